This is an optimization exercise on Yosys and OpenROAD, whose aim is small area, a short achievable clock period and few clock cycles, not a production implementation. RTL that was checked went through simulation tests only; none was proved equivalent to the original. The runs stand in the order in which they began. Some may have run side by side, so a run need not build on the results above it, and the first need not be the original design. Some runs may be left out. An edit can pass the tests and still lose a function that they never use. For runs 5 and 8 to 11, only the layout was checked, not whether the RTL still works. Power is estimated from default activity; no workload was simulated.

<file path="design/flow/run.sh">
#!/bin/bash
# synth_recipe.tcl (not shown) runs the flow's synth.tcl, then flattens the netlist and writes it again
# the make line also repeats each setting of config.mk as NAME=value (left out here)
make -C /OpenROAD-flow-scripts/flow DESIGN_CONFIG=/design/flow/config.mk WORK_HOME=/design/flow/orfs CLKGATE_MAP_FILE= SYNTH_SCRIPT=/design/flow/synth_recipe.tcl finish
</file>
<file path="design/flow/config.mk">
export PLATFORM = sky130hd
export DESIGN_NAME = sdseq
export DESIGN_NICKNAME = sdseq
export VERILOG_FILES = /design/flow/design.v
export SDC_FILE = /design/flow/constraint.sdc
export NUM_CORES = 4
export LEC_CHECK = 0
export CAP_MARGIN = 20
export CORE_MARGIN = 2
export CORE_UTILIZATION = 40
export SLEW_MARGIN = 20
</file>
<file path="design/flow/constraint.sdc">
create_clock -name core_clock -period 10.0 [get_ports {clk}]
set_input_delay 2.0000 -clock core_clock [delete_from_list [all_inputs] [get_ports {clk}]]
set_output_delay 2.0000 -clock core_clock [all_outputs]
set_load 0.01 [all_outputs]
</file>
<file path="design/flow/design.v">
module sdseq (
    input             clk,
    input             rst,           
    input             op_valid,
    output            op_ready,
    input      [7:0]  op_code,
    input      [63:0] op_arg,
    output reg        rsp_valid,
    output reg [3:0]  rsp_err,
    output reg [63:0] rsp_data,
    output reg        cmd_valid,
    output reg [24:0] cmd_word,
    input             eng_done,
    output     [14:0] sdcr1,
    output     [14:0] sdcr2,
    output     [27:0] sdtr1,
    output     [27:0] sdtr2,
    output     [24:5] sdcmr,
    output     [13:1] sdrtr,
    output reg        busy,            
    output reg        clk_gate,
    output reg        handle_valid,
    output reg        handle_bank,
    output reg [2:0]  phase1,
    output reg [2:0]  phase2,
    output reg [1:0]  delay_ok,
    output reg        refresh_programmed,
    output     [1:0]  ready
);
    localparam OP_MAKE_CONFIG   = 8'h10;
    localparam OP_CONFIGURE     = 8'h11;
    localparam OP_SEND_COMMAND  = 8'h20;
    localparam OP_SET_WP        = 8'h21;
    localparam OP_SET_NRFS      = 8'h22;
    localparam OP_SET_REFRESH   = 8'h23;
    localparam OP_WP            = 8'h24;
    localparam OP_BANK          = 8'h25;
    localparam OP_DELAY         = 8'h26;
    localparam OP_MEMORY_VIEW   = 8'h30;
    localparam E_OK     = 4'd0;
    localparam E_TZERO  = 4'd5;
    localparam E_RANGE  = 4'd6;
    localparam E_UNAVL  = 4'd7;
    localparam E_NOHND  = 4'd8;
    localparam E_ESZERO = 4'd9;
    localparam E_REFUSE = 4'd15;
    localparam PH_POWERUP   = 3'd0;
    localparam PH_CLKEN     = 3'd1;
    localparam PH_PRECHG    = 3'd2;
    localparam PH_REFRESHED = 3'd3;
    localparam PH_MODELOAD  = 3'd4;
    localparam PH_VIOLATED  = 3'd5;
    localparam M_CLKEN = 3'd1;
    localparam M_PALL  = 3'd2;
    localparam M_AREF  = 3'd3;
    localparam M_LMR   = 3'd4;
    localparam [31:0] BANK1_BASE = 32'hA000_0000;
    localparam [31:0] BANK2_BASE = 32'hD000_0000;
    localparam S_IDLE = 2'd0;
    localparam S_EXEC = 2'd1;
    localparam S_WAIT = 2'd2;
    localparam S_DIV  = 2'd3;
    reg [1:0]  state;
    reg [7:0]  op;
    reg [63:0] arg;
    reg [14:0] cr1, cr2;
    reg [27:0] tr1, tr2;
    reg [3:0]  cmr_nrfs;
    reg [15:0] cmr_mrd;
    reg [12:0] rtr_count;
    reg [31:0] div_rem;
    reg [31:0] div_quo;
    reg [31:0] div_den;
    reg [5:0]  div_cnt;
    assign op_ready = (state == S_IDLE);
    assign sdcr1 = cr1;
    assign sdcr2 = cr2;
    assign sdtr1 = tr1;
    assign sdtr2 = tr2;
    assign sdcmr = {cmr_mrd, cmr_nrfs};
    assign sdrtr = rtr_count;
    assign ready[0] = handle_valid && !handle_bank && phase1 == PH_MODELOAD && refresh_programmed;
    assign ready[1] = handle_valid &&  handle_bank && phase2 == PH_MODELOAD && refresh_programmed;
    wire [4:0] t_mrd = arg[4:0];
    wire [4:0] t_xsr = arg[9:5];
    wire [4:0] t_ras = arg[14:10];
    wire [4:0] t_rc  = arg[19:15];
    wire [4:0] t_wr  = arg[24:20];
    wire [4:0] t_rp  = arg[29:25];
    wire [4:0] t_rcd = arg[34:30];
    wire [2:0] c_cas = arg[37:35];
    wire [3:0] c_col = arg[41:38];
    wire [3:0] c_row = arg[45:42];
    wire [1:0] c_div = arg[47:46];
    wire [1:0] c_pipe = arg[49:48];
    wire       c_wp  = arg[50];
    wire       c_rburst = arg[51];
    wire [1:0] c_dw  = arg[53:52];
    wire       c_ba  = arg[54];
    wire       c_bank = arg[55];
    wire cfg_zero = (t_mrd == 5'd0) || (t_xsr == 5'd0) || (t_ras == 5'd0) || (t_rc == 5'd0) ||
                    (t_wr == 5'd0) || (t_rp == 5'd0) || (t_rcd == 5'd0);
    wire cfg_range = (t_mrd > 5'd16) || (t_xsr > 5'd16) || (t_ras > 5'd16) || (t_rc > 5'd16) ||
                     (t_wr > 5'd16) || (t_rp > 5'd16) || (t_rcd > 5'd16) ||
                     (c_cas < 3'd1) || (c_cas > 3'd3) ||
                     (c_col < 4'd8) || (c_col > 4'd11) ||
                     (c_row < 4'd11) || (c_row > 4'd13) ||
                     (c_div < 2'd2) ||
                     (c_pipe > 2'd2) ||
                     (c_dw == 2'd3);
    wire [3:0] cfg_err = cfg_zero ? E_TZERO : cfg_range ? E_RANGE : E_OK;
    wire [1:0] f_nc   = c_col[1:0];             
    wire [1:0] f_nr   = c_row[1:0] - 2'd3;      
    wire [3:0] f_tmrd = t_mrd - 5'd1;
    wire [3:0] f_txsr = t_xsr - 5'd1;
    wire [3:0] f_tras = t_ras - 5'd1;
    wire [3:0] f_trc  = t_rc  - 5'd1;
    wire [3:0] f_twr  = t_wr  - 5'd1;
    wire [3:0] f_trp  = t_rp  - 5'd1;
    wire [3:0] f_trcd = t_rcd - 5'd1;
    wire [9:0] cr_bank   = {c_wp, c_cas[1:0], c_ba, c_dw, f_nr, f_nc};
    wire [4:0] cr_shared = {c_pipe, c_rburst, c_div};
    wire [2:0]  k_mode = arg[2:0];
    wire        k_ctb2 = arg[3];
    wire        k_ctb1 = arg[4];
    wire        k_valid = (k_mode >= M_CLKEN) && (k_mode <= M_LMR);
    function [2:0] next_phase;
        input [2:0] ph;
        input       dok;
        input [2:0] mode;
        begin
            next_phase = PH_VIOLATED;
            case (mode)
                M_CLKEN: if (ph == PH_POWERUP)          next_phase = PH_CLKEN;
                M_PALL:  if (ph == PH_CLKEN && dok)     next_phase = PH_PRECHG;
                M_AREF:  if (ph == PH_PRECHG)           next_phase = PH_REFRESHED;
                M_LMR:   if (ph == PH_REFRESHED)        next_phase = PH_MODELOAD;
                default: next_phase = PH_VIOLATED;
            endcase
        end
    endfunction
    wire [2:0] ph1_next = next_phase(phase1, delay_ok[0], k_mode);
    wire [2:0] ph2_next = next_phase(phase2, delay_ok[1], k_mode);
    wire [32:0] div_shift = {div_rem, div_quo[31]};
    wire [32:0] div_diff  = div_shift - {1'b0, div_den};
    wire        div_ge    = !div_diff[32];
    always @(posedge clk) begin
        if (rst) begin
            state     <= S_IDLE;
            op        <= 8'd0;
            arg       <= 64'd0;
            rsp_valid <= 1'b0;
            rsp_err   <= 4'd0;
            rsp_data  <= 64'd0;
            cmd_valid <= 1'b0;
            cmd_word  <= 25'd0;
            cr1       <= 15'h02D0;
            cr2       <= 15'h02D0;
            tr1       <= 28'hFFFFFFF;
            tr2       <= 28'hFFFFFFF;
            cmr_nrfs  <= 4'd0;
            cmr_mrd   <= 16'd0;
            rtr_count <= 13'd0;
            busy      <= 1'b0;
            clk_gate  <= 1'b0;
            handle_valid <= 1'b0;
            handle_bank  <= 1'b0;
            phase1    <= PH_POWERUP;
            phase2    <= PH_POWERUP;
            delay_ok  <= 2'b00;
            refresh_programmed <= 1'b0;
            div_rem   <= 32'd0;
            div_quo   <= 32'd0;
            div_den   <= 32'd0;
            div_cnt   <= 6'd0;
        end else begin
            rsp_valid <= 1'b0;
            cmd_valid <= 1'b0;
            case (state)
            S_IDLE: begin
                if (op_valid) begin
                    op    <= op_code;
                    arg   <= op_arg;
                    state <= S_EXEC;
                end
            end
            S_EXEC: begin
                state    <= S_IDLE;
                rsp_valid <= 1'b1;
                rsp_err  <= E_OK;
                rsp_data <= 64'd0;
                case (op)
                OP_MAKE_CONFIG: begin
                    rsp_err <= cfg_err;
                end
                OP_CONFIGURE: begin
                    if (handle_valid)
                        rsp_err <= E_UNAVL;
                    else if (cfg_err != E_OK)
                        rsp_err <= cfg_err;
                    else begin
                        clk_gate     <= 1'b1;
                        handle_valid <= 1'b1;
                        handle_bank  <= c_bank;
                        cr1[14:10]   <= cr_shared;
                        tr1[15:12]   <= f_trc;
                        tr1[23:20]   <= f_trp;
                        if (!c_bank) begin
                            cr1[9:0]   <= cr_bank;
                            tr1[3:0]   <= f_tmrd;
                            tr1[7:4]   <= f_txsr;
                            tr1[11:8]  <= f_tras;
                            tr1[19:16] <= f_twr;
                            tr1[27:24] <= f_trcd;
                        end else begin
                            cr2[9:0]   <= cr_bank;
                            tr2[3:0]   <= f_tmrd;
                            tr2[7:4]   <= f_txsr;
                            tr2[11:8]  <= f_tras;
                            tr2[19:16] <= f_twr;
                            tr2[27:24] <= f_trcd;
                        end
                    end
                end
                OP_SEND_COMMAND: begin
                    if (!handle_valid)
                        rsp_err <= E_NOHND;
                    else if (!k_valid)
                        rsp_err <= E_REFUSE;
                    else begin
                        rsp_valid <= 1'b0;
                        state     <= S_WAIT;
                        cmr_nrfs  <= arg[8:5];
                        cmr_mrd   <= arg[24:9];
                        cmd_valid <= 1'b1;
                        cmd_word  <= arg[24:0];
                        busy      <= 1'b1;
                        if (k_ctb1) begin
                            phase1 <= ph1_next;
                            if (k_mode == M_CLKEN && phase1 == PH_POWERUP)
                                delay_ok[0] <= 1'b0;
                        end
                        if (k_ctb2) begin
                            phase2 <= ph2_next;
                            if (k_mode == M_CLKEN && phase2 == PH_POWERUP)
                                delay_ok[1] <= 1'b0;
                        end
                    end
                end
                OP_SET_WP: begin
                    if (!handle_valid)
                        rsp_err <= E_NOHND;
                    else if (!handle_bank)
                        cr1[9] <= arg[0];
                    else
                        cr2[9] <= arg[0];
                end
                OP_SET_NRFS: begin
                    if (!handle_valid)
                        rsp_err <= E_NOHND;
                    else if (arg[7:0] > 8'd15)
                        rsp_err <= E_RANGE;
                    else
                        cmr_nrfs <= arg[3:0];
                end
                OP_SET_REFRESH: begin
                    if (!handle_valid)
                        rsp_err <= E_NOHND;
                    else if (arg[15:0] > 16'd8191)
                        rsp_err <= E_RANGE;
                    else begin
                        rtr_count <= arg[12:0];
                        refresh_programmed <= 1'b1;
                    end
                end
                OP_WP: begin
                    if (!handle_valid)
                        rsp_err <= E_NOHND;
                    else
                        rsp_data <= {63'd0, handle_bank ? cr2[9] : cr1[9]};
                end
                OP_BANK: begin
                    if (!handle_valid)
                        rsp_err <= E_NOHND;
                    else
                        rsp_data <= {63'd0, handle_bank};
                end
                OP_DELAY: begin
                    if (arg[31:0] != 32'd0) begin
                        if (phase1 == PH_CLKEN) delay_ok[0] <= 1'b1;
                        if (phase2 == PH_CLKEN) delay_ok[1] <= 1'b1;
                    end
                end
                OP_MEMORY_VIEW: begin
                    if (!handle_valid)
                        rsp_err <= E_NOHND;
                    else if (arg[31:0] == 32'd0)
                        rsp_err <= E_ESZERO;
                    else begin
                        rsp_valid <= 1'b0;
                        state     <= S_DIV;
                        div_rem   <= 32'd0;
                        div_quo   <= arg[63:32];
                        div_den   <= arg[31:0];
                        div_cnt   <= 6'd0;
                    end
                end
                default: rsp_err <= E_REFUSE;
                endcase
            end
            S_WAIT: begin
                if (eng_done && busy) begin
                    busy      <= 1'b0;
                    rsp_valid <= 1'b1;
                    rsp_err   <= E_OK;
                    rsp_data  <= 64'd0;
                    state     <= S_IDLE;
                end
            end
            S_DIV: begin
                div_rem <= div_ge ? div_diff[31:0] : div_shift[31:0];
                div_quo <= {div_quo[30:0], div_ge};
                div_cnt <= div_cnt + 6'd1;
                if (div_cnt == 6'd31) begin
                    rsp_valid <= 1'b1;
                    rsp_err   <= E_OK;
                    rsp_data  <= {handle_bank ? BANK2_BASE : BANK1_BASE, div_quo[30:0], div_ge};
                    state     <= S_IDLE;
                end
            end
            endcase
        end
    end
endmodule
</file>
==> impl_metrics.toml, run 1 <==
[timing]
setup_viol = 0
hold_ws_ps = 451
period_needed_ps = 4270
tightestPinTransition_ps = 1090
drv_slew = 0
slew_headroom_pct = 27.2
finalCritPeriodShare_pct = 42.7
clock.fmax_mhz = 234
fin_worst_skew_ps = 31.3
finalHoldViolCount = 0
rsz0062_at_grt = "false"
final.setup.tns_ps = 0

[critical_path]
r2r_setup_slack_ps = 5730
worstSetupPathDepth = 9
critical_path_arrival_ps = 4710
worst-endpoint-required_ps = 10440
cp_top_family = "simple AND/OR/NAND/NOR gates"
reg2reg_from = "arg[10]$_SDFFE_PP0P_"
startpoint = "arg[10]$_SDFFE_PP0P_"
cp-endpoint = "tr1[1]$_SDFFE_PP1P_"
r2r_cells = 9
worstPathCellList = "inv_1, ha_1, or3b_2, a22oi_1, nand3_1, a2111oi_4, nand4b_2, nand2b_2, a211o_1"
path_buf_inv = 1
rr_endpoint = "tr1[1]$_SDFFE_PP1P_"
start_kind = "flop"
cp_max_fo = 50
slowest_delay_ps = 980
critical_path_class = "reg2reg"
end_kind = "flop"
crit_path_top_delay_cell = "nand2b_2"

[floorplanning]
coreArea_um2 = 38800
dieHeight_um = 203
rows = 72
floorplan.initialDensity_pct = 40.7
ios = 306
die_area_um2 = 41200
die_x_um = 203

[yosys]
yosysSeqAreaShare_pct = 43.7
syn_area_um2 = 15800
syn-instance-count = 1957
synth_flop_cell = "dfxtp_1"
synth.cells.most_frequent = "401 x nand2_1, 345 x dfxtp_1, 245 x a21oi_1"
synth-edff-count = 0
syn_area_per_cell_um2 = 8.08
yosysTopAreaCellShare_pct = 43.7
synth_area_leader_cell = "dfxtp_1"
synth-seq-cells = 345
synthArstFlopShare_pct = 0
synth.most_common_cell = "nand2_1"
yosysUniqueCellTypes = 70
ys_warn_count = 1
synthTopCellsByArea = "dfxtp_1 44%, nand2_1 9.5%, a21oi_1 7.8%"

[run]
max-cap-violations = 0

[power]
ir_worst_vdd_v = 0.0000943
power_mw = 3.10
power_per_cell_area_nw_per_um2 = 157
leakage_nw = 7.42

[grt]
first_global_vias = 13400
grt_max_degree = 96
use_met3_pct = 3.63
grt_usage_pct = 23.2
met1_usage_pct = 31.7
antenna_found_initial = 0
top_usage_layer = "met2"
gr-usage-met2_pct = 37.8
grt.overflow.total = 0
grt_pass1_wl_mm = 76.2

[hold_path]
hold_depth = 2
hp-class = "reg2reg"

[cells_and_area]
drive_above_1_share_pct = 5.43
area_delta_synth_final_pct = 25.3
utilization_pct = 51.0
num-fill-cells = 3681
nNetsFinal = 2250
antenna_cells = 0
stdcell_count = 2674

[clock_network]
cts.path.max_buffers = 3
cts_buffers = 40
path_clk_slew_ps = 60
cts_setup_buffers = 0
cts_sinks = 345
root_buffer = "clkbuf_16"
clkLatencyLatePin_ps = 560
cts_max_level = 2
cts_tree = "built"
cts-resized-gates = 0
cts_hold_buf = 0

[placed_design]
gp_congestion = 0.887
dpl.hpwl_mm = 34.2
post-place-cells = 2599
port_buffers = 264

[detailed_routing]
vias_per_cell = 5.26
ant_nets = 0
route.detailed.drc = 0
drt_wl_total_mm = 49.3
vias = 14100
drt_iter0_markers = 941
drt-pass1-iter-count = 5
wl_per_cell_um = 18.4

[run_status]
status = "finished clean"
per-stage QoR:
step / instance area (um^2) / worst slack [ps]
2_1_floorplan: 16000 / 6720
3_3_place_gp: 18400 / 5780
6_report: 19800 / 5730
4_1_cts: 19800 / 5740
5_1_grt: 19800 / 5400
3_5_place_dp: 18400 / 5740
cell usage in the layout (no fill, tap or decap), types with 10 or more instances in the layout:
master,count
nand2_1,400
dfxtp_1,345
clkdlybuf4s50_1,263
a21oi_1,244
nor2_1,166
inv_1,72
a22oi_1,67
a211o_1,49
ha_1,49
mux2i_1,47
conb_1,41
clkbuf_16,40
o21ai_0,32
xnor2_1,30
nor3_1,27
o21ai_1,23
nand3_1,19
nand2b_1,18
a211oi_1,13
xor2_1,12
clkbuf_8,12
a21o_1,11
buf_4,11
nand4_1,10
nand3b_1,10
clkbuf_1,10
power breakdown:
group | leakage [nW] | internal, mW | switching [mW] | total, mW
logic | 3.96 | 0.0728 | 0.109 | 0.182
registers | 2.79 | 1.39 | 0.0358 | 1.43
clock network | 0.661 | 0.888 | 0.604 | 1.49
worst min-delay path by stage:
stage,startpoint,endpoint,slack (ps)
after floorplan,div_den[31]$_SDFFE_PP0P_,div_den[31]$_SDFFE_PP0P_,430
after global placement,clk_gate$_SDFFE_PP0P_,clk_gate$_SDFFE_PP0P_,440
after detailed placement,clk_gate$_SDFFE_PP0P_,clk_gate$_SDFFE_PP0P_,440
after CTS,clk_gate$_SDFFE_PP0P_,clk_gate$_SDFFE_PP0P_,450
after global routing,cr1[11]$_SDFFE_PP0P_,cr1[11]$_SDFFE_PP0P_,470
final,div_den[28]$_SDFFE_PP0P_,div_den[28]$_SDFFE_PP0P_,450
cell type report:
| class | instances | area (um^2) | share of cell area (%) |
|---|---|---|---|
| multi-input combinational | 1388 | 7870 | 39.7 |
| clock inverter | 12 | 153 | 0.770 |
| clock buffer | 62 | 1200 | 6.07 |
| timing repair buffer | 277 | 2770 | 14.0 |
| sequential | 345 | 6910 | 34.8 |
| inverter | 72 | 270 | 1.36 |
| tap | 518 | 648 | 3.27 |
worst reg2reg max path: stages, from the launching register on:
cell and delay, ps:
dfxtp_1 390, inv_1 140, ha_1 230, or3b_2 510
a22oi_1 200, nand3_1 160, a2111oi_4 320, nand4b_2 700
nand2b_2 990, a211o_1 520
cell families (layout without fill, tap and decap cells):
group | Yosys count | in the layout | share of synthesized area [%]
AOI/OAI and AO/OA | 497 | 497 | 19.8
xor gates and xnor gates | 43 | 43 | 2.50
adders and majority gates | 50 | 50 | 4.00
buffers and inverters | 263 | 423 | 7.85
DFF | 345 | 345 | 43.7
muxes | 49 | 49 | 3.12
other | 2 | 41 | 0.0475
and+or+nand+nor | 708 | 708 | 19.1
sequential cells by signal, summed over array words and instances, names as in the netlist, 4 cells and up:
register	count
rsp_data	35
cr1	15
div_den	32
rsp_err	4
tr1	28
rtr_count	13
tr2	20
op	8
div_rem	32
arg	64
cmd_word	9
div_quo	32
cmr_mrd	16
cmr_nrfs	4
sdcr2	10
div_cnt	6
routing by layer:
metal,part of all wire (%),vias up,routed length (um)
met4,2.6,0,1300
met1,46,6683,22600
met3,5.4,79,2680
met5,0,-,0
li1,-,6919,-
met2,46,392,22700
Testbench counts, summed over its fixed seeds: cycles 38,816.
==> run 2, diff against run 1 <==
--- a/design/flow/design.v
+++ b/design/flow/design.v
@@ -8,7 +8,7 @@
     output reg        rsp_valid,
     output reg [3:0]  rsp_err,
-    output reg [63:0] rsp_data,
+    output     [63:0] rsp_data,
     output reg        cmd_valid,
-    output reg [24:0] cmd_word,
+    output     [24:0] cmd_word,
     input             eng_done,
     output     [14:0] sdcr1,
@@ -55,13 +55,4 @@
     localparam M_AREF  = 3'd3;
     localparam M_LMR   = 3'd4;
-    localparam [31:0] BANK1_BASE = 32'hA000_0000;
-    localparam [31:0] BANK2_BASE = 32'hD000_0000;
-    localparam S_IDLE = 2'd0;
-    localparam S_EXEC = 2'd1;
-    localparam S_WAIT = 2'd2;
-    localparam S_DIV  = 2'd3;
-    reg [1:0]  state;
-    reg [7:0]  op;
-    reg [63:0] arg;
     reg [14:0] cr1, cr2;
     reg [27:0] tr1, tr2;
@@ -69,9 +60,14 @@
     reg [15:0] cmr_mrd;
     reg [12:0] rtr_count;
-    reg [31:0] div_rem;
-    reg [31:0] div_quo;
-    reg [31:0] div_den;
-    reg [5:0]  div_cnt;
-    assign op_ready = (state == S_IDLE);
+    reg [4:0]  cmd_lo;           
+    reg [31:0] rsp_lo;
+    reg        rsp_view;         
+    reg        div_run;          
+    reg        div_setup;        
+    reg [31:0] div_rem;          
+    reg [31:0] div_den;          
+    reg [4:0]  div_cnt;          
+    assign op_ready = !busy && !div_run;
+    wire   accept   = op_valid && op_ready;
     assign sdcr1 = cr1;
     assign sdcr2 = cr2;
@@ -80,6 +76,10 @@
     assign sdcmr = {cmr_mrd, cmr_nrfs};
     assign sdrtr = rtr_count;
+    assign cmd_word = {cmr_mrd, cmr_nrfs, cmd_lo};
+    assign rsp_data = {rsp_view, rsp_view & handle_bank, rsp_view & ~handle_bank,
+                       rsp_view & handle_bank, 28'd0, rsp_lo};
     assign ready[0] = handle_valid && !handle_bank && phase1 == PH_MODELOAD && refresh_programmed;
     assign ready[1] = handle_valid &&  handle_bank && phase2 == PH_MODELOAD && refresh_programmed;
+    wire [63:0] arg = op_arg;
     wire [4:0] t_mrd = arg[4:0];
     wire [4:0] t_xsr = arg[9:5];
@@ -142,17 +142,24 @@
     wire [2:0] ph1_next = next_phase(phase1, delay_ok[0], k_mode);
     wire [2:0] ph2_next = next_phase(phase2, delay_ok[1], k_mode);
-    wire [32:0] div_shift = {div_rem, div_quo[31]};
-    wire [32:0] div_diff  = div_shift - {1'b0, div_den};
+    function [4:0] msb_pos;
+        input [31:0] v;
+        integer i;
+        begin
+            msb_pos = 5'd0;
+            for (i = 0; i < 32; i = i + 1)
+                if (v[i]) msb_pos = i[4:0];
+        end
+    endfunction
+    wire [4:0]  msb_rem   = msb_pos(div_rem);
+    wire [4:0]  msb_den   = msb_pos(div_den);
+    wire        quo_zero  = msb_den > msb_rem;      
+    wire [4:0]  align     = msb_rem - msb_den;
+    wire [32:0] div_diff  = {1'b0, div_rem} - {1'b0, div_den};
     wire        div_ge    = !div_diff[32];
     always @(posedge clk) begin
         if (rst) begin
-            state     <= S_IDLE;
-            op        <= 8'd0;
-            arg       <= 64'd0;
             rsp_valid <= 1'b0;
-            rsp_err   <= 4'd0;
-            rsp_data  <= 64'd0;
+            rsp_view  <= 1'b0;
             cmd_valid <= 1'b0;
-            cmd_word  <= 25'd0;
             cr1       <= 15'h02D0;
             cr2       <= 15'h02D0;
@@ -170,25 +177,15 @@
             delay_ok  <= 2'b00;
             refresh_programmed <= 1'b0;
-            div_rem   <= 32'd0;
-            div_quo   <= 32'd0;
-            div_den   <= 32'd0;
-            div_cnt   <= 6'd0;
+            div_run   <= 1'b0;
+            div_setup <= 1'b0;
         end else begin
             rsp_valid <= 1'b0;
             cmd_valid <= 1'b0;
-            case (state)
-            S_IDLE: begin
-                if (op_valid) begin
-                    op    <= op_code;
-                    arg   <= op_arg;
-                    state <= S_EXEC;
-                end
-            end
-            S_EXEC: begin
-                state    <= S_IDLE;
+            if (accept) begin
                 rsp_valid <= 1'b1;
-                rsp_err  <= E_OK;
-                rsp_data <= 64'd0;
-                case (op)
+                rsp_err   <= E_OK;
+                rsp_lo    <= 32'd0;
+                rsp_view  <= 1'b0;
+                case (op_code)
                 OP_MAKE_CONFIG: begin
                     rsp_err <= cfg_err;
@@ -230,9 +227,8 @@
                     else begin
                         rsp_valid <= 1'b0;
-                        state     <= S_WAIT;
                         cmr_nrfs  <= arg[8:5];
                         cmr_mrd   <= arg[24:9];
+                        cmd_lo    <= arg[4:0];
                         cmd_valid <= 1'b1;
-                        cmd_word  <= arg[24:0];
                         busy      <= 1'b1;
                         if (k_ctb1) begin
@@ -278,5 +274,5 @@
                         rsp_err <= E_NOHND;
                     else
-                        rsp_data <= {63'd0, handle_bank ? cr2[9] : cr1[9]};
+                        rsp_lo <= {31'd0, handle_bank ? cr2[9] : cr1[9]};
                 end
                 OP_BANK: begin
@@ -284,5 +280,5 @@
                         rsp_err <= E_NOHND;
                     else
-                        rsp_data <= {63'd0, handle_bank};
+                        rsp_lo <= {31'd0, handle_bank};
                 end
                 OP_DELAY: begin
@@ -299,9 +295,8 @@
                     else begin
                         rsp_valid <= 1'b0;
-                        state     <= S_DIV;
-                        div_rem   <= 32'd0;
-                        div_quo   <= arg[63:32];
+                        div_run   <= 1'b1;
+                        div_setup <= 1'b1;
+                        div_rem   <= arg[63:32];
                         div_den   <= arg[31:0];
-                        div_cnt   <= 6'd0;
                     end
                 end
@@ -309,25 +304,36 @@
                 endcase
             end
-            S_WAIT: begin
-                if (eng_done && busy) begin
-                    busy      <= 1'b0;
-                    rsp_valid <= 1'b1;
-                    rsp_err   <= E_OK;
-                    rsp_data  <= 64'd0;
-                    state     <= S_IDLE;
-                end
+            if (busy && eng_done) begin
+                busy      <= 1'b0;
+                rsp_valid <= 1'b1;
+                rsp_err   <= E_OK;
+                rsp_lo    <= 32'd0;
+                rsp_view  <= 1'b0;
             end
-            S_DIV: begin
-                div_rem <= div_ge ? div_diff[31:0] : div_shift[31:0];
-                div_quo <= {div_quo[30:0], div_ge};
-                div_cnt <= div_cnt + 6'd1;
-                if (div_cnt == 6'd31) begin
-                    rsp_valid <= 1'b1;
-                    rsp_err   <= E_OK;
-                    rsp_data  <= {handle_bank ? BANK2_BASE : BANK1_BASE, div_quo[30:0], div_ge};
-                    state     <= S_IDLE;
+            if (div_run) begin
+                if (div_setup) begin
+                    div_setup <= 1'b0;
+                    rsp_lo    <= 32'd0;
+                    div_den   <= div_den << align;
+                    div_cnt   <= align;
+                    if (quo_zero) begin
+                        div_run   <= 1'b0;
+                        rsp_valid <= 1'b1;
+                        rsp_err   <= E_OK;
+                        rsp_view  <= 1'b1;
+                    end
+                end else begin
+                    div_rem <= div_ge ? div_diff[31:0] : div_rem;
+                    div_den <= div_den >> 1;
+                    rsp_lo  <= {rsp_lo[30:0], div_ge};
+                    div_cnt <= div_cnt - 5'd1;
+                    if (div_cnt == 5'd0) begin
+                        div_run   <= 1'b0;
+                        rsp_valid <= 1'b1;
+                        rsp_err   <= E_OK;
+                        rsp_view  <= 1'b1;
+                    end
                 end
             end
-            endcase
         end
     end
==> run 2 against run 1 <==
  * Clock power fell by 28%
  * Global-route usage rose by 2.5 points
  * Power fell by 26%
  * Synthesized cell count fell by 12%
  * Clock skew fell by 14 ps
==> impl_metrics.toml, run 2 <==
[run_status]
status = "finished clean"

[floorplanning]
ios = 306
dieHeight_um = 199
die_area_um2 = 39500
coreArea_um2 = 37500
die_x_um = 199
rows = 71
floorplan.initialDensity_pct = 40.4

[placed_design]
dpl.hpwl_mm = 37.9
place_ws_ps = 4110
gp_congestion = 0.923
post-place-cells = 2383
port_buffers = 264

[grt]
antenna_found_initial = 0
grt.overflow.total = 0
grt_pass1_wl_mm = 79.1
grt_usage_pct = 25.7
grt_max_degree = 87
first_global_vias = 13200

[yosys]
syn_area_um2 = 15200
yosysSeqAreaShare_pct = 38.2
synth-seq-cells = 234
synth.cells.most_frequent = "258 x nand2_1, 135 x a21oi_1, 124 x dfxtp_1"
synth.most_common_cell = "nand2_1"
synthArstFlopShare_pct = 0
ys_warn_count = 1
yosysUniqueCellTypes = 81
synth-edff-count = 110
yosysTopAreaCellShare_pct = 21.8
syn_area_per_cell_um2 = 8.84
synthTopCellsByArea = "edfxtp_1 22%, dfxtp_1 16%, nand2_1 6.4%"
synth_area_leader_cell = "edfxtp_1"
synth_flop_cell = "dfxtp_1"
syn-instance-count = 1715

[detailed_routing]
route.detailed.drc = 0
wl_per_cell_um = 21.2
drt_wl_total_mm = 51.6
vias_per_cell = 5.59
drt_iter0_markers = 906
drt-pass1-iter-count = 5
ant_nets = 0
vias = 13600

[clock_network]
cts_tree = "built"
cts_sinks = 234
cts_setup_buffers = 0
path_clk_slew_ps = 60
cts_buffers = 29
root_buffer = "clkbuf_16"
cts.path.max_buffers = 3
cts-resized-gates = 0
cts_max_level = 1
clkLatencyLatePin_ps = 550
cts_hold_buf = 0

[timing]
rsz0062_at_grt = "false"
finalHoldViolCount = 0
final.setup.tns_ps = 0
fin_worst_skew_ps = 17.0
period_needed_ps = 5590
clock.fmax_mhz = 179
slew_headroom_pct = 32.5
finalCritPeriodShare_pct = 55.9
drv_slew = 0
setup_viol = 0
layout_setup_ws_ps = 4410
tightestPinTransition_ps = 1010

[critical_path]
worst-endpoint-required_ps = 10320
r2r_setup_slack_ps = 4410
cp_max_fo = 31
r2r_cells = 17
start_kind = "flop"
end_kind = "flop"
critical_path_class = "reg2reg"
critical_path_arrival_ps = 5900

[power]
leakage_nw = 7.27
ir_worst_vdd_v = 0.000123
power_per_cell_area_nw_per_um2 = 122

[run]
max-cap-violations = 0

[cells_and_area]
area_delta_synth_final_pct = 24.1
layout_commonest_cell = "clkdlybuf4s50_1"
nNetsFinal = 2036
stdcell_count = 2437
layout_common_cells = "263 x clkdlybuf4s50_1, 258 x nand2_1, 133 x a21oi_1"
biggestRegsByFlops = "div_den (32), div_rem (32), rsp_lo (32)"
antenna_cells = 0
drive_above_1_share_pct = 7.22

[hold_path]
hp-class = "reg2reg"
hold_depth = 2
[run 2: cell types whose count changed after synthesis, sizes merged, moves of 44 or more]
cell and change:
dfxtp -221, nand2 -142, edfxtp +110, a21oi -109
nor2 -65, o211ai +62, a22oi -59, a211o -44
[run 2: cell families (layout without fill, tap and decap cells)]
group | Yosys count | after routing | synth area share (%)
other | 2 | 41 | 0.0495
flip-flops | 234 | 234 | 38.2
buffers and inverters | 247 | 419 | 8.44
XOR/XNOR | 37 | 37 | 2.19
AND/OR/NAND/NOR | 588 | 588 | 18.6
multiplexers | 106 | 106 | 8.47
AO/OA/AOI/OAI | 445 | 445 | 19.4
adder cells (fa/ha/maj) | 56 | 56 | 4.72
[run 2: worst max-delay path, cell delays in order (launching register included)]
cell and delay, ps:
edfxtp_1 510, o311ai_0 430, a311oi_1 170, o311ai_0 390, a311oi_1 180, o311ai_0 290, a311oi_1 140, o311a_1 350
fa_1 510, buf_4 370, clkinv_1 560, mux2i_1 400, nand2_1 80, nand2_1 160, nor2_1 60, a21oi_1 270
nor2_1 80, o32ai_1 390
[run 2: cell type report]
cell class,count,area [um^2]
clock buffers,40,858
clock inverters,13,131
flip-flops and latches,234,5790
repair buffers,285,2820
fillers,3605,18700
multi-input cells,1273,8270
inverters,81,304
well taps,511,639
[run 2: path summary, 6_finish.rpt]
check | startpoint | endpoint
worst min register to register | cr1[11]$_SDFFE_PP0P_ | cr1[11]$_SDFFE_PP0P_
worst max register to register | div_den[5]$_DFFE_PP_ | div_den[31]$_DFFE_PP_
worst min-delay path | cr1[11]$_SDFFE_PP0P_ | cr1[11]$_SDFFE_PP0P_
worst max-delay path | div_den[5]$_DFFE_PP_ | div_den[31]$_DFFE_PP_
[run 2: stage by stage]
step	hold slack, ps	area (um^2)	util (%)	total power, mW
global placement	435	17800	47.5	1.22
detailed placement	443	17800	47.5	1.22
finish	446	18800	50.2	2.29
floorplan	470	15300	-	1.15
CTS	449	18800	50.1	2.31
global route	458	18800	50.2	2.36
[run 2: report_power, final]
group          switching (mW)  internal [mW]  total (mW)  leakage [nW]
logic                   0.110         0.0746       0.185          4.77
clock network           0.430          0.651        1.08         0.492
registers             0.00958           1.01        1.02          2.00
[run 2: routing by layer]
layer / share of wire (%) / vias to the layer above / GRT usage, %
met1: 44 / 6534 / 34.6
met4: 1.9 / 0 / 5.11
met5: 0 / - / 0
met2: 47 / 512 / 42.7
met3: 7.5 / 73 / 5.56
li1: - / 6496 / -
Testbench counts for the RTL of run 2, summed over its fixed seeds: cycles 22,935.
==> run 3, diff against run 2 <==
--- a/design/flow/design.v
+++ b/design/flow/design.v
@@ -157,4 +157,8 @@
     wire [32:0] div_diff  = {1'b0, div_rem} - {1'b0, div_den};
     wire        div_ge    = !div_diff[32];
+    wire [31:0] div_r1    = div_ge ? div_diff[31:0] : div_rem;
+    wire [32:0] div_diff2 = {1'b0, div_r1} - {2'b0, div_den[31:1]};
+    wire        div_ge2   = !div_diff2[32];
+    wire [31:0] div_r2    = div_ge2 ? div_diff2[31:0] : div_r1;
     always @(posedge clk) begin
         if (rst) begin
@@ -324,9 +328,14 @@
                     end
                 end else begin
-                    div_rem <= div_ge ? div_diff[31:0] : div_rem;
-                    div_den <= div_den >> 1;
-                    rsp_lo  <= {rsp_lo[30:0], div_ge};
-                    div_cnt <= div_cnt - 5'd1;
+                    div_den <= div_den >> 2;
+                    div_cnt <= div_cnt - 5'd2;
                     if (div_cnt == 5'd0) begin
+                        div_rem <= div_r1;
+                        rsp_lo  <= {rsp_lo[30:0], div_ge};
+                    end else begin
+                        div_rem <= div_r2;
+                        rsp_lo  <= {rsp_lo[29:0], div_ge, div_ge2};
+                    end
+                    if (div_cnt <= 5'd1) begin
                         div_run   <= 1'b0;
                         rsp_valid <= 1'b1;
==> run 3 against run 2 <==
  * Setup slack worse by 1600 ps
  * Non-clock buffer count increased by 3
  * Register-to-register slack got worse by 1600 ps
  * Combinational power grew to 2.6 times the previous value
  * Global-route usage is 1.3 points higher
==> impl_metrics.toml, run 3 <==
[run_status]
status = "finished clean"

[clock_network]
clkLatencyLatePin_ps = 590
path_clk_slew_ps = 60
root_buffer = "clkbuf_16"
cts_sinks = 234
cts_max_level = 1
cts_setup_buffers = 0
cts-resized-gates = 0
cts_buffers = 29
cts.path.max_buffers = 3
cts_hold_buf = 0
cts_tree = "built"

[grt]
first_global_vias = 16200
grt_max_degree = 88
grt_pass1_wl_mm = 94.0
grt.overflow.total = 0
grt_usage_pct = 27.0
antenna_found_initial = 1

[yosys]
syn_area_per_cell_um2 = 8.21
synthArstFlopShare_pct = 0
synth-seq-cells = 234
yosysUniqueCellTypes = 79
synth_flop_cell = "dfxtp_1"
synth.cells.most_frequent = "336 x nand2_1, 209 x a21oi_1, 163 x nor2_1"
yosysTopAreaCellShare_pct = 19.2
syn_area_um2 = 17200
synth_area_leader_cell = "edfxtp_1"
synthTopCellsByArea = "edfxtp_1 19%, dfxtp_1 14%, nand2_1 7.3%"
synth.most_common_cell = "nand2_1"
yosysSeqAreaShare_pct = 33.7
ys_warn_count = 1
syn-instance-count = 2091
synth-edff-count = 110

[cells_and_area]
multi_input_area_um2 = 10300
biggestRegsByFlops = "div_den (32), div_rem (32), rsp_lo (32)"
layout_commonest_cell = "nand2_1"
layout_common_cells = "335 x nand2_1, 263 x clkdlybuf4s50_1, 208 x a21oi_1"
area_delta_synth_final_pct = 22.3
seq_area_um2 = 5790
antenna_cells = 0
drive_above_1_share_pct = 5.73
num-fill-cells = 4082
nNetsFinal = 2443
utilization_pct = 49.8

[power]
power_per_cell_area_nw_per_um2 = 124
leakage_nw = 8.25
ir_worst_vdd_v = 0.000128

[critical_path]
cp_max_fo = 54
worst-endpoint-required_ps = 10430
critical_path_class = "reg2reg"
end_kind = "flop"
critical_path_arrival_ps = 7650
r2r_cells = 23
start_kind = "flop"

[floorplanning]
dieHeight_um = 211
rows = 75
floorplan.initialDensity_pct = 40.7
die_x_um = 211
coreArea_um2 = 42100
ios = 306
die_area_um2 = 44600

[timing]
period_needed_ps = 7220
clock.fmax_mhz = 139
finalHoldViolCount = 0
fin_worst_skew_ps = 22.0
drv_slew = 0
setup_viol = 0
finalCritPeriodShare_pct = 72.2
final.setup.tns_ps = 0
slew_headroom_pct = 31.7
tightestPinTransition_ps = 1030
rsz0062_at_grt = "false"

[detailed_routing]
vias = 16500
ant_nets = 0
route.detailed.drc = 0
drt_iter0_markers = 1530
vias_per_cell = 5.82
wl_per_cell_um = 21.7
drt-pass1-iter-count = 5
drt_wl_total_mm = 61.6

[hold_path]
hp-class = "reg2reg"
hold_depth = 2

[placed_design]
gp_congestion = 0.927
port_buffers = 264
dpl.hpwl_mm = 45.8

[run]
max-cap-violations = 0
[run 3: cell count changes after synthesis, moves of 18 or more]
cell	previous run	this run
a211oi_1	18	57
a21oi_1	135	209
and2_1	34	5
clkbuf_1	74	92
ha_1	54	85
inv_1	78	102
nand2_1	258	336
nor2_1	102	163
o211ai_1	56	78
o21ai_0	85	113
[run 3: logic make-up after synthesis]
family / Yosys count / synth area share [%]
buffers and inverters: 273 / 7.52
adder cells (fa/ha/maj): 88 / 6.55
AO/OA/AOI/OAI: 606 / 22.7
AND/OR/NAND/NOR: 719 / 18.5
multiplexers: 108 / 7.88
other: 2 / 0.0437
flip-flops: 234 / 33.7
XOR/XNOR: 61 / 3.11
[run 3: worst max-delay path, stage by stage, from the launching register on]
cell	delay (ps)
edfxtp_1	360
inv_1	100
ha_1	170
inv_1	50
fa_1	400
a21oi_1	250
nor3_1	90
nor3_1	490
a211oi_2	190
nor2_2	210
o31a_2	860
o21ai_0	290
ha_1	450
nand4_1	200
nor4_1	260
o221ai_1	220
and2_1	270
o21ai_0	470
or2_2	210
a31oi_1	130
a31oi_4	250
buf_4	500
mux2_2	400
a21oi_1	130
[run 3: power by group]
part / leakage, nW / switching (mW) / total [mW] / internal, mW
Clock: 0.495 / 0.453 / 1.09 / 0.637
Combinational: 5.72 / 0.287 / 0.474 / 0.186
Sequential: 2.04 / 0.0155 / 1.03 / 1.01
Total: 8.25 / 0.756 / 2.59 / 1.84
[run 3: final timing paths]
kind                                            from                    to  slack (ps)
worst max-delay path            div_rem[0]$_DFFE_PN_  div_rem[0]$_DFFE_PN_        2780
worst min-delay path            cr1[11]$_SDFFE_PP0P_  cr1[11]$_SDFFE_PP0P_         450
worst max register to register  div_rem[0]$_DFFE_PN_  div_rem[0]$_DFFE_PN_        2780
worst min register to register  cr1[11]$_SDFFE_PP0P_  cr1[11]$_SDFFE_PP0P_         450
[run 3: stage by stage]
stage	std cells	setup slack (ps)	instance area, um^2	total power [mW]	hold WS [ps]
final	2841	2780	21000	2.59	450
after global routing	2841	2250	21000	2.69	477
after CTS	2841	2900	21000	2.61	454
after detailed placement	2787	2920	20000	1.51	440
after global placement	2786	3000	20000	1.51	435
after floorplan	2130	4260	17300	1.37	465
[run 3: cell type report]
cell class	count	share of cell area (%)
clock buffer	45	4.38
tap	539	3.21
clock inverter	9	0.352
timing repair buffer	288	13.5
inverter	103	1.85
multi-input combinational	1623	49.1
sequential	234	27.6
[run 3: routing by layer]
metal / wire length (um) / global-route usage, % / up-vias
li1: - / - / 7876
met1: 25600 / 34.6 / 7831
met2: 27900 / 43.6 / 721
met3: 5740 / 7.61 / 101
met4: 2210 / 9.35 / 4
met5: 107 / 1.56 / -
Testbench counts for the RTL of run 3, summed over its fixed seeds: cycles 14,549.
==> run 4, diff against run 3 <==
--- a/design/flow/config.mk
+++ b/design/flow/config.mk
@@ -9,3 +9,4 @@
 export CORE_MARGIN = 2
 export CORE_UTILIZATION = 40
+export SETUP_SLACK_MARGIN = 5
 export SLEW_MARGIN = 20
==> run 4 against run 3 <==
  * Non-clock buffer count is 142 higher
  * Still clean
  * First-iteration DRC count is 17% higher
  * Cell area is 13% higher
  * Final cell count is 5.1% higher
  * Largest power group unchanged
  * Highest routed layer unchanged
  * Clock power hardly changed
==> impl_metrics.toml, run 4 <==
[timing]
finalHoldViolCount = 0
slew_headroom_pct = 42.9
period_needed_ps = 5540
fin_worst_skew_ps = 14.0
drv_slew = 0
finalCritPeriodShare_pct = 55.4
rsz0062_at_grt = "true"
clock.fmax_mhz = 180
tightestPinTransition_ps = 857
setup_viol = 0
hold_ws_ps = 448
final.setup.tns_ps = 0

[cells_and_area]
biggestRegsByFlops = "div_den (32), div_rem (32), rsp_lo (32)"
layout_commonest_cell = "nand2_1"
area_delta_synth_final_pct = 38.3
antenna_cells = 0
nNetsFinal = 2588
stdcell_count = 2985
stdcell_area_um2 = 23700
layout_common_cells = "324 x nand2_1, 262 x clkdlybuf4s50_1, 186 x a21oi_1"
drive_above_1_share_pct = 18.6

[floorplanning]
die_area_um2 = 44600
dieHeight_um = 211
rows = 75
ios = 306
die_x_um = 211
coreArea_um2 = 42100
floorplan.initialDensity_pct = 40.7

[yosys]
syn_area_per_cell_um2 = 8.21
ys_warn_count = 1
syn_area_um2 = 17200
yosysUniqueCellTypes = 79
yosysSeqAreaShare_pct = 33.7
yosysTopAreaCellShare_pct = 19.2
synthArstFlopShare_pct = 0
synthTopCellsByArea = "edfxtp_1 19%, dfxtp_1 14%, nand2_1 7.3%"
synth_area_leader_cell = "edfxtp_1"
synth-edff-count = 110
syn-instance-count = 2091
synth.most_common_cell = "nand2_1"
synth.cells.most_frequent = "336 x nand2_1, 209 x a21oi_1, 163 x nor2_1"
synth-seq-cells = 234
synth_flop_cell = "dfxtp_1"

[hold_path]
worstHoldStart = "cr1[11]$_SDFFE_PP0P_"
hold-path-endpoint = "cr1[11]$_SDFFE_PP0P_"
hp-class = "reg2reg"
hold_depth = 2

[power]
p_switching_mw = 0.847
p_comb_share_pct = 24.0
switching_share_pct = 30.0
power_per_cell_area_nw_per_um2 = 119
power_mw = 2.82
clkPwrFrac_pct = 39.5
seq_power_share_pct = 36.5
intPower_mw = 1.98
leakage_nw = 9.20
ir_worst_vdd_v = 0.000129

[grt]
grt_max_degree = 64
grt_pass1_wl_mm = 103
grt.overflow.total = 0
top_usage_layer = "met2"
antenna_found_initial = 5
use_met3_pct = 7.30
grt_usage_pct = 29.9
first_global_vias = 17000
met1_usage_pct = 38.7
gr-usage-met2_pct = 49.1

[placed_design]
port_buffers = 264
dpl.hpwl_mm = 47.1
gp_congestion = 0.972
post-place-cells = 2788
placed_area_um2 = 20100

[clock_network]
cts_buffers = 29
clkLatencyLatePin_ps = 590
cts_sinks = 234
cts.path.max_buffers = 3
cts_max_level = 1
path_clk_slew_ps = 60
cts_tree = "built"
cts_hold_buf = 0
root_buffer = "clkbuf_16"

[run]
max-cap-violations = 0

[critical_path]
start_kind = "flop"
worst-endpoint-required_ps = 10310
critical_path_arrival_ps = 5850
rr_endpoint = "rsp_lo[0]$_DFFE_PP_"
r2r_setup_slack_ps = 4460
critical_path_class = "reg2reg"
r2r_cells = 23
end_kind = "flop"
cp_max_fo = 7
reg2reg_from = "div_rem[18]$_DFFE_PN_"

[detailed_routing]
drt_iter0_markers = 1793
route.detailed.drc = 0
vias_per_cell = 6.00
vias = 17900
drt_wl_total_mm = 69.7
ant_nets = 0
wl_per_cell_um = 23.4
drt-pass1-iter-count = 8

[run_status]
status = "finished clean"
[run 4: cell counts after synthesis]
No cell type changed its count.
[run 4: cell families after synthesis]
family | share of synthesized area (%)
AO/OA/AOI/OAI | 22.7
XOR/XNOR | 3.11
adder cells (fa/ha/maj) | 6.55
buffers and inverters | 7.52
flip-flops | 33.7
multiplexers | 7.88
other | 0.0437
AND/OR/NAND/NOR | 18.5
[run 4: per-layer routing]
metal  part of all wire (%)  vias to the layer above
met2                     46                      870
met4                    3.9                       10
met3                    9.1                      190
met5                  0.098                        -
met1                     41                     8647
li1                       -                     8188
[run 4: worst max path at each step]
stage | endpoint | slack (ps) | startpoint | cells after the start
3_5_place_dp | rsp_lo[0]$_DFFE_PP_ | 3350 | div_den[0]$_DFFE_PP_ | 23
2_1_floorplan | div_rem[21]$_DFFE_PN_ | 4950 | div_rem[0]$_DFFE_PN_ | 25
4_1_cts | rsp_lo[0]$_DFFE_PP_ | 4640 | div_rem[21]$_DFFE_PN_ | 22
3_3_place_gp | rsp_lo[0]$_DFFE_PP_ | 3350 | div_den[0]$_DFFE_PP_ | 23
6_report | rsp_lo[0]$_DFFE_PP_ | 4460 | div_rem[18]$_DFFE_PN_ | 23
5_1_grt | div_rem[22]$_DFFE_PN_ | 4370 | div_rem[7]$_DFFE_PN_ | 23
[run 4: worst max-delay path: stages, from the launching register on]
cell and delay [ps]:
edfxtp_1 530, ha_4 370, nand4_1 140, or3_4 410
a211oi_4 240, nor2_4 80, buf_4 160, o31ai_4 290
mux2_4 230, ha_1 170, inv_1 60, fa_2 370
a211oi_4 270, nor2_4 90, o221ai_2 200, and2_4 210
o21ai_4 70, or2_4 260, a31oi_4 210, a31oi_4 160
buf_12 190, buf_6 120, o21ai_4 250, o21ai_4 150
[run 4: power groups by stage]
stage / sequential, mW / clock [mW] / combinational [mW]
after global routing: 1.03 / 1.17 / 0.715
after floorplan: 1.05 / 0 / 0.329
after detailed placement: 1.05 / 0 / 0.477
after CTS: 1.03 / 1.13 / 0.583
final: 1.03 / 1.12 / 0.678
after global placement: 1.05 / 0 / 0.477
[run 4: stage by stage]
step	setup WS, ps	utilization, %
after global placement	3350	47.7
final	4460	56.4
after detailed placement	3350	47.7
after CTS	4640	53.9
after floorplan	4950	-
after global routing	4370	56.4
[run 4: final cells by class]
| type | count | area [um^2] |
|---|---|---|
| fill | 3762 | 18400 |
| multi-input combinational | 1626 | 11600 |
| tap | 539 | 674 |
| clock inverter | 15 | 171 |
| timing repair buffer | 430 | 4290 |
| clock buffer | 38 | 831 |
| sequential | 234 | 5790 |
| inverter | 103 | 392 |
[run 4: what timing repair did]
action,4_1_cts,5_1_grt
setup buffers,97,33
gates cloned,10,3
endpoints found under the setup margin,146,135
gates resized for setup,134,172
pin swaps,80,62
==> run 5, diff against run 4 <==
--- a/design/flow/design.v
+++ b/design/flow/design.v
@@ -144,15 +144,24 @@
     function [4:0] msb_pos;
         input [31:0] v;
-        integer i;
+        reg   [15:0] v16;
+        reg   [7:0]  v8;
+        reg   [3:0]  v4;
+        reg   [1:0]  v2;
         begin
-            msb_pos = 5'd0;
-            for (i = 0; i < 32; i = i + 1)
-                if (v[i]) msb_pos = i[4:0];
+            msb_pos[4] = |v[31:16];
+            v16        = msb_pos[4] ? v[31:16] : v[15:0];
+            msb_pos[3] = |v16[15:8];
+            v8         = msb_pos[3] ? v16[15:8] : v16[7:0];
+            msb_pos[2] = |v8[7:4];
+            v4         = msb_pos[2] ? v8[7:4] : v8[3:0];
+            msb_pos[1] = |v4[3:2];
+            v2         = msb_pos[1] ? v4[3:2] : v4[1:0];
+            msb_pos[0] = v2[1];
         end
     endfunction
-    wire [4:0]  msb_rem   = msb_pos(div_rem);
-    wire [4:0]  msb_den   = msb_pos(div_den);
-    wire        quo_zero  = msb_den > msb_rem;      
-    wire [4:0]  align     = msb_rem - msb_den;
+    wire [4:0]  msb_num   = msb_pos(arg[63:32]);
+    wire [4:0]  msb_den   = msb_pos(arg[31:0]);
+    wire        quo_zero  = msb_den > msb_num;      
+    wire [4:0]  align     = msb_num - msb_den;
     wire [32:0] div_diff  = {1'b0, div_rem} - {1'b0, div_den};
     wire        div_ge    = !div_diff[32];
@@ -298,9 +307,14 @@
                         rsp_err <= E_ESZERO;
                     else begin
-                        rsp_valid <= 1'b0;
-                        div_run   <= 1'b1;
-                        div_setup <= 1'b1;
                         div_rem   <= arg[63:32];
                         div_den   <= arg[31:0];
+                        div_cnt   <= align;
+                        if (quo_zero) begin
+                            rsp_view  <= 1'b1;
+                        end else begin
+                            rsp_valid <= 1'b0;
+                            div_run   <= 1'b1;
+                            div_setup <= 1'b1;
+                        end
                     end
                 end
@@ -319,12 +333,5 @@
                     div_setup <= 1'b0;
                     rsp_lo    <= 32'd0;
-                    div_den   <= div_den << align;
-                    div_cnt   <= align;
-                    if (quo_zero) begin
-                        div_run   <= 1'b0;
-                        rsp_valid <= 1'b1;
-                        rsp_err   <= E_OK;
-                        rsp_view  <= 1'b1;
-                    end
+                    div_den   <= div_den << div_cnt;
                 end else begin
                     div_den <= div_den >> 2;
--- a/design/flow/config.mk
+++ b/design/flow/config.mk
@@ -9,4 +9,3 @@
 export CORE_MARGIN = 2
 export CORE_UTILIZATION = 40
-export SETUP_SLACK_MARGIN = 5
 export SLEW_MARGIN = 20
==> run 5 against run 4 <==
  * Still clean on timing, DRC and antenna
  * Synthesized cell count increased by 3.5%
  * Critical path depth unchanged
  * Die area increased by 1.4%
  * Clock skew increased by 2.1 ps
  * First-iteration DRC count decreased by 14%
==> impl_metrics.toml, run 5 <==
[detailed_routing]
route.detailed.drc = 0
top_layer_used = "met5"
ant_nets = 0
vias_per_cell = 5.89
drt_wl_total_mm = 68.9
dr_wl_met3_mm = 5.19
vias = 17400
drt_iter0_markers = 1550
wl_per_cell_um = 23.4
drt-pass1-iter-count = 5
wl_met1_mm = 28.4
wl_met2_mm = 32.6

[grt]
grt_usage_pct = 29.9
grt_max_degree = 69
grt_pass1_wl_mm = 103
first_global_vias = 16700
antenna_found_initial = 3
grt.overflow.total = 0

[yosys]
synthTopCellsByArea = "edfxtp_1 19%, dfxtp_1 14%, nand2_1 7.9%"
syn-instance-count = 2164
yosysUniqueCellTypes = 84
synth.most_common_cell = "nand2_1"
synth_area_leader_cell = "edfxtp_1"
ys_warn_count = 1
syn_area_per_cell_um2 = 8.05
syn_area_um2 = 17400
synth-edff-count = 110
synth_flop_cell = "dfxtp_1"
yosysSeqAreaShare_pct = 33.2
synthArstFlopShare_pct = 0
yosysTopAreaCellShare_pct = 19.0
synth.cells.most_frequent = "367 x nand2_1, 216 x a21oi_1, 144 x nor2_1"
synth-seq-cells = 234

[critical_path]
cp_max_fo = 27
critical_path_arrival_ps = 7790
worst-endpoint-required_ps = 10320
critical_path_class = "reg2reg"
start_kind = "flop"
end_kind = "flop"

[floorplanning]
rows = 76
ios = 306
floorplan.initialDensity_pct = 40.5
die_area_um2 = 45200
coreArea_um2 = 43000
dieHeight_um = 213
die_x_um = 213

[power]
leakage_nw = 8.39
power_per_cell_area_nw_per_um2 = 121
ir_worst_vdd_v = 0.000131

[cells_and_area]
layout_common_cells = "367 x nand2_1, 263 x clkdlybuf4s50_1, 213 x a21oi_1"
drive_above_1_share_pct = 5.51
biggestRegsByFlops = "div_den (32), div_rem (32), rsp_lo (32)"
layout_commonest_cell = "nand2_1"
nNetsFinal = 2503
area_delta_synth_final_pct = 21.9

[clock_network]
cts_buffers = 29
cts_setup_buffers = 0
cts-resized-gates = 0
cts_max_level = 1
root_buffer = "clkbuf_16"
cts_tree = "built"
cts_sinks = 234
path_clk_slew_ps = 60
cts.path.max_buffers = 3
clkLatencyLatePin_ps = 590
cts_hold_buf = 0

[timing]
tightestPinTransition_ps = 1060
finalCritPeriodShare_pct = 74.8
period_needed_ps = 7480
setup_viol = 0
rsz0062_at_grt = "false"
finalHoldViolCount = 0
clock.fmax_mhz = 134
fin_worst_skew_ps = 16.1
slew_headroom_pct = 29.3
final.setup.tns_ps = 0
hold_ws_ps = 453
drv_slew = 0

[placed_design]
port_buffers = 264
dpl.hpwl_mm = 50.9
gp_congestion = 0.962

[run]
max-cap-violations = 0

[run_status]
status = "finished clean"

[hold_path]
hp-class = "reg2reg"
==> run 5: changes by cell type after synthesis, sizes merged, moves of 12 or more <==
cell | previous run | this run
mux4 | 21 | 9
nand2 | 336 | 367
a211oi | 58 | 24
o21a | 10 | 22
nor2b | 30 | 9
clkbuf | 92 | 110
and3 | 8 | 42
nor2 | 164 | 147
==> run 5: critical path, cell delays in order, from the launching register on <==
cell and delay (ps):
edfxtp_1 400, inv_1 80, ha_1 150, inv_1 50, fa_1 420, a211oi_1 250
o21ai_1 170, o221ai_1 350, a41oi_1 360, a21oi_2 660, buf_4 380, o21ai_0 180
ha_1 370, a211oi_1 390, o211ai_1 270, a41oi_1 290, nand2_1 150, a41oi_1 250
buf_4 190, o311ai_1 210, o21ai_4 860, buf_4 390, mux2i_1 240, a21oi_1 80
==> run 5: worst paths after layout <==
kind	start	to	slack [ps]	cells past startpoint
worst max-delay path	div_rem[0]$_DFFE_PN_	div_rem[4]$_DFFE_PN_	2520	23
worst min-delay path	cr1[11]$_SDFFE_PP0P_	cr1[11]$_SDFFE_PP0P_	450	2
worst max register to register	div_rem[0]$_DFFE_PN_	div_rem[4]$_DFFE_PN_	2520	23
worst min register to register	cr1[11]$_SDFFE_PP0P_	cr1[11]$_SDFFE_PP0P_	450	2
==> run 5: metrics by stage <==
step / cells / power, mW / worst slack (ps) / cell area, um^2 / util, %
4_1_cts: 2944 / 2.57 / 2520 / 21200 / 49.3
2_1_floorplan: 2203 / 1.36 / 4230 / 17600 / -
6_report: 2947 / 2.56 / 2520 / 21200 / 49.4
5_1_grt: 2946 / 2.65 / 1930 / 21200 / 49.4
3_3_place_gp: 2890 / 1.51 / 2260 / 20200 / 47.1
3_5_place_dp: 2890 / 1.51 / 2350 / 20200 / 47.1
==> run 5: kinds of logic after synthesis <==
logic type | Yosys count | synth area share, %
xor gates and xnor gates | 58 | 2.92
and+or+nand+nor | 769 | 20.1
buffers and inverters | 286 | 7.66
AOI/OAI and AO/OA | 622 | 22.8
other | 2 | 0.0431
DFF | 234 | 33.2
muxes | 104 | 6.70
adders and majority gates | 89 | 6.52
==> run 5: cell type report <==
cell class | instances | area (um^2)
Fill cell | 4220 | 21800
Multi-Input combinational cell | 1683 | 10500
Sequential cell | 234 | 5790
Timing Repair Buffer | 298 | 2930
Clock buffer | 43 | 861
Tap cell | 585 | 732
Inverter | 92 | 347
Clock inverter | 11 | 80.1
Antenna cell | 1 | 2.50
==> run 5: layer usage <==
metal | vias to the layer above | global-route usage [%]
met5 | - | 0
met4 | 2 | 11.7
met3 | 139 | 4.39
met2 | 757 | 49.8
li1 | 8110 | -
met1 | 8364 | 39.0
==> run 5: power breakdown <==
part	internal, mW	leakage (nW)	switching, mW
combinational	0.182	5.88	0.294
clock	0.598	0.470	0.456
sequential	1.02	2.04	0.0109
==> run 6, diff against run 5 <==
--- a/design/flow/design.v
+++ b/design/flow/design.v
@@ -164,10 +164,12 @@
     wire        quo_zero  = msb_den > msb_num;      
     wire [4:0]  align     = msb_num - msb_den;
-    wire [32:0] div_diff  = {1'b0, div_rem} - {1'b0, div_den};
-    wire        div_ge    = !div_diff[32];
-    wire [31:0] div_r1    = div_ge ? div_diff[31:0] : div_rem;
-    wire [32:0] div_diff2 = {1'b0, div_r1} - {2'b0, div_den[31:1]};
-    wire        div_ge2   = !div_diff2[32];
-    wire [31:0] div_r2    = div_ge2 ? div_diff2[31:0] : div_r1;
+    wire [33:0] div_da    = {2'b0, div_rem} - {2'b0, div_den};                        
+    wire [33:0] div_db    = {2'b0, div_rem} - {3'b0, div_den[31:1]};                  
+    wire [33:0] div_dc    = {2'b0, div_rem} - {2'b0, div_den} - {3'b0, div_den[31:1]};  
+    wire        div_ge    = !div_da[33];
+    wire        div_ge2   = div_ge ? !div_dc[33] : !div_db[33];
+    wire [31:0] div_r1    = div_ge ? div_da[31:0] : div_rem;
+    wire [31:0] div_r2    = div_ge ? (div_ge2 ? div_dc[31:0] : div_da[31:0])
+                                   : (div_ge2 ? div_db[31:0] : div_rem);
     always @(posedge clk) begin
         if (rst) begin
==> design/flow/flow/run.sh (new file) <==
#!/bin/bash
set -euo pipefail
bash standard.sh SETUP_SLACK_MARGIN=6.5 finish > standard_flow.log 2>&1
==> design/flow/standard.sh (new file) <==
#!/bin/bash
# synth_recipe.tcl (not shown) runs the flow's synth.tcl, then flattens the netlist and writes it again
# the make line also repeats each setting of config.mk as NAME=value (left out here)
make -C /OpenROAD-flow-scripts/flow DESIGN_CONFIG=/design/flow/config.mk WORK_HOME=/design/flow/orfs CLKGATE_MAP_FILE= SYNTH_SCRIPT=/design/flow/synth_recipe.tcl "${@:-finish}"
removed: design/flow/run.sh
==> run 6 against run 5 <==
  * Flip-flop and latch count is the same
  * Setup slack improved by 2200 ps
  * Synthesized cell count grew 8.8%
  * Die area rose by 7.6%
  * Critical path depth unchanged
  * Clock skew is 8.5 ps higher
  * Still clean on timing, DRC and antenna
  * Core utilization up 8.1 points
  * Cell area is 26% higher
  * Area after synthesis is 7.8% higher
  * Non-clock buffer count rose by 200
==> impl_metrics.toml, run 6 <==
[timing]
setup_viol = 0
tightestPinTransition_ps = 1110
final.setup.tns_ps = 0
clock.fmax_mhz = 189
fin_worst_skew_ps = 24.6
rsz0062_at_grt = "true"
period_needed_ps = 5280
finalHoldViolCount = 0
drv_slew = 0
slew_headroom_pct = 26.1
layout_setup_ws_ps = 4720
finalCritPeriodShare_pct = 52.8

[cells_and_area]
biggestRegsByFlops = "div_den (32), div_rem (32), rsp_lo (32)"
area_delta_synth_final_pct = 42.3
nNetsFinal = 2929
drive_above_1_share_pct = 24.5
layout_common_cells = "372 x nand2_1, 197 x a21oi_1, 162 x dlygate4sd2_1"
stdcell_count = 3362
stdcell_area_um2 = 26700
antenna_cells = 0
layout_commonest_cell = "nand2_1"

[detailed_routing]
vias = 20700
route.detailed.drc = 0
drt_iter0_markers = 2101
drt_wl_total_mm = 85.4
ant_nets = 0
wl_per_cell_um = 25.4
drt-pass1-iter-count = 8
vias_per_cell = 6.17

[clock_network]
cts_hold_buf = 0
cts.path.max_buffers = 3
root_buffer = "clkbuf_16"
cts_max_level = 1
cts_sinks = 234
clkLatencyLatePin_ps = 610
cts_tree = "built"
cts_buffers = 29
path_clk_slew_ps = 60

[grt]
met1_usage_pct = 42.4
top_usage_layer = "met2"
grt_pass1_wl_mm = 123
first_global_vias = 19800
use_met3_pct = 6.87
grt.overflow.total = 0
gr-usage-met2_pct = 54.9
antenna_found_initial = 0
grt_max_degree = 85
grt_usage_pct = 33.6

[placed_design]
dpl.hpwl_mm = 56.4
post-place-cells = 3088
place_ws_ps = 2960
placed_area_um2 = 22000
port_buffers = 264
gp_congestion = 0.982

[power]
power_per_cell_area_nw_per_um2 = 107
p_comb_share_pct = 24.5
ir_worst_vdd_v = 0.000126
seq_power_share_pct = 36.0
intPower_mw = 1.97
p_switching_mw = 0.896
leakage_nw = 11.3
clkPwrFrac_pct = 39.6
switching_share_pct = 31.2

[critical_path]
cp-endpoint = "div_rem[6]$_DFFE_PP_"
reg2reg_from = "div_den[0]$_DFFE_PP_"
worstPathCellList = "ha_4, inv_2, fa_2, a211oi_4, nor3_2, o41a_4, o21ai_4, a21o_1, o21bai_1, xor2_1, ha_1, a21o_1, a21o_1, a21o_1, a21o_1, a21oi_2, o21ai_4, buf_6, o21ai_4, nor2_4, buf_12, a222oi_1, a21oi_1"
startpoint = "div_den[0]$_DFFE_PP_"
crit_path_frequent_cell = "a21o_1"
slowest_delay_ps = 470
r2r_cells = 23
critical_path_class = "reg2reg"
r2r_setup_slack_ps = 4720
worst-endpoint-required_ps = 10320
cp_max_fo = 4
end_kind = "flop"
rr_endpoint = "div_rem[6]$_DFFE_PP_"
start_kind = "flop"
crit_path_top_delay_cell = "edfxtp_1"
critical_path_arrival_ps = 5590

[yosys]
syn-instance-count = 2354
synthTopCellsByArea = "edfxtp_1 18%, dfxtp_1 13%, nand2_1 8.3%"
synth_comb_area_leader = "compound AO/OA/AOI/OAI gates"
yosysUniqueCellTypes = 93
syn_area_per_cell_um2 = 7.97
syn_area_um2 = 18800
yosysTopAreaCellShare_pct = 17.6
synth-edff-count = 110
synthArstFlopShare_pct = 0
synth-seq-cells = 234
synth.most_common_cell = "nand2_1"
synth_flop_cell = "dfxtp_1"
synthAdderAreaFrac_pct = 8.23
synth_area_leader_cell = "edfxtp_1"
synth_xor_area_share_pct = 4.11
synth_compound_area_share_pct = 24.6
synth.cells.most_frequent = "415 x nand2_1, 241 x a21oi_1, 157 x nor2_1"
ys_warn_count = 1
yosysSeqAreaShare_pct = 30.8
synth.mux.area_fraction_pct = 4.74
synthSimpleGateAreaFrac_pct = 20.1

[floorplanning]
rows = 79
die_area_um2 = 48700
dieHeight_um = 221
floorplan.initialDensity_pct = 40.4
die_x_um = 221
ios = 306
coreArea_um2 = 46500

[hold_path]
hp-class = "reg2reg"
hold_depth = 2

[run_status]
status = "finished clean"

[run]
max-cap-violations = 0
==> run 6: changes by cell type after synthesis, sizes merged, moves of 18 or more <==
cell | before | now
a21o | 29 | 47
ha | 86 | 117
nand2 | 367 | 415
mux2i | 85 | 45
a21oi | 216 | 242
and3 | 42 | 20
==> run 6: metal layers <==
layer / wire length (um) / part of all wire (%)
met4: 4820 / 5.6
met1: 33300 / 39
met5: 0 / 0
met3: 7900 / 9.3
met2: 39400 / 46
==> run 6: cells by family (layout without fill, tap and decap cells) <==
logic type | count (synthesis) | count (layout)
and+or+nand+nor | 837 | 852
xor gates and xnor gates | 88 | 88
buffers and inverters | 293 | 640
muxes | 66 | 66
other | 2 | 41
AOI/OAI and AO/OA | 713 | 713
adders and majority gates | 121 | 121
DFF | 234 | 234
==> run 6: repair_timing <==
item	4_1_cts	5_1_grt
gates resized for setup	503	231
pin swaps	120	103
endpoints found under the hold margin	0	0
gates cloned	24	0
endpoints found under the setup margin	387	263
setup buffers	138	57
==> run 6: critical path: cells and delay by family (launching register included) <==
kind / cells / cell delay, ps
fa+ha+maj: 3 / 860
xor+xnor: 1 / 260
buf+inv: 3 / 320
simple gates: 2 / 180
compound gates: 14 / 2890
flops: 1 / 470
==> run 6: metrics by stage <==
step / utilization [%] / power, mW / hold slack, ps
after global routing: 57.5 / 2.96 / 468
after CTS: 54.7 / 2.80 / 457
after detailed placement: 47.3 / 1.59 / 446
after floorplan: - / 1.42 / 476
final: 57.5 / 2.87 / 451
after global placement: 47.3 / 1.58 / 439
==> run 6: worst min-delay path by stage <==
| stage | startpoint | endpoint | slack (ps) |
|---|---|---|---|
| after CTS | cr1[3]$_SDFFE_PP0P_ | cr1[3]$_SDFFE_PP0P_ | 460 |
| after detailed placement | rtr_count[5]$_SDFFE_PP0P_ | rtr_count[5]$_SDFFE_PP0P_ | 450 |
| final | rtr_count[3]$_SDFFE_PP0P_ | rtr_count[3]$_SDFFE_PP0P_ | 450 |
| after global placement | rtr_count[0]$_SDFFE_PP0P_ | rtr_count[0]$_SDFFE_PP0P_ | 440 |
| after floorplan | cr1[0]$_SDFFE_PP0P_ | cr1[0]$_SDFFE_PP0P_ | 480 |
| after global routing | rtr_count[12]$_SDFFE_PP0P_ | rtr_count[12]$_SDFFE_PP0P_ | 470 |
==> run 6: power by group through the flow <==
stage / sequential [mW] / combinational, mW / clock (mW)
floorplan: 1.05 / 0.372 / 0
global placement: 1.05 / 0.532 / 0
detailed placement: 1.05 / 0.537 / 0
CTS: 1.03 / 0.623 / 1.15
global route: 1.03 / 0.744 / 1.18
finish: 1.03 / 0.702 / 1.14
==> run 6: area by class of cell <==
type                            instances  area, um^2
Multi-Input combinational cell       1881       13700
Tap cell                              607         759
Clock buffer                           45         921
Inverter                               88         365
Fill cell                            4298       19800
Clock inverter                          9        95.1
Sequential cell                       234        5800
Timing Repair Buffer                  498        5040
Testbench counts for the RTL of run 6, summed over its fixed seeds: cycles 14,399.
==> run 7, diff against run 6 <==
==> design/flow/run.sh (new file) <==
#!/bin/bash
# synth_recipe.tcl (not shown) runs the flow's synth.tcl, then flattens the netlist and writes it again
# the make line also repeats each setting of config.mk as NAME=value (left out here)
make -C /OpenROAD-flow-scripts/flow DESIGN_CONFIG=/design/flow/config.mk WORK_HOME=/design/flow/orfs CLKGATE_MAP_FILE= SYNTH_SCRIPT=/design/flow/synth_recipe.tcl finish
--- a/design/flow/config.mk
+++ b/design/flow/config.mk
@@ -9,3 +9,4 @@
 export CORE_MARGIN = 2
 export CORE_UTILIZATION = 40
+export SETUP_SLACK_MARGIN = 5
 export SLEW_MARGIN = 20
removed: design/flow/flow/run.sh
removed: design/flow/standard.sh
==> run 7 against run 6 <==
  * Still clean
  * Register-to-register slack worse by 20 ps
  * Worst hold slack improved by 6.4 ps
  * Via count shrank 5.9%
  * Flip-flop and latch count unchanged
  * Final cell count shrank 3.8%
  * Cell area shrank 9.0%
  * Count of clock-buffer cells in the layout grew 2
  * Clock power barely moved
==> impl_metrics.toml, run 7 <==
[detailed_routing]
vias = 19500
drt_iter0_markers = 2162
drt-pass1-iter-count = 8
wl_per_cell_um = 23.5
route.detailed.drc = 0
drt_wl_total_mm = 76.1
ant_nets = 0
vias_per_cell = 6.03

[cells_and_area]
nNetsFinal = 2800
layout_common_cells = "411 x nand2_1, 236 x clkdlybuf4s50_1, 217 x a21oi_1"
num-fill-cells = 4390
biggestRegsByFlops = "div_den (32), div_rem (32), rsp_lo (32)"
area_delta_synth_final_pct = 29.4
utilization_pct = 52.3
drive_above_1_share_pct = 14.5
layout_commonest_cell = "nand2_1"

[critical_path]
critical_path_class = "reg2reg"
reg2reg_from = "div_den[14]$_DFFE_PP_"
cp_max_fo = 7
rr_endpoint = "div_rem[29]$_DFFE_PP_"
start_kind = "flop"
r2r_setup_slack_ps = 4700
end_kind = "flop"
critical_path_arrival_ps = 5590
worst-endpoint-required_ps = 10290
r2r_cells = 22

[timing]
setup_viol = 0
drv_slew = 0
final.setup.tns_ps = 0
hold_ws_ps = 458
finalCritPeriodShare_pct = 53.0
fin_worst_skew_ps = 29.7
tightestPinTransition_ps = 1200
finalHoldViolCount = 0
period_needed_ps = 5300
rsz0062_at_grt = "true"
clock.fmax_mhz = 189
slew_headroom_pct = 20.0

[yosys]
syn_area_um2 = 18800
yosysUniqueCellTypes = 93
synth.cells.most_frequent = "415 x nand2_1, 241 x a21oi_1, 157 x nor2_1"
synthTopCellsByArea = "edfxtp_1 18%, dfxtp_1 13%, nand2_1 8.3%"
syn-instance-count = 2354
yosysSeqAreaShare_pct = 30.8
synth_area_leader_cell = "edfxtp_1"
synthArstFlopShare_pct = 0
synth_flop_cell = "dfxtp_1"
synth-seq-cells = 234
ys_warn_count = 1
synth-edff-count = 110
syn_area_per_cell_um2 = 7.97
yosysTopAreaCellShare_pct = 17.6
synth.most_common_cell = "nand2_1"

[floorplanning]
floorplan.initialDensity_pct = 40.4
dieHeight_um = 221
coreArea_um2 = 46500
ios = 306
die_x_um = 221
die_area_um2 = 48700
rows = 79

[clock_network]
cts_max_level = 1
cts.path.max_buffers = 3
root_buffer = "clkbuf_16"
cts_buffers = 30
path_clk_slew_ps = 60
cts_sinks = 234
cts_hold_buf = 0
clkLatencyLatePin_ps = 610
cts_tree = "built"

[hold_path]
worstHoldStart = "rtr_count[5]$_SDFFE_PP0P_"
hp-class = "reg2reg"
hold_depth = 2
hold-path-endpoint = "rtr_count[5]$_SDFFE_PP0P_"

[placed_design]
gp_congestion = 0.972
port_buffers = 264
dpl.hpwl_mm = 54.9

[power]
leakage_nw = 9.75
power_per_cell_area_nw_per_um2 = 117
ir_worst_vdd_v = 0.000131

[grt]
grt.overflow.total = 0
grt_max_degree = 61
antenna_found_initial = 5
first_global_vias = 18300
grt_usage_pct = 30.0
grt_pass1_wl_mm = 112

[run_status]
status = "finished clean"

[run]
max-cap-violations = 0
-- run 7: area by class of cell --
type | count | area (um^2) | share of cell area, %
clock buffer | 47 | 1010 | 4.17
sequential | 234 | 5790 | 23.8
antenna | 1 | 2.50 | 0.0103
tap | 607 | 759 | 3.13
multi-input combinational | 1868 | 12700 | 52.2
timing repair buffer | 381 | 3640 | 15.0
inverter | 88 | 335 | 1.38
clock inverter | 9 | 81.3 | 0.335
-- run 7: cells by family after synthesis --
| family | Yosys count | share of synthesized area, % |
|---|---|---|
| and+or+nand+nor | 837 | 20.1 |
| muxes | 66 | 4.74 |
| xor gates and xnor gates | 88 | 4.11 |
| adders and majority gates | 121 | 8.23 |
| buffers and inverters | 293 | 7.37 |
| other | 2 | 0.0400 |
| DFF | 234 | 30.8 |
| AOI/OAI and AO/OA | 713 | 24.6 |
-- run 7: worst max path at each step --
| stage | from | end | slack [ps] | depth (start not counted) |
|---|---|---|---|---|
| after floorplan | op_arg[26] | div_cnt[4]$_DFFE_PN_ | 4590 | 18 |
| after global placement | op_arg[42] | sdcr2[8]$_SDFFE_PP0P_ | 2620 | 12 |
| after detailed placement | op_arg[20] | rsp_view$_SDFF_PP0_ | 2770 | 21 |
| after CTS | div_rem[0]$_DFFE_PP_ | div_rem[27]$_DFFE_PP_ | 4820 | 24 |
| after global routing | div_den[11]$_DFFE_PP_ | div_rem[27]$_DFFE_PP_ | 4570 | 20 |
| final | div_den[14]$_DFFE_PP_ | div_rem[29]$_DFFE_PP_ | 4700 | 22 |
-- run 7: per-layer routing --
metal	share of wire, %	vias up	global-route usage [%]	wire [um]
met5	0.064	-	0	49
met4	4.1	8	12.1	3120
met3	7.9	186	5.31	6000
met2	46	970	49.0	35300
met1	42	9344	39.1	31700
li1	-	9007	-	-
-- run 7: timing repair --
| action | in CTS | in global routing |
|---|---|---|
| endpoints found under the hold margin | 0 | 0 |
| gates cloned | 2 | 0 |
| gates resized for setup | 192 | 91 |
| endpoints found under the setup margin | 154 | 63 |
| setup buffers | 51 | 35 |
| pin swaps | 83 | 70 |
-- run 7: critical path, cell delays in order (launching register included) --
cell and delay [ps]:
edfxtp_1 530, inv_1 180, ha_1 470, nand2_1 130
nor2_1 120, o211ai_1 250, a2111oi_4 490, nor2_2 140
xnor2_2 240, ha_1 320, a21o_1 180, a21o_1 220
a21oi_2 160, nand2_2 90, o31ai_4 350, o21ai_4 170
o21ai_4 240, nor2_4 70, buf_8 150, buf_4 130
buf_6 120, a22oi_2 160, a22oi_1 90
-- run 7: metrics by stage --
stage | cell area [um^2] | cells | setup WS [ps] | power [mW]
6_report | 24300 | 3235 | 4700 | 2.83
5_1_grt | 24300 | 3234 | 4570 | 2.93
4_1_cts | 23800 | 3198 | 4820 | 2.79
3_5_place_dp | 21600 | 3089 | 2770 | 1.56
3_3_place_gp | 21600 | 3088 | 2620 | 1.56
2_1_floorplan | 18900 | 2393 | 4590 | 1.40
-- run 7: power breakdown --
group	switching, mW	internal, mW
sequential	0.0156	1.02
combinational	0.368	0.256
clock	0.472	0.702
total	0.855	1.97
==> run 8, diff against run 7 <==
--- a/design/flow/design.v
+++ b/design/flow/design.v
@@ -160,11 +160,40 @@
         end
     endfunction
-    wire [4:0]  msb_num   = msb_pos(arg[63:32]);
-    wire [4:0]  msb_den   = msb_pos(arg[31:0]);
+    reg  [4:0]  msb_num;
+    reg  [4:0]  msb_den;
     wire        quo_zero  = msb_den > msb_num;      
     wire [4:0]  align     = msb_num - msb_den;
-    wire [33:0] div_da    = {2'b0, div_rem} - {2'b0, div_den};                        
-    wire [33:0] div_db    = {2'b0, div_rem} - {3'b0, div_den[31:1]};                  
-    wire [33:0] div_dc    = {2'b0, div_rem} - {2'b0, div_den} - {3'b0, div_den[31:1]};  
+    function [33:0] add34;
+        input [33:0] a;
+        input [33:0] b;
+        input        cin;
+        reg   [33:0] p, g, p0;
+        integer l, j;
+        begin
+            p0 = a ^ b;
+            p  = p0;
+            g  = a & b;
+            g[0] = g[0] | (p[0] & cin);
+            for (l = 0; l < 6; l = l + 1)
+                for (j = (2 << l) - 1; j < 34; j = j + (2 << l)) begin
+                    g[j] = g[j] | (p[j] & g[j - (1 << l)]);
+                    p[j] = p[j] & p[j - (1 << l)];
+                end
+            for (l = 4; l >= 0; l = l - 1)
+                for (j = 3 * (1 << l) - 1; j < 34; j = j + (2 << l)) begin
+                    g[j] = g[j] | (p[j] & g[j - (1 << l)]);
+                    p[j] = p[j] & p[j - (1 << l)];
+                end
+            add34 = p0 ^ {g[32:0], cin};
+        end
+    endfunction
+    wire [33:0] div_da    = add34({2'b0, div_rem}, ~{2'b0, div_den}, 1'b1);                        
+    wire [33:0] div_db    = add34({2'b0, div_rem}, ~{3'b0, div_den[31:1]}, 1'b1);                  
+    wire [33:0] div_cr    = ~{2'b0, div_rem};
+    wire [33:0] div_cd    = {2'b0, div_den};
+    wire [33:0] div_ch    = {3'b0, div_den[31:1]};
+    wire [33:0] div_cs    = div_cr ^ div_cd ^ div_ch;
+    wire [33:0] div_cc    = (div_cr & div_cd) | (div_cr & div_ch) | (div_cd & div_ch);
+    wire [33:0] div_dc    = ~add34(div_cs, {div_cc[32:0], 1'b0}, 1'b0);                         
     wire        div_ge    = !div_da[33];
     wire        div_ge2   = div_ge ? !div_dc[33] : !div_db[33];
@@ -311,12 +340,9 @@
                         div_rem   <= arg[63:32];
                         div_den   <= arg[31:0];
-                        div_cnt   <= align;
-                        if (quo_zero) begin
-                            rsp_view  <= 1'b1;
-                        end else begin
-                            rsp_valid <= 1'b0;
-                            div_run   <= 1'b1;
-                            div_setup <= 1'b1;
-                        end
+                        msb_num   <= msb_pos(arg[63:32]);
+                        msb_den   <= msb_pos(arg[31:0]);
+                        rsp_valid <= 1'b0;
+                        div_run   <= 1'b1;
+                        div_setup <= 1'b1;
                     end
                 end
@@ -335,5 +361,12 @@
                     div_setup <= 1'b0;
                     rsp_lo    <= 32'd0;
-                    div_den   <= div_den << div_cnt;
+                    div_den   <= div_den << align;
+                    div_cnt   <= align;
+                    if (quo_zero) begin
+                        div_run   <= 1'b0;
+                        rsp_valid <= 1'b1;
+                        rsp_err   <= E_OK;
+                        rsp_view  <= 1'b1;
+                    end
                 end else begin
                     div_den <= div_den >> 2;
==> run 8 against run 7 <==
  * Area after synthesis is 6.1% higher
  * Setup slack better by 430 ps
  * Synthesized cell count is 4.0% lower
  * Largest cell class unchanged
  * Still clean
  * Clock power is 9% lower
  * Highest routed layer is now met4
  * Global-route usage is 2.9 points lower
==> impl_metrics.toml, run 8 <==
[run_status]
status = "finished clean"

[critical_path]
start_kind = "input pin"
cp_max_fo = 29
worst-endpoint-required_ps = 10350
critical_path_class = "in2reg"
critical_path_arrival_ps = 5220
r2r_setup_slack_ps = 5230
end_kind = "flop"

[grt]
grt_max_degree = 69
first_global_vias = 17600
grt.overflow.total = 0
grt_pass1_wl_mm = 107
grt_usage_pct = 27.1
antenna_found_initial = 1

[cells_and_area]
seq_area_um2 = 6090
antenna_cells = 0
layout_common_cells = "334 x nand2_1, 261 x clkdlybuf4s50_1, 190 x a21oi_1"
layout_commonest_cell = "nand2_1"
drive_above_1_share_pct = 6.63
biggestRegsByFlops = "div_den (32), div_rem (32), rsp_lo (32)"
multi_input_area_um2 = 12500
num-fill-cells = 4735
area_delta_synth_final_pct = 20.7
nNetsFinal = 2798

[floorplanning]
die_x_um = 227
dieHeight_um = 227
rows = 81
die_area_um2 = 51600
coreArea_um2 = 49100
floorplan.initialDensity_pct = 40.6
ios = 306

[clock_network]
cts_buffers = 29
cts_tree = "built"
cts_max_level = 1
cts.path.max_buffers = 3
root_buffer = "clkbuf_16"
path_clk_slew_ps = 60
clkLatencyLatePin_ps = 610
cts_hold_buf = 0
cts_sinks = 244

[timing]
period_needed_ps = 4870
clock.fmax_mhz = 205
setup_viol = 0
tightestPinTransition_ps = 967
finalHoldViolCount = 0
final.setup.tns_ps = 0
drv_slew = 0
fin_worst_skew_ps = 51.4
finalCritPeriodShare_pct = 48.7
rsz0062_at_grt = "false"
slew_headroom_pct = 35.3

[yosys]
syn_area_per_cell_um2 = 8.82
synth_area_leader_cell = "edfxtp_1"
synth.cells.most_frequent = "336 x nand2_1, 193 x a21oi_1, 181 x inv_1"
yosysTopAreaCellShare_pct = 18.1
yosysUniqueCellTypes = 82
synth.most_common_cell = "nand2_1"
syn-instance-count = 2259
ys_warn_count = 1
synth-edff-count = 120
syn_area_um2 = 19900
yosysSeqAreaShare_pct = 30.6
synth_flop_cell = "dfxtp_1"
synthArstFlopShare_pct = 0
synthTopCellsByArea = "edfxtp_1 18%, dfxtp_1 12%, ha_1 11%"
synth-seq-cells = 244

[power]
power_mw = 2.51
leakage_nw = 9.99
ir_worst_vdd_v = 0.000120
power_per_cell_area_nw_per_um2 = 104

[detailed_routing]
drt_wl_total_mm = 70.9
vias_per_cell = 5.64
ant_nets = 0
wl_per_cell_um = 22.5
vias = 17800
drt_iter0_markers = 1354
drt-pass1-iter-count = 6
route.detailed.drc = 0

[placed_design]
gp_congestion = 0.918
port_buffers = 264
dpl.hpwl_mm = 53.0

[run]
max-cap-violations = 0

[hold_path]
hp-class = "reg2reg"
run 8: changes by cell type after synthesis, sizes merged, moves of 22 or more:
cell	delta
nor2	-22
inv	+97
clkbuf	-41
mux2i	+28
a21oi	-47
nand2	-77
ha	+59
fa	+75
run 8: routing by layer:
layer  vias to the layer above  track usage [%]  routed length [um]  share of wire [%]
li1                       8219                -                   -                  -
met5                         -                0                   0                  0
met1                      8639             35.9               29300                 41
met2                       813             44.3               33100                 47
met4                         0             8.79                2260                3.2
met3                       124             5.45                6190                8.7
run 8: final timing paths:
kind	from	end	depth (start not counted)
worst max-delay path	op_arg[30]	div_rem[0]$_DFFE_PP_	10
worst min register to register	cr1[5]$_SDFFE_PP0P_	cr1[5]$_SDFFE_PP0P_	2
worst min-delay path	cr1[5]$_SDFFE_PP0P_	cr1[5]$_SDFFE_PP0P_	2
worst max register to register	div_den[6]$_DFFE_PP_	div_rem[30]$_DFFE_PP_	15
run 8: what timing repair did:
action | CTS | global route
pin swaps | 1 | 1
setup endpoints to repair | 79 | 80
resized for setup | 7 | 11
cloned | 2 | 0
setup buffers | 0 | 14
run 8: metrics by stage:
stage | setup slack [ps] | utilization (%) | hold slack [ps] | instances | cell area (um^2)
2_1_floorplan | 5240 | - | 465 | 2298 | 20100
6_report | 5130 | 49.0 | 458 | 3154 | 24000
3_5_place_dp | 4090 | 46.6 | 450 | 3083 | 22900
3_3_place_gp | 4210 | 46.6 | 443 | 3083 | 22900
4_1_cts | 4990 | 48.7 | 461 | 3139 | 23900
5_1_grt | 4980 | 49.0 | 483 | 3154 | 24000
run 8: final cells by class:
cell class                      instances  share of cell area, %
Tap cell                              664                   3.46
Clock buffer                           39                   3.48
Inverter                              183                   2.86
Timing Repair Buffer                  309                   12.5
Clock inverter                         15                  0.463
Sequential cell                       244                   25.3
Multi-Input combinational cell       1700                   52.0
run 8: critical path, stage by stage:
cell	delay (ps)
clkdlybuf4s50_1	600
inv_1	230
ha_1	190
and3_1	200
and4_2	420
nand4_1	270
and2_4	440
o21ai_0	330
o21ai_0	130
a221oi_1	400
run 8: cells by family (layout without fill, tap and decap cells):
kind of cell	after synthesis	in the layout	synth area share [%]
AOI/OAI and AO/OA	579	579	18.9
xor gates and xnor gates	66	66	2.90
adders and majority gates	255	255	19.0
buffers and inverters	356	546	8.22
DFF	244	244	30.6
muxes	87	87	5.08
other	2	41	0.0377
and+or+nand+nor	670	672	15.3
run 8: report_power, final:
part | switching (mW) | internal [mW] | total [mW]
logic | 0.221 | 0.141 | 0.362
registers | 0.0164 | 1.06 | 1.08
clock network | 0.477 | 0.596 | 1.07
total | 0.714 | 1.80 | 2.51
==> run 9, diff against run 8 <==
--- a/design/flow/design.v
+++ b/design/flow/design.v
@@ -188,17 +188,10 @@
         end
     endfunction
-    wire [33:0] div_da    = add34({2'b0, div_rem}, ~{2'b0, div_den}, 1'b1);                        
-    wire [33:0] div_db    = add34({2'b0, div_rem}, ~{3'b0, div_den[31:1]}, 1'b1);                  
-    wire [33:0] div_cr    = ~{2'b0, div_rem};
-    wire [33:0] div_cd    = {2'b0, div_den};
-    wire [33:0] div_ch    = {3'b0, div_den[31:1]};
-    wire [33:0] div_cs    = div_cr ^ div_cd ^ div_ch;
-    wire [33:0] div_cc    = (div_cr & div_cd) | (div_cr & div_ch) | (div_cd & div_ch);
-    wire [33:0] div_dc    = ~add34(div_cs, {div_cc[32:0], 1'b0}, 1'b0);                         
+    wire [33:0] div_da    = add34({2'b0, div_rem}, ~{2'b0, div_den}, 1'b1);          
     wire        div_ge    = !div_da[33];
-    wire        div_ge2   = div_ge ? !div_dc[33] : !div_db[33];
     wire [31:0] div_r1    = div_ge ? div_da[31:0] : div_rem;
-    wire [31:0] div_r2    = div_ge ? (div_ge2 ? div_dc[31:0] : div_da[31:0])
-                                   : (div_ge2 ? div_db[31:0] : div_rem);
+    wire [33:0] div_db    = add34({2'b0, div_r1}, ~{3'b0, div_den[31:1]}, 1'b1);     
+    wire        div_ge2   = !div_db[33];
+    wire [31:0] div_r2    = div_ge2 ? div_db[31:0] : div_r1;
     always @(posedge clk) begin
         if (rst) begin
==> run 9 against run 8 <==
  * Flip-flop and latch count unchanged
  * Final cell count is 14% lower
  * First-iteration DRC count fell by 7.8%
  * Die area decreased by 14%
  * Count of clock-buffer cells in the layout grew 1
  * Highest routed layer is now met5
  * Critical path depth up 17
==> impl_metrics.toml, run 9 <==
[detailed_routing]
drt_wl_total_mm = 63.8
drt-pass1-iter-count = 5
wl_per_cell_um = 23.4
ant_nets = 0
vias_per_cell = 5.79
vias = 15800
route.detailed.drc = 0
drt_iter0_markers = 1248

[critical_path]
critical_path_arrival_ps = 6110
reg2reg_from = "div_den[6]$_DFFE_PP_"
start_kind = "flop"
end_kind = "flop"
startpoint = "div_den[6]$_DFFE_PP_"
rr_endpoint = "div_rem[21]$_DFFE_PN_"
critical_path_class = "reg2reg"
slowest_delay_ps = 420
r2r_setup_slack_ps = 4200
crit_path_top_delay_cell = "edfxtp_1"
crit_path_frequent_cell = "a21oi_2"
worst-endpoint-required_ps = 10310
r2r_cells = 27
cp_max_fo = 7

[floorplanning]
floorplan.initialDensity_pct = 40.5
coreArea_um2 = 42000
dieHeight_um = 210
ios = 306
rows = 75
die_area_um2 = 44300
die_x_um = 210

[clock_network]
cts.path.max_buffers = 3
clkLatencyLatePin_ps = 600
root_buffer = "clkbuf_16"
cts_hold_buf = 0
path_clk_slew_ps = 60
cts_sinks = 244
cts_buffers = 30
cts_tree = "built"
cts_max_level = 1

[timing]
final.setup.tns_ps = 0
finalHoldViolCount = 0
fin_worst_skew_ps = 25.7
setup_viol = 0
clock.fmax_mhz = 172
finalCritPeriodShare_pct = 58.0
tightestPinTransition_ps = 1210
drv_slew = 0
period_needed_ps = 5800
slew_headroom_pct = 18.6
rsz0062_at_grt = "true"

[yosys]
ys_warn_count = 1
synth-edff-count = 120
syn_area_per_cell_um2 = 8.92
synth.cells.most_frequent = "268 x nand2_1, 163 x a21oi_1, 139 x nor2_1"
syn_area_um2 = 17000
yosysTopAreaCellShare_pct = 21.1
yosysSeqAreaShare_pct = 35.7
synth-seq-cells = 244
synth_flop_cell = "dfxtp_1"
synthTopCellsByArea = "edfxtp_1 21%, dfxtp_1 15%, ha_1 6.2%"
synth.most_common_cell = "nand2_1"
synth_area_leader_cell = "edfxtp_1"
syn-instance-count = 1910
yosysUniqueCellTypes = 84
synthArstFlopShare_pct = 0

[cells_and_area]
layout_common_cells = "262 x nand2_1, 254 x clkdlybuf4s50_1, 150 x a21oi_1"
drive_above_1_share_pct = 14.4
nNetsFinal = 2356
biggestRegsByFlops = "div_den (32), div_rem (32), rsp_lo (32)"
area_delta_synth_final_pct = 30.0
stdcell_count = 2726
layout_commonest_cell = "nand2_1"

[grt]
use_met3_pct = 5.15
grt_usage_pct = 27.7
gr-usage-met2_pct = 44.8
grt_pass1_wl_mm = 94.4
first_global_vias = 15500
grt.overflow.total = 0
grt_max_degree = 79
top_usage_layer = "met2"
met1_usage_pct = 37.8
antenna_found_initial = 2

[power]
power_per_cell_area_nw_per_um2 = 118
leakage_nw = 8.84
ir_worst_vdd_v = 0.000127
power_mw = 2.61

[placed_design]
post-place-cells = 2600
dpl.hpwl_mm = 44.1
gp_congestion = 0.958
port_buffers = 264

[hold_path]
hp-class = "reg2reg"
hold-path-endpoint = "clk_gate$_SDFFE_PP0P_"
hold_depth = 2
worstHoldStart = "clk_gate$_SDFFE_PP0P_"

[run]
max-cap-violations = 0

[run_status]
status = "finished clean"
run 9: changes by cell type after synthesis, moves of 26 or more:
cell	delta
fa_1	-46
inv_1	-78
nand2_1	-68
o21ai_0	-34
mux2i_1	+28
ha_1	-91
a21oi_1	-30
xnor2_1	-26
run 9: through the flow:
stage               utilization (%)  area (um^2)  setup WS [ps]  hold slack [ps]
finish                         52.7        22200           4200              450
global route                   52.7        22200           4030              473
CTS                            51.3        21600           4280              451
detailed placement             47.4        19900           3020              443
global placement               47.4        19900           3110              440
floorplan                         -        17400           4650              465
run 9: area by class of cell:
type | instances | area (um^2)
multi-input cells | 1427 | 10500
clock buffers | 40 | 913
fillers | 3871 | 19900
flip-flops and latches | 244 | 6090
inverters | 105 | 399
repair buffers | 354 | 3480
well taps | 539 | 674
clock inverters | 16 | 141
diodes | 1 | 2.50
run 9: layer usage:
layer / up-vias / wire (um)
met2: 735 / 29300
met1: 7666 / 27500
met5: - / 12
met3: 108 / 5080
met4: 2 / 1920
li1: 7268 / -
run 9: timing repair:
item                                    in CTS  in global routing
pin swaps                                   16                 23
setup buffers                               37                 24
endpoints found under the setup margin     136                 45
resized for setup                           54                 65
hold endpoints to repair                     0                  0
gates cloned                                 4                  2
run 9: power by group:
group	internal, mW	leakage (nW)	switching (mW)
clock	0.673	0.533	0.482
sequential	1.06	2.15	0.0113
combinational	0.167	6.16	0.215
run 9: cell families (layout without fill, tap and decap cells):
| kind of cell | after synthesis | in the layout | share of synthesized area, % |
|---|---|---|---|
| compound gates | 487 | 489 | 18.8 |
| xor+xnor | 51 | 51 | 2.62 |
| fa+ha+maj | 118 | 118 | 10.1 |
| buf+inv | 282 | 515 | 8.16 |
| flops | 244 | 244 | 35.7 |
| mux | 133 | 133 | 8.77 |
| other cells | 2 | 42 | 0.0441 |
| simple gates | 593 | 595 | 15.8 |
run 9: worst max path at each step:
stage               slack [ps]  cells past startpoint                    end
CTS                       4280                     29  div_rem[29]$_DFFE_PN_
floorplan                 4650                     26  div_rem[19]$_DFFE_PN_
global placement          3110                     25  div_rem[18]$_DFFE_PN_
finish                    4200                     27  div_rem[21]$_DFFE_PN_
global route              4030                     27   div_rem[7]$_DFFE_PN_
detailed placement        3020                     25  div_rem[18]$_DFFE_PN_
run 9: worst max-delay path, delay by kind of cell, from the launching register on:
| family | cells | cell delay, ps |
|---|---|---|
| compound gates | 15 | 2740 |
| xor+xnor | 1 | 170 |
| fa+ha+maj | 3 | 880 |
| buf+inv | 4 | 690 |
| flops | 1 | 420 |
| mux | 1 | 290 |
| simple gates | 3 | 310 |
==> run 10, diff against run 9 <==
--- a/design/flow/design.v
+++ b/design/flow/design.v
@@ -188,10 +188,17 @@
         end
     endfunction
-    wire [33:0] div_da    = add34({2'b0, div_rem}, ~{2'b0, div_den}, 1'b1);          
+    wire [33:0] div_da    = add34({2'b0, div_rem}, ~{2'b0, div_den}, 1'b1);                        
+    wire [33:0] div_db    = add34({2'b0, div_rem}, ~{3'b0, div_den[31:1]}, 1'b1);                  
+    wire [33:0] div_cr    = ~{2'b0, div_rem};
+    wire [33:0] div_cd    = {2'b0, div_den};
+    wire [33:0] div_ch    = {3'b0, div_den[31:1]};
+    wire [33:0] div_cs    = div_cr ^ div_cd ^ div_ch;
+    wire [33:0] div_cc    = (div_cr & div_cd) | (div_cr & div_ch) | (div_cd & div_ch);
+    wire [33:0] div_dc    = ~add34(div_cs, {div_cc[32:0], 1'b0}, 1'b0);                         
     wire        div_ge    = !div_da[33];
+    wire        div_ge2   = div_ge ? !div_dc[33] : !div_db[33];
     wire [31:0] div_r1    = div_ge ? div_da[31:0] : div_rem;
-    wire [33:0] div_db    = add34({2'b0, div_r1}, ~{3'b0, div_den[31:1]}, 1'b1);     
-    wire        div_ge2   = !div_db[33];
-    wire [31:0] div_r2    = div_ge2 ? div_db[31:0] : div_r1;
+    wire [31:0] div_r2    = div_ge ? (div_ge2 ? div_dc[31:0] : div_da[31:0])
+                                   : (div_ge2 ? div_db[31:0] : div_rem);
     always @(posedge clk) begin
         if (rst) begin
@@ -219,4 +226,11 @@
             rsp_valid <= 1'b0;
             cmd_valid <= 1'b0;
+            if (op_ready) begin
+                cmd_lo    <= arg[4:0];
+                div_rem   <= arg[63:32];
+                div_den   <= arg[31:0];
+                msb_num   <= msb_pos(arg[63:32]);
+                msb_den   <= msb_pos(arg[31:0]);
+            end
             if (accept) begin
                 rsp_valid <= 1'b1;
@@ -266,5 +280,4 @@
                         cmr_nrfs  <= arg[8:5];
                         cmr_mrd   <= arg[24:9];
-                        cmd_lo    <= arg[4:0];
                         cmd_valid <= 1'b1;
                         busy      <= 1'b1;
@@ -331,8 +344,4 @@
                         rsp_err <= E_ESZERO;
                     else begin
-                        div_rem   <= arg[63:32];
-                        div_den   <= arg[31:0];
-                        msb_num   <= msb_pos(arg[63:32]);
-                        msb_den   <= msb_pos(arg[31:0]);
                         rsp_valid <= 1'b0;
                         div_run   <= 1'b1;
==> design/flow/flow/run.sh (new file) <==
#!/bin/bash
# The standard layout (standard.sh), with the ports buffered by the
# smallest buffer cell (sky130_fd_sc_hd__buf_1) instead of the default delay
# buffer, and timing repair aimed at a tighter setup target.
set -euo pipefail
bash standard.sh "BUFFER_PORTS_ARGS=-buffer_cell sky130_fd_sc_hd__buf_1" SETUP_SLACK_MARGIN=6 finish > standard_flow.log 2>&1
==> design/flow/standard.sh (new file) <==
#!/bin/bash
# synth_recipe.tcl (not shown) runs the flow's synth.tcl, then flattens the netlist and writes it again
# the make line also repeats each setting of config.mk as NAME=value (left out here)
make -C /OpenROAD-flow-scripts/flow DESIGN_CONFIG=/design/flow/config.mk WORK_HOME=/design/flow/orfs CLKGATE_MAP_FILE= SYNTH_SCRIPT=/design/flow/synth_recipe.tcl "${@:-finish}"
removed: design/flow/run.sh
==> run 10 against run 9 <==
  * Power up 39%
  * Sequential share of layout area down 2.9 points
  * Setup slack better by 1500 ps
  * Maximum frequency up 35%
  * Die area up 16%
  * Final cell count up 19%
  * Cell area up 12%
  * Count of clock-buffer cells in the layout up 2
  * Critical endpoint is now div_rem[27]$_DFFE_PP_
  * Largest cell class unchanged
==> impl_metrics.toml, run 10 <==
[run_status]
status = "finished clean"

[grt]
top_usage_layer = "met2"
first_global_vias = 18500
grt.overflow.total = 0
grt_max_degree = 63
gr-usage-met2_pct = 48.7
antenna_found_initial = 0
grt_usage_pct = 30.4
use_met3_pct = 7.18
grt_pass1_wl_mm = 117
met1_usage_pct = 38.4

[floorplanning]
die_area_um2 = 51300
floorplan.initialDensity_pct = 40.5
rows = 81
dieHeight_um = 227
coreArea_um2 = 49000
ios = 306
die_x_um = 227

[power]
ir_worst_vdd_v = 0.000122
power_per_cell_area_nw_per_um2 = 147
p_comb_share_pct = 38.6
switching_share_pct = 36.2
p_switching_mw = 1.31
intPower_mw = 2.31
leakage_nw = 10.4
seq_power_share_pct = 30.5
clkPwrFrac_pct = 30.9

[timing]
final.setup.tns_ps = 0
clock.fmax_mhz = 233
fin_worst_skew_ps = 30.6
setup_viol = 0
rsz0062_at_grt = "true"
slew_headroom_pct = 38.5
tightestPinTransition_ps = 923
finalHoldViolCount = 0
drv_slew = 0
finalCritPeriodShare_pct = 42.9
period_needed_ps = 4290

[yosys]
synthArstFlopShare_pct = 0
synth.most_common_cell = "nand2_1"
yosysTopAreaCellShare_pct = 18.2
synth-seq-cells = 244
yosysSeqAreaShare_pct = 30.7
synthTopCellsByArea = "edfxtp_1 18%, dfxtp_1 13%, ha_1 11%"
synth_area_leader_cell = "edfxtp_1"
synth-edff-count = 120
syn-instance-count = 2223
synth_flop_cell = "dfxtp_1"
syn_area_um2 = 19800
yosysUniqueCellTypes = 76
ys_warn_count = 1
synth.cells.most_frequent = "317 x nand2_1, 189 x inv_1, 176 x ha_1"
syn_area_per_cell_um2 = 8.91

[clock_network]
path_clk_slew_ps = 70
cts_tree = "built"
cts_max_level = 1
root_buffer = "clkbuf_16"
cts_hold_buf = 0
cts_buffers = 30
cts_sinks = 244
cts.path.max_buffers = 3
clkLatencyLatePin_ps = 600

[critical_path]
critical_path_class = "reg2reg"
critical_path_arrival_ps = 4640
start_kind = "flop"
cp_max_fo = 5
r2r_cells = 17
end_kind = "flop"
worst-endpoint-required_ps = 10350

[cells_and_area]
layout_commonest_cell = "nand2_1"
layout_common_cells = "303 x nand2_1, 235 x buf_1, 160 x a21oi_1"
drive_above_1_share_pct = 19.2
nNetsFinal = 2894
utilization_pct = 50.5
antenna_cells = 0
num-fill-cells = 4558
biggestRegsByFlops = "div_den (32), div_rem (32), rsp_lo (32)"
area_delta_synth_final_pct = 24.8

[detailed_routing]
drt_wl_total_mm = 79.4
ant_nets = 0
vias = 18900
vias_per_cell = 5.83
route.detailed.drc = 0
drt-pass1-iter-count = 6
wl_per_cell_um = 24.4
drt_iter0_markers = 1813

[placed_design]
dpl.hpwl_mm = 53.7
gp_congestion = 0.997
port_buffers = 264

[run]
max-cap-violations = 0

[hold_path]
hold_depth = 2
hp-class = "reg2reg"
run 10: cell types whose count changed after synthesis, moves of 17 or more:
cell	change
nand2_1	+49
fa_1	+46
nand3_1	+20
xnor2_1	+36
inv_1	+86
mux2i_1	-23
ha_1	+91
xor2_1	-20
a211oi_1	-24
a22oi_1	+22
a311oi_1	-17
run 10: metrics by stage:
| stage | hold WS, ps | instances | cell area (um^2) | setup slack, ps | power [mW] |
|---|---|---|---|---|---|
| 2_1_floorplan | 470 | 2262 | 20200 | 5820 | 1.83 |
| 3_3_place_gp | 440 | 3047 | 21400 | 4520 | 2.11 |
| 3_5_place_dp | 445 | 3048 | 21400 | 4420 | 2.13 |
| 4_1_cts | 455 | 3214 | 24000 | 5730 | 3.52 |
| 5_1_grt | 483 | 3251 | 24700 | 5600 | 3.77 |
| 6_report | 454 | 3251 | 24700 | 5710 | 3.63 |
run 10: worst max-delay path: stages, from the launching register on:
cell	delay, ps
edfxtp_1	500
inv_4	110
fa_1	520
inv_1	70
ha_4	260
a21oi_2	220
o21ai_4	110
a221oi_2	260
o21ai_2	150
or2_4	270
a21o_1	180
a21o_1	170
a21o_1	170
fa_2	370
xnor2_2	180
mux2_4	280
a22oi_2	160
nand2_1	70
run 10: per-layer routing:
layer	vias up	part of all wire, %	wire length (um)
met5	-	0	0
met3	229	10	8270
met4	0	5.6	4490
met2	1054	46	36300
li1	8414	-	-
met1	9247	38	30400
run 10: worst paths after layout:
path | start | end | slack (ps)
worst max-delay path | div_den[9]$_DFFE_PP_ | div_rem[27]$_DFFE_PP_ | 5710
worst min-delay path | cr1[11]$_SDFFE_PP0P_ | cr1[11]$_SDFFE_PP0P_ | 450
worst max register to register | div_den[9]$_DFFE_PP_ | div_rem[27]$_DFFE_PP_ | 5710
worst min register to register | cr1[11]$_SDFFE_PP0P_ | cr1[11]$_SDFFE_PP0P_ | 450
run 10: area by class of cell:
cell class	count	area (um^2)	share of cell area (%)
Multi-Input combinational cell	1652	13200	53.3
Inverter	192	783	3.17
Clock inverter	14	118	0.475
Timing Repair Buffer	443	2870	11.6
Tap cell	664	831	3.36
Clock buffer	42	866	3.50
Sequential cell	244	6090	24.6
run 10: repair_timing:
item / 4_1_cts / 5_1_grt
pin swaps: 66 / 71
endpoints found under the hold margin: 0 / 0
cloned: 8 / 1
setup buffers: 102 / 35
gates resized for setup: 169 / 127
setup endpoints to repair: 170 / 150
run 10: cell families (layout without fill, tap and decap cells):
| logic type | after synthesis | in the layout | synth area share, % |
|---|---|---|---|
| fa+ha+maj | 255 | 255 | 19.1 |
| other cells | 2 | 41 | 0.0379 |
| compound gates | 539 | 539 | 17.9 |
| mux | 105 | 105 | 6.27 |
| flops | 244 | 244 | 30.7 |
| simple gates | 644 | 645 | 14.8 |
| buf+inv | 367 | 691 | 8.27 |
| xor+xnor | 67 | 67 | 2.96 |
run 10: power by group through the flow:
stage	registers [mW]	clock network, mW	logic (mW)
6_report	1.11	1.12	1.40
5_1_grt	1.11	1.17	1.49
4_1_cts	1.11	1.13	1.29
3_5_place_dp	1.14	0	0.987
3_3_place_gp	1.14	0	0.975
2_1_floorplan	1.13	0	0.704
==> run 11, diff against run 10 <==
==> design/flow/flow/run.sh (replaced) <==
#!/bin/bash
# The standard layout (standard.sh), with the ports buffered by the
# smallest buffer cell (sky130_fd_sc_hd__buf_1) instead of the default delay
# buffer; the resizer still upsizes any that timing or slew needs.
set -euo pipefail
bash standard.sh "BUFFER_PORTS_ARGS=-buffer_cell sky130_fd_sc_hd__buf_1" finish > standard_flow.log 2>&1
==> run 11 against run 10 <==
  * Core utilization is 4.7 points lower
  * Largest cell class unchanged
  * Critical endpoint is now cr1[5]$_SDFFE_PP0P_
  * Routed wire length is 9.1% lower
  * Cell area is 9.4% lower
  * Final cell count is 3.7% lower
  * Combinational power is 27% lower
  * Count of clock-buffer cells in the layout is 1 lower
  * Still clean on timing, DRC and antenna
  * Synthesized cell count stayed put
  * Flip-flop and latch count stayed put
  * Largest power group is now registers
  * Power is 12% lower
  * Non-clock buffer count is 115 lower
==> impl_metrics.toml, run 11 <==
[power]
ir_worst_vdd_v = 0.000118
power_per_cell_area_nw_per_um2 = 143
leakage_nw = 9.46
p_switching_mw = 1.14
seq_power_share_pct = 34.7
p_comb_share_pct = 32.0
clkPwrFrac_pct = 33.4
intPower_mw = 2.07
switching_share_pct = 35.5

[clock_network]
clkLatencyLatePin_ps = 580
cts.path.max_buffers = 3
cts_sinks = 244
cts_buffers = 29
cts_max_level = 1
cts_hold_buf = 0
path_clk_slew_ps = 60
cts_tree = "built"
root_buffer = "clkbuf_16"

[timing]
clock.fmax_mhz = 208
hold_ws_ps = 447
finalHoldViolCount = 0
fin_worst_skew_ps = 21.2
finalCritPeriodShare_pct = 48.0
final.setup.tns_ps = 0
drv_slew = 0
period_needed_ps = 4800
layout_setup_ws_ps = 5200
slew_headroom_pct = 31.6
tightestPinTransition_ps = 1020
setup_viol = 0
rsz0062_at_grt = "false"

[grt]
grt_max_degree = 61
antenna_found_initial = 2
first_global_vias = 17600
grt.overflow.total = 0
grt_usage_pct = 27.4
grt_pass1_wl_mm = 107

[detailed_routing]
wl_met2_mm = 34.0
wl_met1_mm = 28.6
drt_wl_total_mm = 72.2
dr_wl_met3_mm = 6.47
vias_per_cell = 5.76
route.detailed.drc = 0
wl_per_cell_um = 23.0
top_layer_used = "met5"
ant_nets = 0
drt_iter0_markers = 1564
drt-pass1-iter-count = 6
vias = 18000

[run]
max-cap-violations = 0

[cells_and_area]
drive_above_1_share_pct = 7.21
biggestRegsByFlops = "div_den (32), div_rem (32), rsp_lo (32)"
layout_commonest_cell = "nand2_1"
nNetsFinal = 2777
antenna_cells = 0
stdcell_count = 3132
num-fill-cells = 4785
stdcell_area_um2 = 22400
layout_common_cells = "315 x nand2_1, 263 x buf_1, 186 x inv_1"
area_delta_synth_final_pct = 13.1

[placed_design]
port_buffers = 264
post-place-cells = 3053
placed_area_um2 = 21200
gp_congestion = 0.988
dpl.hpwl_mm = 53.4
place_ws_ps = 4630

[critical_path]
cp_max_fo = 24
slowest_delay_ps = 640
r2r_setup_slack_ps = 5220
critical_path_class = "in2reg"
start_kind = "input pin"
critical_path_arrival_ps = 5300
crit_path_top_delay_cell = "or4b_1"
worstPathCellList = "buf_1, inv_1, ha_1, nand2_1, o22ai_1, or4b_1, nor4b_4, nand3_2, buf_4, nor2_2, nand2_1, a21oi_1"
worst-endpoint-required_ps = 10500
end_kind = "flop"
crit_path_frequent_cell = "nand2_1"

[yosys]
synthArstFlopShare_pct = 0
synth-edff-count = 120
synth.most_common_cell = "nand2_1"
yosysTopAreaCellShare_pct = 18.2
yosysSeqAreaShare_pct = 30.7
synth-seq-cells = 244
ys_warn_count = 1
yosysUniqueCellTypes = 76
synth_flop_cell = "dfxtp_1"
syn-instance-count = 2223
synth.cells.most_frequent = "317 x nand2_1, 189 x inv_1, 176 x ha_1"
synthTopCellsByArea = "edfxtp_1 18%, dfxtp_1 13%, ha_1 11%"
syn_area_per_cell_um2 = 8.91
syn_area_um2 = 19800
synth_area_leader_cell = "edfxtp_1"

[floorplanning]
floorplan.initialDensity_pct = 40.5
dieHeight_um = 227
die_area_um2 = 51300
rows = 81
die_x_um = 227
ios = 306
coreArea_um2 = 49000

[run_status]
status = "finished clean"

[hold_path]
hp-class = "reg2reg"
run 11: changes by cell type in the layout (fill, tap and decap cells not counted), sizes merged:
cell and delta:
bufinv -1, inv +5, clkinvlp -3, bufbuf -1, clkinv -3, buf -96
nand3 -1, clkbuf -19
run 11: timing repair:
item,4_1_cts,5_1_grt
setup buffers,0,25
hold endpoints to repair,0,0
gates resized for setup,0,5
setup endpoints to repair,0,18
run 11: power groups by stage:
stage	registers (mW)	clock network, mW	logic [mW]
floorplan	1.13	0	0.695
global placement	1.13	0	0.974
detailed placement	1.13	0	0.984
CTS	1.11	1.09	0.992
global route	1.11	1.12	1.12
finish	1.11	1.07	1.02
run 11: critical path, delay by kind of cell:
family / cells / cell delay [ps]
simple gates: 6 / 1620
buf+inv: 3 / 1120
fa+ha+maj: 1 / 280
compound gates: 2 / 250
run 11: cell families (layout without fill, tap and decap cells):
kind of cell               count (synthesis)  count (layout)  share of synthesized area [%]
buffers and inverters                    367             573                           8.27
muxes                                    105             105                           6.27
and+or+nand+nor                          644             644                           14.8
DFF                                      244             244                           30.7
xor gates and xnor gates                  67              67                           2.96
other                                      2              41                         0.0379
adders and majority gates                255             255                           19.1
AOI/OAI and AO/OA                        539             539                           17.9
run 11: metal layers:
metal	GRT usage, %	vias to the layer above
li1	-	8162
met1	34.8	8734
met2	45.8	960
met3	5.46	185
met4	10.6	2
met5	0	-
run 11: cell type report:
| class | count | area (um^2) | share of cell area [%] |
|---|---|---|---|
| timing repair buffer | 328 | 1490 | 6.66 |
| clock inverter | 12 | 78.8 | 0.352 |
| tap | 664 | 831 | 3.71 |
| multi-input combinational | 1651 | 12300 | 55.0 |
| inverter | 192 | 722 | 3.22 |
| sequential | 244 | 6090 | 27.1 |
| clock buffer | 41 | 872 | 3.89 |
run 11: final timing paths:
check                                           start                     to  cells past startpoint
worst max-delay path                        op_arg[0]    cr1[5]$_SDFFE_PP0P_                     12
worst min-delay path            clk_gate$_SDFFE_PP0P_  clk_gate$_SDFFE_PP0P_                      2
worst max register to register  div_den[16]$_DFFE_PP_  div_rem[27]$_DFFE_PP_                     17
worst min register to register  clk_gate$_SDFFE_PP0P_  clk_gate$_SDFFE_PP0P_                      2
run 11: metrics by stage:
step	power, mW	utilization [%]
floorplan	1.82	-
global placement	2.11	43.4
detailed placement	2.12	43.4
CTS	3.20	45.3
global route	3.35	45.8
finish	3.20	45.8
==> run 12, diff against run 11 <==
--- a/design/flow/design.v
+++ b/design/flow/design.v
@@ -66,6 +66,6 @@
     reg        div_setup;        
     reg [31:0] div_rem;          
-    reg [31:0] div_den;          
-    reg [4:0]  div_cnt;          
+    reg [32:0] div_den;          
+    reg [3:0]  div_cnt;          
     assign op_ready = !busy && !div_run;
     wire   accept   = op_valid && op_ready;
@@ -99,24 +99,28 @@
     wire       c_ba  = arg[54];
     wire       c_bank = arg[55];
+    function t_ok;
+        input [4:0] t;
+        t_ok = t[4] ? (t[3:0] == 4'd0) : (t[3:0] != 4'd0);
+    endfunction
     wire cfg_zero = (t_mrd == 5'd0) || (t_xsr == 5'd0) || (t_ras == 5'd0) || (t_rc == 5'd0) ||
                     (t_wr == 5'd0) || (t_rp == 5'd0) || (t_rcd == 5'd0);
-    wire cfg_range = (t_mrd > 5'd16) || (t_xsr > 5'd16) || (t_ras > 5'd16) || (t_rc > 5'd16) ||
-                     (t_wr > 5'd16) || (t_rp > 5'd16) || (t_rcd > 5'd16) ||
-                     (c_cas < 3'd1) || (c_cas > 3'd3) ||
-                     (c_col < 4'd8) || (c_col > 4'd11) ||
-                     (c_row < 4'd11) || (c_row > 4'd13) ||
-                     (c_div < 2'd2) ||
-                     (c_pipe > 2'd2) ||
-                     (c_dw == 2'd3);
-    wire [3:0] cfg_err = cfg_zero ? E_TZERO : cfg_range ? E_RANGE : E_OK;
+    wire cfg_ok   = t_ok(t_mrd) && t_ok(t_xsr) && t_ok(t_ras) && t_ok(t_rc) &&
+                    t_ok(t_wr) && t_ok(t_rp) && t_ok(t_rcd) &&
+                    (c_cas != 3'd0) && (c_cas[2] == 1'b0) &&       
+                    (c_col[3:2] == 2'b10) &&                       
+                    ((c_row[3:2] == 2'b11 && !c_row[1]) ||
+                     (c_row == 4'd11)) &&                           
+                    c_div[1] &&                                     
+                    (c_pipe != 2'd3) && (c_dw != 2'd3);
+    wire [3:0] cfg_err = cfg_ok ? E_OK : cfg_zero ? E_TZERO : E_RANGE;
     wire [1:0] f_nc   = c_col[1:0];             
     wire [1:0] f_nr   = c_row[1:0] - 2'd3;      
-    wire [3:0] f_tmrd = t_mrd - 5'd1;
-    wire [3:0] f_txsr = t_xsr - 5'd1;
-    wire [3:0] f_tras = t_ras - 5'd1;
-    wire [3:0] f_trc  = t_rc  - 5'd1;
-    wire [3:0] f_twr  = t_wr  - 5'd1;
-    wire [3:0] f_trp  = t_rp  - 5'd1;
-    wire [3:0] f_trcd = t_rcd - 5'd1;
+    wire [3:0] f_tmrd = t_mrd[3:0] - 4'd1;
+    wire [3:0] f_txsr = t_xsr[3:0] - 4'd1;
+    wire [3:0] f_tras = t_ras[3:0] - 4'd1;
+    wire [3:0] f_trc  = t_rc[3:0]  - 4'd1;
+    wire [3:0] f_twr  = t_wr[3:0]  - 4'd1;
+    wire [3:0] f_trp  = t_rp[3:0]  - 4'd1;
+    wire [3:0] f_trcd = t_rcd[3:0] - 4'd1;
     wire [9:0] cr_bank   = {c_wp, c_cas[1:0], c_ba, c_dw, f_nr, f_nc};
     wire [4:0] cr_shared = {c_pipe, c_rburst, c_div};
@@ -188,9 +192,9 @@
         end
     endfunction
-    wire [33:0] div_da    = add34({2'b0, div_rem}, ~{2'b0, div_den}, 1'b1);                        
-    wire [33:0] div_db    = add34({2'b0, div_rem}, ~{3'b0, div_den[31:1]}, 1'b1);                  
+    wire [33:0] div_da    = add34({2'b0, div_rem}, ~{1'b0, div_den}, 1'b1);                        
+    wire [33:0] div_db    = add34({2'b0, div_rem}, ~{2'b0, div_den[32:1]}, 1'b1);                  
     wire [33:0] div_cr    = ~{2'b0, div_rem};
-    wire [33:0] div_cd    = {2'b0, div_den};
-    wire [33:0] div_ch    = {3'b0, div_den[31:1]};
+    wire [33:0] div_cd    = {1'b0, div_den};
+    wire [33:0] div_ch    = {2'b0, div_den[32:1]};
     wire [33:0] div_cs    = div_cr ^ div_cd ^ div_ch;
     wire [33:0] div_cc    = (div_cr & div_cd) | (div_cr & div_ch) | (div_cd & div_ch);
@@ -198,5 +202,4 @@
     wire        div_ge    = !div_da[33];
     wire        div_ge2   = div_ge ? !div_dc[33] : !div_db[33];
-    wire [31:0] div_r1    = div_ge ? div_da[31:0] : div_rem;
     wire [31:0] div_r2    = div_ge ? (div_ge2 ? div_dc[31:0] : div_da[31:0])
                                    : (div_ge2 ? div_db[31:0] : div_rem);
@@ -229,5 +232,5 @@
                 cmd_lo    <= arg[4:0];
                 div_rem   <= arg[63:32];
-                div_den   <= arg[31:0];
+                div_den   <= {1'b0, arg[31:0]};
                 msb_num   <= msb_pos(arg[63:32]);
                 msb_den   <= msb_pos(arg[31:0]);
@@ -363,6 +366,6 @@
                     div_setup <= 1'b0;
                     rsp_lo    <= 32'd0;
-                    div_den   <= div_den << align;
-                    div_cnt   <= align;
+                    div_den   <= {div_den[31:0], 1'b0} << {align[4:1], 1'b0};
+                    div_cnt   <= align[4:1];
                     if (quo_zero) begin
                         div_run   <= 1'b0;
@@ -373,13 +376,8 @@
                 end else begin
                     div_den <= div_den >> 2;
-                    div_cnt <= div_cnt - 5'd2;
-                    if (div_cnt == 5'd0) begin
-                        div_rem <= div_r1;
-                        rsp_lo  <= {rsp_lo[30:0], div_ge};
-                    end else begin
-                        div_rem <= div_r2;
-                        rsp_lo  <= {rsp_lo[29:0], div_ge, div_ge2};
-                    end
-                    if (div_cnt <= 5'd1) begin
+                    div_cnt <= div_cnt - 4'd1;
+                    div_rem <= div_r2;
+                    rsp_lo  <= {rsp_lo[29:0], div_ge, div_ge2};
+                    if (div_cnt == 4'd0) begin
                         div_run   <= 1'b0;
                         rsp_valid <= 1'b1;
--- a/design/flow/config.mk
+++ b/design/flow/config.mk
@@ -8,5 +8,6 @@
 export CAP_MARGIN = 20
 export CORE_MARGIN = 2
-export CORE_UTILIZATION = 40
+export CORE_UTILIZATION = 65
+export PLACE_DENSITY = 0.75
 export SETUP_SLACK_MARGIN = 5
 export SLEW_MARGIN = 20
==> run 12 against run 11 <==
  * Largest cell class unchanged
  * Sequential power barely moved
  * Synthesized cell count fell by 5.1%
  * Routed wire length fell by 15%
  * Setup slack improved by 43 ps
  * Global-route usage rose by 11 points
  * Area after synthesis fell by 3.6%
  * Critical endpoint is now div_rem[2]$_DFFE_PP_
  * Critical path depth rose by 1
==> impl_metrics.toml, run 12 <==
[clock_network]
root_buffer = "clkbuf_16"
clkLatencyLatePin_ps = 550
cts-resized-gates = 3
cts_buffers = 28
cts_hold_buf = 0
cts_setup_buffers = 0
cts_max_level = 1
cts_tree = "built"
cts.path.max_buffers = 3
path_clk_slew_ps = 60
cts_sinks = 244

[critical_path]
end_kind = "flop"
worst-endpoint-required_ps = 10290
start_kind = "flop"
critical_path_class = "reg2reg"
critical_path_arrival_ps = 5040
startpoint = "div_den[0]$_DFFE_PP_"
cp_max_fo = 18
reg2reg_from = "div_den[0]$_DFFE_PP_"

[timing]
period_needed_ps = 4760
setup_viol = 0
rsz0062_at_grt = "false"
fin_worst_skew_ps = 15.4
tightestPinTransition_ps = 1130
finalCritPeriodShare_pct = 47.6
clock.fmax_mhz = 210
final.setup.tns_ps = 0
drv_slew = 0
finalHoldViolCount = 0
slew_headroom_pct = 24.6

[detailed_routing]
drt-pass1-iter-count = 8
top_layer_used = "met4"
drt_iter0_markers = 1954
wl_met1_mm = 23.9
wl_per_cell_um = 22.7
drt_wl_total_mm = 61.3
wl_met2_mm = 29.2
vias_per_cell = 6.24
dr_wl_met3_mm = 5.95
route.detailed.drc = 0
ant_nets = 0
vias = 16900

[power]
intPower_mw = 2.00
p_comb_share_pct = 28.8
clkPwrFrac_pct = 34.4
power_per_cell_area_nw_per_um2 = 143
p_switching_mw = 1.02
leakage_nw = 9.07
seq_power_share_pct = 36.8
ir_worst_vdd_v = 0.000113
switching_share_pct = 33.8

[yosys]
yosysTopAreaCellShare_pct = 18.9
synth_flop_cell = "dfxtp_1"
yosysSeqAreaShare_pct = 31.9
synth.most_common_cell = "nand2_1"
ys_warn_count = 1
syn_area_per_cell_um2 = 9.05
synthArstFlopShare_pct = 0
synth-edff-count = 120
yosysUniqueCellTypes = 78
synth.cells.most_frequent = "248 x nand2_1, 186 x inv_1, 181 x ha_1"
synth-seq-cells = 244
synthTopCellsByArea = "edfxtp_1 19%, dfxtp_1 13%, ha_1 12%"
syn-instance-count = 2110
syn_area_um2 = 19100
synth_area_leader_cell = "edfxtp_1"

[floorplanning]
die_area_um2 = 30800
coreArea_um2 = 28800
die_x_um = 175
ios = 306
floorplan.initialDensity_pct = 66.4
rows = 62
dieHeight_um = 175

[grt]
grt_pass1_wl_mm = 93.1
antenna_found_initial = 2
grt_max_degree = 88
first_global_vias = 16400
grt_usage_pct = 38.8
grt.overflow.total = 0

[hold_path]
hp-class = "reg2reg"
worstHoldStart = "cr1[13]$_SDFFE_PP0P_"

[cells_and_area]
layout_commonest_cell = "buf_1"
drive_above_1_share_pct = 5.65
nNetsFinal = 2633
layout_common_cells = "261 x buf_1, 248 x nand2_1, 185 x inv_1"
regMostFlops = "div_den"
stdcell_area_um2 = 21000
largest_reg_flops = 33
num-fill-cells = 2231
biggestRegsByFlops = "div_den (33), div_rem (32), rsp_lo (32)"
area_delta_synth_final_pct = 9.98

[placed_design]
dpl.hpwl_mm = 46.2
placed_area_um2 = 20000
port_buffers = 264
gp_congestion = 0.974

[run_status]
status = "finished clean"

[run]
max-cap-violations = 0
-- run 12: cell types whose count changed after synthesis, moves of 13 or more --
cell	before	now
clkbuf_1	94	79
nand3_1	50	33
xnor2_1	60	40
xor2_1	7	25
nor2_1	124	139
nand2_1	317	248
and3_1	9	36
o221ai_1	14	37
o211ai_1	75	57
o211ai_2	0	13
a221oi_1	21	3
mux2i_1	78	51
-- run 12: area by class of cell --
type                    count  area, um^2  share of cell area, %
diodes                      3        7.51                 0.0357
flip-flops and latches    244        6090                   29.0
well taps                 384         480                   2.29
multi-input cells        1550       11600                   55.4
inverters                 189         716                   3.41
clock buffers              46         875                   4.16
clock inverters             5        46.3                  0.220
repair buffers            283        1160                   5.51
-- run 12: worst paths after layout --
| check | endpoint | slack (ps) | cells past startpoint |
|---|---|---|---|
| worst max-delay path | div_rem[2]$_DFFE_PP_ | 5240 | 13 |
| worst min-delay path | cr1[13]$_SDFFE_PP0P_ | 460 | 2 |
| worst max register to register | div_rem[2]$_DFFE_PP_ | 5240 | 13 |
| worst min register to register | cr1[13]$_SDFFE_PP0P_ | 460 | 2 |
-- run 12: metrics by stage --
stage | util (%) | setup slack (ps) | hold WS, ps | cells | power [mW]
final | 73.0 | 5240 | 457 | 2704 | 3.01
after global routing | 73.0 | 4980 | 484 | 2701 | 3.14
after CTS | 72.8 | 5010 | 458 | 2700 | 2.99
after detailed placement | 69.6 | 4200 | 447 | 2649 | 1.97
after global placement | 69.6 | 4460 | 439 | 2649 | 1.95
after floorplan | - | 5450 | 476 | 2149 | 1.74
-- run 12: logic make-up (layout without fill, tap and decap cells) --
group / after synthesis / in the layout / synth area share, %
AND/OR/NAND/NOR: 590 / 590 / 14.3
AO/OA/AOI/OAI: 527 / 527 / 18.2
buffers and inverters: 355 / 523 / 8.71
adder cells (fa/ha/maj): 261 / 261 / 20.2
flip-flops: 244 / 244 / 31.9
multiplexers: 66 / 66 / 3.68
XOR/XNOR: 65 / 65 / 2.98
other: 2 / 44 / 0.0393
-- run 12: critical path: stages, from the launching register on --
cell and delay (ps):
edfxtp_1 490, ha_1 250, fa_1 410, nor2b_1 200, o31a_1 140, o21ai_1 100, a311oi_1 370, or3_1 260
a31oi_1 270, o21ai_1 580, nand2_1 540, buf_4 420, inv_1 310, a21oi_1 130
-- run 12: metal layers --
metal	GRT usage (%)	vias to the layer above
li1	-	7637
met1	51.0	8131
met2	64.2	947
met3	7.58	157
met4	13.7	0
met5	0	-
-- run 12: power groups by stage --
stage	Combinational [mW]	Clock (mW)	Sequential, mW
floorplan	0.612	0	1.12
global placement	0.816	0	1.13
global route	0.952	1.07	1.11
finish	0.867	1.04	1.11
detailed placement	0.840	0	1.13
CTS	0.848	1.03	1.11
Testbench counts for the RTL of run 12, summed over its fixed seeds: cycles 14,549.
==> run 13, diff against run 12 <==
--- a/design/flow/config.mk
+++ b/design/flow/config.mk
@@ -8,6 +8,5 @@
 export CAP_MARGIN = 20
 export CORE_MARGIN = 2
-export CORE_UTILIZATION = 65
-export PLACE_DENSITY = 0.75
+export CORE_UTILIZATION = 40
 export SETUP_SLACK_MARGIN = 5
 export SLEW_MARGIN = 20
==> run 13 against run 12 <==
  * Largest cell class unchanged
  * Area after synthesis unchanged
  * Still clean on timing, DRC and antenna
  * Maximum frequency rose by 0.15%
  * Routed wire length increased by 5.6%
==> impl_metrics.toml, run 13 <==
[cells_and_area]
num-fill-cells = 4767
regMostFlops = "div_den"
seq_area_um2 = 6090
multi_input_area_um2 = 11700
layout_commonest_cell = "buf_1"
area_delta_synth_final_pct = 11.0
antenna_cells = 0
nNetsFinal = 2635
biggestRegsByFlops = "div_den (33), div_rem (32), rsp_lo (32)"
drive_above_1_share_pct = 5.87
largest_reg_flops = 33
layout_common_cells = "261 x buf_1, 247 x nand2_1, 186 x inv_1"
stdcell_area_um2 = 21200

[timing]
drv_slew = 0
layout_setup_ws_ps = 5250
setup_viol = 0
finalHoldViolCount = 0
finalCritPeriodShare_pct = 47.5
rsz0062_at_grt = "true"
slew_headroom_pct = 25.2
tightestPinTransition_ps = 1120
clock.fmax_mhz = 211
period_needed_ps = 4750
fin_worst_skew_ps = 19.9
final.setup.tns_ps = 0

[hold_path]
hold-path-endpoint = "sdcr2[5]$_SDFFE_PP0P_"
hp-class = "reg2reg"
worstHoldStart = "sdcr2[5]$_SDFFE_PP0P_"
hold_depth = 2

[detailed_routing]
drt_iter0_markers = 1476
drt_wl_total_mm = 64.7
vias = 16400
wl_per_cell_um = 22.1
route.detailed.drc = 0
drt-pass1-iter-count = 5
ant_nets = 0
vias_per_cell = 5.61

[clock_network]
clkLatencyLatePin_ps = 570
path_clk_slew_ps = 70
cts_max_level = 1
cts_sinks = 244
root_buffer = "clkbuf_16"
cts.path.max_buffers = 3
cts_buffers = 26
cts_hold_buf = 0
cts_tree = "built"

[yosys]
synthArstFlopShare_pct = 0
synth.cells.most_frequent = "248 x nand2_1, 186 x inv_1, 181 x ha_1"
yosysSeqAreaShare_pct = 31.9
synth_comb_area_leader = "adder cells"
synth-seq-cells = 244
synth.mux.area_fraction_pct = 3.68
syn_area_um2 = 19100
synthSimpleGateAreaFrac_pct = 14.3
yosysTopAreaCellShare_pct = 18.9
synthTopCellsByArea = "edfxtp_1 19%, dfxtp_1 13%, ha_1 12%"
syn-instance-count = 2110
synth-edff-count = 120
yosysUniqueCellTypes = 78
synth_xor_area_share_pct = 2.98
ys_warn_count = 1
synth_compound_area_share_pct = 18.2
syn_area_per_cell_um2 = 9.05
synth.most_common_cell = "nand2_1"
synth_area_leader_cell = "edfxtp_1"
synthAdderAreaFrac_pct = 20.2
synth_flop_cell = "dfxtp_1"

[power]
switching_share_pct = 34.8
seq_power_share_pct = 37.9
power_per_cell_area_nw_per_um2 = 138
p_comb_share_pct = 29.6
ir_worst_vdd_v = 0.000109
p_switching_mw = 1.02
clkPwrFrac_pct = 32.5
leakage_nw = 9.03
intPower_mw = 1.91

[placed_design]
port_buffers = 264
placed_area_um2 = 20300
place_ws_ps = 4350
gp_congestion = 0.936
dpl.hpwl_mm = 50.3

[floorplanning]
rows = 80
floorplan.initialDensity_pct = 40.3
ios = 306
die_x_um = 223
coreArea_um2 = 47400
die_area_um2 = 49500
dieHeight_um = 223

[critical_path]
cp_top_family = "compound AO/OA/AOI/OAI gates"
crit_path_top_delay_cell = "a21oi_4"
end_kind = "flop"
r2r_cells = 12
cp_max_fo = 21
worstPathCellList = "ha_1, fa_1, nor2b_1, o31a_1, o21ai_1, a311oi_1, or3_1, a31oi_1, o21ai_2, a211oi_1, a21oi_4, buf_4"
critical_path_class = "reg2reg"
worstSetupPathDepth = 12
path_buf_inv = 1
start_kind = "flop"
worst-endpoint-required_ps = 10230
reg2reg_from = "div_den[0]$_DFFE_PP_"
r2r_setup_slack_ps = 5250
slowest_delay_ps = 610
rr_endpoint = "div_rem[14]$_DFFE_PP_"
critical_path_arrival_ps = 4980

[grt]
grt_usage_pct = 25.7
grt.overflow.total = 0
first_global_vias = 16300
grt_pass1_wl_mm = 98.7
antenna_found_initial = 1
grt_max_degree = 61

[run_status]
status = "finished clean"

[run]
max-cap-violations = 0
[run 13: cell counts after synthesis]
No cell type changed its count.
[run 13: cells by family (layout without fill, tap and decap cells)]
kind of cell    Yosys count  in the layout
mux                      66             66
fa+ha+maj               261            261
compound gates          527            527
other cells               2             41
xor+xnor                 65             65
buf+inv                 355            524
flops                   244            244
simple gates            590            590
[run 13: repair_timing]
item / 4_1_cts / 5_1_grt
setup buffers: 0 / 0
resized for setup: 4 / 11
setup endpoints to repair: 43 / 86
[run 13: stage by stage]
stage / cells / hold slack, ps / total power [mW] / utilization [%]
detailed placement: 2885 / 451 / 1.98 / 42.9
global route: 2933 / 476 / 3.08 / 44.7
global placement: 2885 / 444 / 1.97 / 42.9
finish: 2933 / 462 / 2.93 / 44.7
floorplan: 2149 / 476 / 1.74 / -
CTS: 2933 / 463 / 2.93 / 44.6
[run 13: cell type report]
class	instances	area share, %
Inverter	189	3.37
Timing Repair Buffer	287	5.51
Tap cell	615	3.63
Sequential cell	244	28.7
Clock inverter	12	0.372
Multi-Input combinational cell	1550	55.0
Clock buffer	36	3.44
[run 13: worst max-delay path by stage]
stage	start	to	slack [ps]
after floorplan	op_arg[5]	sdcr2[4]$_SDFFE_PP1P_	5450
after global placement	op_arg[5]	tr1[4]$_SDFFE_PP1P_	4410
after detailed placement	op_arg[5]	tr1[19]$_SDFFE_PP1P_	4350
after CTS	div_den[0]$_DFFE_PP_	div_rem[2]$_DFFE_PP_	5020
after global routing	div_den[2]$_DFFE_PP_	div_rem[27]$_DFFE_PP_	4970
final	div_den[0]$_DFFE_PP_	div_rem[14]$_DFFE_PP_	5250
[run 13: layer usage]
metal	track usage (%)	routed length, um	part of all wire, %	vias to the layer above
li1	-	-	-	7639
met1	32.9	26600	41	8000
met2	41.6	29800	46	662
met3	5.75	5340	8.3	139
met4	11.3	3010	4.6	2
met5	0	15	0.023	-
[run 13: worst register-to-register path, delay by kind of cell (launching register included)]
kind                     cells  cell delay [ps]
AND/OR/NAND/NOR              2              460
flip-flops                   1              500
adder cells (fa/ha/maj)      2              680
AO/OA/AOI/OAI                7             2310
buffers and inverters        1              440
[run 13: power groups by stage]
stage          Combinational (mW)  Sequential (mW)  Clock, mW
3_3_place_gp                0.838             1.13          0
2_1_floorplan               0.612             1.12          0
3_5_place_dp                0.852             1.13          0
4_1_cts                     0.859             1.11      0.963
5_1_grt                     0.965             1.11       1.00
6_report                    0.868             1.11      0.953
==> run 14, diff against run 13 <==
--- a/design/flow/design.v
+++ b/design/flow/design.v
@@ -192,14 +192,14 @@
         end
     endfunction
-    wire [33:0] div_da    = add34({2'b0, div_rem}, ~{1'b0, div_den}, 1'b1);                        
-    wire [33:0] div_db    = add34({2'b0, div_rem}, ~{2'b0, div_den[32:1]}, 1'b1);                  
-    wire [33:0] div_cr    = ~{2'b0, div_rem};
+    wire [33:0] div_rn    = {2'b11, div_rem};
     wire [33:0] div_cd    = {1'b0, div_den};
     wire [33:0] div_ch    = {2'b0, div_den[32:1]};
-    wire [33:0] div_cs    = div_cr ^ div_cd ^ div_ch;
-    wire [33:0] div_cc    = (div_cr & div_cd) | (div_cr & div_ch) | (div_cd & div_ch);
-    wire [33:0] div_dc    = ~add34(div_cs, {div_cc[32:0], 1'b0}, 1'b0);                         
-    wire        div_ge    = !div_da[33];
-    wire        div_ge2   = div_ge ? !div_dc[33] : !div_db[33];
+    wire [33:0] div_da    = add34(div_rn, div_cd, 1'b0);                  
+    wire [33:0] div_db    = add34(div_rn, div_ch, 1'b0);                  
+    wire [33:0] div_cs    = div_rn ^ div_cd ^ div_ch;
+    wire [33:0] div_cc    = (div_rn & div_cd) | (div_rn & div_ch) | (div_cd & div_ch);
+    wire [33:0] div_dc    = add34(div_cs, {div_cc[32:0], 1'b0}, 1'b0);    
+    wire        div_ge    = div_da[33];
+    wire        div_ge2   = div_ge ? div_dc[33] : div_db[33];
     wire [31:0] div_r2    = div_ge ? (div_ge2 ? div_dc[31:0] : div_da[31:0])
                                    : (div_ge2 ? div_db[31:0] : div_rem);
@@ -231,5 +231,5 @@
             if (op_ready) begin
                 cmd_lo    <= arg[4:0];
-                div_rem   <= arg[63:32];
+                div_rem   <= ~arg[63:32];
                 div_den   <= {1'b0, arg[31:0]};
                 msb_num   <= msb_pos(arg[63:32]);
--- a/design/flow/config.mk
+++ b/design/flow/config.mk
@@ -9,4 +9,5 @@
 export CORE_MARGIN = 2
 export CORE_UTILIZATION = 40
+export CTS_BUF_LIST = sky130_fd_sc_hd__clkbuf_4 sky130_fd_sc_hd__clkbuf_8
 export SETUP_SLACK_MARGIN = 5
 export SLEW_MARGIN = 20
==> run 14 against run 13 <==
  * Register-to-register slack got worse by 150 ps
  * Core utilization is 1.2 points higher
  * Sequential share of layout area rose by 1.4 points
  * Synthesized cell count is 9.2% lower
  * Via count down 3.6%
  * Final cell count decreased by 5.8%
  * Global-route usage grew 0.44 points
  * Combinational power is 6.5% lower
  * Die area shrank 6.3%
==> impl_metrics.toml, run 14 <==
[detailed_routing]
route.detailed.drc = 0
wl_per_cell_um = 22.5
vias_per_cell = 5.74
drt_wl_total_mm = 62.1
ant_nets = 0
drt_iter0_markers = 1472
vias = 15900
drt-pass1-iter-count = 5

[clock_network]
cts_hold_buf = 0
path_clk_slew_ps = 60
cts_setup_buffers = 0
clkLatencyLatePin_ps = 640
root_buffer = "clkbuf_8"
cts_sinks = 244
cts_buffers = 46
cts_max_level = 2
cts.path.max_buffers = 3
cts_tree = "built"

[timing]
fin_worst_skew_ps = 26.2
period_needed_ps = 4900
clock.fmax_mhz = 204
finalCritPeriodShare_pct = 49.0
final.setup.tns_ps = 0
finalHoldViolCount = 0
rsz0062_at_grt = "false"
layout_setup_ws_ps = 5100
tightestPinTransition_ps = 1090
setup_viol = 0
drv_slew = 0
slew_headroom_pct = 27.5

[grt]
grt_usage_pct = 26.1
antenna_found_initial = 1
grt_max_degree = 66
grt.overflow.total = 0
grt_pass1_wl_mm = 93.4
first_global_vias = 15600

[critical_path]
cp_max_fo = 11
critical_path_class = "reg2reg"
start_kind = "flop"
rr_endpoint = "rsp_lo[0]$_DFFE_PP_"
cp-endpoint = "rsp_lo[0]$_DFFE_PP_"
worstPathCellList = "fa_1, ha_1, o211ai_1, o21ai_1, o21ai_1, o211ai_1, o21a_1, a311o_2, nor2_2, a21oi_1, o21ai_1"
cp_top_family = "compound AO/OA/AOI/OAI gates"
crit_path_frequent_cell = "o21ai_1"
reg2reg_from = "div_den[6]$_DFFE_PP_"
slowest_delay_ps = 660
startpoint = "div_den[6]$_DFFE_PP_"
path_buf_inv = 0
critical_path_arrival_ps = 5220
r2r_setup_slack_ps = 5100
crit_path_top_delay_cell = "edfxtp_1"
r2r_cells = 11
worst-endpoint-required_ps = 10320
end_kind = "flop"
worstSetupPathDepth = 11

[cells_and_area]
area_delta_synth_final_pct = 13.3
drive_above_1_share_pct = 7.46
stdcell_area_um2 = 20200
regMostFlops = "div_den"
layout_common_cells = "260 x buf_1, 230 x nand2_1, 185 x a21oi_1"
layout_commonest_cell = "buf_1"
nNetsFinal = 2410
num-fill-cells = 4413
biggestRegsByFlops = "div_den (33), div_rem (32), rsp_lo (32)"
largest_reg_flops = 33

[yosys]
synth-edff-count = 120
ys_warn_count = 1
synth.cells.most_frequent = "232 x nand2_1, 187 x a21oi_1, 127 x nor2_1"
synth_flop_cell = "dfxtp_1"
syn_area_um2 = 17900
synth-seq-cells = 244
synth.most_common_cell = "nand2_1"
syn-instance-count = 1915
syn_area_per_cell_um2 = 9.33
yosysUniqueCellTypes = 88
synthTopCellsByArea = "edfxtp_1 20%, dfxtp_1 14%, fa_1 9.0%"
synthArstFlopShare_pct = 0
yosysTopAreaCellShare_pct = 20.2
synth_area_leader_cell = "edfxtp_1"
yosysSeqAreaShare_pct = 34.1

[placed_design]
gp_congestion = 0.966
placed_area_um2 = 19100
dpl.hpwl_mm = 46.1
port_buffers = 264
place_ws_ps = 4180

[power]
power_mw = 3.08
power_per_cell_area_nw_per_um2 = 152
ir_worst_vdd_v = 0.000109
leakage_nw = 8.13

[floorplanning]
floorplan.initialDensity_pct = 40.5
coreArea_um2 = 44100
ios = 306
rows = 77
die_x_um = 215
die_area_um2 = 46400
dieHeight_um = 215

[run]
max-cap-violations = 0

[hold_path]
hp-class = "reg2reg"

[run_status]
status = "finished clean"
[run 14: cell count changes after synthesis, moves of 25 or more]
cell and delta:
a22oi_1 -28, mux2i_1 +25, o22ai_1 +27, and3_1 -28, inv_1 -116, ha_1 -61, o21ai_0 -27, and2_1 +26
o221ai_1 -32
[run 14: power breakdown]
group | switching (mW) | internal [mW] | total [mW]
Combinational | 0.494 | 0.318 | 0.812
Clock | 0.478 | 0.663 | 1.14
Sequential | 0.0498 | 1.08 | 1.13
Total | 1.02 | 2.06 | 3.08
[run 14: per-stage QoR]
step	utilization, %	std cells	hold WS, ps
2_1_floorplan	-	1954	465
3_3_place_gp	43.3	2675	445
3_5_place_dp	43.3	2675	450
4_1_cts	45.7	2761	458
5_1_grt	45.9	2763	477
6_report	45.9	2764	456
[run 14: routing by layer]
metal	track usage, %	wire length, um
met1	33.5	25200
met2	43.0	29200
met5	0	0
met3	5.69	5330
met4	10.1	2270
[run 14: area by class of cell]
class	instances	area [um^2]	area share, %
Antenna cell	1	2.50	0.0124
Multi-Input combinational cell	1478	10800	53.5
Timing Repair Buffer	290	1230	6.08
Clock buffer	66	821	4.06
Clock inverter	19	238	1.17
Sequential cell	244	6090	30.1
Inverter	74	280	1.39
Tap cell	592	741	3.66
[run 14: kinds of logic after synthesis]
logic type,count (synthesis),share of synthesized area [%]
flip-flops,244,34.1
adder cells (fa/ha/maj),200,17.4
XOR/XNOR,65,3.23
AND/OR/NAND/NOR,569,15.4
other,2,0.0420
AO/OA/AOI/OAI,521,18.7
multiplexers,81,4.64
buffers and inverters,233,6.54
[run 14: worst reg2reg max path, stage by stage, from the launching register on]
cell	delay [ps]
edfxtp_1	660
fa_1	550
ha_1	350
o211ai_1	100
o21ai_1	480
o21ai_1	170
o211ai_1	350
o21a_1	370
a311o_2	600
nor2_2	270
a21oi_1	470
o21ai_1	210
[run 14: repair_timing]
action,CTS,global route
resized for setup,2,5
cloned,1,0
setup endpoints to repair,28,48
pin swaps,1,1
[run 14: worst min path at each step]
| stage | cells after the start | end | slack, ps | from |
|---|---|---|---|---|
| global placement | 2 | cr1[14]$_SDFFE_PP0P_ | 440 | cr1[14]$_SDFFE_PP0P_ |
| floorplan | 2 | rsp_view$_SDFF_PP0_ | 460 | rsp_view$_SDFF_PP0_ |
| detailed placement | 2 | sdcr2[1]$_SDFFE_PP0P_ | 450 | sdcr2[1]$_SDFFE_PP0P_ |
| CTS | 2 | sdcr2[1]$_SDFFE_PP0P_ | 460 | sdcr2[1]$_SDFFE_PP0P_ |
| finish | 2 | sdcr2[1]$_SDFFE_PP0P_ | 460 | sdcr2[1]$_SDFFE_PP0P_ |
| global route | 2 | cr1[0]$_SDFFE_PP0P_ | 480 | cr1[0]$_SDFFE_PP0P_ |
Testbench counts for the RTL of run 14, summed over its fixed seeds: cycles 14,549.
==> run 15, diff against run 14 <==
--- a/design/flow/config.mk
+++ b/design/flow/config.mk
@@ -9,5 +9,4 @@
 export CORE_MARGIN = 2
 export CORE_UTILIZATION = 40
-export CTS_BUF_LIST = sky130_fd_sc_hd__clkbuf_4 sky130_fd_sc_hd__clkbuf_8
 export SETUP_SLACK_MARGIN = 5
 export SLEW_MARGIN = 20
==> run 15 against run 14 <==
  * Highest routed layer unchanged
  * First-iteration DRC count increased by 2.8%
  * Setup slack improved by 110 ps
  * Sequential share of layout area about the same
  * Final cell count decreased by 1.1%
  * Critical path type is now in2reg
  * Core utilization about the same
  * Die area unchanged
  * Global-route usage decreased by 0.38 points
==> impl_metrics.toml, run 15 <==
[yosys]
synthArstFlopShare_pct = 0
syn_area_um2 = 17900
syn-instance-count = 1915
synth_flop_cell = "dfxtp_1"
synth_area_leader_cell = "edfxtp_1"
yosysSeqAreaShare_pct = 34.1
ys_warn_count = 1
synth-seq-cells = 244
synth.cells.most_frequent = "232 x nand2_1, 187 x a21oi_1, 127 x nor2_1"
yosysTopAreaCellShare_pct = 20.2
synth-edff-count = 120
yosysUniqueCellTypes = 88
synth.most_common_cell = "nand2_1"
synthTopCellsByArea = "edfxtp_1 20%, dfxtp_1 14%, fa_1 9.0%"
syn_area_per_cell_um2 = 9.33

[cells_and_area]
stdcell_count = 2733
area_delta_synth_final_pct = 13.4
layout_common_cells = "260 x buf_1, 230 x nand2_1, 185 x a21oi_1"
stdcell_area_um2 = 20300
largest_reg_flops = 33
biggestRegsByFlops = "div_den (33), div_rem (32), rsp_lo (32)"
layout_commonest_cell = "buf_1"
multi_input_area_um2 = 10800
seq_area_um2 = 6090
num-fill-cells = 4386
nNetsFinal = 2394
regMostFlops = "div_den"
utilization_pct = 45.9
drive_above_1_share_pct = 6.17

[timing]
hold_ws_ps = 457
rsz0062_at_grt = "true"
slew_headroom_pct = 22.8
setup_viol = 0
tightestPinTransition_ps = 1160
fin_worst_skew_ps = 28.5
final.setup.tns_ps = 0
drv_slew = 0
finalHoldViolCount = 0
clock.fmax_mhz = 209
finalCritPeriodShare_pct = 47.9
period_needed_ps = 4790

[grt]
grt.overflow.total = 0
grt_usage_pct = 25.8
met1_usage_pct = 33.5
first_global_vias = 15500
gr-usage-met2_pct = 42.6
use_met3_pct = 4.73
grt_pass1_wl_mm = 92.8
top_usage_layer = "met2"
antenna_found_initial = 1
grt_max_degree = 66

[critical_path]
r2r_setup_slack_ps = 5310
cp_max_fo = 17
critical_path_class = "in2reg"
end_kind = "flop"
critical_path_arrival_ps = 5260
start_kind = "input pin"
r2r_cells = 11
worst-endpoint-required_ps = 10470
reg2reg_from = "div_den[25]$_DFFE_PP_"
rr_endpoint = "div_rem[11]$_DFFE_PP_"

[clock_network]
cts.path.max_buffers = 3
clkLatencyLatePin_ps = 580
cts_sinks = 244
cts_tree = "built"
root_buffer = "clkbuf_16"
cts_buffers = 29
cts_max_level = 1
path_clk_slew_ps = 60
cts_hold_buf = 0

[detailed_routing]
wl_per_cell_um = 22.4
route.detailed.drc = 0
vias_per_cell = 5.77
drt_iter0_markers = 1513
vias = 15800
ant_nets = 0
drt_wl_total_mm = 61.4
drt-pass1-iter-count = 5

[hold_path]
hold-path-endpoint = "sdcr2[1]$_SDFFE_PP0P_"
hp-class = "reg2reg"
worstHoldStart = "sdcr2[1]$_SDFFE_PP0P_"
hold_depth = 2

[floorplanning]
die_x_um = 215
floorplan.initialDensity_pct = 40.5
die_area_um2 = 46400
dieHeight_um = 215
rows = 77
ios = 306
coreArea_um2 = 44100

[placed_design]
post-place-cells = 2675
gp_congestion = 0.966
placed_area_um2 = 19100
dpl.hpwl_mm = 46.1
port_buffers = 264

[power]
power_per_cell_area_nw_per_um2 = 153
leakage_nw = 8.11
ir_worst_vdd_v = 0.000122

[run]
max-cap-violations = 0

[run_status]
status = "finished clean"
## run 15: cell types whose count changed in the layout (fill, tap and decap cells not counted), moves of 4 or more
| cell | delta |
|---|---|
| clkbuf_16 | +35 |
| clkbuf_4 | -14 |
| clkbuf_8 | -47 |
| clkinv_1 | -4 |
## run 15: cell type report
type                    count  share of cell area [%]
flip-flops and latches    244                    30.0
well taps                 592                    3.66
repair buffers            291                    6.12
clock buffers              43                    4.72
multi-input cells        1478                    53.5
inverters                  74                    1.38
clock inverters            10                   0.562
diodes                      1                  0.0124
## run 15: how the worst max path moves through the flow
stage / slack [ps] / start / end / cells past startpoint
floorplan: 5530 / rst / div_den[0]$_DFFE_PP_ / 3
global placement: 4450 / op_arg[1] / cr1[2]$_SDFFE_PP0P_ / 14
detailed placement: 4180 / op_arg[1] / cr1[2]$_SDFFE_PP0P_ / 14
CTS: 5080 / op_arg[0] / cr1[2]$_SDFFE_PP0P_ / 14
global route: 4990 / op_arg[10] / cr1[2]$_SDFFE_PP0P_ / 14
finish: 5210 / op_arg[10] / cr1[2]$_SDFFE_PP0P_ / 14
## run 15: worst max-delay path, stage by stage
cell	delay (ps)
buf_1	370
inv_1	180
ha_1	230
nor3b_1	150
ha_1	310
nand4b_1	100
nor2_1	150
nand4_1	160
or3_1	430
nand2b_2	390
buf_4	280
nor2_4	210
nor2_1	60
a211oi_1	210
## run 15: through the flow
step	power, mW	worst slack, ps
4_1_cts	3.10	5080
3_3_place_gp	1.92	4450
5_1_grt	3.24	4990
6_report	3.10	5210
2_1_floorplan	1.71	5530
3_5_place_dp	1.93	4180
## run 15: metal layers
metal	up-vias	routed length [um]
met1	7703	25100
met4	0	2380
met2	703	28800
li1	7249	-
met3	126	5060
met5	-	0
## run 15: timing repair
action,CTS,global route
gates resized for setup,5,2
setup endpoints to repair,56,41
pin swaps,1,1
setup buffers,0,1
gates cloned,1,0
## run 15: report_power, final
group | switching [mW] | internal, mW
Clock | 0.451 | 0.713
Sequential | 0.0496 | 1.08
Combinational | 0.491 | 0.319
## run 15: logic make-up after synthesis
group | after synthesis | share of synthesized area [%]
xor+xnor | 65 | 3.23
compound gates | 521 | 18.7
other cells | 2 | 0.0420
simple gates | 569 | 15.4
buf+inv | 233 | 6.54
fa+ha+maj | 200 | 17.4
mux | 81 | 4.64
flops | 244 | 34.1
==> run 16, diff against run 15 <==
--- a/design/flow/config.mk
+++ b/design/flow/config.mk
@@ -6,4 +6,5 @@
 export NUM_CORES = 4
 export LEC_CHECK = 0
+export ABC_AREA = 1
 export CAP_MARGIN = 20
 export CORE_MARGIN = 2
==> run 16 against run 15 <==
  * Routed wire length up 5.2%
  * Combinational power rose by 33%
  * Critical endpoint is now tr1[16]$_SDFFE_PP1P_
  * Core utilization shrank 0.53 points
  * Count of clock-buffer cells in the layout shrank 8
  * Largest cell class unchanged
  * Sequential share of layout area down 0.61 points
  * Non-clock buffer count shrank 11
==> impl_metrics.toml, run 16 <==
[run_status]
status = "finished clean"

[floorplanning]
rows = 78
die_x_um = 219
coreArea_um2 = 45600
die_area_um2 = 48100
ios = 306
dieHeight_um = 219
floorplan.initialDensity_pct = 40.7

[power]
clkPwrFrac_pct = 32.6
power_per_cell_area_nw_per_um2 = 162
switching_share_pct = 36.4
leakage_nw = 8.80
intPower_mw = 2.13
seq_power_share_pct = 35.1
p_comb_share_pct = 32.3
ir_worst_vdd_v = 0.000124
p_switching_mw = 1.22

[timing]
rsz0062_at_grt = "false"
layout_setup_ws_ps = 5360
tightestPinTransition_ps = 1070
fin_worst_skew_ps = 29.8
setup_viol = 0
drv_slew = 0
finalCritPeriodShare_pct = 46.4
finalHoldViolCount = 0
slew_headroom_pct = 28.7
period_needed_ps = 4640
final.setup.tns_ps = 0
clock.fmax_mhz = 215

[yosys]
synth-edff-count = 120
synth.cells.most_frequent = "372 x nand2_1, 238 x inv_1, 210 x a21oi_1"
synth_area_leader_cell = "edfxtp_1"
ys_warn_count = 1
syn_area_um2 = 18500
yosysTopAreaCellShare_pct = 19.4
syn_area_per_cell_um2 = 8.10
yosysUniqueCellTypes = 63
synthArstFlopShare_pct = 0
synth-seq-cells = 244
synth.most_common_cell = "nand2_1"
synthTopCellsByArea = "edfxtp_1 19%, dfxtp_1 13%, fa_1 8.6%"
yosysSeqAreaShare_pct = 32.8
syn-instance-count = 2288
synth_flop_cell = "dfxtp_1"

[cells_and_area]
largest_reg_flops = 33
seq_area_um2 = 6090
layout_commonest_cell = "nand2_1"
layout_common_cells = "372 x nand2_1, 263 x buf_1, 236 x inv_1"
num-fill-cells = 4597
regMostFlops = "div_den"
multi_input_area_um2 = 10800
antenna_cells = 0
stdcell_count = 3103
nNetsFinal = 2757
drive_above_1_share_pct = 6.47
area_delta_synth_final_pct = 11.6
biggestRegsByFlops = "div_den (33), div_rem (32), rsp_lo (32)"

[clock_network]
cts_tree = "built"
cts_buffers = 28
cts_max_level = 1
cts_hold_buf = 0
cts_sinks = 244
clkLatencyLatePin_ps = 590
path_clk_slew_ps = 60
root_buffer = "clkbuf_16"
cts.path.max_buffers = 3

[detailed_routing]
drt_wl_total_mm = 64.6
drt_iter0_markers = 1503
vias_per_cell = 5.55
vias = 17200
wl_per_cell_um = 20.8
ant_nets = 0
drt-pass1-iter-count = 6
route.detailed.drc = 0

[critical_path]
end_kind = "flop"
cp_max_fo = 46
critical_path_class = "in2reg"
worst-endpoint-required_ps = 10470
start_kind = "input pin"
critical_path_arrival_ps = 5110

[placed_design]
port_buffers = 264
dpl.hpwl_mm = 49.0
place_ws_ps = 4610
post-place-cells = 3049
gp_congestion = 0.971

[grt]
grt_pass1_wl_mm = 97.8
grt_max_degree = 76
first_global_vias = 16600
grt.overflow.total = 0
grt_usage_pct = 26.4
antenna_found_initial = 1

[run]
max-cap-violations = 0

[hold_path]
hp-class = "reg2reg"
-- run 16: cell count changes after synthesis, moves of 37 or more --
| cell | change |
|---|---|
| mux2i_1 | -72 |
| inv_1 | +168 |
| nor2_1 | +38 |
| o211ai_1 | -37 |
| nand2_1 | +140 |
| nand3_1 | +138 |
| o21ai_0 | +89 |
-- run 16: power by group through the flow --
stage / registers [mW] / logic [mW] / clock network, mW
finish: 1.18 / 1.08 / 1.09
global route: 1.18 / 1.23 / 1.14
CTS: 1.18 / 1.08 / 1.11
detailed placement: 1.20 / 1.07 / 0
global placement: 1.20 / 1.05 / 0
floorplan: 1.17 / 0.821 / 0
-- run 16: per-stage QoR --
step	hold slack (ps)	total power [mW]	utilization, %	area, um^2
5_1_grt	494	3.55	45.4	20700
4_1_cts	474	3.36	45.3	20600
3_3_place_gp	452	2.24	43.1	19700
2_1_floorplan	500	1.99	-	18700
3_5_place_dp	451	2.27	43.1	19700
6_report	477	3.35	45.4	20700
-- run 16: cell type report --
class	instances	area share, %
clock buffers	35	3.87
well taps	600	3.63
flip-flops and latches	244	29.4
clock inverters	17	0.853
multi-input cells	1671	52.1
inverters	256	4.69
repair buffers	280	5.48
-- run 16: final timing paths --
check	startpoint	end	slack, ps	cells past startpoint
setup / recovery	op_arg[0]	tr1[16]$_SDFFE_PP1P_	5360	15
hold / removal	tr2[6]$_SDFFE_PP1P_	tr2[6]$_SDFFE_PP1P_	480	2
setup reg to reg	div_den[3]$_DFFE_PP_	div_rem[4]$_DFFE_PP_	5570	15
hold reg to reg	tr2[6]$_SDFFE_PP1P_	tr2[6]$_SDFFE_PP1P_	480	2
-- run 16: cells by family after synthesis --
| kind of cell | synth area share, % |
|---|---|
| compound gates | 17.8 |
| xor+xnor | 2.92 |
| fa+ha+maj | 16.7 |
| buf+inv | 10.0 |
| flops | 32.8 |
| mux | 0.216 |
| other cells | 0.0405 |
| simple gates | 19.4 |
-- run 16: per-layer routing --
| layer | vias to the layer above | GRT usage [%] | wire [um] |
|---|---|---|---|
| met2 | 768 | 40.0 | 28000 |
| met5 | - | 0 | 13 |
| met4 | 2 | 9.21 | 2490 |
| met1 | 8208 | 37.5 | 28100 |
| li1 | 8107 | - | - |
| met3 | 134 | 5.02 | 5910 |
-- run 16: what timing repair did --
item	in CTS	in global routing
setup buffers	0	1
endpoints found under the setup margin	0	46
gates resized for setup	0	4
-- run 16: worst max-delay path, stage by stage --
cell and delay, ps:
buf_1 340, inv_1 250, ha_1 290, nand2_1 70
nor2_1 50, ha_1 320, nand4_1 80, nor2_1 90
nand3_1 140, nor2_4 170, nand3_4 270, nor2_4 450
inv_4 270, a21oi_1 200, o21ai_1 80
==> run 17, diff against run 16 <==
--- a/design/flow/config.mk
+++ b/design/flow/config.mk
@@ -6,5 +6,4 @@
 export NUM_CORES = 4
 export LEC_CHECK = 0
-export ABC_AREA = 1
 export CAP_MARGIN = 20
 export CORE_MARGIN = 2
@@ -12,2 +11,3 @@
 export SETUP_SLACK_MARGIN = 5
 export SLEW_MARGIN = 20
+export TNS_END_PERCENT = 10
==> run 17 against run 16 <==
  * Die area shrank 3.5%
  * Cell area shrank 2.1%
  * Routed wire length shrank 5.0%
  * Still clean
  * First-iteration DRC count grew 1.7%
  * Via count shrank 8.8%
  * Sequential share of layout area grew 0.61 points
  * Combinational power shrank 25%
  * Global-route usage shrank 0.84 points
  * Flip-flop and latch count is the same
  * Non-clock buffer count grew 11
  * Synthesized cell count shrank 16%
==> impl_metrics.toml, run 17 <==
[floorplanning]
ios = 306
die_x_um = 215
rows = 77
die_area_um2 = 46400
coreArea_um2 = 44100
dieHeight_um = 215
floorplan.initialDensity_pct = 40.5

[clock_network]
cts_max_level = 1
path_clk_slew_ps = 60
root_buffer = "clkbuf_16"
clkLatencyLatePin_ps = 580
cts_tree = "built"
cts.path.max_buffers = 3
cts_sinks = 244
cts_buffers = 29

[cells_and_area]
biggestRegsByFlops = "div_den (33), div_rem (32), rsp_lo (32)"
layout_commonest_cell = "buf_1"
regMostFlops = "div_den"
nNetsFinal = 2394
layout_common_cells = "260 x buf_1, 230 x nand2_1, 185 x a21oi_1"
seq_area_um2 = 6090
utilization_pct = 45.9
drive_above_1_share_pct = 6.17
num-fill-cells = 4388
multi_input_area_um2 = 10800
largest_reg_flops = 33
area_delta_synth_final_pct = 13.4

[timing]
setup_viol = 0
fin_worst_skew_ps = 28.6
finalHoldViolCount = 0
finalCritPeriodShare_pct = 47.7
clock.fmax_mhz = 210
rsz0062_at_grt = "true"
period_needed_ps = 4770
final.setup.tns_ps = 0
drv_slew = 0
tightestPinTransition_ps = 1090
slew_headroom_pct = 27.5
layout_setup_ws_ps = 5230

[detailed_routing]
drt_iter0_markers = 1529
wl_per_cell_um = 22.4
vias_per_cell = 5.75
vias = 15700
drt_wl_total_mm = 61.3
ant_nets = 0
drt-pass1-iter-count = 8
route.detailed.drc = 0

[critical_path]
end_kind = "flop"
crit_path_top_delay_cell = "or3_1"
start_kind = "input pin"
critical_path_class = "in2reg"
cp_top_family = "simple AND/OR/NAND/NOR gates"
cp_max_fo = 17
path_buf_inv = 3
worst-endpoint-required_ps = 10470
critical_path_arrival_ps = 5240
slowest_delay_ps = 430
r2r_setup_slack_ps = 5290
worstPathCellList = "buf_1, inv_1, ha_1, nor3b_1, ha_1, nand4b_1, nor2_1, nand4_1, or3_1, nand2b_2, buf_4, nor2_4, nor2_1, a211oi_1"

[yosys]
synth.cells.most_frequent = "232 x nand2_1, 187 x a21oi_1, 127 x nor2_1"
ys_warn_count = 1
synthTopCellsByArea = "edfxtp_1 20%, dfxtp_1 14%, fa_1 9.0%"
synth-edff-count = 120
yosysUniqueCellTypes = 88
yosysTopAreaCellShare_pct = 20.2
synth-seq-cells = 244
syn-instance-count = 1915
syn_area_per_cell_um2 = 9.33
synth.most_common_cell = "nand2_1"
synth_area_leader_cell = "edfxtp_1"
yosysSeqAreaShare_pct = 34.1
syn_area_um2 = 17900
synthArstFlopShare_pct = 0
synth_flop_cell = "dfxtp_1"

[power]
p_comb_share_pct = 26.1
clkPwrFrac_pct = 37.6
seq_power_share_pct = 36.3
ir_worst_vdd_v = 0.000122
p_switching_mw = 0.993
leakage_nw = 8.11
power_per_cell_area_nw_per_um2 = 153
switching_share_pct = 32.0
power_mw = 3.10
intPower_mw = 2.11

[placed_design]
place_ws_ps = 4180
gp_congestion = 0.966
dpl.hpwl_mm = 46.1
port_buffers = 264

[grt]
grt_pass1_wl_mm = 92.1
grt_usage_pct = 25.5
antenna_found_initial = 1
first_global_vias = 15500
grt_max_degree = 66
grt.overflow.total = 0

[run]
max-cap-violations = 0

[hold_path]
hp-class = "reg2reg"

[run_status]
status = "finished clean"
## run 17: final timing paths
check | startpoint | endpoint | depth (start not counted)
min reg2reg | sdcr2[1]$_SDFFE_PP0P_ | sdcr2[1]$_SDFFE_PP0P_ | 2
min | sdcr2[1]$_SDFFE_PP0P_ | sdcr2[1]$_SDFFE_PP0P_ | 2
max | op_arg[10] | cr1[2]$_SDFFE_PP0P_ | 14
max reg2reg | div_den[3]$_DFFE_PP_ | div_rem[11]$_DFFE_PP_ | 11
## run 17: per-stage QoR
stage	instances	cell area, um^2	hold WS, ps
2_1_floorplan	1954	18000	465
3_3_place_gp	2675	19100	445
3_5_place_dp	2675	19100	450
4_1_cts	2728	20200	458
5_1_grt	2732	20300	478
6_report	2733	20300	457
## run 17: layout make-up
type                            instances  share of cell area (%)
Sequential cell                       244                    30.0
Tap cell                              592                    3.66
Antenna cell                            1                  0.0124
Multi-Input combinational cell       1478                    53.5
Clock buffer                           43                    4.72
Inverter                               74                    1.38
Clock inverter                         10                   0.562
Timing Repair Buffer                  291                    6.12
## run 17: power groups by stage
stage	Sequential, mW	Clock [mW]	Combinational (mW)
floorplan	1.13	0	0.576
global placement	1.15	0	0.770
detailed placement	1.15	0	0.783
CTS	1.12	1.18	0.790
global route	1.13	1.22	0.889
finish	1.13	1.17	0.810
## run 17: repair_timing
action                                  CTS  global route
hold buffers                              0             0
pin swaps                                 0             1
endpoints found under the setup margin   56            65
setup buffers                             0             1
cloned                                    0             1
gates resized for setup                   2             5
hold endpoints to repair                  0             0
## run 17: per-layer routing
layer / GRT usage (%) / share of wire, %
met2: 42.0 / 47
met4: 10.0 / 4.1
met5: 0 / 0
met3: 4.66 / 8.4
met1: 33.3 / 41
## run 17: cells by family after synthesis
kind of cell	Yosys count	share of synthesized area [%]
buffers and inverters	233	6.54
multiplexers	81	4.64
XOR/XNOR	65	3.23
AO/OA/AOI/OAI	521	18.7
adder cells (fa/ha/maj)	200	17.4
flip-flops	244	34.1
other	2	0.0420
AND/OR/NAND/NOR	569	15.4
## run 17: worst reg2reg max path, delay by kind of cell (launching register included)
family	cells	cell delay [ps]
adders and majority gates	1	410
and+or+nand+nor	1	740
AOI/OAI and AO/OA	8	2140
DFF	1	580
buffers and inverters	1	480
==> run 18, diff against run 17 <==
--- a/design/flow/design.v
+++ b/design/flow/design.v
@@ -99,12 +99,10 @@
     wire       c_ba  = arg[54];
     wire       c_bank = arg[55];
-    function t_ok;
-        input [4:0] t;
-        t_ok = t[4] ? (t[3:0] == 4'd0) : (t[3:0] != 4'd0);
-    endfunction
-    wire cfg_zero = (t_mrd == 5'd0) || (t_xsr == 5'd0) || (t_ras == 5'd0) || (t_rc == 5'd0) ||
-                    (t_wr == 5'd0) || (t_rp == 5'd0) || (t_rcd == 5'd0);
-    wire cfg_ok   = t_ok(t_mrd) && t_ok(t_xsr) && t_ok(t_ras) && t_ok(t_rc) &&
-                    t_ok(t_wr) && t_ok(t_rp) && t_ok(t_rcd) &&
+    wire [6:0] t_top = {t_rcd[4], t_rp[4], t_wr[4], t_rc[4], t_ras[4], t_xsr[4], t_mrd[4]};
+    wire [6:0] t_nz  = {|t_rcd[3:0], |t_rp[3:0], |t_wr[3:0], |t_rc[3:0],
+                        |t_ras[3:0], |t_xsr[3:0], |t_mrd[3:0]};
+    wire cfg_zero = |(~t_top & ~t_nz);
+    wire cfg_over = |(t_top & t_nz);
+    wire cfg_ok   = !cfg_zero && !cfg_over &&
                     (c_cas != 3'd0) && (c_cas[2] == 1'b0) &&       
                     (c_col[3:2] == 2'b10) &&                       
--- a/design/flow/config.mk
+++ b/design/flow/config.mk
@@ -11,3 +11,2 @@
 export SETUP_SLACK_MARGIN = 5
 export SLEW_MARGIN = 20
-export TNS_END_PERCENT = 10
==> run 18 against run 17 <==
  * Count of clock-buffer cells in the layout decreased by 3
  * Maximum frequency shrank 0.47%
  * Routed wire length hardly changed
  * Worst hold slack worse by 3.3 ps
  * Clock skew down 18 ps
  * Via count increased by 0.83%
  * Combinational power increased by 8.4%
  * Largest cell class unchanged
  * Highest routed layer is now met5
==> impl_metrics.toml, run 18 <==
[run_status]
status = "finished clean"

[hold_path]
hp-class = "reg2reg"
hold_depth = 2

[detailed_routing]
drt_iter0_markers = 1371
dr_wl_met3_mm = 4.48
route.detailed.drc = 0
wl_met2_mm = 28.8
wl_met1_mm = 25.8
drt-pass1-iter-count = 6
wl_per_cell_um = 22.5
top_layer_used = "met5"
drt_wl_total_mm = 61.3
vias_per_cell = 5.80
vias = 15800
ant_nets = 0

[critical_path]
end_kind = "output port"
critical_path_arrival_ps = 2790
start_kind = "flop"
worst-endpoint-required_ps = 8000
critical_path_class = "reg2out"
r2r_cells = 11
cp_max_fo = 66

[timing]
clock.fmax_mhz = 209
rsz0062_at_grt = "false"
finalCritPeriodShare_pct = 47.9
hold_ws_ps = 454
tightestPinTransition_ps = 1150
period_needed_ps = 4790
drv_slew = 0
finalHoldViolCount = 0
slew_headroom_pct = 23.2
final.setup.tns_ps = 0
setup_viol = 0
fin_worst_skew_ps = 10.7

[cells_and_area]
layout_commonest_cell = "buf_1"
biggestRegsByFlops = "div_den (33), div_rem (32), rsp_lo (32)"
stdcell_area_um2 = 20300
nNetsFinal = 2382
regMostFlops = "div_den"
largest_reg_flops = 33
stdcell_count = 2728
drive_above_1_share_pct = 5.48
layout_common_cells = "262 x buf_1, 191 x nand2_1, 154 x a21oi_1"
area_delta_synth_final_pct = 13.1

[grt]
first_global_vias = 15500
grt.overflow.total = 0
grt_max_degree = 67
grt_pass1_wl_mm = 93.5
grt_usage_pct = 25.7
antenna_found_initial = 2

[clock_network]
cts_max_level = 1
path_clk_slew_ps = 60
root_buffer = "clkbuf_16"
cts_buffers = 29
cts_tree = "built"
clkLatencyLatePin_ps = 560
cts.path.max_buffers = 3
cts_sinks = 244

[placed_design]
port_buffers = 264
gp_congestion = 0.961
post-place-cells = 2671
dpl.hpwl_mm = 47.0
placed_area_um2 = 19300

[yosys]
synthArstFlopShare_pct = 0
synth.mux.area_fraction_pct = 6.79
yosysTopAreaCellShare_pct = 20.0
synth_compound_area_share_pct = 19.1
synth.most_common_cell = "nand2_1"
syn_area_um2 = 18000
synth_flop_cell = "dfxtp_1"
syn_area_per_cell_um2 = 9.40
yosysUniqueCellTypes = 69
synthSimpleGateAreaFrac_pct = 13.7
synth_xor_area_share_pct = 3.17
synth_area_leader_cell = "edfxtp_1"
synth.cells.most_frequent = "191 x nand2_1, 158 x a21oi_1, 124 x dfxtp_1"
synthTopCellsByArea = "edfxtp_1 20%, dfxtp_1 14%, fa_1 8.9%"
ys_warn_count = 1
synth_comb_area_leader = "compound AO/OA/AOI/OAI gates"
synthAdderAreaFrac_pct = 16.8
synth-edff-count = 120
yosysSeqAreaShare_pct = 33.9
synth-seq-cells = 244
syn-instance-count = 1912

[floorplanning]
die_area_um2 = 46600
coreArea_um2 = 44300
rows = 77
dieHeight_um = 216
floorplan.initialDensity_pct = 40.6
ios = 306
die_x_um = 216

[power]
leakage_nw = 8.29
power_mw = 3.08
ir_worst_vdd_v = 0.000137
power_per_cell_area_nw_per_um2 = 152

[run]
max-cap-violations = 0
[run 18: changes by cell type in the layout (fill, tap and decap cells not counted), moves of 22 or more]
| cell | before | now |
|---|---|---|
| nand2_1 | 230 | 191 |
| a21oi_1 | 185 | 154 |
| o22ai_1 | 41 | 15 |
| mux2i_1 | 76 | 114 |
| o211ai_1 | 64 | 86 |
| a211oi_1 | 16 | 46 |
[run 18: final timing paths]
check / slack, ps / from / to
setup / recovery: 5210 / div_run$_SDFF_PP0_ / op_ready
setup reg to reg: 5220 / div_den[10]$_DFFE_PP_ / div_rem[4]$_DFFE_PP_
hold / removal: 450 / clk_gate$_SDFFE_PP0P_ / clk_gate$_SDFFE_PP0P_
hold reg to reg: 450 / clk_gate$_SDFFE_PP0P_ / clk_gate$_SDFFE_PP0P_
[run 18: critical path, cell delays in order (launching register included)]
cell     delay, ps
dfxtp_2       1070
or2_2          240
buf_4          560
inv_1          170
buf_1          180
[run 18: kinds of logic after synthesis]
group / count (synthesis)
mux: 120
simple gates: 518
fa+ha+maj: 193
flops: 244
xor+xnor: 65
other cells: 2
buf+inv: 247
compound gates: 523
[run 18: final cells by class]
type	instances	area (um^2)
inverter	85	320
timing repair buffer	293	1230
clock buffer	40	887
multi-input combinational	1460	11000
tap	592	741
clock inverter	13	80.1
antenna	1	2.50
fill	4353	24000
sequential	244	6090
[run 18: timing repair]
item / CTS / global route
endpoints found under the setup margin: 20 / 30
gates cloned: 0 / 0
hold buffers: 0 / 0
pin swaps: 0 / 1
gates resized for setup: 3 / 3
setup buffers: 0 / 2
[run 18: metrics by stage]
stage	util (%)	setup slack (ps)
global placement	43.5	4020
finish	45.9	5210
CTS	45.7	5050
detailed placement	43.5	3790
floorplan	-	5450
global route	45.9	5000
[run 18: routing by layer]
metal | track usage [%] | vias to the layer above
li1 | - | 7257
met1 | 33.8 | 7768
met2 | 42.4 | 670
met3 | 4.88 | 139
met4 | 9.02 | 2
met5 | 0 | -
[run 18: where the power goes]
part           internal (mW)  leakage [nW]  total, mW  switching, mW
clock                  0.623         0.479       1.07          0.449
sequential              1.08          2.17       1.13         0.0545
combinational          0.349          5.64      0.878          0.529
total                   2.05          8.29       3.08           1.03
Testbench counts for the RTL of run 18, summed over its fixed seeds: cycles 14,549.
==> run 19, diff against run 18 <==
--- a/design/flow/config.mk
+++ b/design/flow/config.mk
@@ -6,4 +6,5 @@
 export NUM_CORES = 4
 export LEC_CHECK = 0
+export ABC_AREA = 1
 export CAP_MARGIN = 20
 export CORE_MARGIN = 2
==> run 19 against run 18 <==
  * Global-route usage is 0.60 points lower
  * Core utilization fell by 0.43 points
  * Non-clock buffer count is 12 lower
==> impl_metrics.toml, run 19 <==
[detailed_routing]
drt_wl_total_mm = 62.6
drt-pass1-iter-count = 6
drt_iter0_markers = 1883
vias_per_cell = 5.44
ant_nets = 0
wl_per_cell_um = 19.7
vias = 17300
route.detailed.drc = 0

[cells_and_area]
largest_reg_flops = 33
layout_common_cells = "444 x nand2_1, 263 x buf_1, 262 x inv_1"
num-fill-cells = 4591
layout_commonest_cell = "nand2_1"
biggestRegsByFlops = "div_den (33), div_rem (32), rsp_lo (32)"
drive_above_1_share_pct = 4.96
stdcell_area_um2 = 20700
regMostFlops = "div_den"
nNetsFinal = 2827
antenna_cells = 0
area_delta_synth_final_pct = 11.5

[critical_path]
cp_top_family = "simple AND/OR/NAND/NOR gates"
slowest_delay_ps = 760
worst-endpoint-required_ps = 10310
crit_path_top_delay_cell = "nand2_2"
worstPathCellList = "ha_1, a21oi_1, o21ai_0, a21oi_1, nand2_1, nand2_1, nand3_2, buf_4, inv_2, nand2_4, nand2_2, nand2_1, nand3_1, a21oi_1"
path_buf_inv = 2
critical_path_arrival_ps = 5000
end_kind = "flop"
cp_max_fo = 34
critical_path_class = "reg2reg"
start_kind = "flop"

[yosys]
yosysTopAreaCellShare_pct = 19.4
synth.most_common_cell = "nand2_1"
syn_area_per_cell_um2 = 7.84
syn-instance-count = 2368
synth-edff-count = 120
yosysUniqueCellTypes = 60
synth_area_leader_cell = "edfxtp_1"
synth-seq-cells = 244
syn_area_um2 = 18600
yosysSeqAreaShare_pct = 32.8
synth.cells.most_frequent = "445 x nand2_1, 263 x inv_1, 195 x a21oi_1"
ys_warn_count = 1
synth_flop_cell = "dfxtp_1"
synthTopCellsByArea = "edfxtp_1 19%, dfxtp_1 13%, nand2_1 9.0%"
synthArstFlopShare_pct = 0

[timing]
clock.fmax_mhz = 213
setup_viol = 0
fin_worst_skew_ps = 16.1
finalCritPeriodShare_pct = 46.9
hold_ws_ps = 459
drv_slew = 0
slew_headroom_pct = 33.0
period_needed_ps = 4690
tightestPinTransition_ps = 1000
rsz0062_at_grt = "false"
finalHoldViolCount = 0
final.setup.tns_ps = 0

[power]
leakage_nw = 8.86
ir_worst_vdd_v = 0.000105
power_per_cell_area_nw_per_um2 = 140
power_mw = 2.89

[clock_network]
cts_tree = "built"
path_clk_slew_ps = 60
clkLatencyLatePin_ps = 570
cts_buffers = 27
cts-resized-gates = 0
cts.path.max_buffers = 3
cts_max_level = 1
root_buffer = "clkbuf_16"
cts_setup_buffers = 0
cts_sinks = 244
cts_hold_buf = 0

[floorplanning]
coreArea_um2 = 45600
dieHeight_um = 219
ios = 306
rows = 78
die_area_um2 = 48200
die_x_um = 219
floorplan.initialDensity_pct = 40.8

[hold_path]
hp-class = "reg2reg"

[grt]
first_global_vias = 15900
grt.overflow.total = 0
grt_pass1_wl_mm = 93.7
grt_usage_pct = 25.1
antenna_found_initial = 0
grt_max_degree = 84

[run_status]
status = "finished clean"

[placed_design]
placed_area_um2 = 19700
gp_congestion = 0.943
port_buffers = 264
dpl.hpwl_mm = 47.3

[run]
max-cap-violations = 0
-- run 19: path summary, 6_finish.rpt --
kind	startpoint	endpoint	slack, ps	cells past startpoint
worst max-delay path	div_den[11]$_DFFE_PP_	div_rem[1]$_DFFE_PP_	5310	14
worst min-delay path	cmr_mrd[2]$_SDFFE_PP0P_	cmr_mrd[2]$_SDFFE_PP0P_	460	2
worst max register to register	div_den[11]$_DFFE_PP_	div_rem[1]$_DFFE_PP_	5310	14
worst min register to register	cmr_mrd[2]$_SDFFE_PP0P_	cmr_mrd[2]$_SDFFE_PP0P_	460	2
-- run 19: worst reg2reg max path: stages, from the launching register on --
cell	delay, ps
edfxtp_1	690
ha_1	380
a21oi_1	220
o21ai_0	160
a21oi_1	180
nand2_1	120
nand2_1	100
nand3_2	70
buf_4	290
inv_2	640
nand2_4	430
nand2_2	770
nand2_1	180
nand3_1	120
a21oi_1	80
-- run 19: report_power, final --
| part | leakage, nW | internal (mW) | switching, mW |
|---|---|---|---|
| clock network | 0.470 | 0.603 | 0.443 |
| logic | 6.24 | 0.259 | 0.469 |
| registers | 2.14 | 1.07 | 0.0438 |
-- run 19: area by class of cell --
| class | count | area, um^2 | area share (%) |
|---|---|---|---|
| multi-input cells | 1725 | 10700 | 51.8 |
| flip-flops and latches | 244 | 6090 | 29.4 |
| repair buffers | 281 | 1160 | 5.60 |
| inverters | 279 | 1050 | 5.07 |
| clock buffers | 39 | 858 | 4.15 |
| well taps | 600 | 751 | 3.63 |
| clock inverters | 11 | 80.1 | 0.387 |
-- run 19: cell families (layout without fill, tap and decap cells) --
| group | Yosys count | count (layout) | share of synthesized area (%) |
|---|---|---|---|
| compound gates | 525 | 525 | 16.4 |
| other cells | 2 | 41 | 0.0404 |
| fa+ha+maj | 193 | 193 | 16.2 |
| mux | 2 | 2 | 0.108 |
| flops | 244 | 244 | 32.8 |
| simple gates | 903 | 903 | 21.0 |
| buf+inv | 438 | 610 | 10.5 |
| xor+xnor | 61 | 61 | 2.92 |
-- run 19: stage by stage --
step | utilization (%) | instances | setup slack [ps]
after floorplan | - | 2407 | 5550
after global placement | 43.2 | 3127 | 5170
after detailed placement | 43.2 | 3127 | 5060
after CTS | 45.3 | 3177 | 5390
after global routing | 45.4 | 3179 | 5020
final | 45.4 | 3179 | 5310
-- run 19: routing by layer --
metal	up-vias	GRT usage (%)	wire (um)
li1	8261	-	-
met1	8141	34.5	26600
met2	774	39.7	28300
met3	128	3.08	5010
met4	0	11.0	2720
met5	-	0	0
==> run 20, diff against run 19 <==
==> design/flow/flow/run.sh (replaced) <==
#!/bin/bash
set -euo pipefail
bash standard.sh "BUFFER_PORTS_ARGS=-buffer_cell sky130_fd_sc_hd__buf_1" SETUP_SLACK_MARGIN=6.5 finish > standard_flow.log 2>&1
--- a/design/flow/config.mk
+++ b/design/flow/config.mk
@@ -6,5 +6,4 @@
 export NUM_CORES = 4
 export LEC_CHECK = 0
-export ABC_AREA = 1
 export CAP_MARGIN = 20
 export CORE_MARGIN = 2
==> run 20 against run 19 <==
  * Still clean
  * Power rose by 20%
  * Sequential share of layout area fell by 4.4 points
  * Synthesized cell count fell by 19%
  * Die area fell by 3.2%
  * Worst hold slack improved by 5.7 ps
  * Non-clock buffer count rose by 193
  * Via count fell by 0.38%
  * Final cell count fell by 8.3%
  * Maximum frequency rose by 18%
  * Combinational power rose by 66%
  * Count of clock-buffer cells in the layout rose by 5
  * First-iteration DRC count fell by 20%
  * Critical path type is now in2reg
==> impl_metrics.toml, run 20 <==
[run_status]
status = "finished clean"

[detailed_routing]
dr_wl_met3_mm = 6.40
ant_nets = 0
vias_per_cell = 5.92
vias = 17200
route.detailed.drc = 0
wl_per_cell_um = 24.9
top_layer_used = "met5"
drt_iter0_markers = 1511
drt-pass1-iter-count = 7
wl_met2_mm = 33.7
drt_wl_total_mm = 72.6
wl_met1_mm = 28.2

[hold_path]
hp-class = "reg2reg"
hold_depth = 2

[grt]
grt_max_degree = 63
first_global_vias = 16500
grt_usage_pct = 29.2
antenna_found_initial = 2
grt_pass1_wl_mm = 104
grt.overflow.total = 0

[yosys]
yosysSeqAreaShare_pct = 33.9
synth-edff-count = 120
synth-seq-cells = 244
syn-instance-count = 1912
synthArstFlopShare_pct = 0
synth_area_leader_cell = "edfxtp_1"
synth_flop_cell = "dfxtp_1"
synthTopCellsByArea = "edfxtp_1 20%, dfxtp_1 14%, fa_1 8.9%"
yosysUniqueCellTypes = 69
synth.most_common_cell = "nand2_1"
synth.cells.most_frequent = "191 x nand2_1, 158 x a21oi_1, 124 x dfxtp_1"
yosysTopAreaCellShare_pct = 20.0
ys_warn_count = 1
syn_area_per_cell_um2 = 9.40
syn_area_um2 = 18000

[clock_network]
root_buffer = "clkbuf_16"
cts_hold_buf = 0
cts_max_level = 1
path_clk_slew_ps = 60
cts.path.max_buffers = 3
cts_tree = "built"
cts_sinks = 244
clkLatencyLatePin_ps = 590
cts_buffers = 29

[power]
power_per_cell_area_nw_per_um2 = 142
leakage_nw = 9.90
ir_worst_vdd_v = 0.000148

[cells_and_area]
biggestRegsByFlops = "div_den (33), div_rem (32), rsp_lo (32)"
area_delta_synth_final_pct = 35.7
drive_above_1_share_pct = 25.0
layout_commonest_cell = "buf_1"
largest_reg_flops = 33
stdcell_area_um2 = 24400
num-fill-cells = 3916
regMostFlops = "div_den"
layout_common_cells = "221 x buf_1, 135 x buf_4, 134 x nand2_1"
nNetsFinal = 2566
utilization_pct = 55.0

[critical_path]
critical_path_arrival_ps = 4290
rr_endpoint = "div_rem[24]$_DFFE_PP_"
reg2reg_from = "div_den[21]$_DFFE_PP_"
end_kind = "flop"
worst-endpoint-required_ps = 10330
start_kind = "input pin"
critical_path_class = "in2reg"
r2r_setup_slack_ps = 6090
cp-endpoint = "msb_den[0]$_DFFE_PP_"
cp_max_fo = 7
r2r_cells = 16
startpoint = "op_arg[21]"

[timing]
layout_setup_ws_ps = 6030
finalCritPeriodShare_pct = 39.7
finalHoldViolCount = 0
period_needed_ps = 3970
fin_worst_skew_ps = 13.7
tightestPinTransition_ps = 1050
drv_slew = 0
slew_headroom_pct = 30.2
rsz0062_at_grt = "true"
clock.fmax_mhz = 252
final.setup.tns_ps = 0
setup_viol = 0

[floorplanning]
ios = 306
floorplan.initialDensity_pct = 40.6
dieHeight_um = 216
rows = 77
coreArea_um2 = 44300
die_x_um = 216
die_area_um2 = 46600

[placed_design]
place_ws_ps = 4480
port_buffers = 264
dpl.hpwl_mm = 46.7
gp_congestion = 0.938
placed_area_um2 = 19600

[run]
max-cap-violations = 0
==> run 20: worst min-delay path by stage <==
stage,startpoint,endpoint
after global placement,cr1[11]$_SDFFE_PP0P_,cr1[11]$_SDFFE_PP0P_
after CTS,cr1[11]$_SDFFE_PP0P_,cr1[11]$_SDFFE_PP0P_
final,cr1[11]$_SDFFE_PP0P_,cr1[11]$_SDFFE_PP0P_
after floorplan,sdcr2[0]$_SDFFE_PP0P_,sdcr2[0]$_SDFFE_PP0P_
after global routing,cr1[11]$_SDFFE_PP0P_,cr1[11]$_SDFFE_PP0P_
after detailed placement,cr1[11]$_SDFFE_PP0P_,cr1[11]$_SDFFE_PP0P_
==> run 20: kinds of logic (layout without fill, tap and decap cells) <==
| kind of cell | after synthesis | count (layout) | synth area share [%] |
|---|---|---|---|
| adder cells (fa/ha/maj) | 193 | 193 | 16.8 |
| buffers and inverters | 247 | 613 | 6.60 |
| AO/OA/AOI/OAI | 523 | 523 | 19.1 |
| flip-flops | 244 | 244 | 33.9 |
| AND/OR/NAND/NOR | 518 | 521 | 13.7 |
| multiplexers | 120 | 120 | 6.79 |
| other | 2 | 43 | 0.0418 |
| XOR/XNOR | 65 | 65 | 3.17 |
==> run 20: area by class of cell <==
class | instances | area [um^2] | share of cell area, %
Multi-Input combinational cell | 1463 | 12600 | 51.5
Sequential cell | 244 | 6100 | 25.0
Timing Repair Buffer | 474 | 3560 | 14.6
Clock buffer | 44 | 906 | 3.72
Tap cell | 592 | 741 | 3.04
Inverter | 85 | 389 | 1.60
Clock inverter | 10 | 128 | 0.523
Antenna cell | 2 | 5.00 | 0.0205
==> run 20: per-stage QoR <==
stage / hold WS (ps) / std cells / total power, mW
floorplan: 483 / 1951 / 1.79
global placement: 455 / 2672 / 2.02
detailed placement: 451 / 2672 / 2.04
CTS: 464 / 2869 / 3.35
global route: 483 / 2912 / 3.61
finish: 465 / 2914 / 3.47
==> run 20: critical path: stages <==
cell      delay, ps
buf_12          110
inv_12           50
ha_4            120
nor3b_4         220
and3_4          220
and2_4          170
inv_8            40
buf_8           130
mux2_4          240
a31oi_2         120
o221ai_4        170
nand2b_4        170
nor2_1           50
or4_1           500
==> run 20: per-layer routing <==
| metal | vias to the layer above | GRT usage [%] |
|---|---|---|
| met2 | 979 | 46.9 |
| li1 | 7677 | - |
| met1 | 8351 | 37.3 |
| met5 | - | 0 |
| met4 | 2 | 14.6 |
| met3 | 230 | 5.95 |
==> run 20: what timing repair did <==
item | CTS | global route
resized for setup | 247 | 203
setup buffers | 128 | 31
cloned | 15 | 11
pin swaps | 94 | 104
setup endpoints to repair | 189 | 203
==> run 20: report_power, final <==
group / leakage, nW / switching (mW) / total [mW] / internal, mW
sequential: 2.17 / 0.0375 / 1.11 / 1.08
clock: 0.503 / 0.468 / 1.15 / 0.680
combinational: 7.23 / 0.679 / 1.21 / 0.529
==> run 21, diff against run 20 <==
==> design/flow/flow/run.sh (replaced) <==
#!/bin/bash
set -euo pipefail
bash standard.sh "BUFFER_PORTS_ARGS=-buffer_cell sky130_fd_sc_hd__buf_1" SETUP_SLACK_MARGIN=5.5 finish > standard_flow.log 2>&1
==> run 21 against run 20 <==
  * Critical endpoint unchanged
  * Worst hold slack worse by 15 ps
  * Largest cell class unchanged
  * Critical path type unchanged
  * Count of clock-buffer cells in the layout is 6 lower
  * Power down 9.6%
  * Die area unchanged
==> impl_metrics.toml, run 21 <==
[run_status]
status = "finished clean"

[grt]
grt_usage_pct = 26.1
use_met3_pct = 3.97
first_global_vias = 15600
grt_pass1_wl_mm = 94.8
gr-usage-met2_pct = 43.9
grt_max_degree = 63
grt.overflow.total = 0
top_usage_layer = "met2"
met1_usage_pct = 33.3
antenna_found_initial = 1

[placed_design]
dpl.hpwl_mm = 46.7
post-place-cells = 2675
gp_congestion = 0.969
port_buffers = 264

[power]
p_comb_share_pct = 29.3
seq_power_share_pct = 35.8
switching_share_pct = 34.1
leakage_nw = 8.52
intPower_mw = 2.07
power_per_cell_area_nw_per_um2 = 151
clkPwrFrac_pct = 34.9
p_switching_mw = 1.07
ir_worst_vdd_v = 0.000108

[clock_network]
root_buffer = "clkbuf_16"
clkLatencyLatePin_ps = 610
cts.path.max_buffers = 3
path_clk_slew_ps = 60
cts_tree = "built"
cts_sinks = 244
cts_hold_buf = 0
cts_buffers = 28
cts_max_level = 1

[critical_path]
cp_max_fo = 13
rr_endpoint = "div_rem[12]$_DFFE_PP_"
slowest_delay_ps = 460
startpoint = "op_arg[31]"
crit_path_frequent_cell = "inv_2"
worst-endpoint-required_ps = 10340
crit_path_top_delay_cell = "or4_1"
critical_path_class = "in2reg"
reg2reg_from = "div_rem[0]$_DFFE_PP_"
cp-endpoint = "msb_den[0]$_DFFE_PP_"
critical_path_arrival_ps = 4720
end_kind = "flop"
worstPathCellList = "buf_1, inv_2, ha_1, nor4b_2, and3_4, and2_4, inv_2, mux2_2, nand2_1, nor2_1, a211oi_1, nor3_1, or4_1"
r2r_setup_slack_ps = 5700
r2r_cells = 14
start_kind = "input pin"

[cells_and_area]
area_delta_synth_final_pct = 15.4
largest_reg_flops = 33
layout_commonest_cell = "buf_1"
regMostFlops = "div_den"
layout_common_cells = "256 x buf_1, 191 x nand2_1, 152 x a21oi_1"
drive_above_1_share_pct = 8.09
nNetsFinal = 2422
biggestRegsByFlops = "div_den (33), div_rem (32), rsp_lo (32)"
stdcell_count = 2768

[floorplanning]
die_area_um2 = 46600
dieHeight_um = 216
rows = 77
coreArea_um2 = 44300
floorplan.initialDensity_pct = 40.6
ios = 306
die_x_um = 216

[yosys]
synth.most_common_cell = "nand2_1"
synth_area_leader_cell = "edfxtp_1"
synth-seq-cells = 244
syn-instance-count = 1912
synthTopCellsByArea = "edfxtp_1 20%, dfxtp_1 14%, fa_1 8.9%"
synth_flop_cell = "dfxtp_1"
synth.cells.most_frequent = "191 x nand2_1, 158 x a21oi_1, 124 x dfxtp_1"
syn_area_per_cell_um2 = 9.40
syn_area_um2 = 18000
synth-edff-count = 120
yosysTopAreaCellShare_pct = 20.0
synthArstFlopShare_pct = 0
yosysUniqueCellTypes = 69
ys_warn_count = 1
yosysSeqAreaShare_pct = 33.9

[timing]
tightestPinTransition_ps = 1000
period_needed_ps = 4370
finalCritPeriodShare_pct = 43.7
setup_viol = 0
finalHoldViolCount = 0
rsz0062_at_grt = "false"
clock.fmax_mhz = 229
drv_slew = 0
fin_worst_skew_ps = 55.6
slew_headroom_pct = 32.7
final.setup.tns_ps = 0

[run]
max-cap-violations = 0

[detailed_routing]
drt_wl_total_mm = 62.7
vias = 16000
drt_iter0_markers = 1191
wl_per_cell_um = 22.6
ant_nets = 0
drt-pass1-iter-count = 7
route.detailed.drc = 0
vias_per_cell = 5.78

[hold_path]
hp-class = "reg2reg"
[run 21: cell count changes in the layout (fill, tap and decap cells not counted), sizes merged]
cell           delta
nand3             -2
clkdlybuf4s15     -1
diode             -1
clkinv            +2
clkbuf           -16
buf             -125
inv               +2
bufinv            +1
and2              -1
clkinvlp          -1
bufbuf            -4
[run 21: worst min-delay path by stage]
stage,slack [ps],cells after the start,from,end
2_1_floorplan,470,2,clk_gate$_SDFFE_PP0P_,clk_gate$_SDFFE_PP0P_
3_5_place_dp,450,2,clk_gate$_SDFFE_PP0P_,clk_gate$_SDFFE_PP0P_
5_1_grt,480,2,cr1[11]$_SDFFE_PP0P_,cr1[11]$_SDFFE_PP0P_
4_1_cts,460,2,clk_gate$_SDFFE_PP0P_,clk_gate$_SDFFE_PP0P_
6_report,450,2,clk_gate$_SDFFE_PP0P_,clk_gate$_SDFFE_PP0P_
3_3_place_gp,430,2,cr1[11]$_SDFFE_PP0P_,cr1[11]$_SDFFE_PP0P_
[run 21: layout make-up]
| class | instances | area [um^2] |
|---|---|---|
| Multi-Input combinational cell | 1460 | 11000 |
| Timing Repair Buffer | 334 | 1600 |
| Tap cell | 592 | 741 |
| Sequential cell | 244 | 6090 |
| Fill cell | 4338 | 23600 |
| Clock inverter | 14 | 181 |
| Antenna cell | 1 | 2.50 |
| Clock buffer | 38 | 778 |
| Inverter | 85 | 320 |
[run 21: power by group through the flow]
stage	clock network, mW	registers [mW]	logic [mW]
final	1.09	1.12	0.920
after detailed placement	0	1.15	0.874
after floorplan	0	1.14	0.633
after global routing	1.14	1.13	1.01
after CTS	1.11	1.13	0.891
after global placement	0	1.15	0.858
[run 21: per-stage QoR]
step	area [um^2]	power, mW	setup slack, ps	hold WS (ps)	utilization (%)
2_1_floorplan	18100	1.77	5520	470	-
3_3_place_gp	19300	2.01	4600	434	43.6
3_5_place_dp	19300	2.03	4370	447	43.6
4_1_cts	20400	3.13	5480	458	46.0
5_1_grt	20700	3.28	5470	483	46.8
6_report	20700	3.14	5630	450	46.8
[run 21: repair_timing]
action | 4_1_cts | 5_1_grt
setup endpoints to repair | 116 | 109
setup buffers | 7 | 31
pin swaps | 0 | 3
gates resized for setup | 17 | 20
[run 21: worst max-delay path: cells and delay by family]
| family | cells | cell delay, ps |
|---|---|---|
| and+or+nand+nor | 7 | 1330 |
| buffers and inverters | 3 | 530 |
| muxes | 1 | 370 |
| AOI/OAI and AO/OA | 1 | 260 |
| adders and majority gates | 1 | 210 |
[run 21: logic make-up after synthesis]
family | share of synthesized area (%)
simple gates | 13.7
compound gates | 19.1
other cells | 0.0418
flops | 33.9
mux | 6.79
xor+xnor | 3.17
buf+inv | 6.60
fa+ha+maj | 16.8
[run 21: metal layers]
metal / vias up / part of all wire, %
met5: - / 0.021
met4: 2 / 4.7
met3: 158 / 6.7
met2: 669 / 48
met1: 7826 / 41
li1: 7342 / -
==> run 22, diff against run 21 <==
==> design/flow/flow/run.sh (replaced) <==
#!/bin/bash
set -euo pipefail
bash standard.sh "BUFFER_PORTS_ARGS=-buffer_cell sky130_fd_sc_hd__buf_1" SETUP_SLACK_MARGIN=6 finish > standard_flow.log 2>&1
==> run 22 against run 21 <==
  * First-iteration DRC count increased by 35%
  * Largest power group is now the clock network
  * Critical path type is now reg2reg
  * Final cell count grew 2.3%
  * Critical path depth increased by 3
  * Synthesized cell count did not move
  * Count of clock-buffer cells in the layout grew 8
  * Cell area is 5.5% higher
  * Power is 3.8% higher
  * Still clean
  * Highest routed layer unchanged
  * Maximum frequency rose by 5.8%
  * Core utilization increased by 2.6 points
==> impl_metrics.toml, run 22 <==
[yosys]
yosysUniqueCellTypes = 69
synth-seq-cells = 244
ys_warn_count = 1
syn_area_um2 = 18000
yosysTopAreaCellShare_pct = 20.0
synthArstFlopShare_pct = 0
synth-edff-count = 120
synthTopCellsByArea = "edfxtp_1 20%, dfxtp_1 14%, fa_1 8.9%"
yosysSeqAreaShare_pct = 33.9
synth_area_leader_cell = "edfxtp_1"
syn_area_per_cell_um2 = 9.40
syn-instance-count = 1912
synth_flop_cell = "dfxtp_1"
synth.cells.most_frequent = "191 x nand2_1, 158 x a21oi_1, 124 x dfxtp_1"
synth.most_common_cell = "nand2_1"

[cells_and_area]
antenna_cells = 0
utilization_pct = 49.3
num-fill-cells = 4239
layout_commonest_cell = "buf_1"
largest_reg_flops = 33
biggestRegsByFlops = "div_den (33), div_rem (32), rsp_lo (32)"
drive_above_1_share_pct = 14.4
nNetsFinal = 2487
layout_common_cells = "239 x buf_1, 187 x nand2_1, 144 x a21oi_1"
multi_input_area_um2 = 11500
area_delta_synth_final_pct = 21.7
seq_area_um2 = 6090
regMostFlops = "div_den"

[clock_network]
cts_sinks = 244
cts_max_level = 1
path_clk_slew_ps = 60
root_buffer = "clkbuf_16"
cts_buffers = 30
cts.path.max_buffers = 3
clkLatencyLatePin_ps = 620
cts_tree = "built"

[floorplanning]
coreArea_um2 = 44300
die_x_um = 216
rows = 77
floorplan.initialDensity_pct = 40.6
die_area_um2 = 46600
dieHeight_um = 216
ios = 306

[grt]
first_global_vias = 15600
grt.overflow.total = 0
grt_usage_pct = 27.4
grt_max_degree = 67
antenna_found_initial = 4
grt_pass1_wl_mm = 97.5

[critical_path]
path_buf_inv = 6
crit_path_frequent_cell = "buf_4"
end_kind = "flop"
rr_endpoint = "rsp_lo[0]$_DFFE_PP_"
crit_path_top_delay_cell = "edfxtp_1"
worstSetupPathDepth = 16
startpoint = "div_den[2]$_DFFE_PP_"
slowest_delay_ps = 490
worst-endpoint-required_ps = 10280
cp_top_family = "compound AO/OA/AOI/OAI gates"
critical_path_arrival_ps = 4420
r2r_setup_slack_ps = 5870
reg2reg_from = "div_den[2]$_DFFE_PP_"
worstPathCellList = "buf_4, buf_4, buf_4, ha_1, a211oi_2, o211ai_1, a21o_1, nand4_1, a21o_1, buf_4, o31ai_1, buf_4, nor2_4, buf_4, a32oi_2, o31ai_2"
cp_max_fo = 13
start_kind = "flop"
cp-endpoint = "rsp_lo[0]$_DFFE_PP_"
r2r_cells = 16
critical_path_class = "reg2reg"

[timing]
rsz0062_at_grt = "true"
finalCritPeriodShare_pct = 41.3
hold_ws_ps = 454
drv_slew = 0
fin_worst_skew_ps = 45.0
period_needed_ps = 4130
tightestPinTransition_ps = 1050
layout_setup_ws_ps = 5870
finalHoldViolCount = 0
setup_viol = 0
slew_headroom_pct = 30.0
final.setup.tns_ps = 0
clock.fmax_mhz = 242

[placed_design]
place_ws_ps = 4400
dpl.hpwl_mm = 46.7
port_buffers = 264
gp_congestion = 0.918

[run_status]
status = "finished clean"

[detailed_routing]
drt-pass1-iter-count = 8
wl_per_cell_um = 23.5
route.detailed.drc = 0
drt_wl_total_mm = 66.6
ant_nets = 0
vias_per_cell = 5.79
vias = 16400
drt_iter0_markers = 1612

[power]
ir_worst_vdd_v = 0.000138
seq_power_share_pct = 34.2
clkPwrFrac_pct = 34.5
p_comb_share_pct = 31.3
power_per_cell_area_nw_per_um2 = 149
intPower_mw = 2.15
leakage_nw = 9.03
p_switching_mw = 1.10
switching_share_pct = 33.9

[hold_path]
hold_depth = 2
hp-class = "reg2reg"

[run]
max-cap-violations = 0
==> run 22: cell counts after synthesis <==
No cell type changed its count.
==> run 22: worst min path at each step <==
stage,start,end,slack (ps)
global route,sdcr2[3]$_SDFFE_PP0P_,sdcr2[3]$_SDFFE_PP0P_,490
global placement,cr1[11]$_SDFFE_PP0P_,cr1[11]$_SDFFE_PP0P_,440
finish,cr1[11]$_SDFFE_PP0P_,cr1[11]$_SDFFE_PP0P_,450
CTS,cr1[11]$_SDFFE_PP0P_,cr1[11]$_SDFFE_PP0P_,450
detailed placement,cr1[11]$_SDFFE_PP0P_,cr1[11]$_SDFFE_PP0P_,440
floorplan,clk_gate$_SDFFE_PP0P_,clk_gate$_SDFFE_PP0P_,470
==> run 22: power by group through the flow <==
| stage | Clock, mW | Sequential [mW] | Combinational (mW) |
|---|---|---|---|
| after floorplan | 0 | 1.13 | 0.637 |
| after global placement | 0 | 1.15 | 0.850 |
| after detailed placement | 0 | 1.15 | 0.865 |
| after CTS | 1.13 | 1.12 | 0.927 |
| after global routing | 1.17 | 1.12 | 1.11 |
| final | 1.12 | 1.11 | 1.02 |
==> run 22: cell families (layout without fill, tap and decap cells) <==
family / Yosys count / count (layout) / share of synthesized area [%]
xor gates and xnor gates: 65 / 65 / 3.17
adders and majority gates: 193 / 193 / 16.8
other: 2 / 41 / 0.0418
and+or+nand+nor: 518 / 519 / 13.7
buffers and inverters: 247 / 534 / 6.60
AOI/OAI and AO/OA: 523 / 524 / 19.1
muxes: 120 / 120 / 6.79
DFF: 244 / 244 / 33.9
==> run 22: per-layer routing <==
layer	vias up	share of wire [%]	track usage [%]	routed length (um)
met1	7960	41	35.8	27300
li1	7479	-	-	-
met4	8	4.6	11.6	3080
met5	-	0.068	0	45
met2	787	46	43.9	30400
met3	150	8.7	5.76	5790
==> run 22: cell type report <==
cell class / count / share of cell area (%)
flip-flops and latches: 244 / 27.9
well taps: 592 / 3.39
multi-input cells: 1462 / 52.6
clock inverters: 8 / 0.578
clock buffers: 46 / 4.03
repair buffers: 395 / 9.86
inverters: 85 / 1.66
==> run 22: per-stage QoR <==
| step | cells | cell area (um^2) | power [mW] |
|---|---|---|---|
| 6_report | 2832 | 21900 | 3.26 |
| 5_1_grt | 2832 | 21900 | 3.40 |
| 4_1_cts | 2788 | 21200 | 3.18 |
| 3_5_place_dp | 2672 | 19400 | 2.02 |
| 3_3_place_gp | 2672 | 19400 | 2.00 |
| 2_1_floorplan | 1951 | 18300 | 1.77 |
==> run 22: what timing repair did <==
item | CTS | global route
setup endpoints to repair | 179 | 175
setup buffers | 59 | 43
pin swaps | 12 | 31
gates cloned | 3 | 1
gates resized for setup | 69 | 73
hold buffers | 0 | 0
==> run 22: worst reg2reg max path: cells and delay by family, from the launching register on <==
family                     cells  cell delay, ps
AOI/OAI and AO/OA              7            1690
adders and majority gates      1             290
buffers and inverters          6            1070
DFF                            1             490
and+or+nand+nor                2             290
==> run 23, diff against run 22 <==
==> design/flow/flow/run.sh (replaced) <==
#!/bin/bash
set -euo pipefail
bash standard.sh "BUFFER_PORTS_ARGS=-buffer_cell sky130_fd_sc_hd__buf_1" SETUP_SLACK_MARGIN=5.75 finish > standard_flow.log 2>&1
==> run 23 against run 22 <==
  * Cell area shrank 2.7%
  * Die area did not move
  * Critical endpoint is now div_rem[31]$_DFFE_PP_
  * Final cell count down 1.2%
  * First-iteration DRC count shrank 11%
  * Combinational power fell by 7%
  * Still clean on timing, DRC and antenna
  * Count of clock-buffer cells in the layout shrank 1
  * Setup slack worse by 76 ps
  * Register-to-register slack worse by 80 ps
  * Clock skew is 30 ps lower
  * Largest power group is now registers
==> impl_metrics.toml, run 23 <==
[timing]
setup_viol = 0
finalHoldViolCount = 0
period_needed_ps = 4210
final.setup.tns_ps = 0
rsz0062_at_grt = "true"
tightestPinTransition_ps = 1030
fin_worst_skew_ps = 15.2
slew_headroom_pct = 31.0
clock.fmax_mhz = 238
finalCritPeriodShare_pct = 42.1
drv_slew = 0

[grt]
grt.overflow.total = 0
grt_max_degree = 67
grt_pass1_wl_mm = 96.1
first_global_vias = 15600
grt_usage_pct = 26.4
antenna_found_initial = 1

[yosys]
synth.most_common_cell = "nand2_1"
synth_area_leader_cell = "edfxtp_1"
ys_warn_count = 1
yosysSeqAreaShare_pct = 33.9
synthTopCellsByArea = "edfxtp_1 20%, dfxtp_1 14%, fa_1 8.9%"
synth.cells.most_frequent = "191 x nand2_1, 158 x a21oi_1, 124 x dfxtp_1"
yosysTopAreaCellShare_pct = 20.0
syn_area_um2 = 18000
synth-seq-cells = 244
synth_flop_cell = "dfxtp_1"
yosysUniqueCellTypes = 69
syn_area_per_cell_um2 = 9.40
synthArstFlopShare_pct = 0
synth-edff-count = 120
syn-instance-count = 1912

[critical_path]
slowest_delay_ps = 520
path_buf_inv = 3
cp_top_family = "compound AO/OA/AOI/OAI gates"
critical_path_class = "reg2reg"
crit_path_frequent_cell = "a21o_1"
start_kind = "flop"
cp_max_fo = 3
end_kind = "flop"
critical_path_arrival_ps = 4610
crit_path_top_delay_cell = "edfxtp_1"
worstPathCellList = "buf_6, fa_1, ha_4, a21o_1, a21o_1, a21oi_1, and2_4, inv_2, a21oi_4, buf_4, nand2_1, a21o_1, a21o_1, fa_1, xor2_1, mux2i_1, a221oi_1"
worst-endpoint-required_ps = 10410

[power]
ir_worst_vdd_v = 0.0000938
p_comb_share_pct = 30.1
power_per_cell_area_nw_per_um2 = 149
leakage_nw = 8.74
switching_share_pct = 33.8
p_switching_mw = 1.07
seq_power_share_pct = 35.4
intPower_mw = 2.10
clkPwrFrac_pct = 34.5

[detailed_routing]
vias = 16300
drt_wl_total_mm = 64.7
vias_per_cell = 5.82
drt-pass1-iter-count = 6
drt_iter0_markers = 1435
wl_per_cell_um = 23.1
ant_nets = 0
route.detailed.drc = 0

[cells_and_area]
area_delta_synth_final_pct = 18.3
nNetsFinal = 2453
biggestRegsByFlops = "div_den (33), div_rem (32), rsp_lo (32)"
layout_commonest_cell = "buf_1"
stdcell_area_um2 = 21300
regMostFlops = "div_den"
drive_above_1_share_pct = 11.1
largest_reg_flops = 33
antenna_cells = 0
layout_common_cells = "251 x buf_1, 190 x nand2_1, 152 x a21oi_1"

[floorplanning]
ios = 306
die_area_um2 = 46600
floorplan.initialDensity_pct = 40.6
coreArea_um2 = 44300
rows = 77
dieHeight_um = 216
die_x_um = 216

[clock_network]
root_buffer = "clkbuf_16"
cts.path.max_buffers = 3
cts_max_level = 1
cts_buffers = 29
cts_hold_buf = 0
clkLatencyLatePin_ps = 580
path_clk_slew_ps = 70
cts_tree = "built"
cts_sinks = 244

[placed_design]
placed_area_um2 = 19400
gp_congestion = 0.945
port_buffers = 264
dpl.hpwl_mm = 46.9

[run]
max-cap-violations = 0

[hold_path]
hp-class = "reg2reg"

[run_status]
status = "finished clean"
## run 23: changes by cell type in the layout (fill, tap and decap cells not counted), sizes merged, moves of 2 or more
cell,before,now
bufinv,2,0
buf,385,354
inv,83,85
clkbuf,56,53
## run 23: timing repair
item,4_1_cts,5_1_grt
cloned,1,4
gates resized for setup,29,55
setup endpoints to repair,140,145
setup buffers,34,33
pin swaps,6,17
## run 23: path summary, 6_finish.rpt
check | from | slack [ps] | to | cells past startpoint
setup / recovery | div_den[10]$_DFFE_PP_ | 5790 | div_rem[31]$_DFFE_PP_ | 17
hold / removal | clk_gate$_SDFFE_PP0P_ | 450 | clk_gate$_SDFFE_PP0P_ | 2
setup reg to reg | div_den[10]$_DFFE_PP_ | 5790 | div_rem[31]$_DFFE_PP_ | 17
hold reg to reg | clk_gate$_SDFFE_PP0P_ | 450 | clk_gate$_SDFFE_PP0P_ | 2
## run 23: logic make-up after synthesis
| family | Yosys count | synth area share (%) |
|---|---|---|
| XOR/XNOR | 65 | 3.17 |
| flip-flops | 244 | 33.9 |
| AO/OA/AOI/OAI | 523 | 19.1 |
| adder cells (fa/ha/maj) | 193 | 16.8 |
| AND/OR/NAND/NOR | 518 | 13.7 |
| other | 2 | 0.0418 |
| multiplexers | 120 | 6.79 |
| buffers and inverters | 247 | 6.60 |
## run 23: area by class of cell
class                      instances  area [um^2]
sequential                       244         6090
clock inverter                     8         63.8
tap                              592          741
clock buffer                      45          921
fill                            4349        23000
inverter                          85          348
multi-input combinational       1462        11300
timing repair buffer             362         1830
## run 23: per-layer routing
layer  track usage, %  share of wire [%]  up-vias
li1                 -                  -     7406
met1             35.6                 41     7975
met2             43.5                 47      762
met3             4.51                8.0      126
met4             8.01                3.3        2
met5                0              0.020        -
## run 23: through the flow
step	std cells	power (mW)	setup WS (ps)	utilization (%)	hold WS, ps
after floorplan	1951	1.77	5720	-	470
after global placement	2673	2.00	4130	43.7	448
after detailed placement	2673	2.02	3890	43.7	443
after CTS	2761	3.13	5760	46.8	454
after global routing	2798	3.32	5650	48.0	484
final	2798	3.17	5790	48.0	452
## run 23: power groups by stage
stage | sequential, mW | clock (mW) | combinational (mW)
global placement | 1.15 | 0 | 0.850
CTS | 1.13 | 1.11 | 0.900
finish | 1.12 | 1.09 | 0.953
floorplan | 1.13 | 0 | 0.635
global route | 1.13 | 1.15 | 1.04
detailed placement | 1.15 | 0 | 0.866
## run 23: tightest hold or removal path, delay by kind of cell (launching register included)
kind | cells | cell delay [ps]
flip-flops | 1 | 310
buffers and inverters | 1 | 50
AO/OA/AOI/OAI | 1 | 50
==> run 24, diff against run 23 <==
--- a/design/flow/config.mk
+++ b/design/flow/config.mk
@@ -6,4 +6,5 @@
 export NUM_CORES = 4
 export LEC_CHECK = 0
+export ABC_AREA = 1
 export CAP_MARGIN = 20
 export CORE_MARGIN = 2
==> run 24 against run 23 <==
  * Still clean on timing, DRC and antenna
  * Clock power is essentially flat
  * First-iteration DRC count grew 8.2%
  * Cell area shrank 1.4%
  * Non-clock buffer count shrank 62
  * Area after synthesis grew 3.3%
  * Sequential share of layout area grew 0.40 points
==> impl_metrics.toml, run 24 <==
[critical_path]
r2r_cells = 17
worstPathCellList = "buf_1, inv_2, ha_1, nand2_1, nor2_1, o21ai_0, nor2_1, nand3_1, nor3_1, nand2_1, nor2_4, nand2_2, clkinv_4, nand2_1, nand3_1"
start_kind = "input pin"
critical_path_class = "in2reg"
r2r_setup_slack_ps = 5990
crit_path_top_delay_cell = "ha_1"
critical_path_arrival_ps = 4550
end_kind = "flop"
crit_path_frequent_cell = "nand2_1"
rr_endpoint = "div_rem[31]$_DFFE_PP_"
reg2reg_from = "div_den[10]$_DFFE_PP_"
worst-endpoint-required_ps = 10500
cp_max_fo = 19
slowest_delay_ps = 350

[clock_network]
cts_hold_buf = 0
root_buffer = "clkbuf_16"
cts_tree = "built"
cts_max_level = 1
cts_sinks = 244
cts_buffers = 29
clkLatencyLatePin_ps = 580
cts.path.max_buffers = 3
path_clk_slew_ps = 60

[detailed_routing]
route.detailed.drc = 0
vias_per_cell = 5.47
drt-pass1-iter-count = 7
drt_wl_total_mm = 63.5
drt_iter0_markers = 1552
wl_per_cell_um = 19.8
ant_nets = 0
vias = 17500

[grt]
grt.overflow.total = 0
met1_usage_pct = 34.7
gr-usage-met2_pct = 43.0
use_met3_pct = 3.17
top_usage_layer = "met2"
grt_usage_pct = 25.7
grt_pass1_wl_mm = 95.9
grt_max_degree = 84
antenna_found_initial = 0
first_global_vias = 16300

[timing]
finalHoldViolCount = 0
setup_viol = 0
clock.fmax_mhz = 247
drv_slew = 0
period_needed_ps = 4050
slew_headroom_pct = 32.6
final.setup.tns_ps = 0
hold_ws_ps = 460
rsz0062_at_grt = "false"
fin_worst_skew_ps = 13.5
layout_setup_ws_ps = 5950
finalCritPeriodShare_pct = 40.5
tightestPinTransition_ps = 1010

[run_status]
status = "finished clean"

[yosys]
synth_area_leader_cell = "edfxtp_1"
yosysUniqueCellTypes = 60
syn_area_um2 = 18600
synthArstFlopShare_pct = 0
ys_warn_count = 1
synth-edff-count = 120
synth-seq-cells = 244
synth.cells.most_frequent = "445 x nand2_1, 263 x inv_1, 195 x a21oi_1"
yosysSeqAreaShare_pct = 32.8
synthTopCellsByArea = "edfxtp_1 19%, dfxtp_1 13%, nand2_1 9.0%"
synth_flop_cell = "dfxtp_1"
syn-instance-count = 2368
yosysTopAreaCellShare_pct = 19.4
synth.most_common_cell = "nand2_1"
syn_area_per_cell_um2 = 7.84

[hold_path]
worstHoldStart = "cmr_mrd[10]$_SDFFE_PP0P_"
hold_depth = 2
hold-path-endpoint = "cmr_mrd[10]$_SDFFE_PP0P_"
hp-class = "reg2reg"

[power]
power_per_cell_area_nw_per_um2 = 142
ir_worst_vdd_v = 0.000114
leakage_nw = 8.97

[cells_and_area]
layout_commonest_cell = "nand2_1"
nNetsFinal = 2848
stdcell_area_um2 = 21000
area_delta_synth_final_pct = 12.9
multi_input_area_um2 = 10800
seq_area_um2 = 6090
layout_common_cells = "442 x nand2_1, 263 x buf_1, 259 x inv_1"
biggestRegsByFlops = "div_den (33), div_rem (32), rsp_lo (32)"
regMostFlops = "div_den"
largest_reg_flops = 33
stdcell_count = 3203
num-fill-cells = 4536
drive_above_1_share_pct = 6.03

[placed_design]
port_buffers = 264
gp_congestion = 0.913
place_ws_ps = 5090
dpl.hpwl_mm = 47.7
placed_area_um2 = 19700
post-place-cells = 3128

[floorplanning]
die_x_um = 219
floorplan.initialDensity_pct = 40.8
dieHeight_um = 219
coreArea_um2 = 45600
ios = 306
rows = 78
die_area_um2 = 48200

[run]
max-cap-violations = 0
## run 24: cell types whose count changed after synthesis, moves of 37 or more
cell      delta
nand3_1    +154
and2_1      -42
nor2_1      +73
a21oi_1     +37
mux2i_1    -112
o211ai_1    -67
nand2_1    +254
inv_1      +180
o21ai_0    +101
## run 24: kinds of logic (layout without fill, tap and decap cells)
group / after synthesis / in the layout / share of synthesized area, %
AO/OA/AOI/OAI: 525 / 525 / 16.4
XOR/XNOR: 61 / 61 / 2.92
adder cells (fa/ha/maj): 193 / 193 / 16.2
buffers and inverters: 438 / 633 / 10.5
flip-flops: 244 / 244 / 32.8
multiplexers: 2 / 2 / 0.108
other: 2 / 42 / 0.0404
AND/OR/NAND/NOR: 903 / 903 / 21.0
## run 24: per-layer routing
layer | part of all wire [%] | vias up | wire length (um)
li1 | - | 8313 | -
met1 | 42 | 8373 | 26900
met2 | 47 | 722 | 30000
met3 | 7.2 | 105 | 4580
met4 | 3.1 | 0 | 1990
met5 | 0 | - | 0
## run 24: where the power goes
group          internal (mW)  switching, mW
sequential              1.07         0.0415
clock                  0.653          0.463
combinational          0.264          0.475
## run 24: critical path, delay by kind of cell
kind                       cells  cell delay [ps]
adders and majority gates      1              350
and+or+nand+nor               10             1430
AOI/OAI and AO/OA              1              110
buffers and inverters          3              630
## run 24: cell type report
type	instances	share of cell area, %
antenna	1	0.0119
sequential	244	29.0
clock inverter	18	0.931
multi-input combinational	1725	51.4
tap	600	3.58
clock buffer	36	3.83
inverter	279	5.05
timing repair buffer	300	6.21
## run 24: worst max path at each step
stage                          start               endpoint  slack, ps  depth (start not counted)
6_report                   op_arg[1]  sdcr2[7]$_SDFFE_PP1P_       5950                         15
5_1_grt        div_den[23]$_DFFE_PP_  div_rem[31]$_DFFE_PP_       5740                         15
4_1_cts        div_den[11]$_DFFE_PP_  div_rem[15]$_DFFE_PP_       5750                         11
3_5_place_dp               op_arg[1]  sdcr2[7]$_SDFFE_PP1P_       5090                         15
3_3_place_gp               op_arg[1]  sdcr2[7]$_SDFFE_PP1P_       5130                         15
2_1_floorplan             op_arg[30]   msb_den[0]$_DFFE_PP_       6190                         14
## run 24: through the flow
| step | total power [mW] | utilization, % |
|---|---|---|
| floorplan | 1.66 | - |
| global placement | 1.84 | 43.3 |
| detailed placement | 1.85 | 43.3 |
| CTS | 2.96 | 45.5 |
| global route | 3.12 | 46.0 |
| finish | 2.97 | 46.0 |
## run 24: timing repair
item                                    4_1_cts  5_1_grt
gates resized for setup                       3       11
endpoints found under the setup margin       46      127
hold endpoints to repair                      0        0
pin swaps                                     0        1
setup buffers                                 0       18
==> run 25, diff against run 24 <==
==> design/flow/flow/run.sh (replaced) <==
#!/bin/bash
set -euo pipefail
bash standard.sh "BUFFER_PORTS_ARGS=-buffer_cell sky130_fd_sc_hd__buf_1" SETUP_SLACK_MARGIN=6 finish > standard_flow.log 2>&1
==> run 25 against run 24 <==
  * Flip-flop and latch count unchanged
  * Sequential power about the same
  * Cell area up 1.3%
  * Register-to-register slack better by 160 ps
  * First-iteration DRC count down 7.5%
  * Via count up 0.77%
  * Global-route usage up 0.26 points
  * Still clean
==> impl_metrics.toml, run 25 <==
[clock_network]
cts_buffers = 29
cts_sinks = 244
cts_tree = "built"
path_clk_slew_ps = 60
cts.path.max_buffers = 3
cts_max_level = 1
root_buffer = "clkbuf_16"
clkLatencyLatePin_ps = 580

[hold_path]
worstHoldStart = "tr2[19]$_SDFFE_PP1P_"
hp-class = "reg2reg"
hold_depth = 2
hold-path-endpoint = "tr2[19]$_SDFFE_PP1P_"

[critical_path]
cp_top_family = "buffers and inverters"
slowest_delay_ps = 470
worst-endpoint-required_ps = 8000
start_kind = "flop"
worstPathCellList = "inv_1, nor3_1, buf_1"
reg2reg_from = "div_den[5]$_DFFE_PP_"
path_buf_inv = 2
critical_path_class = "reg2out"
rr_endpoint = "div_rem[31]$_DFFE_PP_"
critical_path_arrival_ps = 1920
r2r_cells = 18
r2r_setup_slack_ps = 6150
crit_path_top_delay_cell = "dfxtp_1"
cp_max_fo = 14
end_kind = "output port"

[timing]
drv_slew = 0
setup_viol = 0
period_needed_ps = 3920
final.setup.tns_ps = 0
tightestPinTransition_ps = 1000
rsz0062_at_grt = "true"
finalHoldViolCount = 0
slew_headroom_pct = 33.3
clock.fmax_mhz = 255
finalCritPeriodShare_pct = 39.2
fin_worst_skew_ps = 15.0

[floorplanning]
floorplan.initialDensity_pct = 40.8
rows = 78
dieHeight_um = 219
die_x_um = 219
ios = 306
die_area_um2 = 48200
coreArea_um2 = 45600

[cells_and_area]
regMostFlops = "div_den"
area_delta_synth_final_pct = 14.3
nNetsFinal = 2875
biggestRegsByFlops = "div_den (33), div_rem (32), rsp_lo (32)"
layout_commonest_cell = "nand2_1"
drive_above_1_share_pct = 7.34
layout_common_cells = "442 x nand2_1, 261 x buf_1, 255 x inv_1"
largest_reg_flops = 33

[placed_design]
gp_congestion = 0.913
dpl.hpwl_mm = 47.7
port_buffers = 264

[detailed_routing]
route.detailed.drc = 0
ant_nets = 0
drt-pass1-iter-count = 5
wl_met2_mm = 30.8
drt_iter0_markers = 1436
wl_per_cell_um = 20.0
vias = 17600
top_layer_used = "met4"
drt_wl_total_mm = 64.5
wl_met1_mm = 27.4
vias_per_cell = 5.46
dr_wl_met3_mm = 4.65

[yosys]
yosysTopAreaCellShare_pct = 19.4
synthArstFlopShare_pct = 0
ys_warn_count = 1
synth.cells.most_frequent = "445 x nand2_1, 263 x inv_1, 195 x a21oi_1"
synth.most_common_cell = "nand2_1"
synth_flop_cell = "dfxtp_1"
synth-seq-cells = 244
synth_area_leader_cell = "edfxtp_1"
syn_area_per_cell_um2 = 7.84
synthTopCellsByArea = "edfxtp_1 19%, dfxtp_1 13%, nand2_1 9.0%"
yosysUniqueCellTypes = 60
synth-edff-count = 120
syn-instance-count = 2368
syn_area_um2 = 18600
yosysSeqAreaShare_pct = 32.8

[grt]
grt_pass1_wl_mm = 96.8
first_global_vias = 16500
grt.overflow.total = 0
grt_max_degree = 84
grt_usage_pct = 26.0
antenna_found_initial = 0

[run]
max-cap-violations = 0

[power]
ir_worst_vdd_v = 0.000114
power_mw = 2.99
power_per_cell_area_nw_per_um2 = 141
leakage_nw = 9.12

[run_status]
status = "finished clean"
[run 25: worst max-delay path by stage]
stage                               from  slack [ps]  cells past startpoint                     to
2_1_floorplan                 op_arg[30]        6190                     14   msb_den[0]$_DFFE_PP_
3_3_place_gp                   op_arg[1]        5130                     15  sdcr2[7]$_SDFFE_PP1P_
3_5_place_dp                   op_arg[1]        5090                     15  sdcr2[7]$_SDFFE_PP1P_
4_1_cts                       op_arg[15]        6000                     15    cr1[0]$_SDFFE_PP0P_
5_1_grt             div_den[5]$_DFFE_PP_        5910                     18  div_rem[31]$_DFFE_PP_
6_report       handle_valid$_SDFFE_PP0P_        6080                      3               ready[1]
[run 25: through the flow]
step                      setup WS, ps  utilization [%]  cell area, um^2  instances  hold slack [ps]
after floorplan                   6190                -            18700       2407              480
after global placement            5130             43.3            19700       3128              448
after detailed placement          5090             43.3            19700       3128              447
after CTS                         6000             46.0            21000       3204              461
after global routing              5910             46.6            21200       3229              483
final                             6080             46.6            21200       3230              460
[run 25: kinds of logic after synthesis]
group                      synth area share (%)
buffers and inverters                      10.5
and+or+nand+nor                            21.0
DFF                                        32.8
AOI/OAI and AO/OA                          16.4
muxes                                     0.108
adders and majority gates                  16.2
other                                    0.0404
xor gates and xnor gates                   2.92
[run 25: timing repair]
action                     CTS  global route
cloned                       1             0
gates resized for setup     16            16
setup buffers               21            23
pin swaps                    1             2
setup endpoints to repair  137           135
hold buffers                 0             0
[run 25: area by class of cell]
cell class / count / area, um^2
fill: 4525 / 24300
multi-input combinational: 1725 / 10800
sequential: 244 / 6090
timing repair buffer: 326 / 1520
inverter: 279 / 1070
clock buffer: 36 / 803
tap: 600 / 751
clock inverter: 18 / 195
timing repair inverter: 1 / 7.51
antenna: 1 / 2.50
[run 25: routing by layer]
metal,track usage [%],up-vias
li1,-,8371
met1,34.8,8443
met2,43.8,735
met3,3.11,98
met4,7.97,0
met5,0,-
[run 25: power by group]
part	switching, mW	internal, mW	total [mW]
registers	0.0373	1.07	1.11
logic	0.484	0.275	0.759
clock network	0.464	0.653	1.12
total	0.985	2.00	2.99
[run 25: worst reg2reg max path, cell delays in order (launching register included)]
cell	delay (ps)
edfxtp_1	530
fa_1	520
ha_1	330
a21o_1	220
a21boi_1	120
nand2_1	140
nand2_1	110
nand2_2	120
inv_1	150
o21bai_4	100
nand2_1	80
nand3_1	110
nand3_1	100
nand2_1	80
fa_1	470
xnor2_2	150
nand3_1	90
nand3_1	110
a21oi_1	70
==> run 26, diff against run 25 <==
==> design/flow/flow/run.sh (replaced) <==
#!/bin/bash
set -euo pipefail
bash standard.sh "BUFFER_PORTS_ARGS=-buffer_cell sky130_fd_sc_hd__buf_1" SETUP_SLACK_MARGIN=6.25 finish > standard_flow.log 2>&1
==> run 26 against run 25 <==
  * Still clean
  * Clock skew is 6.8 ps higher
  * Maximum frequency is 5.5% higher
  * Sequential share of layout area is 0.66 points lower
  * Area after synthesis stayed put
  * Combinational power is 5.8% higher
  * Count of clock-buffer cells in the layout is 5 higher
  * Die area stayed put
  * Register-to-register slack better by 210 ps
  * Global-route usage is 0.29 points higher
  * Final cell count is 0.96% higher
  * Critical path type is now in2reg
  * Largest cell class unchanged
  * Largest power group is now registers
==> impl_metrics.toml, run 26 <==
[detailed_routing]
drt_iter0_markers = 1738
wl_per_cell_um = 20.1
drt-pass1-iter-count = 6
drt_wl_total_mm = 65.6
vias = 17800
ant_nets = 0
vias_per_cell = 5.46
route.detailed.drc = 0

[critical_path]
worst-endpoint-required_ps = 10310
start_kind = "input pin"
worstPathCellList = "buf_2, inv_4, ha_4, nand2_2, nor2_4, buf_12, buf_4, nand3_1, nand2_1, nand2_1, nor2_4, nand3_1, nand2_2, nor2_2, nand3_1, nand2_1, o21bai_2"
critical_path_arrival_ps = 4020
cp_max_fo = 6
critical_path_class = "in2reg"
crit_path_top_delay_cell = "o21bai_2"
reg2reg_from = "div_den[11]$_DFFE_PP_"
r2r_setup_slack_ps = 6360
path_buf_inv = 4
r2r_cells = 18
end_kind = "flop"
slowest_delay_ps = 220
cp_top_family = "simple AND/OR/NAND/NOR gates"
rr_endpoint = "div_rem[31]$_DFFE_PP_"

[floorplanning]
dieHeight_um = 219
ios = 306
die_x_um = 219
coreArea_um2 = 45600
floorplan.initialDensity_pct = 40.8
rows = 78
die_area_um2 = 48200

[timing]
finalCritPeriodShare_pct = 37.1
finalHoldViolCount = 0
rsz0062_at_grt = "true"
final.setup.tns_ps = 0
tightestPinTransition_ps = 1060
setup_viol = 0
clock.fmax_mhz = 269
fin_worst_skew_ps = 21.8
period_needed_ps = 3710
layout_setup_ws_ps = 6290
hold_ws_ps = 458
drv_slew = 0
slew_headroom_pct = 29.5

[run]
max-cap-violations = 0

[cells_and_area]
area_delta_synth_final_pct = 17.0
biggestRegsByFlops = "div_den (33), div_rem (32), rsp_lo (32)"
drive_above_1_share_pct = 10.8
layout_commonest_cell = "nand2_1"
stdcell_area_um2 = 21700
largest_reg_flops = 33
nNetsFinal = 2909
layout_common_cells = "433 x nand2_1, 248 x buf_1, 245 x inv_1"
regMostFlops = "div_den"

[grt]
first_global_vias = 16400
grt.overflow.total = 0
antenna_found_initial = 2
grt_pass1_wl_mm = 97.6
grt_max_degree = 83
grt_usage_pct = 26.3

[yosys]
synthArstFlopShare_pct = 0
yosysSeqAreaShare_pct = 32.8
synth-edff-count = 120
synthTopCellsByArea = "edfxtp_1 19%, dfxtp_1 13%, nand2_1 9.0%"
synth-seq-cells = 244
synth.cells.most_frequent = "445 x nand2_1, 263 x inv_1, 195 x a21oi_1"
syn_area_per_cell_um2 = 7.84
syn_area_um2 = 18600
ys_warn_count = 1
synth_area_leader_cell = "edfxtp_1"
yosysTopAreaCellShare_pct = 19.4
synth.most_common_cell = "nand2_1"
syn-instance-count = 2368
yosysUniqueCellTypes = 60
synth_flop_cell = "dfxtp_1"

[placed_design]
dpl.hpwl_mm = 47.5
gp_congestion = 0.916
placed_area_um2 = 19700
port_buffers = 264
place_ws_ps = 5190

[hold_path]
worstHoldStart = "cmr_mrd[12]$_SDFFE_PP0P_"
hp-class = "reg2reg"
hold_depth = 2
hold-path-endpoint = "cmr_mrd[12]$_SDFFE_PP0P_"

[clock_network]
root_buffer = "clkbuf_16"
cts_tree = "built"
cts_hold_buf = 0
cts_buffers = 27
clkLatencyLatePin_ps = 570
cts_sinks = 244
cts.path.max_buffers = 3
path_clk_slew_ps = 60
cts_max_level = 1

[power]
ir_worst_vdd_v = 0.000125
power_mw = 2.94
power_per_cell_area_nw_per_um2 = 135
leakage_nw = 9.29

[run_status]
status = "finished clean"
run 26: cell counts after synthesis:
No cell type changed its count.
run 26: cell families after synthesis:
group | count (synthesis) | synth area share, %
muxes | 2 | 0.108
adders and majority gates | 193 | 16.2
buffers and inverters | 438 | 10.5
DFF | 244 | 32.8
xor gates and xnor gates | 61 | 2.92
other | 2 | 0.0404
AOI/OAI and AO/OA | 525 | 16.4
and+or+nand+nor | 903 | 21.0
run 26: worst max path at each step:
stage | start | end | slack, ps | cells past startpoint
after global placement | op_arg[1] | cr1[2]$_SDFFE_PP0P_ | 5260 | 14
final | op_arg[20] | msb_den[0]$_DFFE_PP_ | 6290 | 17
after global routing | div_den[14]$_DFFE_PP_ | div_rem[30]$_DFFE_PP_ | 6150 | 17
after CTS | div_den[11]$_DFFE_PP_ | div_rem[31]$_DFFE_PP_ | 6250 | 18
after floorplan | op_arg[20] | msb_den[0]$_DFFE_PP_ | 6270 | 14
after detailed placement | op_arg[0] | sdcr2[1]$_SDFFE_PP0P_ | 5190 | 13
run 26: worst reg2reg max path, stage by stage, from the launching register on:
cell and delay [ps]:
edfxtp_1 400, buf_4 190, fa_1 590, ha_4 220, a21oi_2 170, o21ai_1 110
a21oi_2 180, nand2_4 110, inv_4 90, o21bai_2 90, nand2_1 90, nand3_2 90
nand3_1 90, nand2_1 70, fa_1 460, xnor2_2 150, nand3_1 90, nand3_1 110
a21oi_1 70
run 26: report_power, final:
| group | switching, mW | internal [mW] |
|---|---|---|
| clock | 0.444 | 0.584 |
| sequential | 0.0329 | 1.07 |
| combinational | 0.509 | 0.295 |
run 26: cell type report:
class | instances | area, um^2
Fill cell | 4551 | 23800
Timing Repair inverter | 2 | 15.0
Timing Repair Buffer | 358 | 1820
Multi-Input combinational cell | 1728 | 11100
Clock inverter | 7 | 50.0
Antenna cell | 2 | 5.00
Inverter | 279 | 1100
Clock buffer | 41 | 845
Tap cell | 600 | 751
Sequential cell | 244 | 6090
run 26: metal layers:
| layer | share of wire (%) | vias up | track usage [%] | wire length (um) |
|---|---|---|---|---|
| met5 | 0 | - | 0 | 0 |
| met4 | 3.1 | 0 | 9.32 | 2040 |
| met3 | 8.0 | 104 | 4.62 | 5250 |
| met2 | 47 | 764 | 42.9 | 31100 |
| met1 | 42 | 8483 | 34.9 | 27300 |
| li1 | - | 8438 | - | - |
run 26: stage by stage:
step	util, %	cells
after global routing	47.7	3260
after CTS	46.3	3216
after floorplan	-	2407
after detailed placement	43.2	3125
after global placement	43.2	3125
final	47.7	3261
run 26: repair_timing:
item	CTS	global route
resized for setup	45	70
endpoints found under the setup margin	158	147
pin swaps	11	9
cloned	4	1
endpoints found under the hold margin	0	0
setup buffers	39	38
==> run 27, diff against run 26 <==
==> design/flow/flow/run.sh (replaced) <==
#!/bin/bash
set -euo pipefail
bash standard.sh "BUFFER_PORTS_ARGS=-buffer_cell sky130_fd_sc_hd__buf_1" SETUP_SLACK_MARGIN=6.5 finish > standard_flow.log 2>&1
==> run 27 against run 26 <==
  * Critical path type unchanged
  * Setup slack improved by 180 ps
  * First-iteration DRC count increased by 9.6%
  * Worst hold slack got worse by 3.5 ps
  * Critical endpoint is now tr2[5]$_SDFFE_PP1P_
  * Still clean on timing, DRC and antenna
  * Largest cell class unchanged
==> impl_metrics.toml, run 27 <==
[run_status]
status = "finished clean"

[placed_design]
gp_congestion = 0.908
dpl.hpwl_mm = 48.0
placed_area_um2 = 19800
port_buffers = 264

[detailed_routing]
drt_wl_total_mm = 70.9
ant_nets = 0
vias = 18700
drt-pass1-iter-count = 5
drt_iter0_markers = 1905
vias_per_cell = 5.57
route.detailed.drc = 0
wl_per_cell_um = 21.1

[yosys]
synth.mux.area_fraction_pct = 0.108
synth_flop_cell = "dfxtp_1"
synth_area_leader_cell = "edfxtp_1"
yosysUniqueCellTypes = 60
syn_area_per_cell_um2 = 7.84
syn-instance-count = 2368
synthAdderAreaFrac_pct = 16.2
synth.most_common_cell = "nand2_1"
syn_area_um2 = 18600
yosysSeqAreaShare_pct = 32.8
synth_comb_area_leader = "simple AND/OR/NAND/NOR gates"
synthSimpleGateAreaFrac_pct = 21.0
synthTopCellsByArea = "edfxtp_1 19%, dfxtp_1 13%, nand2_1 9.0%"
yosysTopAreaCellShare_pct = 19.4
synthArstFlopShare_pct = 0
synth.cells.most_frequent = "445 x nand2_1, 263 x inv_1, 195 x a21oi_1"
synth_xor_area_share_pct = 2.92
ys_warn_count = 1
synth-edff-count = 120
synth-seq-cells = 244
synth_compound_area_share_pct = 16.4

[timing]
rsz0062_at_grt = "true"
tightestPinTransition_ps = 1000
finalCritPeriodShare_pct = 35.4
clock.fmax_mhz = 283
slew_headroom_pct = 33.2
fin_worst_skew_ps = 26.1
finalHoldViolCount = 0
period_needed_ps = 3540
setup_viol = 0
final.setup.tns_ps = 0
drv_slew = 0

[power]
leakage_nw = 10.1
power_per_cell_area_nw_per_um2 = 132
power_mw = 3.13
ir_worst_vdd_v = 0.000112

[critical_path]
worst-endpoint-required_ps = 10510
end_kind = "flop"
start_kind = "input pin"
critical_path_arrival_ps = 4050
critical_path_class = "in2reg"
cp_max_fo = 7

[cells_and_area]
layout_common_cells = "386 x nand2_1, 223 x inv_1, 220 x buf_1"
stdcell_area_um2 = 23800
largest_reg_flops = 33
area_delta_synth_final_pct = 27.9
biggestRegsByFlops = "div_den (33), div_rem (32), rsp_lo (32)"
nNetsFinal = 3007
layout_commonest_cell = "nand2_1"
regMostFlops = "div_den"
utilization_pct = 52.1
drive_above_1_share_pct = 21.5

[clock_network]
cts_sinks = 244
root_buffer = "clkbuf_16"
cts.path.max_buffers = 3
clkLatencyLatePin_ps = 590
cts_hold_buf = 0
cts_buffers = 28
cts_tree = "built"
cts_max_level = 1
path_clk_slew_ps = 60

[grt]
grt_usage_pct = 27.1
grt_pass1_wl_mm = 100
antenna_found_initial = 1
grt.overflow.total = 0
grt_max_degree = 84
first_global_vias = 16800

[floorplanning]
coreArea_um2 = 45600
die_area_um2 = 48200
ios = 306
die_x_um = 219
floorplan.initialDensity_pct = 40.8
dieHeight_um = 219
rows = 78

[run]
max-cap-violations = 0

[hold_path]
hp-class = "reg2reg"
## run 27: layout make-up
cell class | instances | area (um^2)
antenna | 1 | 2.50
clock buffer | 36 | 782
clock inverter | 16 | 151
fill | 4329 | 21800
inverter | 279 | 1160
multi-input combinational | 1736 | 12000
sequential | 244 | 6100
tap | 600 | 751
timing repair buffer | 441 | 2740
timing repair inverter | 8 | 68.8
## run 27: stage by stage
stage	worst slack [ps]	hold WS [ps]	cells
after floorplan	6400	480	2407
after global placement	5230	438	3125
after detailed placement	5170	441	3125
after CTS	6420	457	3277
after global routing	6320	486	3361
final	6460	454	3361
## run 27: worst max-delay path: stages
cell        delay (ps)
buf_2              210
clkinvlp_4         220
nand3_1            170
o21ai_1             80
nor2_1             140
nand2_2            100
buf_4              160
nor3_4             120
nand2_2            100
nor2_4             160
buf_6              130
nand2_8            130
clkbuf_16          210
o21ai_1            110
## run 27: cells by family after synthesis
group | after synthesis
xor+xnor | 61
flops | 244
buf+inv | 438
compound gates | 525
fa+ha+maj | 193
simple gates | 903
other cells | 2
mux | 2
## run 27: path summary, 6_finish.rpt
check / start / end / slack [ps] / cells past startpoint
min: tr1[18]$_SDFFE_PP1P_ / tr1[18]$_SDFFE_PP1P_ / 450 / 2
max reg2reg: div_den[7]$_DFFE_PP_ / div_rem[23]$_DFFE_PP_ / 6480 / 16
min reg2reg: tr1[18]$_SDFFE_PP1P_ / tr1[18]$_SDFFE_PP1P_ / 450 / 2
max: op_arg[8] / tr2[5]$_SDFFE_PP1P_ / 6460 / 14
## run 27: timing repair
action | CTS | global route
setup endpoints to repair | 172 | 168
cloned | 10 | 14
pin swaps | 47 | 91
setup buffers | 90 | 67
resized for setup | 138 | 263
## run 27: metal layers
metal / global-route usage [%] / share of wire (%) / wire length, um / vias up
met5: 0 / 0 / 0 / -
met4: 11.3 / 4.6 / 3270 / 0
met3: 3.46 / 8.3 / 5870 / 177
met2: 43.3 / 46 / 32800 / 931
met1: 37.1 / 41 / 28900 / 8960
li1: - / - / - / 8662
## run 27: report_power, final
group,internal (mW),total (mW),switching [mW]
Combinational,0.380,0.961,0.581
Clock,0.606,1.06,0.459
Sequential,1.07,1.10,0.0322

[what the ideal ports hide]
Ports are ideal in the flow. The routed layouts listed here were re-timed in OpenROAD.
Step 1 assumes that a clkbuf_16 drives the clock port and a buf_2 every other input.
Step 2 adds t to the input delays and takes it off the output delays; t is the mean of the earliest and latest rising clock arrival at the registers after step 1. Input paths then give back, and output paths get back, about the clock's delay inside the block.
a / b / c = ideal ports / drivers / drivers and shift; a / b = the first two.
run | t, ns | slack for setup (ns) | worst register clock-pin slew, ns | cell pins on the clock port's net
run 1 | 0.607 | 5.728 / 5.728 / 5.680 | 0.06 / 0.06 | 1
run 2 | 0.597 | 4.413 / 4.413 / 4.090 | 0.06 / 0.06 | 1
run 3 | 0.639 | 2.782 / 2.782 / 2.782 | 0.07 / 0.07 | 1
run 4 | 0.645 | 4.460 / 4.460 / 4.460 | 0.07 / 0.07 | 1
run 5 | 0.638 | 2.524 / 2.524 / 2.183 | 0.06 / 0.06 | 1
run 6 | 0.659 | 4.722 / 4.722 / 4.238 | 0.07 / 0.07 | 1
run 7 | 0.648 | 4.702 / 4.702 / 4.207 | 0.07 / 0.07 | 1
run 8 | 0.639 | 5.133 / 5.161 / 4.521 | 0.07 / 0.07 | 1
run 9 | 0.638 | 4.201 / 4.201 / 4.201 | 0.07 / 0.07 | 1
run 10 | 0.644 | 5.713 / 5.713 / 5.371 | 0.08 / 0.08 | 1
run 11 | 0.623 | 5.202 / 5.223 / 4.607 | 0.07 / 0.07 | 1
run 12 | 0.599 | 5.245 / 5.245 / 4.702 | 0.07 / 0.07 | 1
run 13 | 0.613 | 5.252 / 5.252 / 4.776 | 0.07 / 0.07 | 1
run 14 | 0.675 | 5.101 / 5.101 / 4.609 | 0.07 / 0.07 | 1
run 15 | 0.621 | 5.212 / 5.241 / 4.620 | 0.07 / 0.07 | 1
run 16 | 0.634 | 5.357 / 5.390 / 4.756 | 0.07 / 0.07 | 1
run 17 | 0.621 | 5.228 / 5.258 / 4.637 | 0.07 / 0.07 | 1
run 18 | 0.613 | 5.206 / 5.148 / 4.663 | 0.07 / 0.07 | 1
run 19 | 0.616 | 5.310 / 5.310 / 4.984 | 0.07 / 0.07 | 1
run 20 | 0.645 | 6.031 / 6.037 / 5.393 | 0.07 / 0.07 | 1
run 21 | 0.637 | 5.626 / 5.661 / 5.024 | 0.07 / 0.07 | 1
run 22 | 0.653 | 5.867 / 5.867 / 5.360 | 0.07 / 0.07 | 1
run 23 | 0.633 | 5.791 / 5.791 / 5.216 | 0.07 / 0.07 | 1
run 24 | 0.628 | 5.953 / 5.986 / 5.362 | 0.07 / 0.07 | 1
run 25 | 0.631 | 6.082 / 6.022 / 5.545 | 0.07 / 0.07 | 1
run 26 | 0.619 | 6.287 / 6.273 / 5.703 | 0.07 / 0.07 | 1
run 27 | 0.629 | 6.463 / 6.481 / 5.863 | 0.08 / 0.08 | 1
After both steps setup and hold are still met in every run listed. The setup slack of run 20, which loses most, moves by +0.006 ns with the drivers and by -0.638 ns with both steps.
